From an optimization exercise on the open Yosys and OpenROAD flow, aimed at small area, a short achievable clock period and few clock cycles per item; shortcuts taken in it are not production practice.
Where RTL was checked, it was by simulation tests only, not by an equivalence proof against the original.
Runs are listed by start time; runs that overlapped did not see each other's results, and the first one shown may already differ from the original design.
Some runs may be left out. An edit can pass the tests and still lose a function that they never use.
No functional check of the RTL was part of runs 2 to 4, 7, 10 to 12, 20, 21 and 25.

### flow/design.v
module pce_codec (
    input  wire        clk,
    input  wire        rst,         
    input  wire        start,       
    input  wire        mode,        
    input  wire [5:0]  n_in,
    input  wire [5:0]  p_in,
    input  wire [5:0]  l_in,
    input  wire [32:0] data_in,
    output reg         done,        
    output reg  [2:0]  err,         
    output reg  [5:0]  res,         
    output wire [32:0] data_out
);
    localparam NB = 33;             
    localparam ERR_NONE      = 3'd0;
    localparam ERR_DIVERGED  = 3'd2;
    localparam ERR_MALFORMED = 3'd3;
    localparam ERR_PRECOND   = 3'd4;
    localparam S_IDLE = 2'd0;
    localparam S_ENC  = 2'd1;
    localparam S_DEC  = 2'd2;
    reg [1:0]    state;
    reg [NB-1:0] buf_q;
    reg [5:0]    n_q, p_q, l_q;
    reg [2:0]    k_q;               
    reg [5:0]    i_q;               
    reg [5:0]    cnt_q;             
    reg          changed_q;         
    assign data_out = buf_q;
    reg [2:0] k_in;
    always @* begin
        if      (n_in <= 6'd1)  k_in = 3'd0;
        else if (n_in <= 6'd2)  k_in = 3'd1;
        else if (n_in <= 6'd4)  k_in = 3'd2;
        else if (n_in <= 6'd8)  k_in = 3'd3;
        else if (n_in <= 6'd16) k_in = 3'd4;
        else if (n_in <= 6'd32) k_in = 3'd5;
        else                    k_in = 3'd6;
    end
    wire params_ok = (n_in >= 6'd1) && (n_in <= 6'd32) &&
                     (p_in >= 6'd1) && (p_in <= l_in) && (l_in <= n_in) &&
                     ({1'b0, l_in} == {1'b0, p_in} + {4'b0, k_in} + 7'd1);
    reg [NB-1:0] load_buf;
    integer b;
    always @* begin
        for (b = 0; b < NB; b = b + 1) begin
            if (mode == 1'b0)
                load_buf[b] = (b < n_in) ? data_in[b] : (b == n_in);
            else
                load_buf[b] = (b <= n_in) ? data_in[b] : 1'b0;
        end
    end
    wire [NB-1:0] win = buf_q >> i_q;
    reg [31:0] per_ok;
    integer q, t;
    always @* begin
        per_ok = 32'd0;
        for (q = 1; q < 32; q = q + 1) begin
            per_ok[q] = 1'b1;
            for (t = 0; t + q < 32; t = t + 1)
                if ((t + q < l_q) && (win[t] != win[t + q]))
                    per_ok[q] = 1'b0;
        end
    end
    reg       viol;
    reg [5:0] vq;
    always @* begin
        viol = 1'b0;
        vq   = 6'd0;
        for (q = 31; q >= 1; q = q - 1)
            if (per_ok[q] && (q < p_q)) begin
                viol = 1'b1;
                vq   = q;
            end
    end
    wire [6:0]    enc_mark = {1'b0, i_q} + {1'b0, vq};      
    wire [6:0]    enc_pend = {1'b0, i_q} + {1'b0, p_q};     
    wire [6:0]    nk       = {1'b0, n_q} - {4'b0, k_q};     
    wire [NB-1:0] enc_tail = buf_q >> (k_q + 3'd1);         
    wire [NB-1:0] enc_idx  = {27'd0, i_q} << nk;            
    reg  [NB-1:0] enc_buf;
    integer j;
    always @* begin
        for (j = 0; j < NB; j = j + 1) begin
            if (j < enc_mark)      enc_buf[j] = buf_q[j];
            else if (j == enc_mark) enc_buf[j] = 1'b1;
            else if (j < enc_pend) enc_buf[j] = 1'b0;
            else if (j < nk)       enc_buf[j] = enc_tail[j];
            else if (j < n_q)      enc_buf[j] = enc_idx[j];
            else                   enc_buf[j] = 1'b0;
        end
    end
    wire [5:0] last_off = n_q + 6'd1 - l_q;                  
    wire [NB-1:0] idx_sh  = buf_q >> nk;
    reg  [5:0]    d_idx;
    always @* begin
        d_idx = 6'd0;
        for (j = 0; j < 6; j = j + 1)
            if (j < k_q) d_idx[j] = idx_sh[j];
    end
    wire          idx_bad = (d_idx > last_off);
    wire [NB-1:0] dwin = buf_q >> d_idx;
    reg           d_found;
    reg  [5:0]    dq;
    always @* begin
        d_found = 1'b0;
        dq      = 6'd0;
        for (q = 1; q < 32; q = q + 1)
            if (q < p_q && dwin[q]) begin
                d_found = 1'b1;
                dq      = q;
            end
    end
    reg [31:0] pattern;
    always @* begin
        pattern = 32'd0;
        for (q = 1; q < 32; q = q + 1)
            if (dq == q)
                for (t = 0; t < 32; t = t + 1)
                    pattern[t] = dwin[t % q];
    end
    wire [6:0]    dec_mark = {1'b0, d_idx} + {1'b0, dq};    
    wire [6:0]    dec_wend = {1'b0, d_idx} + {1'b0, l_q};   
    wire [NB-1:0] dec_rep  = {1'b0, pattern} << d_idx;
    wire [NB-1:0] dec_tail = buf_q << (k_q + 3'd1);         
    reg  [NB-1:0] dec_buf;
    always @* begin
        for (j = 0; j < NB; j = j + 1) begin
            if (j < dec_mark)       dec_buf[j] = buf_q[j];
            else if (j < dec_wend)  dec_buf[j] = dec_rep[j];
            else if (j <= n_q)      dec_buf[j] = dec_tail[j];
            else                    dec_buf[j] = 1'b0;
        end
    end
    wire last_bit = buf_q[n_q];
    always @(posedge clk) begin
        if (rst) begin
            state     <= S_IDLE;
            done      <= 1'b0;
            err       <= ERR_NONE;
            res       <= 6'd0;
            buf_q     <= {NB{1'b0}};
            n_q       <= 6'd0;
            p_q       <= 6'd0;
            l_q       <= 6'd0;
            k_q       <= 3'd0;
            i_q       <= 6'd0;
            cnt_q     <= 6'd0;
            changed_q <= 1'b0;
        end else begin
            done <= 1'b0;
            case (state)
                S_IDLE: begin
                    if (start) begin
                        if (!params_ok) begin
                            done <= 1'b1;
                            err  <= ERR_PRECOND;
                        end else begin
                            n_q       <= n_in;
                            p_q       <= p_in;
                            l_q       <= l_in;
                            k_q       <= k_in;
                            buf_q     <= load_buf;
                            i_q       <= 6'd0;
                            cnt_q     <= 6'd0;
                            changed_q <= 1'b0;
                            state     <= mode ? S_DEC : S_ENC;
                        end
                    end
                end
                S_ENC: begin
                    if (viol && cnt_q == n_q) begin
                        state <= S_IDLE;
                        done  <= 1'b1;
                        err   <= ERR_DIVERGED;
                    end else begin
                        if (viol) begin
                            buf_q <= enc_buf;
                            cnt_q <= cnt_q + 6'd1;
                        end
                        if (i_q == last_off) begin
                            if (changed_q || viol) begin
                                i_q       <= 6'd0;
                                changed_q <= 1'b0;
                            end else begin
                                state <= S_IDLE;
                                done  <= 1'b1;
                                err   <= ERR_NONE;
                                res   <= cnt_q;
                            end
                        end else begin
                            i_q       <= i_q + 6'd1;
                            changed_q <= changed_q | viol;
                        end
                    end
                end
                S_DEC: begin
                    if (last_bit) begin
                        buf_q[n_q] <= 1'b0;             
                        state      <= S_IDLE;
                        done       <= 1'b1;
                        err        <= ERR_NONE;
                        res        <= cnt_q;
                    end else if (cnt_q == n_q || idx_bad || !d_found) begin
                        state <= S_IDLE;
                        done  <= 1'b1;
                        err   <= ERR_MALFORMED;
                    end else begin
                        buf_q <= dec_buf;
                        cnt_q <= cnt_q + 6'd1;
                    end
                end
                default: state <= S_IDLE;
            endcase
        end
    end
endmodule
### flow/run.sh
#!/bin/bash
# synth_recipe.tcl (not shown) runs the flow's synth.tcl, then flattens the netlist and writes it again
# the make line also repeats each setting of config.mk as NAME=value (left out here)
make -C /OpenROAD-flow-scripts/flow DESIGN_CONFIG=/design/flow/config.mk WORK_HOME=/design/flow/orfs CLKGATE_MAP_FILE= SYNTH_SCRIPT=/design/flow/synth_recipe.tcl finish
### flow/config.mk
export PLATFORM = sky130hd
export DESIGN_NAME = pce_codec
export DESIGN_NICKNAME = pce_codec
export VERILOG_FILES = /design/flow/design.v
export SDC_FILE = /design/flow/constraint.sdc
export NUM_CORES = 4
export LEC_CHECK = 0
export CAP_MARGIN = 20
export CORE_MARGIN = 2
export CORE_UTILIZATION = 25
export PLACE_DENSITY = 0.5
export SLEW_MARGIN = 20
### flow/constraint.sdc
create_clock -name core_clock -period 13.0 [get_ports {clk}]
set_input_delay 2.6000 -clock core_clock [delete_from_list [all_inputs] [get_ports {clk}]]
set_output_delay 2.6000 -clock core_clock [all_outputs]
set_load 0.01 [all_outputs]
==> impl_metrics.yaml, run 1 <==
drt:
  drt-total-wl_um: 256000
  top_layer_used: "met5"
  drc_errors: 0
  dr_total_vias: 48422
  wl_met2_um: 106000
  vias_per_cell: 6.93
  wl_per_cell_um: 36.6
  drtPass1Iterations: 7
  met1Wirelength_um: 100000
  met3_length_um: 30200
  drt_iter0_markers: 7954
  ant_nets: 0
floorplan:
  die_area_mm2: 0.141
  die_height_um: 376
  num_io_pins: 98
  rows: 136
  core_mm2: 0.137
  die_w_um: 376
  initial_core_util_pct: 25.2
logic_synthesis:
  syn-mean-instance-area_um2: 6.50
  netlist_instances: 5323
  synth_fp_nets: 5454
  yosysWarnings: 1
  seq_area_frac_synth_pct: 4.57
  synth_seq_cells: 79
  yosys.cell_types.count: 129
  synth_ff_type: "dfxtp_1"
  synth_edf_count: 0
  synthesis.area_mm2: 0.0346
  ys_async_sr_fraction_pct: 0
grt:
  grt_pass1_vias: 44251
  grt_pass1_wl_um: 356000
  track_usage_pct: 34.5
  antenna_found_initial: 13
  grt.overflow.total: 0
  grt_start_max_net_pins: 92
clock_network:
  root_buffer: "clkbuf_16"
  numCtsBuffers: 9
  h-tree-depth: 3
  clkTransAtPathRegs_ps: 90
  post_cts_resized: 0
  cts_setup_buffers: 0
  clk_path_buf_depth: 2
  cts.sinks: 79
  cts_tree: "built"
  hold_buffers: 0
  clk_latency_ps: 410
run:
  drv_cap: 0
finish:
  multi_input_area_mm2: 0.0307
  final_common_cell: "nand2_1"
  n_fill_cell: 15447
  area_delta_synth_final_pct: 10.5
  final_cell_mix: "nand2_1, nor2_1, a21oi_1"
  seq_area_mm2: 0.00159
  instances_no_fill: 6989
  drive_gt1_share_pct: 11.1
  finalNetCount: 5313
worst_setup_path:
  critPathLaunchType: "register"
  critPathMaxStageDelay_ps: 950
  worstPathRequired_ps: 13200
  cp.arrival_ps: 11730
  crit_path_top_delay_cell: "dfxtp_2"
  endpoint_kind: "register"
  crit_fanout: 33
  critical_path.most_common_cell: "nand2_1"
  path_class: "register to register"
timing:
  rsz0062_at_grt: "no"
  setup_slack_ps: 1470
  min_period_ps: 11530
  fmax_mhz: 86.7
  worst_slew_pin_slew_ps: 1300
  whs_ps: 482
  maxSlewHeadroom_pct: 11.2
  hold_viol_final: 0
  setup_tns_ps: 0
  fin_crit_sh_pct: 88.7
  finalClockSkew_ps: 22.9
  slew_viol_final: 0
  setup_violations: 0
min_path:
  hp-class: "register to register"
placement:
  pre_cts_slack_ps: 1980
  placedCellCount: 6965
  dp_hpwl_um: 191000
  finalWeightedCongestion: 1.06
  port_buffers: 97
outcome:
  outcome: "timing/DRC/antenna clean"
==> critical path, delay by kind of cell, from the launching register on <==
| family | cells | cell delay (ps) |
|---|---|---|
| DFF | 1 | 950 |
| xor gates and xnor gates | 2 | 540 |
| buffers and inverters | 2 | 410 |
| and+or+nand+nor | 12 | 3580 |
| muxes | 2 | 1490 |
| adders and majority gates | 1 | 610 |
| AOI/OAI and AO/OA | 10 | 3660 |
==> area by class of cell <==
| type | instances | area share (%) |
|---|---|---|
| well taps | 1794 | 5.87 |
| repair buffers | 371 | 7.91 |
| clock buffers | 10 | 0.625 |
| inverters | 95 | 0.952 |
| diodes | 8 | 0.0524 |
| flip-flops and latches | 79 | 4.15 |
| multi-input cells | 4626 | 80.2 |
| clock inverters | 6 | 0.262 |
==> per-layer routing <==
layer  up-vias  track usage (%)
met3       966             8.40
met1     23492             44.9
li1      19917                -
met4         4             21.1
met5         -                0
met2      4043             51.0
==> synthesized netlist by cell type, drive strengths merged, types with 79 or more instances <==
cell type    n  area (µm²)
a21oi      455        2300
xor2        87         769
buf        191        1040
nand3      181         906
o22ai      145         913
nor3       155         817
nor2       600        2270
mux2i      128        1280
a31oi       85         532
nand2      612        2300
inv         90         340
dfxtp       79        1580
o211ai      86         666
o21ai      403        2020
xnor2      309        2780
a211oi     109         878
clkbuf     332        1250
==> flip-flops by register name (all words and copies together) (netlist names) <==
signal and count:
buf_q 33, changed_q 1, cnt_q 6, done 1, err 3, i_q 6, k_q 3, l_q 6
n_q 6, p_q 6, res 6, state 2
==> cell families after synthesis <==
kind of cell	count (synthesis)	synth area share (%)
compound gates	1999	39.8
simple gates	1929	25.7
buf+inv	618	7.64
xor+xnor	396	10.2
mux	226	9.20
flops	79	4.57
fa+ha+maj	76	2.90
==> final timing paths <==
| kind | start | endpoint | slack (ps) | depth (start not counted) |
|---|---|---|---|---|
| worst max-delay path | i_q[0]$_SDFFE_PP0P_ | buf_q[16]$_SDFFE_PP0P_ | 1470 | 29 |
| worst max register to register | i_q[0]$_SDFFE_PP0P_ | buf_q[16]$_SDFFE_PP0P_ | 1470 | 29 |
| worst min-delay path | buf_q[24]$_SDFFE_PP0P_ | buf_q[24]$_SDFFE_PP0P_ | 480 | 2 |
| worst min register to register | buf_q[24]$_SDFFE_PP0P_ | buf_q[24]$_SDFFE_PP0P_ | 480 | 2 |
==> through the flow <==
stage                     util, %  cell area (µm²)
after floorplan                 -            34600
after global placement       27.5            37900
after detailed placement     27.5            37900
after CTS                    27.8            38200
after global routing         27.8            38200
final                        27.8            38200
Testbench counts, summed over its fixed seeds: cycles 13,345, items 1,920.
Power of run 1 is not shown: the default activity estimate is doubtful for this run.
==> inputs of run 2 (changes only) <==
==> flow/design.v (replaced) <==
module pce_codec (
    input  wire        clk,
    input  wire        rst,         
    input  wire        start,       
    input  wire        mode,        
    input  wire [5:0]  n_in,
    input  wire [5:0]  p_in,
    input  wire [5:0]  l_in,
    input  wire [32:0] data_in,
    output wire        done,        
    output wire [2:0]  err,         
    output wire [5:0]  res,         
    output wire [32:0] data_out
);
    localparam W  = 4;              
    localparam WV = W + 18;         
    localparam ERR_NONE      = 3'd0;
    localparam ERR_DIVERGED  = 3'd2;
    localparam ERR_MALFORMED = 3'd3;
    localparam ERR_PRECOND   = 3'd4;
    localparam S_IDLE = 3'd0;
    localparam S_SCAN = 3'd1;       
    localparam S_MPB  = 3'd2;       
    localparam S_CORR = 3'd3;       
    localparam S_D1   = 3'd4;       
    localparam S_D2   = 3'd5;       
    localparam S_D3   = 3'd6;       
    reg [2:0]  st;
    reg [32:0] R;
    reg [5:0]  n, p, l;
    reg [4:0]  i;                   
    reg [5:0]  rem;                 
    reg [5:0]  cnt;
    reg [3:0]  jq;                  
    reg        qsrc;                
    reg [5:0]  L;                   
    reg        q1;                  
    reg        chg;
    reg [2:0]  err_r;
    reg        done_r;
    assign data_out = R;
    assign res      = cnt;
    assign err      = err_r;
    assign done     = done_r;
    function [32:0] rot;            
        input [32:0] v;
        input [5:0]  a;
        reg   [65:0] d;
        begin
            d   = {v, v} >> a;
            rot = d[32:0];
        end
    endfunction
    function [32:0] therm;          
        input [6:0] v;
        integer b;
        begin
            for (b = 0; b < 33; b = b + 1)
                therm[b] = (b < v);
        end
    endfunction
    reg [2:0] k;
    always @* begin
        if      (n <= 6'd1)  k = 3'd0;
        else if (n <= 6'd2)  k = 3'd1;
        else if (n <= 6'd4)  k = 3'd2;
        else if (n <= 6'd8)  k = 3'd3;
        else if (n <= 6'd16) k = 3'd4;
        else if (n <= 6'd32) k = 3'd5;
        else                 k = 3'd6;
    end
    wire valid = (n >= 6'd1) && (n <= 6'd32) && (p >= 6'd1) && (p <= l) &&
                 (l <= n) && ({1'b0, l} == {1'b0, p} + {4'b0, k} + 7'd1);
    wire [5:0] nl   = n + 6'd1 - l;               
    wire [5:0] nk   = n - {3'b0, k};
    wire       pbig = (p >= 6'd15);
    wire [5:0] uamt  = (p >= 6'd13) ? p - 6'd13 : p + 6'd20;
    wire [32:0] U    = rot(R, uamt);             
    wire m16 = (k >= 3'd3);
    wire m17 = (k >= 3'd4);
    wire m18 = (k >= 3'd5);
    reg [12:0] ok [0:W-1];
    reg [12:0] jv;
    integer o, j, y;
    always @* begin
        for (j = 0; j < 13; j = j + 1)
            jv[j] = (j + 2 <= p);
        for (o = 0; o < W; o = o + 1)
            for (j = 0; j < 13; j = j + 1) begin
                ok[o][j] = 1'b1;
                for (y = 12 - j; y <= 18; y = y + 1)
                    if (R[o + y - 12 + j] != U[o + y] &&
                        (y < 16 || (y == 16 && m16) || (y == 17 && m17) || (y == 18 && m18)))
                        ok[o][j] = 1'b0;
            end
    end
    reg [W-1:0] vw;
    reg [3:0]   jmax [0:W-1];
    always @* begin
        for (o = 0; o < W; o = o + 1) begin
            vw[o]   = (|(ok[o] & jv)) && !rem[5] && (o <= rem);
            jmax[o] = 4'd0;
            for (j = 0; j < 13; j = j + 1)
                if (ok[o][j] && jv[j]) jmax[o] = j;
        end
    end
    reg        viol;
    reg [3:0]  ostar;
    always @* begin
        viol  = 1'b0;
        ostar = 4'd0;
        for (o = W - 1; o >= 0; o = o - 1)
            if (vw[o]) begin
                viol  = 1'b1;
                ostar = o;
            end
    end
    wire pass_end = rem[5] || (rem < W);
    reg [5:0] ga;
    always @* begin
        case (st)
            S_SCAN:  ga = 6'd33 - {1'b0, i};
            S_MPB:   ga = L;
            S_CORR:  ga = {3'b0, k} + 6'd1;
            S_D1:    ga = nk;
            S_D2:    ga = 6'd32 - {3'b0, k};
            S_D3:    ga = q1 ? {1'b0, i} : 6'd33 - L;
            default: ga = 6'd0;
        endcase
    end
    wire [32:0] G = rot(R, ga);
    wire [5:0]  qc   = qsrc ? L : p - 6'd1 - {2'b0, jq};
    wire [32:0] thlL = therm({1'b0, l} - {1'b0, L});
    wire        perL = &((R ~^ G) | ~thlL);
    wire [5:0]  e    = n - {1'b0, i};
    wire [5:0]  ek   = nk - {1'b0, i};
    wire [32:0] thq  = therm({1'b0, qc});
    wire [32:0] thq1 = therm({1'b0, qc} + 7'd1);
    wire [32:0] thp  = therm({1'b0, p});
    wire [32:0] thek = therm({1'b0, ek});
    wire [32:0] the  = therm({1'b0, e});
    wire [32:0] rec  = {28'd0, i} << ek;
    reg  [32:0] corr;
    integer x;
    always @* begin
        for (x = 0; x < 33; x = x + 1) begin
            if (thq[x])       corr[x] = R[x];
            else if (thq1[x]) corr[x] = 1'b1;
            else if (thp[x])  corr[x] = 1'b0;
            else if (thek[x]) corr[x] = G[x];
            else if (the[x])  corr[x] = rec[x];
            else if (x == e)  corr[x] = 1'b0;
            else              corr[x] = R[x];
        end
    end
    wire [4:0]  d_idx  = G[4:0] & ~(5'h1f << k);
    wire        d_last = G[k];
    wire [6:0]  i_p    = {2'b0, i} + {1'b0, p};
    wire [6:0]  i_l    = {2'b0, i} + {1'b0, l};
    wire [6:0]  i_L    = {2'b0, i} + {1'b0, L};
    wire [32:0] th_i1  = therm({2'b0, i} + 7'd1);
    wire [32:0] th_ip  = therm(i_p);
    wire [32:0] th_il  = therm(i_l);
    wire [32:0] th_iL  = therm(i_L);
    wire [32:0] th_n   = therm({1'b0, n});
    wire [32:0] th_n1  = therm({1'b0, n} + 7'd1);
    wire [32:0] mk     = R & ~th_i1 & th_ip;
    reg  [5:0]  jpos;
    always @* begin
        jpos = 6'd0;
        for (x = 0; x < 33; x = x + 1)
            if (mk[x]) jpos = x;
    end
    wire        found  = |mk;
    wire [5:0]  qd     = jpos - {1'b0, i};
    wire        idxbad = ({1'b0, i} > nl);
    reg [32:0] tail, rep;
    always @* begin
        for (x = 0; x < 33; x = x + 1) begin
            tail[x] = (!th_il[x] && th_n1[x]) ? G[x] : R[x];
            rep[x]  = (!th_iL[x] && th_il[x]) ? (q1 ? G[0] : G[x]) : R[x];
        end
    end
    reg [32:0] load;
    integer b;
    always @* begin
        for (b = 0; b < 33; b = b + 1) begin
            if (mode == 1'b0)
                load[b] = (b < n_in) ? data_in[b] : (b == n_in);
            else
                load[b] = (b <= n_in) ? data_in[b] : 1'b0;
        end
    end
    always @(posedge clk) begin
        if (rst) begin
            st     <= S_IDLE;
            done_r <= 1'b0;
        end else begin
            done_r <= 1'b0;
            case (st)
                S_IDLE: begin
                    if (start) begin
                        R    <= load;
                        n    <= n_in;
                        p    <= p_in;
                        l    <= l_in;
                        i    <= 5'd0;
                        rem  <= n_in + 6'd1 - l_in;
                        cnt  <= 6'd0;
                        chg  <= 1'b0;
                        st   <= mode ? S_D1 : S_SCAN;
                    end
                end
                S_SCAN: begin
                    if (!valid) begin
                        st     <= S_IDLE;
                        done_r <= 1'b1;
                        err_r  <= ERR_PRECOND;
                    end else if (viol) begin
                        R    <= rot(R, {2'b0, ostar});
                        i    <= i + ostar;
                        rem  <= rem - ostar;
                        jq   <= jmax[ostar];
                        qsrc <= 1'b0;
                        L    <= 6'd1;
                        st   <= pbig ? S_MPB : S_CORR;
                    end else if (pass_end) begin
                        R <= G;                     
                        if (chg) begin
                            i   <= 5'd0;
                            rem <= nl;
                            chg <= 1'b0;
                        end else begin
                            st     <= S_IDLE;
                            done_r <= 1'b1;
                            err_r  <= ERR_NONE;
                        end
                    end else begin
                        R   <= rot(R, W);
                        i   <= i + W;
                        rem <= rem - W;
                    end
                end
                S_MPB: begin
                    if (perL) begin
                        qsrc <= 1'b1;
                        st   <= S_CORR;
                    end else if (L == p - 6'd14) begin
                        st   <= S_CORR;
                    end else begin
                        L    <= L + 6'd1;
                    end
                end
                S_CORR: begin
                    if (cnt == n) begin
                        st     <= S_IDLE;
                        done_r <= 1'b1;
                        err_r  <= ERR_DIVERGED;
                    end else begin
                        R   <= {corr[0], corr[32:1]};
                        cnt <= cnt + 6'd1;
                        chg <= 1'b1;
                        i   <= i + 5'd1;
                        rem <= rem - 6'd1;
                        st  <= S_SCAN;
                    end
                end
                S_D1: begin
                    if (!valid) begin
                        st     <= S_IDLE;
                        done_r <= 1'b1;
                        err_r  <= ERR_PRECOND;
                    end else if (d_last) begin
                        R      <= R & th_n;
                        st     <= S_IDLE;
                        done_r <= 1'b1;
                        err_r  <= ERR_NONE;
                    end else if (cnt == n) begin
                        st     <= S_IDLE;
                        done_r <= 1'b1;
                        err_r  <= ERR_MALFORMED;
                    end else begin
                        i  <= d_idx;
                        st <= S_D2;
                    end
                end
                S_D2: begin
                    if (idxbad || !found) begin
                        st     <= S_IDLE;
                        done_r <= 1'b1;
                        err_r  <= ERR_MALFORMED;
                    end else begin
                        R   <= tail;
                        L   <= qd;
                        q1  <= (qd == 6'd1);
                        cnt <= cnt + 6'd1;
                        st  <= S_D3;
                    end
                end
                S_D3: begin
                    R <= rep;
                    if (q1 || ({L, 1'b0} >= {1'b0, l}))
                        st <= S_D1;
                    else
                        L <= {L[4:0], 1'b0};
                end
                default: st <= S_IDLE;
            endcase
        end
    end
endmodule
--- a/flow/config.mk
+++ b/flow/config.mk
@@ -5,6 +5,7 @@
 export SDC_FILE = /design/flow/constraint.sdc
 export NUM_CORES = 4
 export LEC_CHECK = 0
+export ABC_AREA = 1
 export CAP_MARGIN = 20
 export CORE_MARGIN = 2
 export CORE_UTILIZATION = 25
==> impl_metrics.yaml, run 2 <==
grt:
  track_usage_pct: 30.3
  antenna_found_initial: 10
  grt_pass1_wl_um: 261000
  grt_pass1_vias: 35909
  grt_start_max_net_pins: 62
  grt.overflow.total: 0
clock_network:
  clk_latency_ps: 400
  hold_buffers: 0
  post_cts_resized: 0
  h-tree-depth: 3
  clkTransAtPathRegs_ps: 70
  cts.sinks: 88
  root_buffer: "clkbuf_16"
  cts_tree: "built"
  numCtsBuffers: 9
  cts_setup_buffers: 0
  clk_path_buf_depth: 2
logic_synthesis:
  synth_comb_area_leader: "simple AND/OR/NAND/NOR gates"
  netlist_top_cells_area: "nand2_1, nand3_1, edfxtp_1"
  synth_top_cell_area_share_pct: 20.9
  yosys.cell_types.count: 73
  synth-xor-area-share_pct: 3.95
  synth_ff_type: "edfxtp_1"
  seq_area_frac_synth_pct: 9.04
  synthesis.area_mm2: 0.0288
  synth_fp_nets: 5654
  syn-mean-instance-area_um2: 5.28
  yosys.cell_count.top_type: "nand2_1"
  ys_async_sr_fraction_pct: 0
  synthMuxAreaShare_pct: 0.0348
  yosys-top-cells-count: "nand2_1, nand3_1, nor2_1"
  yosysWarnings: 3
  yosys.area_share.adder_pct: 6.88
  netlist_instances: 5449
  synth_seq_cells: 88
  yosysTopAreaCell: "nand2_1"
  synth_compound_area_share_pct: 18.2
  synth-simple-area-share_pct: 50.7
  synth_edf_count: 84
finish:
  finalNetCount: 5590
  n_fill_cell: 13206
  largest_register_ff_count: 33
  area_delta_synth_final_pct: 9.93
  seq_area_mm2: 0.00260
  drive_gt1_share_pct: 4.04
  largest_register: "R"
  fin_util_pct: 27.7
  multi_input_area_mm2: 0.0230
  final_common_cell: "nand2_1"
  final_cell_mix: "nand2_1, nand3_1, nor2_1"
placement:
  pre_cts_slack_ps: 3770
  finalWeightedCongestion: 1.13
  dp_hpwl_um: 141000
  port_buffers: 97
drt:
  ant_nets: 0
  drt_iter0_markers: 7166
  drt-total-wl_um: 187000
  drc_errors: 0
  dr_total_vias: 40990
  wl_per_cell_um: 27.1
  vias_per_cell: 5.93
  drtPass1Iterations: 10
min_path:
  min_from: "st[0]$_SDFFE_PP0P_"
  hp-class: "register to register"
timing:
  setup_tns_ps: 0
  hold_viol_final: 0
  setup_violations: 0
  worst_slew_pin_slew_ps: 1240
  finalClockSkew_ps: 15.4
  min_period_ps: 9670
  maxSlewHeadroom_pct: 17.2
  fmax_mhz: 103
  rsz0062_at_grt: "no"
  slew_viol_final: 0
  fin_crit_sh_pct: 74.4
  setup_slack_ps: 3330
worst_setup_path:
  critPathMaxStageDelay_ps: 770
  endpoint_kind: "register"
  worst-path-buf-inv: 5
  crit_fanout: 38
  critPathLaunchType: "register"
  worstPathRequired_ps: 13100
  critPathLaunch: "p[0]$_DFFE_PP_"
  crit_family: "simple AND/OR/NAND/NOR gates"
  path_class: "register to register"
  critical_path.most_common_cell: "nand2_1"
  cp.arrival_ps: 9780
  r2r_slack_ps: 3330
  r2r_start: "p[0]$_DFFE_PP_"
  crit_path_top_delay_cell: "edfxtp_1"
outcome:
  outcome: "timing/DRC/antenna clean"
floorplan:
  num_io_pins: 98
  core_mm2: 0.114
  die_area_mm2: 0.118
  die_w_um: 343
  die_height_um: 343
  rows: 124
  initial_core_util_pct: 25.2
run:
  drv_cap: 0
## run 2: changes by cell type after synthesis, sizes merged, moves of 84 or more
cell and change:
xnor2 -292, nand2 +1020, inv +419, edfxtp +84, a21oi -224, mux2i -127, o22ai -133, clkbuf -171
nand3 +786
## run 2: logic make-up after synthesis
family,Yosys count
compound gates,889
xor+xnor,125
fa+ha+maj,150
buf+inv,803
flops,88
mux,1
simple gates,3393
## run 2: through the flow
stage | hold WS, ps | std cells | instance area (µm²)
floorplan | 489 | 5449 | 28800
global placement | 539 | 6886 | 31300
detailed placement | 542 | 6886 | 31300
CTS | 553 | 6902 | 31600
global route | 607 | 6902 | 31600
finish | 553 | 6911 | 31700
## run 2: cell type report
cell class,count,share of cell area (%)
Multi-Input combinational cell,4558,72.8
Sequential cell,88,8.22
Inverter,529,6.28
Tap cell,1512,5.98
Timing Repair Buffer,199,5.49
Clock buffer,10,0.723
Clock inverter,6,0.443
Antenna cell,9,0.0712
## run 2: path summary, 6_finish.rpt
check | to | cells after the start
setup / recovery | i[2]$_DFFE_PP_ | 33
hold / removal | st[0]$_SDFFE_PP0P_ | 2
setup reg to reg | i[2]$_DFFE_PP_ | 33
hold reg to reg | st[0]$_SDFFE_PP0P_ | 2
## run 2: worst reg2reg max path, delay by kind of cell (launching register included)
family                   cells  cell delay [ps]
buffers and inverters        5             1740
flip-flops                   1              770
XOR/XNOR                     1              140
AO/OA/AOI/OAI                5              880
adder cells (fa/ha/maj)      3             1310
AND/OR/NAND/NOR             19             4540
## run 2: routing by layer
| layer | routed length [µm] | vias to the layer above | GRT usage [%] | part of all wire [%] |
|---|---|---|---|---|
| met5 | 81 | - | 0 | 0.043 |
| met4 | 15700 | 6 | 20.6 | 8.4 |
| met3 | 26100 | 771 | 9.91 | 14 |
| met2 | 73200 | 3186 | 42.5 | 39 |
| met1 | 72300 | 18811 | 39.1 | 39 |
| li1 | - | 18216 | - | - |
Power of run 2 is not shown: the default activity estimate is doubtful for this run.
==> inputs of run 3 (changes only) <==
==> flow/design.v (replaced) <==
module pce_codec (
    input  wire        clk,
    input  wire        rst,         
    input  wire        start,       
    input  wire        mode,        
    input  wire [5:0]  n_in,
    input  wire [5:0]  p_in,
    input  wire [5:0]  l_in,
    input  wire [32:0] data_in,
    output wire        done,        
    output wire [2:0]  err,         
    output wire [5:0]  res,         
    output wire [32:0] data_out
);
    localparam W  = 4;              
    localparam ERR_NONE      = 3'd0;
    localparam ERR_DIVERGED  = 3'd2;
    localparam ERR_MALFORMED = 3'd3;
    localparam ERR_PRECOND   = 3'd4;
    localparam S_IDLE = 3'd0;
    localparam S_SCAN = 3'd1;       
    localparam S_MPB  = 3'd2;       
    localparam S_CORR = 3'd3;       
    localparam S_D1   = 3'd4;       
    localparam S_D2   = 3'd5;       
    localparam S_D3   = 3'd6;       
    reg [2:0]  st;
    reg [32:0] R;
    reg [5:0]  n, p, l;
    reg [2:0]  k;
    reg [5:0]  nl;                  
    reg [5:0]  nk;                  
    reg [5:0]  uamt;                
    reg [4:0]  i;                   
    reg [5:0]  rem;                 
    reg [5:0]  cnt;
    reg [3:0]  jq;                  
    reg        qsrc;                
    reg [5:0]  L;                   
    reg        q1;                  
    reg        chg;
    reg [2:0]  err_r;
    reg        done_r;
    assign data_out = R;
    assign res      = cnt;
    assign err      = err_r;
    assign done     = done_r;
    function [32:0] rot;            
        input [32:0] v;
        input [5:0]  a;
        reg   [65:0] d;
        begin
            d   = {v, v} >> a;
            rot = d[32:0];
        end
    endfunction
    function [32:0] therm;          
        input [6:0] v;
        integer b;
        begin
            for (b = 0; b < 33; b = b + 1)
                therm[b] = (b < v);
        end
    endfunction
    function [2:0] clog2n;
        input [5:0] v;
        begin
            if      (v <= 6'd1)  clog2n = 3'd0;
            else if (v <= 6'd2)  clog2n = 3'd1;
            else if (v <= 6'd4)  clog2n = 3'd2;
            else if (v <= 6'd8)  clog2n = 3'd3;
            else if (v <= 6'd16) clog2n = 3'd4;
            else if (v <= 6'd32) clog2n = 3'd5;
            else                 clog2n = 3'd6;
        end
    endfunction
    wire [2:0]  k_in     = clog2n(n_in);
    wire        valid_in = (n_in >= 6'd1) && (n_in <= 6'd32) && (p_in >= 6'd1) &&
                           (p_in <= l_in) && (l_in <= n_in) &&
                           ({1'b0, l_in} == {1'b0, p_in} + {4'b0, k_in} + 7'd1);
    wire [32:0] th_nin   = therm({1'b0, n_in});
    wire        last_in  = |(data_in & ~th_nin & {th_nin[31:0], 1'b1});
    wire [32:0] load     = (data_in & th_nin) |
                           ({33{~mode}} & ~th_nin & {th_nin[31:0], 1'b1});
    wire [32:0] U   = rot(R, uamt);              
    wire        m16 = (k >= 3'd3);
    wire        m17 = (k >= 3'd4);
    wire        m18 = (k >= 3'd5);
    reg [12:0] ok [0:W-1];
    reg [12:0] jv;
    integer o, j, y;
    always @* begin
        for (j = 0; j < 13; j = j + 1)
            jv[j] = (j + 2 <= p);
        for (o = 0; o < W; o = o + 1)
            for (j = 0; j < 13; j = j + 1) begin
                ok[o][j] = jv[j];
                for (y = 12 - j; y <= 18; y = y + 1)
                    if (R[o + y - 12 + j] != U[o + y] &&
                        (y < 16 || (y == 16 && m16) || (y == 17 && m17) || (y == 18 && m18)))
                        ok[o][j] = 1'b0;
            end
    end
    reg [W-1:0] vw;                 
    reg [W-1:0] first;              
    reg [3:0]   jsel;               
    reg         viol;
    always @* begin
        for (o = 0; o < W; o = o + 1)
            vw[o] = (|ok[o]) && !rem[5] && (o <= rem);
        viol = 1'b0;
        for (o = 0; o < W; o = o + 1) begin
            first[o] = vw[o] && !viol;
            viol     = viol | vw[o];
        end
        jsel = 4'd0;
        for (o = 0; o < W; o = o + 1)
            for (j = 0; j < 13; j = j + 1)
                if (first[o] && ok[o][j]) jsel = j;
    end
    wire pass_end = rem[5] || (rem < W);
    reg [32:0] r_adv;
    reg [4:0]  i_adv;
    reg [5:0]  rem_adv;
    always @* begin
        r_adv   = rot(R, W);
        i_adv   = i + W;
        rem_adv = rem - W;
        for (o = 0; o < W; o = o + 1)
            if (first[o]) begin
                r_adv   = rot(R, o);
                i_adv   = i + o;
                rem_adv = rem - o;
            end
    end
    reg [5:0] ga;
    always @* begin
        case (st)
            S_SCAN:  ga = 6'd33 - {1'b0, i};
            S_MPB:   ga = L;
            S_CORR:  ga = {3'b0, k} + 6'd1;
            S_D1:    ga = nk;
            S_D2:    ga = 6'd32 - {3'b0, k};
            S_D3:    ga = q1 ? {1'b0, i} : 6'd33 - L;
            default: ga = 6'd0;
        endcase
    end
    wire [32:0] G = rot(R, ga);
    wire [5:0] qc  = qsrc ? L : p - 6'd1 - {2'b0, jq};
    wire [6:0] i_l = {2'b0, i} + {1'b0, l};
    reg  [6:0] v1, v2, v3, v4;
    always @* begin
        case (st)
            S_CORR:  v1 = {1'b0, qc};
            S_D2:    v1 = {2'b0, i} + 7'd1;
            default: v1 = {2'b0, i} + {1'b0, L};
        endcase
        case (st)
            S_CORR:  v2 = {1'b0, p};
            S_D2:    v2 = {2'b0, i} + {1'b0, p};
            default: v2 = {1'b0, l} - {1'b0, L};
        endcase
        case (st)
            S_CORR:  v3 = {1'b0, nk} - {2'b0, i};
            default: v3 = i_l;
        endcase
        case (st)
            S_CORR:  v4 = {1'b0, n} - {2'b0, i};
            S_D2:    v4 = {1'b0, n} + 7'd1;
            default: v4 = {1'b0, n};
        endcase
    end
    wire [32:0] t1 = therm(v1);
    wire [32:0] t2 = therm(v2);
    wire [32:0] t3 = therm(v3);
    wire [32:0] t4 = therm(v4);
    wire [32:0] t1e = {t1[31:0], 1'b1} & ~t1;    
    wire [32:0] t4e = {t4[31:0], 1'b1} & ~t4;    
    wire perL = &((R ~^ G) | ~t2);
    wire [32:0] rec = {28'd0, i} << v3[5:0];
    reg  [32:0] corr;
    integer x;
    always @* begin
        for (x = 0; x < 33; x = x + 1) begin
            if (t1[x])       corr[x] = R[x];
            else if (t1e[x]) corr[x] = 1'b1;
            else if (t2[x])  corr[x] = 1'b0;
            else if (t3[x])  corr[x] = G[x];
            else if (t4[x])  corr[x] = rec[x];
            else if (t4e[x]) corr[x] = 1'b0;
            else             corr[x] = R[x];
        end
    end
    wire [4:0]  d_idx  = G[4:0] & ~(5'h1f << k);
    wire        d_last = G[k];
    wire [32:0] mk     = R & ~t1 & t2;           
    reg  [5:0]  jpos;
    always @* begin
        jpos = 6'd0;
        for (x = 0; x < 33; x = x + 1)
            if (mk[x]) jpos = x;
    end
    wire        found  = |mk;
    wire [5:0]  qd     = jpos - {1'b0, i};
    wire        idxbad = ({1'b0, i} > nl);
    reg [32:0] tail, rep;
    always @* begin
        for (x = 0; x < 33; x = x + 1) begin
            tail[x] = (!t3[x] && t4[x]) ? G[x] : R[x];
            rep[x]  = (!t1[x] && t3[x]) ? (q1 ? G[0] : G[x]) : R[x];
        end
    end
    always @(posedge clk) begin
        if (rst) begin
            st     <= S_IDLE;
            done_r <= 1'b0;
        end else begin
            done_r <= 1'b0;
            case (st)
                S_IDLE: begin
                    if (start) begin
                        R    <= load;
                        n    <= n_in;
                        p    <= p_in;
                        l    <= l_in;
                        k    <= k_in;
                        nl   <= n_in + 6'd1 - l_in;
                        nk   <= n_in - {3'b0, k_in};
                        uamt <= (p_in >= 6'd13) ? p_in - 6'd13 : p_in + 6'd20;
                        i    <= 5'd0;
                        rem  <= n_in + 6'd1 - l_in;
                        cnt  <= 6'd0;
                        chg  <= 1'b0;
                        if (!valid_in) begin
                            done_r <= 1'b1;
                            err_r  <= ERR_PRECOND;
                        end else if (mode && last_in) begin
                            done_r <= 1'b1;
                            err_r  <= ERR_NONE;
                        end else begin
                            st <= mode ? S_D1 : S_SCAN;
                        end
                    end
                end
                S_SCAN: begin
                    if (viol) begin
                        R    <= r_adv;
                        i    <= i_adv;
                        rem  <= rem_adv;
                        jq   <= jsel;
                        qsrc <= 1'b0;
                        L    <= 6'd1;
                        st   <= (p >= 6'd15) ? S_MPB : S_CORR;
                    end else if (pass_end) begin
                        R <= G;                     
                        if (chg) begin
                            i   <= 5'd0;
                            rem <= nl;
                            chg <= 1'b0;
                        end else begin
                            st     <= S_IDLE;
                            done_r <= 1'b1;
                            err_r  <= ERR_NONE;
                        end
                    end else begin
                        R   <= r_adv;
                        i   <= i_adv;
                        rem <= rem_adv;
                    end
                end
                S_MPB: begin
                    if (perL) begin
                        qsrc <= 1'b1;
                        st   <= S_CORR;
                    end else if (L == p - 6'd14) begin
                        st   <= S_CORR;
                    end else begin
                        L    <= L + 6'd1;
                    end
                end
                S_CORR: begin
                    if (cnt == n) begin
                        st     <= S_IDLE;
                        done_r <= 1'b1;
                        err_r  <= ERR_DIVERGED;
                    end else begin
                        R   <= {corr[0], corr[32:1]};
                        cnt <= cnt + 6'd1;
                        chg <= 1'b1;
                        i   <= i + 5'd1;
                        rem <= rem - 6'd1;
                        st  <= S_SCAN;
                    end
                end
                S_D1: begin
                    if (d_last) begin
                        R      <= R & t4;           
                        st     <= S_IDLE;
                        done_r <= 1'b1;
                        err_r  <= ERR_NONE;
                    end else if (cnt == n) begin
                        st     <= S_IDLE;
                        done_r <= 1'b1;
                        err_r  <= ERR_MALFORMED;
                    end else begin
                        i  <= d_idx;
                        st <= S_D2;
                    end
                end
                S_D2: begin
                    if (idxbad || !found) begin
                        st     <= S_IDLE;
                        done_r <= 1'b1;
                        err_r  <= ERR_MALFORMED;
                    end else begin
                        R   <= tail;
                        L   <= qd;
                        q1  <= (qd == 6'd1);
                        cnt <= cnt + 6'd1;
                        st  <= S_D3;
                    end
                end
                S_D3: begin
                    R <= rep;
                    if (q1 || ({L, 1'b0} >= {1'b0, l}))
                        st <= S_D1;
                    else
                        L <= {L[4:0], 1'b0};
                end
                default: st <= S_IDLE;
            endcase
        end
    end
endmodule
==> impl_metrics.yaml, run 3 <==
clock_network:
  clk_path_buf_depth: 2
  post_cts_resized: 0
  cts.sinks: 109
  clkTransAtPathRegs_ps: 100
  cts_tree: "built"
  hold_buffers: 0
  h-tree-depth: 3
  numCtsBuffers: 9
  clk_latency_ps: 440
  root_buffer: "clkbuf_16"
  cts_setup_buffers: 0
drt:
  drc_errors: 0
  ant_nets: 0
  vias_per_cell: 5.80
  wl_per_cell_um: 27.1
  drtPass1Iterations: 6
  drt-total-wl_um: 167000
  dr_total_vias: 35800
  drt_iter0_markers: 5144
worst_setup_path:
  cp.arrival_ps: 8120
  r2r_start: "i[1]$_DFFE_PP_"
  cp-endpoint: "L[4]$_DFFE_PP_"
  worstRegToRegCells: 50
  r2r_slack_ps: 5040
  crit_fanout: 16
  crit_path_top_delay_cell: "edfxtp_1"
  critPathMaxStageDelay_ps: 1000
  path_class: "register to register"
  worstPathRequired_ps: 13160
  endpoint_kind: "register"
  critPathLaunch: "i[1]$_DFFE_PP_"
  r2r-end: "L[4]$_DFFE_PP_"
  critical_path.most_common_cell: "nand2_1"
  critPathLaunchType: "register"
timing:
  min_period_ps: 7960
  setup_tns_ps: 0
  setup_violations: 0
  fin_crit_sh_pct: 61.2
  hold_viol_final: 0
  slew_viol_final: 0
  fmax_mhz: 126
  maxSlewHeadroom_pct: 21.5
  rsz0062_at_grt: "no"
  finalClockSkew_ps: 16.0
  worst_slew_pin_slew_ps: 1150
  setup_slack_ps: 5040
floorplan:
  rows: 121
  num_io_pins: 98
  initial_core_util_pct: 25.1
  die_area_mm2: 0.112
  core_mm2: 0.109
  die_height_um: 334
  die_w_um: 334
logic_synthesis:
  yosysWarnings: 2
  synth_top_cell_area_share_pct: 15.7
  synthesis.area_mm2: 0.0273
  synth_fp_nets: 5004
  yosys.cell_count.top_type: "nand2_1"
  syn-mean-instance-area_um2: 5.65
  synth_compound_area_share_pct: 26.6
  yosys.area_share.adder_pct: 5.99
  ys_async_sr_fraction_pct: 0
  yosysTopAreaCell: "nand2_1"
  synth_seq_cells: 109
  netlist_top_cells_area: "nand2_1, edfxtp_1, o21ai_0"
  seq_area_frac_synth_pct: 11.9
  yosys-top-cells-count: "nand2_1, inv_1, nor2_1"
  synth_comb_area_leader: "simple AND/OR/NAND/NOR gates"
  synth-xor-area-share_pct: 5.89
  synth_edf_count: 105
  synthMuxAreaShare_pct: 0.0734
  netlist_instances: 4825
  synth-simple-area-share_pct: 36.7
  yosys.cell_types.count: 81
  synth_ff_type: "edfxtp_1"
finish:
  final_common_cell: "nand2_1"
  largest_register_ff_count: 33
  largest_register: "R"
  final_cell_mix: "nand2_1, inv_1, nor2_1"
  area_delta_synth_final_pct: 9.24
  drive_gt1_share_pct: 5.57
  n_fill_cell: 12444
  finalNetCount: 4931
placement:
  pre_cts_slack_ps: 4760
  port_buffers: 97
  dp_hpwl_um: 130000
  finalWeightedCongestion: 1.05
grt:
  grt_pass1_vias: 32900
  track_usage_pct: 28.9
  grt_start_max_net_pins: 68
  grt.overflow.total: 0
  antenna_found_initial: 12
  grt_pass1_wl_um: 238000
run:
  drv_cap: 0
min_path:
  hp-class: "register to register"
outcome:
  outcome: "timing/DRC/antenna clean"
-- run 3: final cells by class --
class	instances	area, µm²	area share [%]
repair buffers	186	1640	5.50
clock buffers	9	225	0.756
multi-input cells	3844	20500	69.0
well taps	1414	1770	5.94
flip-flops and latches	109	3230	10.9
diodes	2	5.00	0.0168
clock inverters	7	101	0.340
inverters	602	2270	7.61
-- run 3: routing by layer --
layer  vias up  part of all wire [%]  GRT usage [%]
met5         -                 0.029              0
met4         8                   5.2           13.3
met3       398                    11           5.57
met2      2292                    42           43.6
met1     16904                    42           39.6
li1      16198                     -              -
-- run 3: critical path: cells and delay by family (launching register included) --
kind | cells | cell delay (ps)
XOR/XNOR | 2 | 260
adder cells (fa/ha/maj) | 3 | 760
flip-flops | 1 | 1000
AND/OR/NAND/NOR | 28 | 2990
buffers and inverters | 4 | 700
AO/OA/AOI/OAI | 13 | 1960
-- run 3: worst min-delay path by stage --
stage,slack (ps),depth (start not counted),start,to
2_1_floorplan,560,2,nl[3]$_DFFE_PP_,rem[3]$_DFFE_PP_
3_3_place_gp,630,2,nl[3]$_DFFE_PP_,rem[3]$_DFFE_PP_
3_5_place_dp,630,2,nl[2]$_DFFE_PP_,rem[2]$_DFFE_PP_
4_1_cts,660,2,nl[2]$_DFFE_PP_,rem[2]$_DFFE_PP_
5_1_grt,700,2,nl[2]$_DFFE_PP_,rem[2]$_DFFE_PP_
6_report,650,2,nl[2]$_DFFE_PP_,rem[2]$_DFFE_PP_
-- run 3: cell families after synthesis --
| group | Yosys count |
|---|---|
| xor gates and xnor gates | 167 |
| and+or+nand+nor | 2324 |
| adders and majority gates | 124 |
| DFF | 109 |
| buffers and inverters | 872 |
| muxes | 2 |
| AOI/OAI and AO/OA | 1227 |
-- run 3: per-stage QoR --
stage               hold WS, ps  utilization, %  cells  instance area, µm²
floorplan                   565               -   4825               27300
global placement            632            27.1   6155               29500
detailed placement          634            27.1   6155               29500
CTS                         658            27.4   6171               29800
global route                695            27.4   6171               29800
finish                      654            27.4   6173               29800
Power of run 3 is not shown: the default activity estimate is doubtful for this run.
==> inputs of run 4 (changes only) <==
--- a/flow/config.mk
+++ b/flow/config.mk
@@ -5,7 +5,8 @@
 export SDC_FILE = /design/flow/constraint.sdc
 export NUM_CORES = 4
 export LEC_CHECK = 0
-export ABC_AREA = 1
+export ABC_AREA = 0
+export ABC_CLOCK_PERIOD_IN_PS = 5000
 export CAP_MARGIN = 20
 export CORE_MARGIN = 2
 export CORE_UTILIZATION = 25
==> impl_metrics.yaml, run 4 <==
outcome:
  outcome: "timing/DRC/antenna clean"
worst_setup_path:
  cp-endpoint: "R[17]$_DFFE_PP_"
  endpoint_kind: "register"
  critPathLaunchType: "register"
  worstRegToRegCells: 17
  r2r_start: "uamt[3]$_DFFE_PP_"
  path_class: "register to register"
  r2r_slack_ps: 4210
  r2r-end: "R[17]$_DFFE_PP_"
  cp.arrival_ps: 8920
  critPathLaunch: "uamt[3]$_DFFE_PP_"
  crit_fanout: 42
  worstPathRequired_ps: 13130
logic_synthesis:
  yosys.cell_count.top_type: "nand2_1"
  yosysTopAreaCell: "edfxtp_1"
  yosys.cell_types.count: 106
  syn-mean-instance-area_um2: 7.27
  netlist_instances: 4107
  synth-xor-area-share_pct: 7.60
  synth_ff_type: "edfxtp_1"
  synth_seq_cells: 109
  netlist_top_cells_area: "edfxtp_1, xnor2_1, mux2i_1"
  synth_compound_area_share_pct: 35.3
  synth_edf_count: 105
  synthesis.area_mm2: 0.0299
  synth_fp_nets: 4286
  seq_area_frac_synth_pct: 10.8
  yosysWarnings: 2
  yosys.area_share.adder_pct: 5.47
  synth_top_cell_area_share_pct: 10.6
  synthMuxAreaShare_pct: 12.3
  ys_async_sr_fraction_pct: 0
  synth_comb_area_leader: "compound AO/OA/AOI/OAI gates"
  yosys-top-cells-count: "nand2_1, nor2_1, a21oi_1"
  synth-simple-area-share_pct: 21.8
drt:
  drt_iter0_markers: 5762
  dr_total_vias: 38178
  ant_nets: 0
  wl_per_cell_um: 37.2
  drc_errors: 0
  drt-total-wl_um: 209000
  vias_per_cell: 6.80
  drtPass1Iterations: 7
timing:
  maxSlewHeadroom_pct: 20.3
  whs_ps: 731
  slew_viol_final: 0
  min_period_ps: 8790
  fmax_mhz: 114
  setup_tns_ps: 0
  hold_viol_final: 0
  rsz0062_at_grt: "no"
  fin_crit_sh_pct: 67.6
  setup_violations: 0
  finalClockSkew_ps: 28.9
  worst_slew_pin_slew_ps: 1170
grt:
  grt_pass1_vias: 35686
  grt_pass1_wl_um: 287000
  grt_start_max_net_pins: 64
  antenna_found_initial: 13
  track_usage_pct: 32.8
  grt.overflow.total: 0
clock_network:
  clk_latency_ps: 440
  cts.sinks: 109
  clkTransAtPathRegs_ps: 120
  numCtsBuffers: 9
  cts_tree: "built"
  hold_buffers: 0
  h-tree-depth: 3
  post_cts_resized: 0
  root_buffer: "clkbuf_16"
  clk_path_buf_depth: 2
  cts_setup_buffers: 0
floorplan:
  die_height_um: 350
  die_area_mm2: 0.122
  rows: 126
  core_mm2: 0.118
  num_io_pins: 98
  initial_core_util_pct: 25.3
  die_w_um: 350
placement:
  dp_hpwl_um: 157000
  finalWeightedCongestion: 1.04
  port_buffers: 97
finish:
  largest_register: "R"
  area_delta_synth_final_pct: 11.8
  finalNetCount: 4242
  final_cell_mix: "nand2_1, nor2_1, a21oi_1"
  final_common_cell: "nand2_1"
  drive_gt1_share_pct: 10.9
  largest_register_ff_count: 33
run:
  drv_cap: 0
min_path:
  min_from: "nl[3]$_DFFE_PP_"
  hp-class: "register to register"
-- run 4: cell count changes in the layout (fill, tap and decap cells not counted), moves of 51 or more --
cell	delta
mux4_2	+51
nor2_1	-155
xor2_1	-105
o21ai_0	-161
xnor2_1	+215
inv_1	-413
buf_4	+108
mux2_2	+62
mux2i_1	+173
nand2_1	-820
nand3_1	-274
-- run 4: how the worst min path moves through the flow --
stage / to / cells past startpoint
after floorplan: rem[3]$_DFFE_PP_ / 2
after global placement: cnt[5]$_SDFFCE_PP0P_ / 2
after detailed placement: cnt[5]$_SDFFCE_PP0P_ / 2
after CTS: cnt[5]$_SDFFCE_PP0P_ / 2
after global routing: cnt[4]$_SDFFCE_PP0P_ / 2
final: rem[3]$_DFFE_PP_ / 2
-- run 4: final cells by class --
cell class / count / area, µm²
tap: 1536 / 1920
antenna: 9 / 22.5
clock buffer: 10 / 229
clock inverter: 6 / 66.3
multi-input combinational: 3494 / 24900
timing repair buffer: 297 / 2470
sequential: 109 / 3240
inverter: 152 / 571
fill: 13056 / 84800
-- run 4: routing by layer --
metal / wire, µm / global-route usage, % / vias up
li1: - / - / 15837
met1: 81100 / 41.5 / 18636
met2: 87500 / 48.9 / 2954
met3: 24700 / 9.67 / 739
met4: 15400 / 20.3 / 12
met5: 233 / 0 / -
-- run 4: kinds of logic (layout without fill, tap and decap cells) --
group / after synthesis / after routing
buf+inv: 504 / 465
simple gates: 1314 / 1314
other cells: 0 / 9
mux: 294 / 294
flops: 109 / 109
compound gates: 1503 / 1503
xor+xnor: 259 / 259
fa+ha+maj: 124 / 124
-- run 4: worst max-delay path, cell delays in order, from the launching register on --
cell	delay, ps
edfxtp_1	340
buf_4	430
clkinv_1	740
mux4_2	790
a22oi_1	360
a31oi_2	140
buf_4	220
nor2_2	620
xnor2_1	250
a211oi_1	140
a31oi_1	470
nor4b_1	640
nand4_1	760
nand2_1	700
o2111a_1	820
nor2_1	470
o211ai_1	320
o221ai_1	210
-- run 4: per-stage QoR --
step | utilization, % | cells | worst slack (ps) | area [µm²]
after global routing | 28.2 | 5607 | 4050 | 33400
after global placement | 27.9 | 5585 | 4680 | 33000
after floorplan | - | 4107 | 6920 | 29900
after CTS | 28.2 | 5603 | 4610 | 33400
after detailed placement | 28.0 | 5587 | 4690 | 33100
final | 28.2 | 5613 | 4210 | 33400
Power of run 4 is not shown: the default activity estimate is doubtful for this run.
==> inputs of run 5 (changes only) <==
--- a/flow/design.v
+++ b/flow/design.v
@@ -62,6 +62,23 @@
                 therm[b] = (b < v);
         end
     endfunction
+    function [3:0] hj;              
+        input [12:0] v;
+        reg   [15:0] a;
+        reg   [7:0]  b;
+        reg   [3:0]  c;
+        reg   [1:0]  d;
+        begin
+            a     = {3'd0, v};
+            hj[3] = a[15:8] != 8'd0;
+            b     = hj[3] ? a[15:8] : a[7:0];
+            hj[2] = b[7:4] != 4'd0;
+            c     = hj[2] ? b[7:4] : b[3:0];
+            hj[1] = c[3:2] != 2'd0;
+            d     = hj[1] ? c[3:2] : c[1:0];
+            hj[0] = d[1];
+        end
+    endfunction
     function [2:0] clog2n;
         input [5:0] v;
         begin
@@ -75,9 +92,10 @@
         end
     endfunction
     wire [2:0]  k_in     = clog2n(n_in);
-    wire        valid_in = (n_in >= 6'd1) && (n_in <= 6'd32) && (p_in >= 6'd1) &&
-                           (p_in <= l_in) && (l_in <= n_in) &&
-                           ({1'b0, l_in} == {1'b0, p_in} + {4'b0, k_in} + 7'd1);
+    wire [6:0]  lp_in    = {1'b0, l_in} - {1'b0, p_in};
+    wire        valid_in = (n_in != 6'd0) && (!n_in[5] || n_in == 6'd32) &&
+                           (p_in != 6'd0) && (l_in <= n_in) &&
+                           (lp_in == {4'b0, k_in} + 7'd1);
     wire [32:0] th_nin   = therm({1'b0, n_in});
     wire        last_in  = |(data_in & ~th_nin & {th_nin[31:0], 1'b1});
     wire [32:0] load     = (data_in & th_nin) |
@@ -115,8 +133,7 @@
         end
         jsel = 4'd0;
         for (o = 0; o < W; o = o + 1)
-            for (j = 0; j < 13; j = j + 1)
-                if (first[o] && ok[o][j]) jsel = j;
+            if (first[o]) jsel = jsel | hj(ok[o]);
     end
     wire pass_end = rem[5] || (rem < W);
     reg [32:0] r_adv;
@@ -194,12 +211,15 @@
     wire [4:0]  d_idx  = G[4:0] & ~(5'h1f << k);
     wire        d_last = G[k];
     wire [32:0] mk     = R & ~t1 & t2;           
-    reg  [5:0]  jpos;
-    always @* begin
-        jpos = 6'd0;
-        for (x = 0; x < 33; x = x + 1)
-            if (mk[x]) jpos = x;
-    end
+    wire [5:0]  jpos;
+    wire [63:0] mk64 = {31'd0, mk};
+    wire [31:0] h5 = mk64[63:32] != 32'd0 ? mk64[63:32] : mk64[31:0];
+    wire [15:0] h4 = h5[31:16] != 16'd0 ? h5[31:16] : h5[15:0];
+    wire [7:0]  h3 = h4[15:8]  != 8'd0  ? h4[15:8]  : h4[7:0];
+    wire [3:0]  h2 = h3[7:4]   != 4'd0  ? h3[7:4]   : h3[3:0];
+    wire [1:0]  h1 = h2[3:2]   != 2'd0  ? h2[3:2]   : h2[1:0];
+    assign jpos = {mk64[63:32] != 32'd0, h5[31:16] != 16'd0, h4[15:8] != 8'd0,
+                   h3[7:4] != 4'd0, h2[3:2] != 2'd0, h1[1]};
     wire        found  = |mk;
     wire [5:0]  qd     = jpos - {1'b0, i};
     wire        idxbad = ({1'b0, i} > nl);
--- a/flow/config.mk
+++ b/flow/config.mk
@@ -5,10 +5,10 @@
 export SDC_FILE = /design/flow/constraint.sdc
 export NUM_CORES = 4
 export LEC_CHECK = 0
-export ABC_AREA = 0
-export ABC_CLOCK_PERIOD_IN_PS = 5000
+export ABC_AREA = 1
 export CAP_MARGIN = 20
 export CORE_MARGIN = 2
 export CORE_UTILIZATION = 25
 export PLACE_DENSITY = 0.5
+export SETUP_SLACK_MARGIN = 5
 export SLEW_MARGIN = 20
==> impl_metrics.yaml, run 5 <==
grt:
  grt.overflow.total: 0
  grtUsageMet3_pct: 5.57
  gr-usage-met1_pct: 42.0
  grt_pass1_vias: 37015
  grt_use_met2_pct: 47.8
  antenna_found_initial: 10
  track_usage_pct: 31.4
  busiest_layer: "met2"
  grt_start_max_net_pins: 63
  grt_pass1_wl_um: 279000
floorplan:
  num_io_pins: 98
  core_mm2: 0.120
  initial_core_util_pct: 25.2
  die_height_um: 351
  rows: 127
  die_w_um: 351
  die_area_mm2: 0.124
finish:
  finalNetCount: 5631
  n_fill_cell: 13901
  largest_register_ff_count: 33
  final_common_cell: "nand2_1"
  largest_register: "R"
  seq_area_mm2: 0.00323
  final_cell_mix: "nand2_1, nand3_1, nor2_1"
  area_delta_synth_final_pct: 8.58
  multi_input_area_mm2: 0.0235
  drive_gt1_share_pct: 7.14
logic_synthesis:
  synth_ff_type: "edfxtp_1"
  synth_comb_area_leader: "simple AND/OR/NAND/NOR gates"
  yosys-top-cells-count: "nand2_1, nand3_1, nor2_1"
  synth_top_cell_area_share_pct: 21.7
  netlist_top_cells_area: "nand2_1, nand3_1, edfxtp_1"
  synth-simple-area-share_pct: 54.4
  netlist_instances: 5540
  synth_edf_count: 105
  synth_seq_cells: 109
  synth_fp_nets: 5716
  syn-mean-instance-area_um2: 5.45
  yosysWarnings: 2
  ys_async_sr_fraction_pct: 0
  synthesis.area_mm2: 0.0302
  synth-xor-area-share_pct: 3.01
  yosys.cell_types.count: 84
  yosysTopAreaCell: "nand2_1"
  seq_area_frac_synth_pct: 10.7
  synthMuxAreaShare_pct: 0
  yosys.cell_count.top_type: "nand2_1"
  synth_compound_area_share_pct: 15.0
  yosys.area_share.adder_pct: 5.29
clock_network:
  numCtsBuffers: 9
  cts.sinks: 109
  hold_buffers: 0
  clk_path_buf_depth: 2
  post_cts_resized: 0
  cts_tree: "built"
  h-tree-depth: 3
  clkTransAtPathRegs_ps: 120
  cts_setup_buffers: 0
  root_buffer: "clkbuf_16"
  clk_latency_ps: 430
worst_setup_path:
  endpoint_kind: "register"
  cp.arrival_ps: 7450
  worstPathRequired_ps: 13170
  path_class: "register to register"
  r2r_start: "st[0]$_SDFFE_PP0P_"
  r2r_slack_ps: 5730
  r2r-end: "R[32]$_DFFE_PP_"
  critPathLaunchType: "register"
  worstRegToRegCells: 24
  crit_fanout: 36
timing:
  maxSlewHeadroom_pct: 9.44
  min_period_ps: 7270
  worst_slew_pin_slew_ps: 1340
  setup_tns_ps: 0
  slew_viol_final: 0
  setup_violations: 0
  finalClockSkew_ps: 17.4
  setup_slack_ps: 5730
  fmax_mhz: 137
  rsz0062_at_grt: "no"
  fin_crit_sh_pct: 56.0
  hold_viol_final: 0
drt:
  vias_per_cell: 5.74
  drc_errors: 0
  drt_iter0_markers: 6135
  drtPass1Iterations: 8
  dr_total_vias: 40589
  wl_per_cell_um: 28.3
  ant_nets: 0
  drt-total-wl_um: 200000
outcome:
  outcome: "timing/DRC/antenna clean"
min_path:
  min_from: "nl[0]$_DFFE_PP_"
  hold_path_depth: 4
  min_to: "rem[0]$_DFFE_PP_"
  hp-class: "register to register"
placement:
  port_buffers: 97
  dp_hpwl_um: 155000
  finalWeightedCongestion: 1.07
  pre_cts_slack_ps: 6090
run:
  drv_cap: 0
==> run 5: logic make-up (layout without fill, tap and decap cells) <==
logic type,count (synthesis),after routing
and+or+nand+nor,3610,3610
AOI/OAI and AO/OA,805,805
buffers and inverters,792,712
adders and majority gates,121,121
DFF,109,109
xor gates and xnor gates,103,103
other,0,2
==> run 5: how the worst max path moves through the flow <==
stage,slack (ps),cells after the start,startpoint,end
final,5730,24,st[0]$_SDFFE_PP0P_,R[32]$_DFFE_PP_
after CTS,6040,24,st[0]$_SDFFE_PP0P_,R[32]$_DFFE_PP_
after global routing,5500,24,st[0]$_SDFFE_PP0P_,R[32]$_DFFE_PP_
after global placement,6060,20,n_in[5],err_r[0]$_DFFE_PP_
after detailed placement,6090,24,st[0]$_SDFFE_PP0P_,R[32]$_DFFE_PP_
after floorplan,7140,21,n_in[1],err_r[0]$_DFFE_PP_
==> run 5: layout make-up <==
type | count | share of cell area (%)
multi-input cells | 4639 | 71.7
flip-flops and latches | 109 | 9.86
well taps | 1612 | 6.15
inverters | 485 | 5.63
repair buffers | 211 | 5.60
clock buffers | 9 | 0.687
clock inverters | 7 | 0.324
diodes | 2 | 0.0153
==> run 5: stage by stage <==
| step | utilization [%] | hold slack, ps | std cells | instance area (µm²) |
|---|---|---|---|---|
| floorplan | - | 605 | 5540 | 30200 |
| finish | 27.4 | 671 | 7074 | 32800 |
| global placement | 27.1 | 650 | 7055 | 32400 |
| detailed placement | 27.1 | 647 | 7055 | 32400 |
| global route | 27.4 | 712 | 7072 | 32800 |
| CTS | 27.3 | 673 | 7071 | 32800 |
==> run 5: worst max-delay path, stage by stage (launching register included) <==
cell       delay, ps
dfxtp_1          560
nand2_2          260
nor2_4           660
buf_4            460
nand2_1           80
o21ai_1          150
nor2_4            70
buf_4            270
nand2_2          600
nand2_1          140
nand2_1          120
nand2_1           50
nand2_1          170
nand2_1          100
nand3_1          140
nand3_1          120
nand3_1          180
nand2_1          300
o21ai_2          710
inv_2            400
nor2_4           490
inv_2            200
a2111oi_0        430
buf_4            200
nand3_1           70
==> run 5: metal layers <==
metal | share of wire, % | wire length [µm]
met5 | 0.013 | 27
met4 | 6.2 | 12300
met3 | 9.8 | 19700
met2 | 43 | 85100
met1 | 41 | 82900
Testbench counts for the RTL of run 5, summed over its fixed seeds: cycles 7,579, items 1,920.
Power of run 5 is not shown: the default activity estimate is doubtful for this run.
==> inputs of run 6 (changes only) <==
--- a/flow/config.mk
+++ b/flow/config.mk
@@ -10,5 +10,4 @@
 export CORE_MARGIN = 2
 export CORE_UTILIZATION = 25
 export PLACE_DENSITY = 0.5
-export SETUP_SLACK_MARGIN = 5
 export SLEW_MARGIN = 20
==> impl_metrics.yaml, run 6 <==
outcome:
  outcome: "timing/DRC/antenna clean"
logic_synthesis:
  yosysTopAreaCell: "nand2_1"
  yosysWarnings: 2
  syn-mean-instance-area_um2: 5.45
  synth_ff_type: "edfxtp_1"
  synth_seq_cells: 109
  synthesis.area_mm2: 0.0302
  yosys-top-cells-count: "nand2_1, nand3_1, nor2_1"
  seq_area_frac_synth_pct: 10.7
  synth_fp_nets: 5716
  yosys.cell_types.count: 84
  synth_top_cell_area_share_pct: 21.7
  ys_async_sr_fraction_pct: 0
  synth_edf_count: 105
  netlist_instances: 5540
  yosys.cell_count.top_type: "nand2_1"
  netlist_top_cells_area: "nand2_1, nand3_1, edfxtp_1"
floorplan:
  initial_core_util_pct: 25.2
  die_area_mm2: 0.124
  core_mm2: 0.120
  rows: 127
  num_io_pins: 98
  die_height_um: 351
  die_w_um: 351
finish:
  design_area_mm2: 0.0328
  largest_register: "R"
  final_cell_mix: "nand2_1, nand3_1, nor2_1"
  n_fill_cell: 13901
  largest_register_ff_count: 33
  drive_gt1_share_pct: 7.14
  area_delta_synth_final_pct: 8.58
  final_common_cell: "nand2_1"
  fin_util_pct: 27.4
  instances_no_fill: 7074
  finalNetCount: 5631
timing:
  min_period_ps: 7270
  rsz0062_at_grt: "no"
  slew_viol_final: 0
  hold_viol_final: 0
  finalClockSkew_ps: 17.4
  setup_violations: 0
  fmax_mhz: 137
  setup_tns_ps: 0
  fin_crit_sh_pct: 56.0
  worst_slew_pin_slew_ps: 1340
  maxSlewHeadroom_pct: 9.44
worst_setup_path:
  r2r_start: "st[0]$_SDFFE_PP0P_"
  worstPathRequired_ps: 13170
  r2r-end: "R[32]$_DFFE_PP_"
  endpoint_kind: "register"
  crit_fanout: 36
  worstRegToRegCells: 24
  cp.arrival_ps: 7450
  path_class: "register to register"
  r2r_slack_ps: 5730
  critPathLaunchType: "register"
clock_network:
  root_buffer: "clkbuf_16"
  clkTransAtPathRegs_ps: 120
  numCtsBuffers: 9
  hold_buffers: 0
  clk_latency_ps: 430
  cts_setup_buffers: 0
  cts_tree: "built"
  cts.sinks: 109
  post_cts_resized: 0
  h-tree-depth: 3
  clk_path_buf_depth: 2
placement:
  dp_hpwl_um: 155000
  port_buffers: 97
  finalWeightedCongestion: 1.07
  dpl_cell_area_mm2: 0.0324
  placedCellCount: 7055
grt:
  antenna_found_initial: 10
  grt.overflow.total: 0
  grt_pass1_wl_um: 279000
  track_usage_pct: 31.4
  grt_start_max_net_pins: 63
  grt_pass1_vias: 37015
min_path:
  hp-class: "register to register"
  min_to: "rem[0]$_DFFE_PP_"
  min_from: "nl[0]$_DFFE_PP_"
  hold_path_depth: 4
drt:
  drt_iter0_markers: 6135
  drc_errors: 0
  drtPass1Iterations: 8
  dr_total_vias: 40589
  drt-total-wl_um: 200000
  ant_nets: 0
  vias_per_cell: 5.74
  wl_per_cell_um: 28.3
run:
  drv_cap: 0
-- run 6: cell counts in the layout (fill, tap and decap cells not counted) --
No cell type changed its count.
-- run 6: layout make-up --
class / count / area, µm² / area share [%]
multi-input cells: 4639 / 23500 / 71.7
well taps: 1612 / 2020 / 6.15
repair buffers: 211 / 1830 / 5.60
clock inverters: 7 / 106 / 0.324
clock buffers: 9 / 225 / 0.687
flip-flops and latches: 109 / 3230 / 9.86
inverters: 485 / 1850 / 5.63
diodes: 2 / 5.00 / 0.0153
-- run 6: cell families after synthesis --
| family | after synthesis | synth area share, % |
|---|---|---|
| AOI/OAI and AO/OA | 805 | 15.0 |
| xor gates and xnor gates | 103 | 3.01 |
| adders and majority gates | 121 | 5.29 |
| buffers and inverters | 792 | 11.5 |
| DFF | 109 | 10.7 |
| and+or+nand+nor | 3610 | 54.4 |
-- run 6: per-stage QoR --
| step | hold WS (ps) | setup slack (ps) |
|---|---|---|
| after floorplan | 605 | 7140 |
| after global placement | 650 | 6060 |
| after detailed placement | 647 | 6090 |
| after CTS | 673 | 6040 |
| after global routing | 712 | 5500 |
| final | 671 | 5730 |
-- run 6: how the worst max path moves through the flow --
stage,endpoint,cells past startpoint,from,slack [ps]
after CTS,R[32]$_DFFE_PP_,24,st[0]$_SDFFE_PP0P_,6040
after global placement,err_r[0]$_DFFE_PP_,20,n_in[5],6060
final,R[32]$_DFFE_PP_,24,st[0]$_SDFFE_PP0P_,5730
after floorplan,err_r[0]$_DFFE_PP_,21,n_in[1],7140
after global routing,R[32]$_DFFE_PP_,24,st[0]$_SDFFE_PP0P_,5500
after detailed placement,R[32]$_DFFE_PP_,24,st[0]$_SDFFE_PP0P_,6090
-- run 6: layer usage --
metal | wire, µm | track usage (%) | share of wire, % | up-vias
met2 | 85100 | 47.8 | 43 | 2560
met1 | 82900 | 42.0 | 41 | 19150
li1 | - | - | - | 18398
met4 | 12300 | 16.7 | 6.2 | 4
met5 | 27 | 0 | 0.013 | -
met3 | 19700 | 5.57 | 9.8 | 477
-- run 6: critical path: stages, from the launching register on --
cell,delay [ps]
dfxtp_1,560
nand2_2,260
nor2_4,660
buf_4,460
nand2_1,80
o21ai_1,150
nor2_4,70
buf_4,270
nand2_2,600
nand2_1,140
nand2_1,120
nand2_1,50
nand2_1,170
nand2_1,100
nand3_1,140
nand3_1,120
nand3_1,180
nand2_1,300
o21ai_2,710
inv_2,400
nor2_4,490
inv_2,200
a2111oi_0,430
buf_4,200
nand3_1,70
Power of run 6 is not shown: the default activity estimate is doubtful for this run.
==> inputs of run 7 (changes only) <==
--- a/flow/design.v
+++ b/flow/design.v
@@ -13,24 +13,24 @@
     output wire [32:0] data_out
 );
     localparam W  = 4;              
+    localparam WV = W + 18;         
     localparam ERR_NONE      = 3'd0;
     localparam ERR_DIVERGED  = 3'd2;
     localparam ERR_MALFORMED = 3'd3;
     localparam ERR_PRECOND   = 3'd4;
-    localparam S_IDLE = 3'd0;
-    localparam S_SCAN = 3'd1;       
-    localparam S_MPB  = 3'd2;       
-    localparam S_CORR = 3'd3;       
-    localparam S_D1   = 3'd4;       
-    localparam S_D2   = 3'd5;       
-    localparam S_D3   = 3'd6;       
-    reg [2:0]  st;
+    localparam S_IDLE = 0;
+    localparam S_SCAN = 1;          
+    localparam S_MPB  = 2;          
+    localparam S_CORR = 3;          
+    localparam S_D1   = 4;          
+    localparam S_D2   = 5;          
+    localparam S_D3   = 6;          
+    reg [6:0]  st;
     reg [32:0] R;
     reg [5:0]  n, p, l;
     reg [2:0]  k;
     reg [5:0]  nl;                  
     reg [5:0]  nk;                  
-    reg [5:0]  uamt;                
     reg [4:0]  i;                   
     reg [5:0]  rem;                 
     reg [5:0]  cnt;
@@ -100,7 +100,8 @@
     wire        last_in  = |(data_in & ~th_nin & {th_nin[31:0], 1'b1});
     wire [32:0] load     = (data_in & th_nin) |
                            ({33{~mode}} & ~th_nin & {th_nin[31:0], 1'b1});
-    wire [32:0] U   = rot(R, uamt);              
+    wire [45:0] ux  = {R, 13'd0} >> p[4:0];          
+    wire [WV-1:0] U = ux[WV-1:0];
     wire        m16 = (k >= 3'd3);
     wire        m17 = (k >= 3'd4);
     wire        m18 = (k >= 3'd5);
@@ -150,43 +151,22 @@
                 rem_adv = rem - o;
             end
     end
-    reg [5:0] ga;
-    always @* begin
-        case (st)
-            S_SCAN:  ga = 6'd33 - {1'b0, i};
-            S_MPB:   ga = L;
-            S_CORR:  ga = {3'b0, k} + 6'd1;
-            S_D1:    ga = nk;
-            S_D2:    ga = 6'd32 - {3'b0, k};
-            S_D3:    ga = q1 ? {1'b0, i} : 6'd33 - L;
-            default: ga = 6'd0;
-        endcase
-    end
+    wire [5:0] ga = ({6{st[S_SCAN]}} & (6'd33 - {1'b0, i})) |
+                    ({6{st[S_MPB]}}  & L) |
+                    ({6{st[S_CORR]}} & ({3'b0, k} + 6'd1)) |
+                    ({6{st[S_D1]}}   & nk) |
+                    ({6{st[S_D2]}}   & (6'd32 - {3'b0, k})) |
+                    ({6{st[S_D3]}}   & (q1 ? {1'b0, i} : 6'd33 - L));
     wire [32:0] G = rot(R, ga);
     wire [5:0] qc  = qsrc ? L : p - 6'd1 - {2'b0, jq};
     wire [6:0] i_l = {2'b0, i} + {1'b0, l};
-    reg  [6:0] v1, v2, v3, v4;
-    always @* begin
-        case (st)
-            S_CORR:  v1 = {1'b0, qc};
-            S_D2:    v1 = {2'b0, i} + 7'd1;
-            default: v1 = {2'b0, i} + {1'b0, L};
-        endcase
-        case (st)
-            S_CORR:  v2 = {1'b0, p};
-            S_D2:    v2 = {2'b0, i} + {1'b0, p};
-            default: v2 = {1'b0, l} - {1'b0, L};
-        endcase
-        case (st)
-            S_CORR:  v3 = {1'b0, nk} - {2'b0, i};
-            default: v3 = i_l;
-        endcase
-        case (st)
-            S_CORR:  v4 = {1'b0, n} - {2'b0, i};
-            S_D2:    v4 = {1'b0, n} + 7'd1;
-            default: v4 = {1'b0, n};
-        endcase
-    end
+    wire [6:0] v1 = st[S_CORR] ? {1'b0, qc} :
+                    st[S_D2]   ? {2'b0, i} + 7'd1 : {2'b0, i} + {1'b0, L};
+    wire [6:0] v2 = st[S_CORR] ? {1'b0, p} :
+                    st[S_D2]   ? {2'b0, i} + {1'b0, p} : {1'b0, l} - {1'b0, L};
+    wire [6:0] v3 = st[S_CORR] ? {1'b0, nk} - {2'b0, i} : i_l;
+    wire [6:0] v4 = st[S_CORR] ? {1'b0, n} - {2'b0, i} :
+                    st[S_D2]   ? {1'b0, n} + 7'd1 : {1'b0, n};
     wire [32:0] t1 = therm(v1);
     wire [32:0] t2 = therm(v2);
     wire [32:0] t3 = therm(v3);
@@ -222,6 +202,7 @@
                    h3[7:4] != 4'd0, h2[3:2] != 2'd0, h1[1]};
     wire        found  = |mk;
     wire [5:0]  qd     = jpos - {1'b0, i};
+    wire        qd1    = (jpos == v1[5:0]);      
     wire        idxbad = ({1'b0, i} > nl);
     reg [32:0] tail, rep;
     always @* begin
@@ -232,12 +213,12 @@
     end
     always @(posedge clk) begin
         if (rst) begin
-            st     <= S_IDLE;
+            st     <= 7'd1 << S_IDLE;
             done_r <= 1'b0;
         end else begin
             done_r <= 1'b0;
-            case (st)
-                S_IDLE: begin
+            case (1'b1)
+                st[S_IDLE]: begin
                     if (start) begin
                         R    <= load;
                         n    <= n_in;
@@ -246,7 +227,6 @@
                         k    <= k_in;
                         nl   <= n_in + 6'd1 - l_in;
                         nk   <= n_in - {3'b0, k_in};
-                        uamt <= (p_in >= 6'd13) ? p_in - 6'd13 : p_in + 6'd20;
                         i    <= 5'd0;
                         rem  <= n_in + 6'd1 - l_in;
                         cnt  <= 6'd0;
@@ -258,11 +238,11 @@
                             done_r <= 1'b1;
                             err_r  <= ERR_NONE;
                         end else begin
-                            st <= mode ? S_D1 : S_SCAN;
+                            st <= mode ? 7'd1 << S_D1 : 7'd1 << S_SCAN;
                         end
                     end
                 end
-                S_SCAN: begin
+                st[S_SCAN]: begin
                     if (viol) begin
                         R    <= r_adv;
                         i    <= i_adv;
@@ -270,7 +250,7 @@
                         jq   <= jsel;
                         qsrc <= 1'b0;
                         L    <= 6'd1;
-                        st   <= (p >= 6'd15) ? S_MPB : S_CORR;
+                        st   <= (p >= 6'd15) ? 7'd1 << S_MPB : 7'd1 << S_CORR;
                     end else if (pass_end) begin
                         R <= G;                     
                         if (chg) begin
@@ -278,7 +258,7 @@
                             rem <= nl;
                             chg <= 1'b0;
                         end else begin
-                            st     <= S_IDLE;
+                            st     <= 7'd1 << S_IDLE;
                             done_r <= 1'b1;
                             err_r  <= ERR_NONE;
                         end
@@ -288,19 +268,19 @@
                         rem <= rem_adv;
                     end
                 end
-                S_MPB: begin
+                st[S_MPB]: begin
                     if (perL) begin
                         qsrc <= 1'b1;
-                        st   <= S_CORR;
+                        st   <= 7'd1 << S_CORR;
                     end else if (L == p - 6'd14) begin
-                        st   <= S_CORR;
+                        st   <= 7'd1 << S_CORR;
                     end else begin
                         L    <= L + 6'd1;
                     end
                 end
-                S_CORR: begin
+                st[S_CORR]: begin
                     if (cnt == n) begin
-                        st     <= S_IDLE;
+                        st     <= 7'd1 << S_IDLE;
                         done_r <= 1'b1;
                         err_r  <= ERR_DIVERGED;
                     end else begin
@@ -309,45 +289,45 @@
                         chg <= 1'b1;
                         i   <= i + 5'd1;
                         rem <= rem - 6'd1;
-                        st  <= S_SCAN;
+                        st  <= 7'd1 << S_SCAN;
                     end
                 end
-                S_D1: begin
+                st[S_D1]: begin
                     if (d_last) begin
                         R      <= R & t4;           
-                        st     <= S_IDLE;
+                        st     <= 7'd1 << S_IDLE;
                         done_r <= 1'b1;
                         err_r  <= ERR_NONE;
                     end else if (cnt == n) begin
-                        st     <= S_IDLE;
+                        st     <= 7'd1 << S_IDLE;
                         done_r <= 1'b1;
                         err_r  <= ERR_MALFORMED;
                     end else begin
                         i  <= d_idx;
-                        st <= S_D2;
+                        st <= 7'd1 << S_D2;
                     end
                 end
-                S_D2: begin
+                st[S_D2]: begin
                     if (idxbad || !found) begin
-                        st     <= S_IDLE;
+                        st     <= 7'd1 << S_IDLE;
                         done_r <= 1'b1;
                         err_r  <= ERR_MALFORMED;
                     end else begin
                         R   <= tail;
                         L   <= qd;
-                        q1  <= (qd == 6'd1);
+                        q1  <= qd1;
                         cnt <= cnt + 6'd1;
-                        st  <= S_D3;
+                        st  <= 7'd1 << S_D3;
                     end
                 end
-                S_D3: begin
+                st[S_D3]: begin
                     R <= rep;
                     if (q1 || ({L, 1'b0} >= {1'b0, l}))
-                        st <= S_D1;
+                        st <= 7'd1 << S_D1;
                     else
                         L <= {L[4:0], 1'b0};
                 end
-                default: st <= S_IDLE;
+                default: st <= 7'd1 << S_IDLE;
             endcase
         end
     end
==> impl_metrics.yaml, run 7 <==
drt:
  drtPass1Iterations: 7
  drc_errors: 0
  ant_nets: 0
  drt_iter0_markers: 5293
  dr_total_vias: 39059
  wl_per_cell_um: 28.8
  drt-total-wl_um: 192000
  vias_per_cell: 5.84
grt:
  grt_start_max_net_pins: 83
  track_usage_pct: 31.9
  antenna_found_initial: 10
  grt_pass1_wl_um: 268000
  grt_pass1_vias: 35433
  grt.overflow.total: 0
finish:
  drive_gt1_share_pct: 5.38
  finalNetCount: 5352
  n_fill_cell: 13104
  largest_register: "R"
  design_area_mm2: 0.0310
  final_common_cell: "nand2_1"
  instances_no_fill: 6692
  area_delta_synth_final_pct: 9.49
  final_cell_mix: "nand2_1, nand3_1, inv_1"
  top_regs: "R x33, st x7"
  largest_register_ff_count: 33
worst_setup_path:
  crit_family: "simple AND/OR/NAND/NOR gates"
  crit_path_top_delay_cell: "clkdlybuf4s50_1"
  cp.arrival_ps: 7820
  worstPathRequired_ps: 13270
  worstRegToRegCells: 36
  critical_path.most_common_cell: "nand2_1"
  r2r_start: "p[0]$_DFFE_PP_"
  path_cells: "clkdlybuf4s50_1, nor2_1, inv_1, nor2_1, nand2_1, nand2_1, inv_1, o21ai_0, nand3_1, a21oi_1, ha_1, xor2_1, a311oi_1, nand3_1, nor2_1, nand4_1, nor4_1, nand2_1, nand2_1, inv_1, nor2_1, nand3_1, nand2_1, a21oi_1"
  crit_fanout: 12
  r2r-end: "L[4]$_SDFFCE_PP0P_"
  critPathLaunchType: "primary input"
  critPathMaxStageDelay_ps: 770
  r2r_slack_ps: 5480
  endpoint_kind: "register"
  worst-path-buf-inv: 4
  path_class: "primary input to register"
clock_network:
  h-tree-depth: 3
  cts_setup_buffers: 0
  clk_path_buf_depth: 2
  cts.sinks: 107
  hold_buffers: 0
  numCtsBuffers: 9
  post_cts_resized: 0
  clk_latency_ps: 430
  clkTransAtPathRegs_ps: 90
  cts_tree: "built"
  root_buffer: "clkbuf_16"
timing:
  fmax_mhz: 133
  slew_viol_final: 0
  min_period_ps: 7540
  finalClockSkew_ps: 24.2
  setup_violations: 0
  rsz0062_at_grt: "no"
  hold_viol_final: 0
  setup_tns_ps: 0
  fin_crit_sh_pct: 58.0
  maxSlewHeadroom_pct: 11.1
  whs_ps: 573
  worst_slew_pin_slew_ps: 1320
floorplan:
  num_io_pins: 98
  rows: 123
  die_area_mm2: 0.116
  core_mm2: 0.112
  die_height_um: 340
  initial_core_util_pct: 25.2
  die_w_um: 340
min_path:
  min_from: "st[6]$_SDFFE_PP0P_"
  min_to: "st[6]$_SDFFE_PP0P_"
  hp-class: "register to register"
  hold_path_depth: 2
logic_synthesis:
  seq_area_frac_synth_pct: 11.1
  synth_seq_cells: 107
  yosys-top-cells-count: "nand2_1, nand3_1, inv_1, nor2_1, o21ai_0"
  synth_top_cell_area_share_pct: 22.5
  yosysWarnings: 2
  yosysTopAreaCell: "nand2_1"
  ys_async_sr_fraction_pct: 0
  netlist_instances: 5258
  yosys.cell_types.count: 78
  synthesis.area_mm2: 0.0283
  netlist_top_cells_area: "nand2_1, nand3_1, edfxtp_1"
  synth_edf_count: 99
  synth_fp_nets: 5429
  synth_ff_type: "edfxtp_1"
  yosys.cell_count.top_type: "nand2_1"
  syn-mean-instance-area_um2: 5.38
placement:
  finalWeightedCongestion: 1.09
  placedCellCount: 6669
  dp_hpwl_um: 145000
  dpl_cell_area_mm2: 0.0306
  port_buffers: 97
outcome:
  outcome: "timing/DRC/antenna clean"
run:
  drv_cap: 0
run 7: worst max-delay path by stage:
stage            start                  to  slack (ps)  cells after the start
5_1_grt        n_in[0]  st[4]$_SDFFE_PP0P_        4900                     24
4_1_cts        n_in[0]  st[4]$_SDFFE_PP0P_        5590                     24
6_report       n_in[0]  st[4]$_SDFFE_PP0P_        5460                     24
3_5_place_dp   n_in[0]  st[4]$_SDFFE_PP0P_        5180                     24
2_1_floorplan  n_in[0]  st[5]$_SDFFE_PP0P_        7040                     24
3_3_place_gp   n_in[0]  st[4]$_SDFFE_PP0P_        5200                     24
run 7: worst reg2reg max path, delay by kind of cell, from the launching register on:
family                   cells  cell delay, ps
buffers and inverters        8            1400
flip-flops                   1             330
adder cells (fa/ha/maj)      4            1280
XOR/XNOR                     1              90
AO/OA/AOI/OAI                4            1150
AND/OR/NAND/NOR             19            3040
run 7: cell type report:
type                       count  area (µm²)  share of cell area, %
clock buffer                   9         225                  0.727
multi-input combinational   4346       21800                   70.5
clock inverter                 7         115                  0.372
tap                         1500        1880                   6.06
inverter                     504        1900                   6.12
antenna                        6        15.0                 0.0485
sequential                   107        3130                   10.1
timing repair buffer         213        1860                   6.01
run 7: cell families (layout without fill, tap and decap cells):
group	Yosys count	count (layout)	synth area share [%]
fa+ha+maj	116	116	5.42
simple gates	3052	3052	46.0
flops	107	107	11.1
other cells	0	6	0
buf+inv	805	733	12.0
xor+xnor	110	110	3.41
compound gates	1053	1053	21.5
mux	15	15	0.575
run 7: metrics by stage:
step	util, %	setup slack, ps
finish	27.6	5460
global route	27.6	4900
CTS	27.5	5590
detailed placement	27.2	5180
global placement	27.2	5200
floorplan	-	7040
run 7: per-layer routing:
metal / part of all wire [%] / global-route usage, % / vias up
met5: 0.019 / 0 / -
met4: 7.9 / 21.8 / 6
met3: 12 / 8.44 / 654
met2: 40 / 45.9 / 2791
met1: 40 / 41.4 / 18195
li1: - / - / 17413
Power of run 7 is not shown: the default activity estimate is doubtful for this run.
==> inputs of run 8 (changes only) <==
--- a/flow/design.v
+++ b/flow/design.v
@@ -93,9 +93,13 @@
     endfunction
     wire [2:0]  k_in     = clog2n(n_in);
     wire [6:0]  lp_in    = {1'b0, l_in} - {1'b0, p_in};
-    wire        valid_in = (n_in != 6'd0) && (!n_in[5] || n_in == 6'd32) &&
-                           (p_in != 6'd0) && (l_in <= n_in) &&
-                           (lp_in == {4'b0, k_in} + 7'd1);
+    wire        valid_in = (p_in != 6'd0) && (l_in <= n_in) &&
+                           (((n_in == 6'd1)                    && (lp_in == 7'd1)) ||
+                            ((n_in == 6'd2)                    && (lp_in == 7'd2)) ||
+                            ((n_in >= 6'd3)  && (n_in <= 6'd4))  && (lp_in == 7'd3) ||
+                            ((n_in >= 6'd5)  && (n_in <= 6'd8))  && (lp_in == 7'd4) ||
+                            ((n_in >= 6'd9)  && (n_in <= 6'd16)) && (lp_in == 7'd5) ||
+                            ((n_in >= 6'd17) && (n_in <= 6'd32)) && (lp_in == 7'd6));
     wire [32:0] th_nin   = therm({1'b0, n_in});
     wire        last_in  = |(data_in & ~th_nin & {th_nin[31:0], 1'b1});
     wire [32:0] load     = (data_in & th_nin) |
@@ -155,15 +159,13 @@
                     ({6{st[S_MPB]}}  & L) |
                     ({6{st[S_CORR]}} & ({3'b0, k} + 6'd1)) |
                     ({6{st[S_D1]}}   & nk) |
-                    ({6{st[S_D2]}}   & (6'd32 - {3'b0, k})) |
+                    ({6{st[S_D2]}}   & {1'b0, i}) |
                     ({6{st[S_D3]}}   & (q1 ? {1'b0, i} : 6'd33 - L));
     wire [32:0] G = rot(R, ga);
     wire [5:0] qc  = qsrc ? L : p - 6'd1 - {2'b0, jq};
     wire [6:0] i_l = {2'b0, i} + {1'b0, l};
-    wire [6:0] v1 = st[S_CORR] ? {1'b0, qc} :
-                    st[S_D2]   ? {2'b0, i} + 7'd1 : {2'b0, i} + {1'b0, L};
-    wire [6:0] v2 = st[S_CORR] ? {1'b0, p} :
-                    st[S_D2]   ? {2'b0, i} + {1'b0, p} : {1'b0, l} - {1'b0, L};
+    wire [6:0] v1 = st[S_CORR] ? {1'b0, qc} : {2'b0, i} + {1'b0, L};
+    wire [6:0] v2 = (st[S_CORR] | st[S_D2]) ? {1'b0, p} : {1'b0, l} - {1'b0, L};
     wire [6:0] v3 = st[S_CORR] ? {1'b0, nk} - {2'b0, i} : i_l;
     wire [6:0] v4 = st[S_CORR] ? {1'b0, n} - {2'b0, i} :
                     st[S_D2]   ? {1'b0, n} + 7'd1 : {1'b0, n};
@@ -190,24 +192,29 @@
     end
     wire [4:0]  d_idx  = G[4:0] & ~(5'h1f << k);
     wire        d_last = G[k];
-    wire [32:0] mk     = R & ~t1 & t2;           
-    wire [5:0]  jpos;
-    wire [63:0] mk64 = {31'd0, mk};
-    wire [31:0] h5 = mk64[63:32] != 32'd0 ? mk64[63:32] : mk64[31:0];
-    wire [15:0] h4 = h5[31:16] != 16'd0 ? h5[31:16] : h5[15:0];
+    wire [31:0] mk     = G[31:0] & t2[31:0] & 32'hffff_fffe;
+    wire [15:0] h4 = mk[31:16] != 16'd0 ? mk[31:16] : mk[15:0];
     wire [7:0]  h3 = h4[15:8]  != 8'd0  ? h4[15:8]  : h4[7:0];
     wire [3:0]  h2 = h3[7:4]   != 4'd0  ? h3[7:4]   : h3[3:0];
     wire [1:0]  h1 = h2[3:2]   != 2'd0  ? h2[3:2]   : h2[1:0];
-    assign jpos = {mk64[63:32] != 32'd0, h5[31:16] != 16'd0, h4[15:8] != 8'd0,
-                   h3[7:4] != 4'd0, h2[3:2] != 2'd0, h1[1]};
+    wire [5:0]  qd = {1'b0, mk[31:16] != 16'd0, h4[15:8] != 8'd0,
+                      h3[7:4] != 4'd0, h2[3:2] != 2'd0, h1[1]};
     wire        found  = |mk;
-    wire [5:0]  qd     = jpos - {1'b0, i};
-    wire        qd1    = (jpos == v1[5:0]);      
+    wire        qd1    = (qd == 6'd1);
+    reg  [32:0] up;
+    always @* begin
+        case (k)
+            3'd2:    up = {R[29:0], 3'b0};
+            3'd3:    up = {R[28:0], 4'b0};
+            3'd4:    up = {R[27:0], 5'b0};
+            default: up = {R[26:0], 6'b0};
+        endcase
+    end
     wire        idxbad = ({1'b0, i} > nl);
     reg [32:0] tail, rep;
     always @* begin
         for (x = 0; x < 33; x = x + 1) begin
-            tail[x] = (!t3[x] && t4[x]) ? G[x] : R[x];
+            tail[x] = (!t3[x] && t4[x]) ? up[x] : R[x];
             rep[x]  = (!t1[x] && t3[x]) ? (q1 ? G[0] : G[x]) : R[x];
         end
     end
==> impl_metrics.yaml, run 8 <==
logic_synthesis:
  synth_edf_count: 99
  yosys.cell_count.top_type: "nand2_1"
  netlist_top_cells_area: "nand2_1, edfxtp_1, nand3_1"
  yosys-top-cells-count: "nand2_1, nor2_1, nand3_1"
  seq_area_frac_synth_pct: 11.2
  synthesis.area_mm2: 0.0280
  synth_seq_cells: 107
  synth_fp_nets: 5257
  ys_async_sr_fraction_pct: 0
  netlist_instances: 5101
  synth_top_cell_area_share_pct: 19.5
  yosysTopAreaCell: "nand2_1"
  yosys.cell_types.count: 74
  yosysWarnings: 2
  syn-mean-instance-area_um2: 5.49
  synth_ff_type: "edfxtp_1"
min_path:
  min_from: "st[3]$_SDFFE_PP0P_"
  hp-class: "register to register"
  hold_path_depth: 2
  min_to: "st[3]$_SDFFE_PP0P_"
floorplan:
  die_w_um: 339
  rows: 122
  die_height_um: 339
  core_mm2: 0.111
  die_area_mm2: 0.115
  num_io_pins: 98
  initial_core_util_pct: 25.3
clock_network:
  numCtsBuffers: 9
  h-tree-depth: 3
  cts_setup_buffers: 0
  clk_path_buf_depth: 2
  clk_latency_ps: 430
  clkTransAtPathRegs_ps: 100
  cts.sinks: 107
  hold_buffers: 0
  post_cts_resized: 0
  cts_tree: "built"
  root_buffer: "clkbuf_16"
drt:
  met3_length_um: 22000
  wl_met2_um: 73100
  drt-total-wl_um: 180000
  dr_total_vias: 37733
  drc_errors: 0
  drt_iter0_markers: 5505
  top_layer_used: "met5"
  wl_per_cell_um: 27.7
  vias_per_cell: 5.81
  drtPass1Iterations: 7
  ant_nets: 0
  met1Wirelength_um: 71400
placement:
  finalWeightedCongestion: 1.07
  placedCellCount: 6478
  dpl_cell_area_mm2: 0.0301
  port_buffers: 97
  dp_hpwl_um: 136000
worst_setup_path:
  worst-path-buf-inv: 2
  critPathMaxStageDelay_ps: 870
  critical_path.most_common_cell: "nand2_1"
  endpoint_kind: "register"
  path_class: "register to register"
  critPathLaunchType: "register"
  worstPathRequired_ps: 13040
  r2r-end: "R[13]$_DFFE_PP_"
  crit_path_top_delay_cell: "edfxtp_1"
  crit_fanout: 34
  crit_family: "simple AND/OR/NAND/NOR gates"
  r2r_start: "i[0]$_SDFFCE_PP0P_"
  r2r_slack_ps: 5620
  worstRegToRegCells: 23
  cp.arrival_ps: 7420
  path_cells: "inv_2, nand2_1, nand2_2, nor2_8, nand3_4, nand2_1, nand2_1, nand2_1, nand3_1, nand3_1, nand2_1, nand2_1, nand3_1, nand2_1, inv_1, nor2_1, nor4_1, nor3b_1, nand4_1, nand2_1, nand2_1, nand2_2, nor4_1"
grt:
  grt_pass1_vias: 34625
  antenna_found_initial: 5
  track_usage_pct: 29.8
  grt.overflow.total: 0
  grt_start_max_net_pins: 74
  grt_pass1_wl_um: 253000
timing:
  fin_crit_sh_pct: 56.7
  hold_viol_final: 0
  rsz0062_at_grt: "no"
  min_period_ps: 7380
  fmax_mhz: 136
  worst_slew_pin_slew_ps: 1230
  setup_violations: 0
  slew_viol_final: 0
  setup_tns_ps: 0
  finalClockSkew_ps: 28.2
  maxSlewHeadroom_pct: 17.2
finish:
  instances_no_fill: 6497
  final_common_cell: "nand2_1"
  design_area_mm2: 0.0304
  drive_gt1_share_pct: 6.05
  area_delta_synth_final_pct: 8.54
  final_cell_mix: "nand2_1, nor2_1, nand3_1"
  finalNetCount: 5157
  fin_util_pct: 27.4
  top_regs: "R x33, st x7"
  largest_register_ff_count: 33
  seq_area_mm2: 0.00313
  multi_input_area_mm2: 0.0212
  n_fill_cell: 12960
  largest_register: "R"
outcome:
  outcome: "timing/DRC/antenna clean"
run:
  drv_cap: 0
run 8: cell type report:
| type | instances | area share (%) |
|---|---|---|
| Antenna cell | 3 | 0.0247 |
| Clock buffer | 9 | 0.741 |
| Clock inverter | 7 | 0.301 |
| Inverter | 565 | 6.99 |
| Multi-Input combinational cell | 4117 | 69.7 |
| Sequential cell | 107 | 10.3 |
| Tap cell | 1488 | 6.13 |
| Timing Repair Buffer | 201 | 5.76 |
run 8: how the worst max path moves through the flow:
stage	start	end	slack, ps	cells past startpoint
after global placement	n_in[5]	st[5]$_SDFFE_PP0P_	5530	19
after floorplan	n_in[4]	st[3]$_SDFFE_PP0P_	7870	17
after detailed placement	n_in[5]	st[3]$_SDFFE_PP0P_	5610	19
after global routing	i[0]$_SDFFCE_PP0P_	R[13]$_DFFE_PP_	5690	23
final	i[0]$_SDFFCE_PP0P_	R[13]$_DFFE_PP_	5620	23
after CTS	n_in[5]	st[3]$_SDFFE_PP0P_	6040	19
run 8: stage by stage:
step	hold slack, ps	worst slack (ps)
floorplan	547	7870
global placement	616	5530
detailed placement	622	5610
CTS	635	6040
global route	660	5690
finish	636	5620
run 8: worst register-to-register path, stage by stage, from the launching register on:
cell and delay [ps]:
edfxtp_1 870, inv_2 170, nand2_1 120, nand2_2 100
nor2_8 500, nand3_4 670, nand2_1 250, nand2_1 100
nand2_1 90, nand3_1 170, nand3_1 160, nand2_1 140
nand2_1 110, nand3_1 80, nand2_1 450, inv_1 340
nor2_1 300, nor4_1 100, nor3b_1 150, nand4_1 360
nand2_1 300, nand2_1 210, nand2_2 380, nor4_1 890
run 8: metal layers:
layer  global-route usage (%)  up-vias
met5                        0        -
met4                     18.4        2
met3                     7.69      603
met2                     43.6     2746
met1                     39.0    17516
li1                         -    16866
run 8: cells by family after synthesis:
| group | after synthesis | synth area share [%] |
|---|---|---|
| AO/OA/AOI/OAI | 1051 | 22.3 |
| XOR/XNOR | 152 | 4.92 |
| buffers and inverters | 877 | 13.3 |
| adder cells (fa/ha/maj) | 101 | 4.75 |
| AND/OR/NAND/NOR | 2799 | 43.1 |
| flip-flops | 107 | 11.2 |
| multiplexers | 14 | 0.500 |
Testbench counts for the RTL of run 8, summed over its fixed seeds: cycles 7,579, items 1,920.
Power of run 8 is not shown: the default activity estimate is doubtful for this run.
==> inputs of run 9 (changes only) <==
==> flow/flow/run.sh (new file) <==
#!/bin/bash
# Layout flow: the standard flow (standard.sh), with ORFS's timing repair
# asked to leave a setup margin of 9 ns instead of the default, so that the
# repair sizes and buffers the critical paths. The clock and the constraints
# are the standard flow's own.
set -euo pipefail
bash standard.sh SETUP_SLACK_MARGIN=9 finish > standard.log 2>&1
==> flow/standard.sh (new file) <==
#!/bin/bash
# synth_recipe.tcl (not shown) runs the flow's synth.tcl, then flattens the netlist and writes it again
# the make line also repeats each setting of config.mk as NAME=value (left out here)
make -C /OpenROAD-flow-scripts/flow DESIGN_CONFIG=/design/flow/config.mk WORK_HOME=/design/flow/orfs CLKGATE_MAP_FILE= SYNTH_SCRIPT=/design/flow/synth_recipe.tcl "${@:-finish}"
removed: flow/run.sh
==> impl_metrics.yaml, run 9 <==
worst_setup_path:
  critPathMaxStageDelay_ps: 650
  r2r_start: "k[1]$_DFFE_PP_"
  critPathLaunch: "k[1]$_DFFE_PP_"
  endpoint_kind: "register"
  critPathLaunchType: "register"
  crit_fanout: 6
  cp.arrival_ps: 5580
  worstRegToRegCells: 28
  crit_path_top_delay_cell: "nand4_1"
  r2r-end: "q1$_DFFE_PP_"
  r2r_slack_ps: 7670
  path_class: "register to register"
  worstPathRequired_ps: 13260
timing:
  maxSlewHeadroom_pct: 6.92
  hold_viol_final: 0
  min_period_ps: 5330
  finalClockSkew_ps: 20.4
  setup_violations: 0
  fmax_mhz: 188
  worst_slew_pin_slew_ps: 1390
  setup_tns_ps: 0
  slew_viol_final: 0
  rsz0062_at_grt: "yes"
  fin_crit_sh_pct: 41.0
clock_network:
  cts.sinks: 107
  clkTransAtPathRegs_ps: 110
  clk_path_buf_depth: 2
  cts_tree: "built"
  numCtsBuffers: 9
  hold_buffers: 0
  clk_latency_ps: 430
  root_buffer: "clkbuf_16"
  h-tree-depth: 3
finish:
  largest_register_ff_count: 33
  largest_register: "R"
  area_delta_synth_final_pct: 57.4
  final_common_cell: "nand2_1"
  seq_area_mm2: 0.00314
  final_cell_mix: "nand2_1, buf_4, inv_1"
  drive_gt1_share_pct: 33.4
  multi_input_area_mm2: 0.0266
  fin_util_pct: 39.8
  finalNetCount: 5803
  n_fill_cell: 11516
  top_regs: "R x33, st x7"
grt:
  grt_pass1_vias: 40283
  antenna_found_initial: 17
  grt_pass1_wl_um: 302000
  track_usage_pct: 36.3
  grt_start_max_net_pins: 59
  grt.overflow.total: 0
floorplan:
  die_w_um: 339
  num_io_pins: 98
  rows: 122
  die_height_um: 339
  initial_core_util_pct: 25.3
  die_area_mm2: 0.115
  core_mm2: 0.111
run:
  drv_cap: 0
drt:
  wl_met2_um: 86700
  top_layer_used: "met5"
  ant_nets: 0
  wl_per_cell_um: 31.2
  drtPass1Iterations: 11
  drt-total-wl_um: 223000
  met3_length_um: 35000
  met1Wirelength_um: 77900
  drt_iter0_markers: 7606
  drc_errors: 0
  vias_per_cell: 6.13
  dr_total_vias: 43845
logic_synthesis:
  synth_seq_cells: 107
  syn-mean-instance-area_um2: 5.49
  synth_fp_nets: 5257
  synth_ff_type: "edfxtp_1"
  yosysTopAreaCell: "nand2_1"
  synth_top_cell_area_share_pct: 19.5
  seq_area_frac_synth_pct: 11.2
  yosys.cell_types.count: 74
  synth_edf_count: 99
  ys_async_sr_fraction_pct: 0
  yosys-top-cells-count: "nand2_1, nor2_1, nand3_1"
  netlist_instances: 5101
  yosysWarnings: 2
  synthesis.area_mm2: 0.0280
  netlist_top_cells_area: "nand2_1, edfxtp_1, nand3_1"
  yosys.cell_count.top_type: "nand2_1"
outcome:
  outcome: "timing/DRC/antenna clean"
min_path:
  min_from: "st[2]$_SDFFE_PP0P_"
  min_to: "st[2]$_SDFFE_PP0P_"
  hp-class: "register to register"
  hold_path_depth: 2
placement:
  finalWeightedCongestion: 1.11
  port_buffers: 97
  dp_hpwl_um: 139000
-- run 9: cell counts after synthesis --
Identical to the previous run, type by type.
-- run 9: per-stage QoR --
stage | instance area, µm² | hold WS [ps] | setup slack, ps | instances
global route | 44000 | 612 | 7460 | 7142
detailed placement | 30300 | 650 | 5920 | 6482
global placement | 30200 | 644 | 5940 | 6481
finish | 44100 | 607 | 7670 | 7150
CTS | 41000 | 666 | 8220 | 7025
floorplan | 28200 | 545 | 8270 | 5101
-- run 9: layout make-up --
class | instances | area share, %
sequential | 107 | 7.14
clock inverter | 7 | 0.219
antenna | 10 | 0.0568
timing repair inverter | 4 | 0.0767
inverter | 565 | 5.51
clock buffer | 9 | 0.511
multi-input combinational | 4127 | 60.4
tap | 1488 | 4.23
timing repair buffer | 833 | 21.8
-- run 9: worst max-delay path by stage --
stage,cells past startpoint,slack (ps),endpoint
global placement,24,5940,R[3]$_DFFE_PP_
detailed placement,26,5920,R[3]$_DFFE_PP_
CTS,33,8220,q1$_DFFE_PP_
global route,30,7460,q1$_DFFE_PP_
floorplan,20,8270,st[1]$_SDFFE_PP0P_
finish,28,7670,q1$_DFFE_PP_
-- run 9: kinds of logic after synthesis --
kind of cell             count (synthesis)  share of synthesized area [%]
multiplexers                            14                          0.500
AND/OR/NAND/NOR                       2799                           43.1
AO/OA/AOI/OAI                         1051                           22.3
adder cells (fa/ha/maj)                101                           4.75
flip-flops                             107                           11.2
buffers and inverters                  877                           13.3
XOR/XNOR                               152                           4.92
-- run 9: what timing repair did --
| item | CTS | global route |
|---|---|---|
| setup buffers | 461 | 108 |
| gates cloned | 66 | 7 |
| pin swaps | 320 | 217 |
| setup endpoints to repair | 217 | 155 |
| hold endpoints to repair | 0 | 0 |
| resized for setup | 1392 | 460 |
-- run 9: critical path: cells and delay by family (launching register included) --
| family | cells | cell delay [ps] |
|---|---|---|
| and+or+nand+nor | 20 | 3200 |
| buffers and inverters | 5 | 870 |
| AOI/OAI and AO/OA | 1 | 110 |
| DFF | 1 | 540 |
| adders and majority gates | 2 | 410 |
-- run 9: layer usage --
layer  vias up  global-route usage, %
met1     20440                   42.7
met4        18                   27.9
met3      1274                   16.3
met2      3875                   51.1
met5         -                   1.88
li1      18238                      -
Power of run 9 is not shown: the default activity estimate is doubtful for this run.
==> inputs of run 10 (changes only) <==
--- a/flow/design.v
+++ b/flow/design.v
@@ -250,16 +250,15 @@
                     end
                 end
                 st[S_SCAN]: begin
+                    R    <= (pass_end && !viol) ? G : r_adv;    
+                    jq   <= jsel;
+                    qsrc <= 1'b0;
+                    L    <= 6'd1;
                     if (viol) begin
-                        R    <= r_adv;
                         i    <= i_adv;
                         rem  <= rem_adv;
-                        jq   <= jsel;
-                        qsrc <= 1'b0;
-                        L    <= 6'd1;
                         st   <= (p >= 6'd15) ? 7'd1 << S_MPB : 7'd1 << S_CORR;
                     end else if (pass_end) begin
-                        R <= G;                     
                         if (chg) begin
                             i   <= 5'd0;
                             rem <= nl;
@@ -270,7 +269,6 @@
                             err_r  <= ERR_NONE;
                         end
                     end else begin
-                        R   <= r_adv;
                         i   <= i_adv;
                         rem <= rem_adv;
                     end
@@ -286,22 +284,23 @@
                     end
                 end
                 st[S_CORR]: begin
+                    R   <= {corr[0], corr[32:1]};
+                    cnt <= cnt + 6'd1;
+                    chg <= 1'b1;
+                    i   <= i + 5'd1;
+                    rem <= rem - 6'd1;
                     if (cnt == n) begin
                         st     <= 7'd1 << S_IDLE;
                         done_r <= 1'b1;
                         err_r  <= ERR_DIVERGED;
                     end else begin
-                        R   <= {corr[0], corr[32:1]};
-                        cnt <= cnt + 6'd1;
-                        chg <= 1'b1;
-                        i   <= i + 5'd1;
-                        rem <= rem - 6'd1;
                         st  <= 7'd1 << S_SCAN;
                     end
                 end
                 st[S_D1]: begin
+                    R <= R & t4;        
+                    i <= d_idx;
                     if (d_last) begin
-                        R      <= R & t4;           
                         st     <= 7'd1 << S_IDLE;
                         done_r <= 1'b1;
                         err_r  <= ERR_NONE;
@@ -310,20 +309,19 @@
                         done_r <= 1'b1;
                         err_r  <= ERR_MALFORMED;
                     end else begin
-                        i  <= d_idx;
                         st <= 7'd1 << S_D2;
                     end
                 end
                 st[S_D2]: begin
+                    R   <= tail;
+                    L   <= qd;
+                    q1  <= qd1;
+                    cnt <= cnt + 6'd1;
                     if (idxbad || !found) begin
                         st     <= 7'd1 << S_IDLE;
                         done_r <= 1'b1;
                         err_r  <= ERR_MALFORMED;
                     end else begin
-                        R   <= tail;
-                        L   <= qd;
-                        q1  <= qd1;
-                        cnt <= cnt + 6'd1;
                         st  <= 7'd1 << S_D3;
                     end
                 end
==> flow/flow/run.sh (replaced) <==
#!/bin/bash
# Layout flow: the standard flow (standard.sh), with ORFS's timing repair
# asked to leave a setup margin of 8 ns instead of the default, so that the
# repair sizes and buffers the critical paths. The clock and the constraints
# are the standard flow's own.
set -euo pipefail
bash standard.sh SETUP_SLACK_MARGIN=8 finish > standard.log 2>&1
==> impl_metrics.yaml, run 10 <==
clock_network:
  h-tree-depth: 3
  clk_path_buf_depth: 2
  cts.sinks: 107
  hold_buffers: 0
  numCtsBuffers: 9
  cts_tree: "built"
  clk_latency_ps: 410
  root_buffer: "clkbuf_16"
  clkTransAtPathRegs_ps: 90
placement:
  dp_hpwl_um: 145000
  finalWeightedCongestion: 1.08
  port_buffers: 97
logic_synthesis:
  seq_area_frac_synth_pct: 11.5
  synthesis.area_mm2: 0.0273
  netlist_top_cells_area: "nand2_1, nand3_1, edfxtp_1"
  yosysWarnings: 2
  yosys.cell_count.top_type: "nand2_1"
  yosys.cell_types.count: 83
  netlist_instances: 4949
  yosys-top-cells-count: "nand2_1, nand3_1, nor2_1"
  synth_fp_nets: 5105
  synth_top_cell_area_share_pct: 17.6
  synth_seq_cells: 107
  synth_ff_type: "edfxtp_1"
  yosysTopAreaCell: "nand2_1"
  syn-mean-instance-area_um2: 5.53
  ys_async_sr_fraction_pct: 0
  synth_edf_count: 99
drt:
  drt_iter0_markers: 7090
  drc_errors: 0
  wl_per_cell_um: 31.6
  drtPass1Iterations: 10
  vias_per_cell: 6.22
  ant_nets: 0
  dr_total_vias: 41689
  drt-total-wl_um: 212000
finish:
  final_common_cell: "nand2_1"
  top_regs: "R x33, st x7"
  largest_register_ff_count: 33
  final_cell_mix: "nand2_1, nand3_1, inv_1"
  finalNetCount: 5432
  largest_register: "R"
  drive_gt1_share_pct: 22.9
  area_delta_synth_final_pct: 37.7
grt:
  grt_pass1_vias: 36568
  grt.overflow.total: 0
  track_usage_pct: 34.7
  grt_pass1_wl_um: 280000
  grt_start_max_net_pins: 48
  antenna_found_initial: 13
timing:
  fin_crit_sh_pct: 40.5
  hold_viol_final: 0
  rsz0062_at_grt: "yes"
  min_period_ps: 5270
  slew_viol_final: 0
  worst_slew_pin_slew_ps: 1250
  setup_tns_ps: 0
  fmax_mhz: 190
  maxSlewHeadroom_pct: 15.5
  finalClockSkew_ps: 16.2
  setup_violations: 0
worst_setup_path:
  path_class: "primary input to register"
  crit_fanout: 5
  worstPathRequired_ps: 13270
  cp.arrival_ps: 5540
  endpoint_kind: "register"
  critPathLaunchType: "primary input"
floorplan:
  die_w_um: 335
  core_mm2: 0.109
  rows: 121
  num_io_pins: 98
  die_area_mm2: 0.112
  die_height_um: 335
  initial_core_util_pct: 25.2
outcome:
  outcome: "timing/DRC/antenna clean"
run:
  drv_cap: 0
min_path:
  hp-class: "register to register"
==> run 10: kinds of logic after synthesis <==
kind of cell | synth area share (%)
AO/OA/AOI/OAI | 22.9
XOR/XNOR | 4.82
adder cells (fa/ha/maj) | 4.87
multiplexers | 0.512
buffers and inverters | 12.9
AND/OR/NAND/NOR | 42.5
flip-flops | 11.5
==> run 10: layout make-up <==
cell class	instances	area [µm²]
fillers	11996	71000
multi-input cells	4007	23800
repair buffers	591	6130
flip-flops and latches	107	3140
inverters	551	2370
well taps	1414	1770
clock buffers	10	229
repair inverters	9	93.8
clock inverters	6	61.3
diodes	12	30.0
==> run 10: path summary, 6_finish.rpt <==
path,startpoint,endpoint,slack (ps),cells past startpoint
setup / recovery,l_in[2],st[6]$_SDFFE_PP0P_,7730,14
hold / removal,nl[0]$_DFFE_PP_,rem[0]$_DFFE_PP_,660,4
setup reg to reg,k[1]$_DFFE_PP_,q1$_DFFE_PP_,7850,30
hold reg to reg,nl[0]$_DFFE_PP_,rem[0]$_DFFE_PP_,660,4
==> run 10: repair_timing <==
action / CTS / global route
setup buffers: 192 / 160
gates resized for setup: 518 / 544
pin swaps: 92 / 134
gates cloned: 21 / 28
endpoints found under the setup margin: 127 / 119
==> run 10: per-stage QoR <==
| step | worst slack [ps] | instance area, µm² | std cells | util [%] | hold slack (ps) |
|---|---|---|---|---|---|
| 6_report | 7730 | 37700 | 6707 | 34.6 | 659 |
| 4_1_cts | 7880 | 33700 | 6506 | 31.0 | 668 |
| 2_1_floorplan | 8010 | 27400 | 4949 | - | 554 |
| 3_3_place_gp | 5190 | 29500 | 6276 | 27.2 | 632 |
| 5_1_grt | 7620 | 37600 | 6695 | 34.6 | 703 |
| 3_5_place_dp | 5200 | 29600 | 6277 | 27.2 | 645 |
==> run 10: metal layers <==
layer | wire length [µm] | global-route usage [%] | up-vias | share of wire [%]
met5 | 134 | 0 | - | 0.063
met4 | 19800 | 23.0 | 16 | 9.3
met3 | 29700 | 10.8 | 1058 | 14
met2 | 83800 | 50.4 | 3617 | 40
met1 | 78600 | 43.9 | 19557 | 37
li1 | - | - | 17441 | -
==> run 10: critical path, cell delays in order <==
cell	delay, ps
clkdlybuf4s50_1	590
ha_4	380
xor2_1	280
inv_1	120
nor2_1	220
o31ai_4	120
o31ai_4	80
o2111ai_2	170
a2111oi_4	260
nor2_1	90
nor2_2	270
nand3_2	190
nand2_1	110
a21oi_1	70
Power of run 10 is not shown: the default activity estimate is doubtful for this run.
==> inputs of run 11 (changes only) <==
--- a/flow/design.v
+++ b/flow/design.v
@@ -22,10 +22,9 @@
     localparam S_SCAN = 1;          
     localparam S_MPB  = 2;          
     localparam S_CORR = 3;          
-    localparam S_D1   = 4;          
-    localparam S_D2   = 5;          
-    localparam S_D3   = 6;          
-    reg [6:0]  st;
+    localparam S_D2   = 4;          
+    localparam S_D3   = 5;          
+    reg [5:0]  st;
     reg [32:0] R;
     reg [5:0]  n, p, l;
     reg [2:0]  k;
@@ -101,7 +100,7 @@
                             ((n_in >= 6'd9)  && (n_in <= 6'd16)) && (lp_in == 7'd5) ||
                             ((n_in >= 6'd17) && (n_in <= 6'd32)) && (lp_in == 7'd6));
     wire [32:0] th_nin   = therm({1'b0, n_in});
-    wire        last_in  = |(data_in & ~th_nin & {th_nin[31:0], 1'b1});
+    wire [5:0]  nk_in    = n_in - {3'b0, k_in};
     wire [32:0] load     = (data_in & th_nin) |
                            ({33{~mode}} & ~th_nin & {th_nin[31:0], 1'b1});
     wire [45:0] ux  = {R, 13'd0} >> p[4:0];          
@@ -158,7 +157,6 @@
     wire [5:0] ga = ({6{st[S_SCAN]}} & (6'd33 - {1'b0, i})) |
                     ({6{st[S_MPB]}}  & L) |
                     ({6{st[S_CORR]}} & ({3'b0, k} + 6'd1)) |
-                    ({6{st[S_D1]}}   & nk) |
                     ({6{st[S_D2]}}   & {1'b0, i}) |
                     ({6{st[S_D3]}}   & (q1 ? {1'b0, i} : 6'd33 - L));
     wire [32:0] G = rot(R, ga);
@@ -190,8 +188,12 @@
             else             corr[x] = R[x];
         end
     end
-    wire [4:0]  d_idx  = G[4:0] & ~(5'h1f << k);
-    wire        d_last = G[k];
+    wire [32:0] ein    = st[S_IDLE] ? data_in : rep;
+    wire [5:0]  eamt   = st[S_IDLE] ? nk_in : nk;
+    wire [2:0]  ek3    = st[S_IDLE] ? k_in : k;
+    wire [32:0] esh    = ein >> eamt[4:0];         
+    wire [4:0]  d_idx  = esh[4:0] & ~(5'h1f << ek3);
+    wire        d_last = esh[ek3];
     wire [31:0] mk     = G[31:0] & t2[31:0] & 32'hffff_fffe;
     wire [15:0] h4 = mk[31:16] != 16'd0 ? mk[31:16] : mk[15:0];
     wire [7:0]  h3 = h4[15:8]  != 8'd0  ? h4[15:8]  : h4[7:0];
@@ -220,7 +222,7 @@
     end
     always @(posedge clk) begin
         if (rst) begin
-            st     <= 7'd1 << S_IDLE;
+            st     <= 6'd1 << S_IDLE;
             done_r <= 1'b0;
         end else begin
             done_r <= 1'b0;
@@ -233,19 +235,19 @@
                         l    <= l_in;
                         k    <= k_in;
                         nl   <= n_in + 6'd1 - l_in;
-                        nk   <= n_in - {3'b0, k_in};
-                        i    <= 5'd0;
+                        nk   <= nk_in;
+                        i    <= mode ? d_idx : 5'd0;
                         rem  <= n_in + 6'd1 - l_in;
                         cnt  <= 6'd0;
                         chg  <= 1'b0;
                         if (!valid_in) begin
                             done_r <= 1'b1;
                             err_r  <= ERR_PRECOND;
-                        end else if (mode && last_in) begin
+                        end else if (mode && d_last) begin
                             done_r <= 1'b1;
                             err_r  <= ERR_NONE;
                         end else begin
-                            st <= mode ? 7'd1 << S_D1 : 7'd1 << S_SCAN;
+                            st <= mode ? 6'd1 << S_D2 : 6'd1 << S_SCAN;
                         end
                     end
                 end
@@ -257,14 +259,14 @@
                     if (viol) begin
                         i    <= i_adv;
                         rem  <= rem_adv;
-                        st   <= (p >= 6'd15) ? 7'd1 << S_MPB : 7'd1 << S_CORR;
+                        st   <= (p >= 6'd15) ? 6'd1 << S_MPB : 6'd1 << S_CORR;
                     end else if (pass_end) begin
                         if (chg) begin
                             i   <= 5'd0;
                             rem <= nl;
                             chg <= 1'b0;
                         end else begin
-                            st     <= 7'd1 << S_IDLE;
+                            st     <= 6'd1 << S_IDLE;
                             done_r <= 1'b1;
                             err_r  <= ERR_NONE;
                         end
@@ -276,9 +278,9 @@
                 st[S_MPB]: begin
                     if (perL) begin
                         qsrc <= 1'b1;
-                        st   <= 7'd1 << S_CORR;
+                        st   <= 6'd1 << S_CORR;
                     end else if (L == p - 6'd14) begin
-                        st   <= 7'd1 << S_CORR;
+                        st   <= 6'd1 << S_CORR;
                     end else begin
                         L    <= L + 6'd1;
                     end
@@ -290,26 +292,11 @@
                     i   <= i + 5'd1;
                     rem <= rem - 6'd1;
                     if (cnt == n) begin
-                        st     <= 7'd1 << S_IDLE;
+                        st     <= 6'd1 << S_IDLE;
                         done_r <= 1'b1;
                         err_r  <= ERR_DIVERGED;
                     end else begin
-                        st  <= 7'd1 << S_SCAN;
-                    end
-                end
-                st[S_D1]: begin
-                    R <= R & t4;        
-                    i <= d_idx;
-                    if (d_last) begin
-                        st     <= 7'd1 << S_IDLE;
-                        done_r <= 1'b1;
-                        err_r  <= ERR_NONE;
-                    end else if (cnt == n) begin
-                        st     <= 7'd1 << S_IDLE;
-                        done_r <= 1'b1;
-                        err_r  <= ERR_MALFORMED;
-                    end else begin
-                        st <= 7'd1 << S_D2;
+                        st  <= 6'd1 << S_SCAN;
                     end
                 end
                 st[S_D2]: begin
@@ -318,21 +305,34 @@
                     q1  <= qd1;
                     cnt <= cnt + 6'd1;
                     if (idxbad || !found) begin
-                        st     <= 7'd1 << S_IDLE;
+                        st     <= 6'd1 << S_IDLE;
                         done_r <= 1'b1;
                         err_r  <= ERR_MALFORMED;
                     end else begin
-                        st  <= 7'd1 << S_D3;
+                        st  <= 6'd1 << S_D3;
                     end
                 end
                 st[S_D3]: begin
-                    R <= rep;
-                    if (q1 || ({L, 1'b0} >= {1'b0, l}))
-                        st <= 7'd1 << S_D1;
-                    else
-                        L <= {L[4:0], 1'b0};
+                    L <= {L[4:0], 1'b0};
+                    if (q1 || ({L, 1'b0} >= {1'b0, l})) begin
+                        R <= rep & t4;
+                        i <= d_idx;
+                        if (d_last) begin
+                            st     <= 6'd1 << S_IDLE;
+                            done_r <= 1'b1;
+                            err_r  <= ERR_NONE;
+                        end else if (cnt == n) begin
+                            st     <= 6'd1 << S_IDLE;
+                            done_r <= 1'b1;
+                            err_r  <= ERR_MALFORMED;
+                        end else begin
+                            st     <= 6'd1 << S_D2;
+                        end
+                    end else begin
+                        R <= rep;
+                    end
                 end
-                default: st <= 7'd1 << S_IDLE;
+                default: st <= 6'd1 << S_IDLE;
             endcase
         end
     end
==> flow/flow/run.sh (replaced) <==
#!/bin/bash
# Layout flow: the standard flow (standard.sh), with ORFS's timing repair
# asked to leave a setup margin of 7 ns instead of the default, so that the
# repair sizes and buffers the critical paths. The clock and the constraints
# are the standard flow's own.
set -euo pipefail
bash standard.sh SETUP_SLACK_MARGIN=7 finish > standard.log 2>&1
==> impl_metrics.yaml, run 11 <==
grt:
  grt_pass1_wl_um: 284000
  grt_pass1_vias: 36317
  grt.overflow.total: 0
  grt_start_max_net_pins: 76
  track_usage_pct: 33.5
  antenna_found_initial: 15
placement:
  finalWeightedCongestion: 1.05
  dp_hpwl_um: 157000
  placedCellCount: 6596
  port_buffers: 97
finish:
  largest_register: "R"
  finalNetCount: 5339
  final_cell_mix: "nand2_1, nand3_1, inv_1"
  instances_no_fill: 6709
  drive_gt1_share_pct: 11.3
  fin_util_pct: 29.0
  area_delta_synth_final_pct: 14.8
  final_common_cell: "nand2_1"
  largest_register_ff_count: 33
timing:
  setup_violations: 0
  hold_viol_final: 0
  slew_viol_final: 0
  fin_crit_sh_pct: 49.1
  rsz0062_at_grt: "yes"
  maxSlewHeadroom_pct: 12.2
  fmax_mhz: 157
  worst_slew_pin_slew_ps: 1300
  finalClockSkew_ps: 42.3
  whs_ps: 635
  setup_tns_ps: 0
  min_period_ps: 6380
worst_setup_path:
  r2r_slack_ps: 6860
  critical_path.most_common_cell: "nand3_1"
  worstPathRequired_ps: 13100
  crit_fanout: 11
  crit_path_top_delay_cell: "fa_2"
  cp.arrival_ps: 6480
  endpoint_kind: "register"
  critPathLaunchType: "primary input"
  path_class: "primary input to register"
  critPathMaxStageDelay_ps: 550
clock_network:
  clkTransAtPathRegs_ps: 90
  cts_tree: "built"
  root_buffer: "clkbuf_16"
  hold_buffers: 0
  cts.sinks: 106
  clk_latency_ps: 440
  clk_path_buf_depth: 2
  h-tree-depth: 3
  numCtsBuffers: 9
logic_synthesis:
  syn-mean-instance-area_um2: 5.59
  yosysTopAreaCell: "nand2_1"
  synth_fp_nets: 5338
  synth_edf_count: 99
  netlist_instances: 5182
  yosys-top-cells-count: "nand2_1, nand3_1, inv_1"
  synth_top_cell_area_share_pct: 17.6
  ys_async_sr_fraction_pct: 0
  yosysWarnings: 2
  netlist_top_cells_area: "nand2_1, nand3_1, edfxtp_1"
  yosys.cell_count.top_type: "nand2_1"
  yosys.cell_types.count: 79
  synth_seq_cells: 106
  seq_area_frac_synth_pct: 10.7
  synthesis.area_mm2: 0.0290
  synth_ff_type: "edfxtp_1"
drt:
  drt_iter0_markers: 5714
  wl_per_cell_um: 30.9
  drt-total-wl_um: 207000
  vias_per_cell: 5.97
  drtPass1Iterations: 8
  drc_errors: 0
  dr_total_vias: 40026
  ant_nets: 0
floorplan:
  rows: 124
  initial_core_util_pct: 25.3
  die_area_mm2: 0.119
  die_w_um: 344
  core_mm2: 0.115
  die_height_um: 344
  num_io_pins: 98
run:
  drv_cap: 0
outcome:
  outcome: "timing/DRC/antenna clean"
min_path:
  hp-class: "register to register"
-- run 11: timing repair --
item | CTS | global route
endpoints found under the setup margin | 112 | 109
cloned | 5 | 2
gates resized for setup | 136 | 114
pin swaps | 34 | 32
setup buffers | 52 | 29
-- run 11: metal layers --
| layer | routed length (µm) | GRT usage [%] | vias up |
|---|---|---|---|
| li1 | - | - | 17724 |
| met1 | 80200 | 42.0 | 18883 |
| met2 | 84700 | 49.4 | 2658 |
| met3 | 22100 | 7.95 | 745 |
| met4 | 19900 | 25.9 | 16 |
| met5 | 98 | 0 | - |
-- run 11: logic make-up (layout without fill, tap and decap cells) --
group / Yosys count / in the layout / synth area share (%)
other: 0 / 9 / 0
and+or+nand+nor: 2851 / 2852 / 43.4
muxes: 23 / 23 / 0.795
DFF: 106 / 106 / 10.7
buffers and inverters: 818 / 823 / 12.0
AOI/OAI and AO/OA: 1096 / 1096 / 22.6
adders and majority gates: 101 / 101 / 4.59
xor gates and xnor gates: 187 / 187 / 5.83
-- run 11: final cells by class --
type | instances | area (µm²)
Fill cell | 13127 | 81400
Multi-Input combinational cell | 4259 | 23000
Sequential cell | 106 | 3120
Timing Repair Buffer | 314 | 2930
Inverter | 489 | 1940
Tap cell | 1512 | 1890
Clock buffer | 9 | 225
Clock inverter | 7 | 88.8
Timing Repair inverter | 4 | 27.5
Antenna cell | 9 | 22.5
-- run 11: worst max-delay path, delay by kind of cell --
| family | cells | cell delay (ps) |
|---|---|---|
| simple gates | 14 | 1520 |
| fa+ha+maj | 2 | 690 |
| buf+inv | 9 | 1110 |
| compound gates | 4 | 550 |
-- run 11: final timing paths --
check                                startpoint                     end  cells past startpoint
worst max-delay path                    n_in[1]  err_r[2]$_SDFFCE_PN0P_                     29
worst min-delay path            nl[5]$_DFFE_PP_        rem[5]$_DFFE_PP_                      2
worst max register to register   k[2]$_DFFE_PP_  err_r[2]$_SDFFCE_PN0P_                     36
worst min register to register  nl[5]$_DFFE_PP_        rem[5]$_DFFE_PP_                      2
-- run 11: metrics by stage --
stage | worst slack (ps) | area [µm²]
final | 6620 | 33300
after global routing | 6490 | 33200
after CTS | 6480 | 32600
after detailed placement | 4430 | 31400
after global placement | 4360 | 31300
after floorplan | 6830 | 29100
Power of run 11 is not shown: the default activity estimate is doubtful for this run.
==> inputs of run 12 (changes only) <==
==> flow/flow/run.sh (replaced) <==
#!/bin/bash
# Layout flow: the standard flow (standard.sh), with ORFS's timing repair
# asked to leave a setup margin of 6 ns instead of the default, so that the
# repair sizes and buffers the critical paths. The clock and the constraints
# are the standard flow's own.
set -euo pipefail
bash standard.sh SETUP_SLACK_MARGIN=6 finish > standard.log 2>&1
==> impl_metrics.yaml, run 12 <==
grt:
  grtUsageMet3_pct: 8.98
  busiest_layer: "met2"
  grt_pass1_vias: 36069
  antenna_found_initial: 5
  grt_use_met2_pct: 44.6
  grt.overflow.total: 0
  gr-usage-met1_pct: 42.3
  grt_start_max_net_pins: 76
  grt_pass1_wl_um: 268000
  track_usage_pct: 31.2
logic_synthesis:
  yosys-top-cells-count: "nand2_1, nand3_1, inv_1"
  netlist_top_cells_area: "nand2_1, nand3_1, edfxtp_1"
  yosys.cell_types.count: 79
  synth_top_cell_area_share_pct: 17.6
  syn-mean-instance-area_um2: 5.59
  netlist_instances: 5182
  ys_async_sr_fraction_pct: 0
  yosysWarnings: 2
  yosysTopAreaCell: "nand2_1"
  synth_edf_count: 99
  yosys.cell_count.top_type: "nand2_1"
  synth_seq_cells: 106
  synth_fp_nets: 5338
  seq_area_frac_synth_pct: 10.7
  synth_ff_type: "edfxtp_1"
  synthesis.area_mm2: 0.0290
drt:
  wl_per_cell_um: 29.1
  drtPass1Iterations: 9
  vias_per_cell: 5.99
  drt_iter0_markers: 6234
  drc_errors: 0
  drt-total-wl_um: 193000
  dr_total_vias: 39758
  ant_nets: 0
timing:
  whs_ps: 579
  fin_crit_sh_pct: 53.0
  setup_tns_ps: 0
  setup_violations: 0
  rsz0062_at_grt: "no"
  hold_viol_final: 0
  finalClockSkew_ps: 20.8
  slew_viol_final: 0
  min_period_ps: 6890
  maxSlewHeadroom_pct: 16.6
  worst_slew_pin_slew_ps: 1240
  setup_slack_ps: 6110
  fmax_mhz: 145
clock_network:
  h-tree-depth: 3
  clk_path_buf_depth: 2
  cts.sinks: 106
  clkTransAtPathRegs_ps: 100
  root_buffer: "clkbuf_16"
  hold_buffers: 0
  clk_latency_ps: 410
  cts_tree: "built"
  numCtsBuffers: 9
worst_setup_path:
  endpoint_kind: "register"
  critPathLaunchType: "register"
  critPathMaxStageDelay_ps: 520
  worstPathRequired_ps: 13220
  critical_path.most_common_cell: "nand3_1"
  path_class: "register to register"
  crit_path_top_delay_cell: "a31oi_4"
  cp.arrival_ps: 7110
  crit_fanout: 35
floorplan:
  die_w_um: 344
  core_mm2: 0.115
  rows: 124
  die_height_um: 344
  num_io_pins: 98
  die_area_mm2: 0.119
  initial_core_util_pct: 25.3
finish:
  n_fill_cell: 13244
  drive_gt1_share_pct: 8.38
  final_cell_mix: "nand2_1, nand3_1, inv_1"
  finalNetCount: 5270
  instances_no_fill: 6633
  area_delta_synth_final_pct: 10.3
  final_common_cell: "nand2_1"
  largest_register: "R"
  largest_register_ff_count: 33
placement:
  port_buffers: 97
  dp_hpwl_um: 146000
  pre_cts_slack_ps: 3660
  finalWeightedCongestion: 1.10
  placedCellCount: 6578
run:
  drv_cap: 0
min_path:
  hp-class: "register to register"
outcome:
  outcome: "timing/DRC/antenna clean"
## run 12: logic make-up (layout without fill, tap and decap cells)
kind of cell | Yosys count | count (layout) | synth area share [%]
and+or+nand+nor | 2851 | 2852 | 43.4
other | 0 | 2 | 0
AOI/OAI and AO/OA | 1096 | 1097 | 22.6
xor gates and xnor gates | 187 | 187 | 5.83
buffers and inverters | 818 | 753 | 12.0
DFF | 106 | 106 | 10.7
adders and majority gates | 101 | 101 | 4.59
muxes | 23 | 23 | 0.795
## run 12: stage by stage
step	cell area, µm²	util, %
after floorplan	29000	-
after global placement	31200	27.2
after detailed placement	31200	27.2
after CTS	31700	27.7
after global routing	32000	27.9
final	32000	27.9
## run 12: cell type report
class / instances / area (µm²) / area share [%]
diodes: 2 / 5.00 / 0.0157
clock buffers: 9 / 225 / 0.705
clock inverters: 7 / 88.8 / 0.278
inverters: 489 / 1870 / 5.86
multi-input cells: 4260 / 22600 / 70.8
flip-flops and latches: 106 / 3120 / 9.75
well taps: 1512 / 1890 / 5.92
repair buffers: 245 / 2120 / 6.63
repair inverters: 3 / 20.0 / 0.0626
## run 12: per-layer routing
layer  routed length, µm  vias up  part of all wire [%]
met2               77000     2821                    40
li1                    -    17547                     -
met3               25300      532                    13
met5                  22        -                 0.011
met1               78900    18854                    41
met4               11900        4                   6.2
## run 12: worst paths after layout
path | slack (ps) | cells past startpoint | from | endpoint
setup / recovery | 6110 | 27 | i[2]$_DFFE_PP_ | q1$_DFFE_PP_
hold / removal | 580 | 2 | st[5]$_SDFFE_PP0P_ | st[5]$_SDFFE_PP0P_
setup reg to reg | 6110 | 27 | i[2]$_DFFE_PP_ | q1$_DFFE_PP_
hold reg to reg | 580 | 2 | st[5]$_SDFFE_PP0P_ | st[5]$_SDFFE_PP0P_
## run 12: worst max-delay path: cells and delay by family (launching register included)
kind | cells | cell delay [ps]
adders and majority gates | 1 | 250
DFF | 1 | 370
and+or+nand+nor | 20 | 4020
AOI/OAI and AO/OA | 1 | 520
buffers and inverters | 5 | 1530
## run 12: timing repair
item,in CTS,in global routing
endpoints found under the setup margin,19,42
setup buffers,17,12
gates cloned,3,3
resized for setup,47,37
pin swaps,3,4
Power of run 12 is not shown: the default activity estimate is doubtful for this run.
==> inputs of run 13 (changes only) <==
==> flow/design.v: back to that of run 8 <==
==> flow/flow/run.sh (replaced) <==
#!/bin/bash
# Layout flow: the standard flow (standard.sh), with ORFS's timing repair
# asked to leave a setup margin of 7 ns instead of the default, so that the
# repair sizes and buffers the critical paths. The clock and the constraints
# are the standard flow's own.
set -euo pipefail
bash standard.sh SETUP_SLACK_MARGIN=7 finish > standard.log 2>&1
==> impl_metrics.yaml, run 13 <==
outcome:
  outcome: "timing/DRC/antenna clean"
run:
  drv_cap: 0
clock_network:
  hold_buffers: 0
  numCtsBuffers: 9
  clk_path_buf_depth: 2
  root_buffer: "clkbuf_16"
  cts_tree: "built"
  clkTransAtPathRegs_ps: 110
  cts.sinks: 107
  h-tree-depth: 3
  clk_latency_ps: 430
logic_synthesis:
  yosysTopAreaCell: "nand2_1"
  syn-mean-instance-area_um2: 5.49
  synth_fp_nets: 5257
  ys_async_sr_fraction_pct: 0
  seq_area_frac_synth_pct: 11.2
  yosys-top-cells-count: "nand2_1, nor2_1, nand3_1"
  synthesis.area_mm2: 0.0280
  yosys.cell_types.count: 74
  synth_edf_count: 99
  synth_seq_cells: 107
  synth_top_cell_area_share_pct: 19.5
  netlist_top_cells_area: "nand2_1, edfxtp_1, nand3_1"
  synth_ff_type: "edfxtp_1"
  netlist_instances: 5101
  yosysWarnings: 2
  yosys.cell_count.top_type: "nand2_1"
timing:
  setup_violations: 0
  hold_viol_final: 0
  worst_slew_pin_slew_ps: 1270
  fmax_mhz: 167
  setup_tns_ps: 0
  finalClockSkew_ps: 26.0
  min_period_ps: 5980
  maxSlewHeadroom_pct: 14.7
  rsz0062_at_grt: "no"
  slew_viol_final: 0
  fin_crit_sh_pct: 46.0
  setup_slack_ps: 7020
drt:
  drtPass1Iterations: 7
  vias_per_cell: 5.81
  drc_errors: 0
  drt_iter0_markers: 5161
  wl_per_cell_um: 27.8
  dr_total_vias: 38074
  ant_nets: 0
  drt-total-wl_um: 182000
worst_setup_path:
  r2r_start: "R[27]$_DFFE_PP_"
  worstPathRequired_ps: 13190
  critPathLaunch: "R[27]$_DFFE_PP_"
  cp.arrival_ps: 6170
  critical_path.most_common_cell: "nand2_1"
  endpoint_kind: "register"
  path_class: "register to register"
  critPathLaunchType: "register"
  critPathMaxStageDelay_ps: 470
  crit_path_top_delay_cell: "o21ai_1"
  crit_fanout: 37
min_path:
  hp-class: "register to register"
  min_from: "st[3]$_SDFFE_PP0P_"
finish:
  drive_gt1_share_pct: 8.03
  area_delta_synth_final_pct: 11.3
  finalNetCount: 5209
  top_regs: "R x33, st x7"
  largest_register_ff_count: 33
  final_common_cell: "nand2_1"
  largest_register: "R"
  final_cell_mix: "nand2_1, nand3_1, nor2_1"
floorplan:
  rows: 122
  die_height_um: 339
  core_mm2: 0.111
  die_area_mm2: 0.115
  initial_core_util_pct: 25.3
  num_io_pins: 98
  die_w_um: 339
placement:
  finalWeightedCongestion: 1.07
  dp_hpwl_um: 136000
  port_buffers: 97
  pre_cts_slack_ps: 5610
grt:
  grt_pass1_vias: 34833
  grt_pass1_wl_um: 255000
  grt_start_max_net_pins: 74
  track_usage_pct: 30.1
  grt.overflow.total: 0
  antenna_found_initial: 2
-- run 13: timing repair --
action,CTS,global route
setup endpoints to repair,105,105
pin swaps,3,2
setup buffers,16,32
resized for setup,66,55
gates cloned,2,2
-- run 13: cell type report --
class / count / area [µm²]
well taps: 1488 / 1860
clock buffers: 9 / 225
diodes: 4 / 10.0
repair inverters: 1 / 7.51
repair buffers: 250 / 2220
fillers: 12914 / 79700
inverters: 565 / 2150
multi-input cells: 4119 / 21500
clock inverters: 7 / 91.3
flip-flops and latches: 107 / 3140
-- run 13: metrics by stage --
stage | hold WS, ps | instance area, µm² | utilization [%] | instances
6_report | 647 | 31200 | 28.1 | 6550
3_3_place_gp | 616 | 30100 | 27.1 | 6478
5_1_grt | 664 | 31200 | 28.1 | 6546
2_1_floorplan | 547 | 28000 | - | 5101
3_5_place_dp | 622 | 30100 | 27.1 | 6478
4_1_cts | 641 | 30800 | 27.7 | 6512
-- run 13: path summary, 6_finish.rpt --
check / to / slack (ps) / cells past startpoint
setup / recovery: R[15]$_DFFE_PP_ / 7020 / 28
setup reg to reg: R[15]$_DFFE_PP_ / 7020 / 28
hold reg to reg: st[3]$_SDFFE_PP0P_ / 650 / 2
hold / removal: st[3]$_SDFFE_PP0P_ / 650 / 2
-- run 13: cells by family (layout without fill, tap and decap cells) --
family                     after synthesis  after routing  share of synthesized area, %
AOI/OAI and AO/OA                     1051           1051                          22.3
xor gates and xnor gates               152            152                          4.92
adders and majority gates              101            101                          4.75
buffers and inverters                  877            832                          13.3
DFF                                    107            107                          11.2
muxes                                   14             14                         0.500
other                                    0              4                             0
and+or+nand+nor                       2799           2801                          43.1
-- run 13: critical path, delay by kind of cell (launching register included) --
family | cells | cell delay [ps]
buffers and inverters | 5 | 1310
AOI/OAI and AO/OA | 4 | 900
DFF | 1 | 340
and+or+nand+nor | 19 | 3100
-- run 13: layer usage --
layer / GRT usage [%] / share of wire (%)
met5: 0 / 0.0071
met4: 18.4 / 7.4
met3: 7.68 / 12
met2: 44.2 / 41
met1: 39.3 / 40
Testbench counts for the RTL of run 13, summed over its fixed seeds: cycles 7,579, items 1,920.
Power of run 13 is not shown: the default activity estimate is doubtful for this run.
==> inputs of run 14 (changes only) <==
--- a/flow/design.v
+++ b/flow/design.v
@@ -22,10 +22,9 @@
     localparam S_SCAN = 1;          
     localparam S_MPB  = 2;          
     localparam S_CORR = 3;          
-    localparam S_D1   = 4;          
-    localparam S_D2   = 5;          
-    localparam S_D3   = 6;          
-    reg [6:0]  st;
+    localparam S_D2   = 4;          
+    localparam S_D3   = 5;          
+    reg [5:0]  st;
     reg [32:0] R;
     reg [5:0]  n, p, l;
     reg [2:0]  k;
@@ -37,7 +36,6 @@
     reg [3:0]  jq;                  
     reg        qsrc;                
     reg [5:0]  L;                   
-    reg        q1;                  
     reg        chg;
     reg [2:0]  err_r;
     reg        done_r;
@@ -101,7 +99,7 @@
                             ((n_in >= 6'd9)  && (n_in <= 6'd16)) && (lp_in == 7'd5) ||
                             ((n_in >= 6'd17) && (n_in <= 6'd32)) && (lp_in == 7'd6));
     wire [32:0] th_nin   = therm({1'b0, n_in});
-    wire        last_in  = |(data_in & ~th_nin & {th_nin[31:0], 1'b1});
+    wire [5:0]  nk_in    = n_in - {3'b0, k_in};
     wire [32:0] load     = (data_in & th_nin) |
                            ({33{~mode}} & ~th_nin & {th_nin[31:0], 1'b1});
     wire [45:0] ux  = {R, 13'd0} >> p[4:0];          
@@ -158,13 +156,13 @@
     wire [5:0] ga = ({6{st[S_SCAN]}} & (6'd33 - {1'b0, i})) |
                     ({6{st[S_MPB]}}  & L) |
                     ({6{st[S_CORR]}} & ({3'b0, k} + 6'd1)) |
-                    ({6{st[S_D1]}}   & nk) |
                     ({6{st[S_D2]}}   & {1'b0, i}) |
-                    ({6{st[S_D3]}}   & (q1 ? {1'b0, i} : 6'd33 - L));
+                    ({6{st[S_D3]}}   & (6'd33 - L));
     wire [32:0] G = rot(R, ga);
     wire [5:0] qc  = qsrc ? L : p - 6'd1 - {2'b0, jq};
     wire [6:0] i_l = {2'b0, i} + {1'b0, l};
-    wire [6:0] v1 = st[S_CORR] ? {1'b0, qc} : {2'b0, i} + {1'b0, L};
+    wire [6:0] v1 = st[S_CORR] ? {1'b0, qc} :
+                    st[S_D2]   ? {2'b0, i} + 7'd1 : {2'b0, i} + {1'b0, L};
     wire [6:0] v2 = (st[S_CORR] | st[S_D2]) ? {1'b0, p} : {1'b0, l} - {1'b0, L};
     wire [6:0] v3 = st[S_CORR] ? {1'b0, nk} - {2'b0, i} : i_l;
     wire [6:0] v4 = st[S_CORR] ? {1'b0, n} - {2'b0, i} :
@@ -190,8 +188,20 @@
             else             corr[x] = R[x];
         end
     end
-    wire [4:0]  d_idx  = G[4:0] & ~(5'h1f << k);
-    wire        d_last = G[k];
+    wire [32:0] ein    = st[S_IDLE] ? data_in : st[S_D2] ? d2n : rep;
+    wire [5:0]  en     = st[S_IDLE] ? n_in : n;
+    wire [2:0]  ek3    = st[S_IDLE] ? k_in : k;
+    wire [32:0] ev     = en[5] ? (ein >> 1) : (ein << ~en[4:0]);
+    reg  [4:0]  d_idx;
+    always @* begin
+        case (ek3)
+            3'd2:    d_idx = {3'b0, ev[30:29]};
+            3'd3:    d_idx = {2'b0, ev[30:28]};
+            3'd4:    d_idx = {1'b0, ev[30:27]};
+            default: d_idx = ev[30:26];
+        endcase
+    end
+    wire        d_last = ev[31];
     wire [31:0] mk     = G[31:0] & t2[31:0] & 32'hffff_fffe;
     wire [15:0] h4 = mk[31:16] != 16'd0 ? mk[31:16] : mk[15:0];
     wire [7:0]  h3 = h4[15:8]  != 8'd0  ? h4[15:8]  : h4[7:0];
@@ -200,7 +210,8 @@
     wire [5:0]  qd = {1'b0, mk[31:16] != 16'd0, h4[15:8] != 8'd0,
                       h3[7:4] != 4'd0, h2[3:2] != 2'd0, h1[1]};
     wire        found  = |mk;
-    wire        qd1    = (qd == 6'd1);
+    wire        q1now  = mk[1] && (mk[31:2] == 30'd0);
+    wire [5:0]  cnt1   = cnt + 6'd1;
     reg  [32:0] up;
     always @* begin
         case (k)
@@ -211,16 +222,17 @@
         endcase
     end
     wire        idxbad = ({1'b0, i} > nl);
-    reg [32:0] tail, rep;
+    reg [32:0] rep, d2n;
     always @* begin
         for (x = 0; x < 33; x = x + 1) begin
-            tail[x] = (!t3[x] && t4[x]) ? up[x] : R[x];
-            rep[x]  = (!t1[x] && t3[x]) ? (q1 ? G[0] : G[x]) : R[x];
+            rep[x]  = (!t1[x] && t3[x]) ? G[x] : R[x];
+            d2n[x]  = (!t3[x] && t4[x]) ? up[x] :
+                      (q1now && !t1[x] && t3[x]) ? G[0] : R[x];
         end
     end
     always @(posedge clk) begin
         if (rst) begin
-            st     <= 7'd1 << S_IDLE;
+            st     <= 6'd1 << S_IDLE;
             done_r <= 1'b0;
         end else begin
             done_r <= 1'b0;
@@ -233,44 +245,42 @@
                         l    <= l_in;
                         k    <= k_in;
                         nl   <= n_in + 6'd1 - l_in;
-                        nk   <= n_in - {3'b0, k_in};
-                        i    <= 5'd0;
+                        nk   <= nk_in;
+                        i    <= mode ? d_idx : 5'd0;
                         rem  <= n_in + 6'd1 - l_in;
                         cnt  <= 6'd0;
                         chg  <= 1'b0;
                         if (!valid_in) begin
                             done_r <= 1'b1;
                             err_r  <= ERR_PRECOND;
-                        end else if (mode && last_in) begin
+                        end else if (mode && d_last) begin
                             done_r <= 1'b1;
                             err_r  <= ERR_NONE;
                         end else begin
-                            st <= mode ? 7'd1 << S_D1 : 7'd1 << S_SCAN;
+                            st <= mode ? 6'd1 << S_D2 : 6'd1 << S_SCAN;
                         end
                     end
                 end
                 st[S_SCAN]: begin
+                    R    <= (pass_end && !viol) ? G : r_adv;    
+                    jq   <= jsel;
+                    qsrc <= 1'b0;
+                    L    <= 6'd1;
                     if (viol) begin
-                        R    <= r_adv;
                         i    <= i_adv;
                         rem  <= rem_adv;
-                        jq   <= jsel;
-                        qsrc <= 1'b0;
-                        L    <= 6'd1;
-                        st   <= (p >= 6'd15) ? 7'd1 << S_MPB : 7'd1 << S_CORR;
+                        st   <= (p >= 6'd15) ? 6'd1 << S_MPB : 6'd1 << S_CORR;
                     end else if (pass_end) begin
-                        R <= G;                     
                         if (chg) begin
                             i   <= 5'd0;
                             rem <= nl;
                             chg <= 1'b0;
                         end else begin
-                            st     <= 7'd1 << S_IDLE;
+                            st     <= 6'd1 << S_IDLE;
                             done_r <= 1'b1;
                             err_r  <= ERR_NONE;
                         end
                     end else begin
-                        R   <= r_adv;
                         i   <= i_adv;
                         rem <= rem_adv;
                     end
@@ -278,63 +288,73 @@
                 st[S_MPB]: begin
                     if (perL) begin
                         qsrc <= 1'b1;
-                        st   <= 7'd1 << S_CORR;
+                        st   <= 6'd1 << S_CORR;
                     end else if (L == p - 6'd14) begin
-                        st   <= 7'd1 << S_CORR;
+                        st   <= 6'd1 << S_CORR;
                     end else begin
                         L    <= L + 6'd1;
                     end
                 end
                 st[S_CORR]: begin
+                    R   <= {corr[0], corr[32:1]};
+                    cnt <= cnt + 6'd1;
+                    chg <= 1'b1;
+                    i   <= i + 5'd1;
+                    rem <= rem - 6'd1;
                     if (cnt == n) begin
-                        st     <= 7'd1 << S_IDLE;
+                        st     <= 6'd1 << S_IDLE;
                         done_r <= 1'b1;
                         err_r  <= ERR_DIVERGED;
                     end else begin
-                        R   <= {corr[0], corr[32:1]};
-                        cnt <= cnt + 6'd1;
-                        chg <= 1'b1;
-                        i   <= i + 5'd1;
-                        rem <= rem - 6'd1;
-                        st  <= 7'd1 << S_SCAN;
-                    end
-                end
-                st[S_D1]: begin
-                    if (d_last) begin
-                        R      <= R & t4;           
-                        st     <= 7'd1 << S_IDLE;
-                        done_r <= 1'b1;
-                        err_r  <= ERR_NONE;
-                    end else if (cnt == n) begin
-                        st     <= 7'd1 << S_IDLE;
-                        done_r <= 1'b1;
-                        err_r  <= ERR_MALFORMED;
-                    end else begin
-                        i  <= d_idx;
-                        st <= 7'd1 << S_D2;
+                        st  <= 6'd1 << S_SCAN;
                     end
                 end
                 st[S_D2]: begin
+                    L   <= qd;
+                    cnt <= cnt1;
                     if (idxbad || !found) begin
-                        st     <= 7'd1 << S_IDLE;
+                        R      <= d2n;
+                        st     <= 6'd1 << S_IDLE;
                         done_r <= 1'b1;
                         err_r  <= ERR_MALFORMED;
+                    end else if (q1now) begin
+                        R <= d2n & {1'b0, t4[32:1]};
+                        i <= d_idx;
+                        if (d_last) begin
+                            st     <= 6'd1 << S_IDLE;
+                            done_r <= 1'b1;
+                            err_r  <= ERR_NONE;
+                        end else if (cnt1 == n) begin
+                            st     <= 6'd1 << S_IDLE;
+                            done_r <= 1'b1;
+                            err_r  <= ERR_MALFORMED;
+                        end
                     end else begin
-                        R   <= tail;
-                        L   <= qd;
-                        q1  <= qd1;
-                        cnt <= cnt + 6'd1;
-                        st  <= 7'd1 << S_D3;
+                        R   <= d2n;
+                        st  <= 6'd1 << S_D3;
                     end
                 end
                 st[S_D3]: begin
-                    R <= rep;
-                    if (q1 || ({L, 1'b0} >= {1'b0, l}))
-                        st <= 7'd1 << S_D1;
-                    else
-                        L <= {L[4:0], 1'b0};
+                    L <= {L[4:0], 1'b0};
+                    if ({L, 1'b0} >= {1'b0, l}) begin
+                        R <= rep & t4;
+                        i <= d_idx;
+                        if (d_last) begin
+                            st     <= 6'd1 << S_IDLE;
+                            done_r <= 1'b1;
+                            err_r  <= ERR_NONE;
+                        end else if (cnt == n) begin
+                            st     <= 6'd1 << S_IDLE;
+                            done_r <= 1'b1;
+                            err_r  <= ERR_MALFORMED;
+                        end else begin
+                            st     <= 6'd1 << S_D2;
+                        end
+                    end else begin
+                        R <= rep;
+                    end
                 end
-                default: st <= 7'd1 << S_IDLE;
+                default: st <= 6'd1 << S_IDLE;
             endcase
         end
     end
--- a/flow/config.mk
+++ b/flow/config.mk
@@ -8,6 +8,6 @@
 export ABC_AREA = 1
 export CAP_MARGIN = 20
 export CORE_MARGIN = 2
-export CORE_UTILIZATION = 25
-export PLACE_DENSITY = 0.5
+export CORE_UTILIZATION = 40
+export PLACE_DENSITY = 0.6
 export SLEW_MARGIN = 20
==> impl_metrics.yaml, run 14 <==
logic_synthesis:
  netlist_instances: 5189
  synthesis.area_mm2: 0.0286
  yosysWarnings: 2
  seq_area_frac_synth_pct: 10.8
  yosys.cell_types.count: 72
  netlist_top_cells_area: "nand2_1, nand3_1, edfxtp_1"
  synth_edf_count: 98
  ys_async_sr_fraction_pct: 0
  synth_top_cell_area_share_pct: 17.0
  yosysTopAreaCell: "nand2_1"
  yosys-top-cells-count: "nand2_1, nand3_1, nor2_1"
  synth_seq_cells: 105
  synth_ff_type: "edfxtp_1"
  synth_fp_nets: 5345
  syn-mean-instance-area_um2: 5.51
  yosys.cell_count.top_type: "nand2_1"
drt:
  drtPass1Iterations: 9
  drt-total-wl_um: 192000
  dr_total_vias: 41716
  ant_nets: 0
  vias_per_cell: 6.71
  drt_iter0_markers: 7719
  drc_errors: 0
  wl_per_cell_um: 30.8
clock_network:
  numCtsBuffers: 9
  cts_tree: "built"
  clkTransAtPathRegs_ps: 100
  clk_latency_ps: 410
  hold_buffers: 0
  clk_path_buf_depth: 2
  cts.sinks: 105
  root_buffer: "clkbuf_16"
  h-tree-depth: 3
grt:
  grt.overflow.total: 0
  track_usage_pct: 48.2
  grt_pass1_wl_um: 262000
  antenna_found_initial: 15
  grt_pass1_vias: 36577
  grt_start_max_net_pins: 73
worst_setup_path:
  critPathLaunch: "i[2]$_DFFE_PP_"
  critPathMaxStageDelay_ps: 630
  cp_num_cells: 27
  worst-path-buf-inv: 7
  endpoint_kind: "register"
  path_class: "register to register"
  crit_fanout: 24
  r2r_start: "i[2]$_DFFE_PP_"
  crit_family: "simple AND/OR/NAND/NOR gates"
  crit_path_top_delay_cell: "o21ai_0"
  worstRegToRegCells: 27
  worstPathRequired_ps: 13280
  critPathLaunchType: "register"
  cp.arrival_ps: 6370
finish:
  final_common_cell: "nand2_1"
  finalNetCount: 5415
  area_delta_synth_final_pct: 18.6
  seq_area_mm2: 0.00310
  multi_input_area_mm2: 0.0234
  n_fill_cell: 7793
  final_cell_mix: "nand2_1, nand3_1, nor2_1"
  largest_register: "R"
  drive_gt1_share_pct: 12.8
  largest_register_ff_count: 33
floorplan:
  rows: 98
  die_w_um: 271
  initial_core_util_pct: 40.2
  num_io_pins: 98
  die_area_mm2: 0.0736
  die_height_um: 271
  core_mm2: 0.0711
min_path:
  min_from: "st[0]$_SDFF_PP1_"
  hp-class: "register to register"
  hold_path_depth: 3
timing:
  setup_violations: 0
  finalClockSkew_ps: 23.6
  slew_viol_final: 0
  fin_crit_sh_pct: 46.9
  maxSlewHeadroom_pct: 16.3
  setup_tns_ps: 0
  setup_slack_ps: 6910
  hold_viol_final: 0
  min_period_ps: 6090
  worst_slew_pin_slew_ps: 1250
  rsz0062_at_grt: "no"
  fmax_mhz: 164
run:
  drv_cap: 0
placement:
  pre_cts_slack_ps: 5010
  dp_hpwl_um: 138000
  port_buffers: 97
  finalWeightedCongestion: 1.09
outcome:
  outcome: "timing/DRC/antenna clean"
-- run 14: cell types whose count changed in the layout (fill, tap and decap cells not counted), moves of 25 or more --
cell	delta
nor2_1	-46
o21ai_0	+116
nand3_1	+111
buf_4	+85
a21oi_1	+25
inv_1	-70
nand2_1	-202
xor2_1	+33
-- run 14: metrics by stage --
step	hold slack (ps)	std cells	area, µm²	utilization [%]
after floorplan	535	5189	28600	-
after CTS	574	6102	31800	44.7
after global routing	625	6215	33900	47.7
after global placement	531	6038	30200	42.5
final	578	6219	33900	47.7
after detailed placement	533	6038	30200	42.5
-- run 14: final timing paths --
check | slack [ps] | end
min reg2reg | 580 | st[2]$_SDFFE_PP0P_
max | 6910 | R[21]$_DFFE_PP_
max reg2reg | 6910 | R[21]$_DFFE_PP_
min | 580 | st[2]$_SDFFE_PP0P_
-- run 14: per-layer routing --
layer	part of all wire [%]	vias to the layer above	global-route usage (%)
met2	40	3687	70.6
met1	36	19155	60.8
li1	-	17889	-
met4	8.9	16	30.7
met3	15	969	15.4
met5	0.066	-	0
-- run 14: repair_timing --
| action | in CTS | in global routing |
|---|---|---|
| pin swaps | 12 | 44 |
| endpoints found under the setup margin | 119 | 108 |
| gates resized for setup | 194 | 276 |
| cloned | 8 | 22 |
| setup buffers | 40 | 90 |
| hold endpoints to repair | 0 | 0 |
-- run 14: cells by family after synthesis --
group	share of synthesized area, %
flip-flops	10.8
adder cells (fa/ha/maj)	4.66
AO/OA/AOI/OAI	25.5
buffers and inverters	12.1
XOR/XNOR	5.67
AND/OR/NAND/NOR	40.7
multiplexers	0.595
-- run 14: area by class of cell --
cell class                 count  share of cell area (%)
tap                          950                    3.50
timing repair inverter         3                  0.0516
inverter                     510                    6.06
antenna                        5                  0.0369
timing repair buffer         376                    11.4
multi-input combinational   4254                    69.0
sequential                   105                    9.12
clock buffer                  10                   0.704
clock inverter                 6                   0.207
-- run 14: tightest hold or removal path, cell delays in order (launching register included) --
cell and delay, ps:
dfxtp_2 340, inv_2 70, nand2_1 70, a21oi_1 50
Testbench counts for the RTL of run 14, summed over its fixed seeds: cycles 6,638, items 1,920.
Power of run 14 is not shown: the default activity estimate is doubtful for this run.
==> inputs of run 15 (changes only) <==
==> flow/flow/run.sh (replaced) <==
#!/bin/bash
# Layout flow: the standard flow (standard.sh), with ORFS's timing repair
# asked to leave a setup margin of 6 ns instead of the default, so that the
# repair sizes and buffers the critical paths. The clock and the constraints
# are the standard flow's own.
set -euo pipefail
bash standard.sh SETUP_SLACK_MARGIN=6 finish > standard.log 2>&1
--- a/flow/config.mk
+++ b/flow/config.mk
@@ -8,6 +8,6 @@
 export ABC_AREA = 1
 export CAP_MARGIN = 20
 export CORE_MARGIN = 2
-export CORE_UTILIZATION = 40
-export PLACE_DENSITY = 0.6
+export CORE_UTILIZATION = 25
+export PLACE_DENSITY = 0.5
 export SLEW_MARGIN = 20
==> impl_metrics.yaml, run 15 <==
outcome:
  outcome: "timing/DRC/antenna clean"
logic_synthesis:
  synth_top_cell_area_share_pct: 17.0
  netlist_top_cells_area: "nand2_1, nand3_1, edfxtp_1"
  synthesis.area_mm2: 0.0286
  ys_async_sr_fraction_pct: 0
  synth_fp_nets: 5345
  synth_seq_cells: 105
  yosysWarnings: 2
  seq_area_frac_synth_pct: 10.8
  yosys.cell_count.top_type: "nand2_1"
  synth_edf_count: 98
  yosysTopAreaCell: "nand2_1"
  yosys.cell_types.count: 72
  netlist_instances: 5189
  synth_ff_type: "edfxtp_1"
  yosys-top-cells-count: "nand2_1, nand3_1, nor2_1"
  syn-mean-instance-area_um2: 5.51
drt:
  drt_iter0_markers: 6060
  drtPass1Iterations: 6
  wl_per_cell_um: 29.9
  drt-total-wl_um: 199000
  dr_total_vias: 39747
  ant_nets: 0
  drc_errors: 0
  vias_per_cell: 5.97
worst_setup_path:
  cp.arrival_ps: 6950
  crit_path_top_delay_cell: "o21ai_1"
  path_class: "register to register"
  endpoint_kind: "register"
  worst-path-buf-inv: 7
  worstPathRequired_ps: 13100
  critical_path.most_common_cell: "nor2_1"
  crit_family: "compound AO/OA/AOI/OAI gates"
  critPathMaxStageDelay_ps: 610
  critPathLaunchType: "register"
  critPathLaunch: "R[18]$_DFFE_PP_"
  r2r_start: "R[18]$_DFFE_PP_"
  crit_fanout: 58
finish:
  multi_input_area_mm2: 0.0223
  drive_gt1_share_pct: 7.12
  n_antenna_cell: 0
  final_cell_mix: "nand2_1, nand3_1, nor2_1"
  finalNetCount: 5302
  n_fill_cell: 13297
  area_delta_synth_final_pct: 12.1
  largest_register_ff_count: 33
  seq_area_mm2: 0.00309
  largest_register: "R"
  final_common_cell: "nand2_1"
min_path:
  min_from: "st[5]$_SDFFE_PP0P_"
  hp-class: "register to register"
clock_network:
  clk_path_buf_depth: 2
  clk_latency_ps: 420
  cts_tree: "built"
  h-tree-depth: 3
  hold_buffers: 0
  root_buffer: "clkbuf_16"
  clkTransAtPathRegs_ps: 110
  cts.sinks: 105
  numCtsBuffers: 9
timing:
  fmax_mhz: 146
  setup_tns_ps: 0
  min_period_ps: 6840
  fin_crit_sh_pct: 52.6
  worst_slew_pin_slew_ps: 1220
  maxSlewHeadroom_pct: 17.5
  hold_viol_final: 0
  rsz0062_at_grt: "no"
  setup_violations: 0
  slew_viol_final: 0
  finalClockSkew_ps: 27.1
grt:
  grt.overflow.total: 0
  grt_start_max_net_pins: 73
  grt_pass1_wl_um: 277000
  grt_pass1_vias: 36392
  track_usage_pct: 32.6
  antenna_found_initial: 6
floorplan:
  core_mm2: 0.114
  rows: 124
  die_height_um: 342
  initial_core_util_pct: 25.1
  num_io_pins: 98
  die_w_um: 342
  die_area_mm2: 0.117
placement:
  dp_hpwl_um: 153000
  port_buffers: 97
  finalWeightedCongestion: 1.02
run:
  drv_cap: 0
==> run 15: cell counts after synthesis <==
No cell type changed its count.
==> run 15: stage by stage <==
step	util, %	cell area (µm²)	setup slack [ps]	hold slack [ps]	std cells
2_1_floorplan	-	28600	7770	535	5189
3_3_place_gp	27.3	31100	4560	624	6616
3_5_place_dp	27.3	31100	4630	624	6617
4_1_cts	27.7	31500	6000	645	6637
5_1_grt	28.1	32000	6010	659	6663
6_report	28.1	32000	6160	647	6663
==> run 15: logic make-up (layout without fill, tap and decap cells) <==
logic type	Yosys count	count (layout)	synth area share (%)
adders and majority gates	101	101	4.66
AOI/OAI and AO/OA	1244	1244	25.5
buffers and inverters	836	796	12.1
and+or+nand+nor	2701	2703	40.7
xor gates and xnor gates	185	185	5.67
muxes	17	17	0.595
DFF	105	105	10.8
==> run 15: cell type report <==
class                   count  area share (%)
flip-flops and latches    105            9.65
clock inverters             7           0.246
multi-input cells        4250            69.7
clock buffers               9           0.703
inverters                 510            6.13
repair buffers            270            7.62
well taps                1512            5.90
==> run 15: per-layer routing <==
layer	track usage [%]	routed length, µm	up-vias	share of wire, %
met5	0	41	-	0.021
met4	19.5	14500	6	7.3
met2	50.3	85400	2630	43
li1	-	-	17651	-
met3	6.30	20600	579	10
met1	42.0	78600	18881	39
==> run 15: what timing repair did <==
action | 4_1_cts | 5_1_grt
resized for setup | 32 | 81
pin swaps | 0 | 2
endpoints found under the setup margin | 91 | 90
gates cloned | 0 | 2
setup buffers | 4 | 23
==> run 15: final timing paths <==
path | endpoint | slack [ps] | cells past startpoint
max | R[22]$_DFFE_PP_ | 6160 | 27
min | st[5]$_SDFFE_PP0P_ | 650 | 2
max reg2reg | R[22]$_DFFE_PP_ | 6160 | 27
min reg2reg | st[5]$_SDFFE_PP0P_ | 650 | 2
==> run 15: tightest hold or removal path, delay by kind of cell (launching register included) <==
family          cells  cell delay, ps
compound gates      1             150
flops               1             420
simple gates        1              50
Power of run 15 is not shown: the default activity estimate is doubtful for this run.
==> inputs of run 16 (changes only) <==
==> flow/flow/run.sh (replaced) <==
#!/bin/bash
# Layout flow: the standard flow (standard.sh), with ORFS's timing repair
# asked to leave a setup margin of 6.5 ns instead of the default, so that the
# repair sizes and buffers the critical paths. The clock and the constraints
# are the standard flow's own.
set -euo pipefail
bash standard.sh SETUP_SLACK_MARGIN=6.5 finish > standard.log 2>&1
==> impl_metrics.yaml, run 16 <==
logic_synthesis:
  yosysWarnings: 2
  yosys.cell_types.count: 72
  seq_area_frac_synth_pct: 10.8
  netlist_instances: 5189
  synth_fp_nets: 5345
  synth_ff_type: "edfxtp_1"
  yosys-top-cells-count: "nand2_1, nand3_1, nor2_1"
  yosysTopAreaCell: "nand2_1"
  ys_async_sr_fraction_pct: 0
  syn-mean-instance-area_um2: 5.51
  synth_seq_cells: 105
  synth_top_cell_area_share_pct: 17.0
  synthesis.area_mm2: 0.0286
  synth_edf_count: 98
  netlist_top_cells_area: "nand2_1, nand3_1, edfxtp_1"
  yosys.cell_count.top_type: "nand2_1"
finish:
  largest_register_ff_count: 33
  finalNetCount: 5361
  final_cell_mix: "nand2_1, nand3_1, nor2_1"
  area_delta_synth_final_pct: 16.6
  n_fill_cell: 13205
  seq_area_mm2: 0.00310
  drive_gt1_share_pct: 9.58
  multi_input_area_mm2: 0.0227
  largest_register: "R"
  final_common_cell: "nand2_1"
timing:
  rsz0062_at_grt: "no"
  fin_crit_sh_pct: 49.7
  slew_viol_final: 0
  hold_viol_final: 0
  min_period_ps: 6460
  worst_slew_pin_slew_ps: 1330
  setup_tns_ps: 0
  finalClockSkew_ps: 31.1
  maxSlewHeadroom_pct: 10.6
  fmax_mhz: 155
  setup_violations: 0
worst_setup_path:
  cp.arrival_ps: 6570
  path_class: "register to register"
  critPathLaunchType: "register"
  critPathMaxStageDelay_ps: 540
  crit_path_top_delay_cell: "a211oi_1"
  endpoint_kind: "register"
  worstPathRequired_ps: 13110
  crit_fanout: 58
drt:
  dr_total_vias: 40835
  drc_errors: 0
  vias_per_cell: 6.07
  drt_iter0_markers: 6147
  wl_per_cell_um: 30.9
  drtPass1Iterations: 9
  drt-total-wl_um: 208000
  ant_nets: 0
floorplan:
  core_mm2: 0.114
  die_area_mm2: 0.117
  rows: 124
  die_height_um: 342
  initial_core_util_pct: 25.1
  die_w_um: 342
  num_io_pins: 98
placement:
  port_buffers: 97
  finalWeightedCongestion: 1.02
  dp_hpwl_um: 153000
clock_network:
  cts_tree: "built"
  clk_path_buf_depth: 2
  h-tree-depth: 3
  numCtsBuffers: 9
  clkTransAtPathRegs_ps: 80
  hold_buffers: 0
  clk_latency_ps: 430
  root_buffer: "clkbuf_16"
  cts.sinks: 105
grt:
  grt.overflow.total: 0
  grt_start_max_net_pins: 73
  track_usage_pct: 33.1
  grt_pass1_vias: 36636
  grt_pass1_wl_um: 281000
  antenna_found_initial: 4
run:
  drv_cap: 0
outcome:
  outcome: "timing/DRC/antenna clean"
min_path:
  hp-class: "register to register"
-- run 16: cell counts after synthesis --
Identical to the previous run, type by type.
-- run 16: cell families (layout without fill, tap and decap cells) --
logic type	Yosys count	after routing	share of synthesized area (%)
and+or+nand+nor	2701	2702	40.7
AOI/OAI and AO/OA	1244	1244	25.5
buffers and inverters	836	856	12.1
xor gates and xnor gates	185	185	5.67
DFF	105	105	10.8
adders and majority gates	101	101	4.66
muxes	17	17	0.595
other	0	4	0
-- run 16: final cells by class --
type / count / area share [%]
Timing Repair Buffer: 330 / 9.95
Sequential cell: 105 / 9.28
Antenna cell: 4 / 0.0300
Inverter: 510 / 6.03
Multi-Input combinational cell: 4249 / 68.1
Clock inverter: 7 / 0.236
Tap cell: 1512 / 5.67
Clock buffer: 9 / 0.675
-- run 16: path summary, 6_finish.rpt --
kind	from	end	slack (ps)	depth (start not counted)
max	R[21]$_DFFE_PP_	R[21]$_DFFE_PP_	6540	25
min reg2reg	st[1]$_SDFFE_PP0P_	st[1]$_SDFFE_PP0P_	620	2
min	st[1]$_SDFFE_PP0P_	st[1]$_SDFFE_PP0P_	620	2
max reg2reg	R[21]$_DFFE_PP_	R[21]$_DFFE_PP_	6540	25
-- run 16: critical path, delay by kind of cell, from the launching register on --
kind            cells  cell delay (ps)
buf+inv             6             1280
compound gates      7             2240
mux                 1              150
simple gates       10             1720
flops               1              400
xor+xnor            1              250
-- run 16: what timing repair did --
action                     in CTS  in global routing
pin swaps                       2                 13
cloned                          5                 13
resized for setup              97                161
setup endpoints to repair     108                100
setup buffers                  17                 53
hold endpoints to repair        0                  0
-- run 16: metal layers --
| layer | routed length, µm | track usage (%) |
|---|---|---|
| met5 | 0 | 0 |
| met4 | 15400 | 19.5 |
| met3 | 22400 | 5.71 |
| met2 | 88400 | 51.1 |
| met1 | 81400 | 43.1 |
-- run 16: per-stage QoR --
step           hold slack, ps  cell area, µm²  utilization [%]  setup slack, ps  cells
2_1_floorplan             535           28600                -             7770   5189
3_3_place_gp              624           31100             27.3             4560   6616
3_5_place_dp              624           31100             27.3             4630   6617
4_1_cts                   632           32000             28.1             6510   6655
5_1_grt                   660           33300             29.3             6470   6722
6_report                  622           33300             29.3             6540   6726
Power of run 16 is not shown: the default activity estimate is doubtful for this run.
==> inputs of run 17 (changes only) <==
==> flow/flow/run.sh (replaced) <==
#!/bin/bash
# Layout flow: the standard flow (standard.sh), with ORFS's timing repair
# asked to leave a setup margin of 7 ns instead of the default, so that the
# repair sizes and buffers the critical paths. The clock and the constraints
# are the standard flow's own.
set -euo pipefail
bash standard.sh SETUP_SLACK_MARGIN=7 finish > standard.log 2>&1
==> impl_metrics.yaml, run 17 <==
outcome:
  outcome: "timing/DRC/antenna clean"
worst_setup_path:
  r2r_start: "l[0]$_DFFE_PP_"
  critPathLaunchType: "register"
  crit_path_top_delay_cell: "a221oi_1"
  worstPathRequired_ps: 13140
  r2r_slack_ps: 6980
  path_class: "register to register"
  endpoint_kind: "register"
  r2r-end: "R[22]$_DFFE_PP_"
  critPathMaxStageDelay_ps: 770
  worstRegToRegCells: 27
  crit_fanout: 24
  cp.arrival_ps: 6160
drt:
  drt-total-wl_um: 211000
  drc_errors: 0
  wl_per_cell_um: 30.9
  dr_total_vias: 41353
  drt_iter0_markers: 6311
  drtPass1Iterations: 9
  ant_nets: 0
  vias_per_cell: 6.07
placement:
  finalWeightedCongestion: 1.02
  placedCellCount: 6617
  dp_hpwl_um: 153000
  port_buffers: 97
logic_synthesis:
  yosys.cell_count.top_type: "nand2_1"
  synth_top_cell_area_share_pct: 17.0
  yosysTopAreaCell: "nand2_1"
  synth_fp_nets: 5345
  netlist_instances: 5189
  yosysWarnings: 2
  synth_ff_type: "edfxtp_1"
  syn-mean-instance-area_um2: 5.51
  ys_async_sr_fraction_pct: 0
  synthesis.area_mm2: 0.0286
  yosys.cell_types.count: 72
  yosys-top-cells-count: "nand2_1, nand3_1, nor2_1"
  netlist_top_cells_area: "nand2_1, nand3_1, edfxtp_1"
  synth_seq_cells: 105
  synth_edf_count: 98
  seq_area_frac_synth_pct: 10.8
clock_network:
  cts_tree: "built"
  cts.sinks: 105
  root_buffer: "clkbuf_16"
  clk_latency_ps: 420
  h-tree-depth: 3
  clk_path_buf_depth: 2
  numCtsBuffers: 9
  hold_buffers: 0
  clkTransAtPathRegs_ps: 80
floorplan:
  die_w_um: 342
  num_io_pins: 98
  rows: 124
  die_height_um: 342
  initial_core_util_pct: 25.1
  die_area_mm2: 0.117
  core_mm2: 0.114
finish:
  largest_register: "R"
  final_cell_mix: "nand2_1, nand3_1, nor2_1"
  seq_area_mm2: 0.00310
  n_fill_cell: 13096
  drive_gt1_share_pct: 14.0
  multi_input_area_mm2: 0.0235
  finalNetCount: 5445
  instances_no_fill: 6811
  area_delta_synth_final_pct: 23.1
  final_common_cell: "nand2_1"
  largest_register_ff_count: 33
timing:
  setup_violations: 0
  worst_slew_pin_slew_ps: 1300
  fmax_mhz: 166
  hold_viol_final: 0
  whs_ps: 624
  rsz0062_at_grt: "yes"
  fin_crit_sh_pct: 46.3
  finalClockSkew_ps: 23.3
  maxSlewHeadroom_pct: 12.5
  setup_tns_ps: 0
  slew_viol_final: 0
  min_period_ps: 6020
min_path:
  min_from: "st[1]$_SDFFE_PP0P_"
  hold_path_depth: 2
  hp-class: "register to register"
  min_to: "st[1]$_SDFFE_PP0P_"
run:
  drv_cap: 0
grt:
  grt_pass1_vias: 37345
  grt_start_max_net_pins: 73
  antenna_found_initial: 6
  grt.overflow.total: 0
  track_usage_pct: 34.0
  grt_pass1_wl_um: 288000
-- run 17: cell count changes in the layout (fill, tap and decap cells not counted), moves of 16 or more --
cell	previous run	this run
nand3_2	18	46
nor2_1	476	459
nand2_1	1265	1219
nand3_1	653	616
buf_4	191	242
o21ai_0	433	417
nand2_2	24	60
-- run 17: kinds of logic (layout without fill, tap and decap cells) --
kind of cell | Yosys count | count (layout) | synth area share, %
simple gates | 2701 | 2703 | 40.7
buf+inv | 836 | 939 | 12.1
xor+xnor | 185 | 185 | 5.67
fa+ha+maj | 101 | 101 | 4.66
compound gates | 1244 | 1244 | 25.5
other cells | 0 | 5 | 0
flops | 105 | 105 | 10.8
mux | 17 | 17 | 0.595
-- run 17: worst max path at each step --
stage                                   from                      to  slack, ps  cells after the start
after global routing          l[0]$_DFFE_PP_          i[0]$_DFFE_PP_       6970                     38
after detailed placement      i[1]$_DFFE_PP_  err_r[0]$_SDFFCE_PN0P_       4630                     33
after global placement        i[1]$_DFFE_PP_  err_r[1]$_SDFFCE_PP0P_       4560                     33
after floorplan                      n_in[5]         nk[5]$_DFFE_PP_       7770                     14
final                         l[0]$_DFFE_PP_         R[22]$_DFFE_PP_       6980                     27
after CTS                 st[3]$_SDFFE_PP0P_  err_r[2]$_SDFFCE_PN0P_       7000                     43
-- run 17: metal layers --
metal / vias up / GRT usage, % / routed length (µm)
met2: 3034 / 51.8 / 88800
li1: 17974 / - / -
met1: 19541 / 43.1 / 81100
met4: 6 / 21.8 / 17500
met5: - / 0 / 40
met3: 798 / 7.87 / 23400
-- run 17: metrics by stage --
step	setup WS [ps]	cell area, µm²	utilization (%)
global route	6970	35200	30.9
CTS	7000	33300	29.2
detailed placement	4630	31100	27.3
floorplan	7770	28600	-
finish	6980	35200	30.9
global placement	4560	31100	27.3
-- run 17: what timing repair did --
action | CTS | global route
gates cloned | 17 | 11
setup buffers | 55 | 90
gates resized for setup | 256 | 260
pin swaps | 15 | 47
endpoints found under the setup margin | 122 | 109
-- run 17: layout make-up --
cell class	instances	share of cell area, %
clock inverter	7	0.224
clock buffer	9	0.640
sequential	105	8.81
tap	1512	5.38
timing repair inverter	2	0.0284
inverter	510	5.82
antenna	5	0.0356
timing repair buffer	411	12.2
multi-input combinational	4250	66.9
-- run 17: critical path: cells and delay by family (launching register included) --
| family | cells | cell delay [ps] |
|---|---|---|
| simple gates | 11 | 1570 |
| compound gates | 6 | 1650 |
| flops | 1 | 520 |
| fa+ha+maj | 2 | 720 |
| buf+inv | 8 | 1250 |
Power of run 17 is not shown: the default activity estimate is doubtful for this run.
==> inputs of run 18 (changes only) <==
==> flow/flow/run.sh (replaced) <==
#!/bin/bash
# Layout flow: the standard flow (standard.sh), with ORFS's timing repair
# asked to leave a setup margin of 7.5 ns instead of the default, so that the
# repair sizes and buffers the critical paths. The clock and the constraints
# are the standard flow's own.
set -euo pipefail
bash standard.sh SETUP_SLACK_MARGIN=7.5 finish > standard.log 2>&1
==> impl_metrics.yaml, run 18 <==
logic_synthesis:
  syn-mean-instance-area_um2: 5.51
  seq_area_frac_synth_pct: 10.8
  synth_top_cell_area_share_pct: 17.0
  yosys-top-cells-count: "nand2_1, nand3_1, nor2_1"
  netlist_top_cells_area: "nand2_1, nand3_1, edfxtp_1"
  yosysTopAreaCell: "nand2_1"
  synth_ff_type: "edfxtp_1"
  yosys.cell_types.count: 72
  synth_fp_nets: 5345
  ys_async_sr_fraction_pct: 0
  netlist_instances: 5189
  yosys.cell_count.top_type: "nand2_1"
  synth_edf_count: 98
  synthesis.area_mm2: 0.0286
  synth_seq_cells: 105
  yosysWarnings: 2
finish:
  final_common_cell: "nand2_1"
  drive_gt1_share_pct: 23.1
  seq_area_mm2: 0.00310
  largest_register: "R"
  finalNetCount: 5644
  n_fill_cell: 12727
  area_delta_synth_final_pct: 37.6
  final_cell_mix: "nand2_1, nand3_1, nor2_1"
  multi_input_area_mm2: 0.0254
  largest_register_ff_count: 33
worst_setup_path:
  worstPathRequired_ps: 13110
  r2r_start: "st[4]$_SDFFE_PP0P_"
  cp.arrival_ps: 5770
  crit_fanout: 13
  critPathMaxStageDelay_ps: 560
  endpoint_kind: "register"
  critPathLaunchType: "register"
  critical_path.most_common_cell: "inv_1"
  r2r-end: "err_r[2]$_SDFFCE_PN0P_"
  crit_path_top_delay_cell: "nor2_1"
  r2r_slack_ps: 7350
  path_class: "register to register"
  worstRegToRegCells: 29
timing:
  worst_slew_pin_slew_ps: 1290
  min_period_ps: 5650
  maxSlewHeadroom_pct: 12.9
  hold_viol_final: 0
  finalClockSkew_ps: 30.3
  fmax_mhz: 177
  setup_violations: 0
  setup_tns_ps: 0
  slew_viol_final: 0
  rsz0062_at_grt: "yes"
  fin_crit_sh_pct: 43.5
placement:
  dp_hpwl_um: 153000
  port_buffers: 97
  finalWeightedCongestion: 1.02
drt:
  drt_iter0_markers: 6506
  vias_per_cell: 6.14
  drtPass1Iterations: 9
  wl_per_cell_um: 31.4
  ant_nets: 0
  drt-total-wl_um: 220000
  dr_total_vias: 43010
  drc_errors: 0
clock_network:
  h-tree-depth: 3
  clkTransAtPathRegs_ps: 80
  clk_latency_ps: 440
  root_buffer: "clkbuf_16"
  clk_path_buf_depth: 2
  cts.sinks: 105
  hold_buffers: 0
  cts_tree: "built"
  numCtsBuffers: 9
floorplan:
  die_height_um: 342
  die_w_um: 342
  rows: 124
  core_mm2: 0.114
  num_io_pins: 98
  initial_core_util_pct: 25.1
  die_area_mm2: 0.117
outcome:
  outcome: "timing/DRC/antenna clean"
grt:
  busiest_layer: "met2"
  grt_pass1_vias: 38757
  grt.overflow.total: 0
  antenna_found_initial: 7
  track_usage_pct: 35.4
  grt_start_max_net_pins: 73
  grtUsageMet3_pct: 8.27
  grt_use_met2_pct: 53.9
  grt_pass1_wl_um: 299000
  gr-usage-met1_pct: 44.1
min_path:
  hold_path_depth: 2
  hp-class: "register to register"
  min_to: "st[1]$_SDFFE_PP0P_"
  min_from: "st[1]$_SDFFE_PP0P_"
run:
  drv_cap: 0
run 18: cell counts after synthesis:
No cell type changed its count.
run 18: per-stage QoR:
stage	setup WS [ps]	area (µm²)	hold WS (ps)	instances	util, %
floorplan	7770	28600	535	5189	-
global placement	4560	31100	624	6616	27.3
detailed placement	4630	31100	624	6617	27.3
CTS	7430	36200	615	6855	31.8
global route	7210	39300	607	7005	34.5
finish	7350	39300	594	7009	34.5
run 18: how the worst max path moves through the flow:
stage,endpoint,cells after the start,startpoint
6_report,err_r[2]$_SDFFCE_PN0P_,29,st[4]$_SDFFE_PP0P_
5_1_grt,err_r[2]$_SDFFCE_PN0P_,41,l[0]$_DFFE_PP_
4_1_cts,err_r[2]$_SDFFCE_PN0P_,37,k[0]$_DFFE_PP_
3_5_place_dp,err_r[0]$_SDFFCE_PN0P_,33,i[1]$_DFFE_PP_
3_3_place_gp,err_r[1]$_SDFFCE_PP0P_,33,i[1]$_DFFE_PP_
2_1_floorplan,nk[5]$_DFFE_PP_,14,n_in[5]
run 18: routing by layer:
metal | up-vias | part of all wire [%]
met5 | - | 0.010
met4 | 4 | 9.5
met3 | 960 | 12
met2 | 3393 | 42
met1 | 20260 | 37
li1 | 18393 | -
run 18: cells by family (layout without fill, tap and decap cells):
logic type / Yosys count / count (layout) / synth area share (%)
mux: 17 / 17 / 0.595
xor+xnor: 185 / 185 / 5.67
buf+inv: 836 / 1135 / 12.1
simple gates: 2701 / 2706 / 40.7
other cells: 0 / 4 / 0
flops: 105 / 105 / 10.8
compound gates: 1244 / 1244 / 25.5
fa+ha+maj: 101 / 101 / 4.66
run 18: area by class of cell:
cell class,instances,area share [%]
Timing Repair Buffer,608,16.5
Sequential cell,105,7.89
Inverter,510,5.45
Clock buffer,9,0.572
Multi-Input combinational cell,4253,64.6
Clock inverter,7,0.200
Timing Repair inverter,1,0.0191
Antenna cell,4,0.0254
Tap cell,1512,4.81
run 18: timing repair:
action,in CTS,in global routing
setup buffers,189,139
cloned,33,11
pin swaps,90,138
setup endpoints to repair,126,112
gates resized for setup,641,466
run 18: worst max-delay path: cells and delay by family, from the launching register on:
kind / cells / cell delay, ps
simple gates: 14 / 2360
buf+inv: 6 / 1010
flops: 1 / 440
compound gates: 9 / 1500
Power of run 18 is not shown: the default activity estimate is doubtful for this run.
==> inputs of run 19 (changes only) <==
==> flow/flow/run.sh (replaced) <==
#!/bin/bash
# Layout flow: the standard flow (standard.sh), with ORFS's timing repair
# asked to leave a setup margin of 7 ns instead of the default, so that the
# repair sizes and buffers the critical paths. The clock and the constraints
# are the standard flow's own.
set -euo pipefail
bash standard.sh SETUP_SLACK_MARGIN=7 finish > standard.log 2>&1
--- a/flow/config.mk
+++ b/flow/config.mk
@@ -9,5 +9,6 @@
 export CAP_MARGIN = 20
 export CORE_MARGIN = 2
 export CORE_UTILIZATION = 25
+export GPL_TIMING_DRIVEN = 1
 export PLACE_DENSITY = 0.5
 export SLEW_MARGIN = 20
==> impl_metrics.yaml, run 19 <==
finish:
  largest_register: "R"
  final_cell_mix: "nand2_1, nand3_1, nor2_1"
  n_fill_cell: 13096
  area_delta_synth_final_pct: 23.1
  multi_input_area_mm2: 0.0235
  seq_area_mm2: 0.00310
  drive_gt1_share_pct: 14.0
  largest_register_ff_count: 33
  final_common_cell: "nand2_1"
  finalNetCount: 5445
logic_synthesis:
  yosysWarnings: 2
  synth_ff_type: "edfxtp_1"
  seq_area_frac_synth_pct: 10.8
  yosys-top-cells-count: "nand2_1, nand3_1, nor2_1"
  syn-mean-instance-area_um2: 5.51
  synth_fp_nets: 5345
  synth_top_cell_area_share_pct: 17.0
  synth_edf_count: 98
  yosys.cell_types.count: 72
  synth_seq_cells: 105
  netlist_instances: 5189
  netlist_top_cells_area: "nand2_1, nand3_1, edfxtp_1"
  yosysTopAreaCell: "nand2_1"
  synthesis.area_mm2: 0.0286
  ys_async_sr_fraction_pct: 0
  yosys.cell_count.top_type: "nand2_1"
timing:
  setup_tns_ps: 0
  rsz0062_at_grt: "yes"
  worst_slew_pin_slew_ps: 1300
  min_period_ps: 6020
  fmax_mhz: 166
  setup_violations: 0
  slew_viol_final: 0
  maxSlewHeadroom_pct: 12.5
  fin_crit_sh_pct: 46.3
  hold_viol_final: 0
  finalClockSkew_ps: 23.3
grt:
  antenna_found_initial: 6
  grt_pass1_wl_um: 288000
  grt_start_max_net_pins: 73
  grt_pass1_vias: 37345
  track_usage_pct: 34.0
  grt.overflow.total: 0
worst_setup_path:
  path_class: "register to register"
  critPathLaunchType: "register"
  critPathMaxStageDelay_ps: 770
  worst-path-buf-inv: 8
  cp.arrival_ps: 6160
  worstPathRequired_ps: 13140
  crit_family: "compound AO/OA/AOI/OAI gates"
  crit_fanout: 24
  crit_path_top_delay_cell: "a221oi_1"
  endpoint_kind: "register"
clock_network:
  h-tree-depth: 3
  clk_path_buf_depth: 2
  cts.sinks: 105
  cts_tree: "built"
  root_buffer: "clkbuf_16"
  numCtsBuffers: 9
  clk_latency_ps: 420
  hold_buffers: 0
  clkTransAtPathRegs_ps: 80
floorplan:
  num_io_pins: 98
  rows: 124
  core_mm2: 0.114
  initial_core_util_pct: 25.1
  die_area_mm2: 0.117
  die_height_um: 342
  die_w_um: 342
drt:
  drt-total-wl_um: 211000
  dr_total_vias: 41353
  drt_iter0_markers: 6311
  drc_errors: 0
  ant_nets: 0
  wl_per_cell_um: 30.9
  drtPass1Iterations: 9
  vias_per_cell: 6.07
placement:
  dp_hpwl_um: 153000
  port_buffers: 97
  finalWeightedCongestion: 1.02
run:
  drv_cap: 0
min_path:
  hp-class: "register to register"
outcome:
  outcome: "timing/DRC/antenna clean"
[run 19: cell types whose count changed in the layout (fill, tap and decap cells not counted), sizes merged]
cell           delta
buf             -196
clkdlybuf4s50     +2
clkdlybuf4s18     -1
nand2             -3
dlygate4sd2       -1
clkbuf            +1
bufbuf            -2
inv               +7
clkinvlp          -6
diode             +1
[run 19: per-layer routing]
metal,share of wire [%],vias to the layer above,GRT usage [%]
met5,0.019,-,0
met4,8.3,6,21.8
met3,11,798,7.87
met2,42,3034,51.8
met1,38,19541,43.1
li1,-,17974,-
[run 19: path summary, 6_finish.rpt]
kind                      start            endpoint  slack, ps  cells past startpoint
max              l[0]$_DFFE_PP_     R[22]$_DFFE_PP_       6980                     27
min          st[1]$_SDFFE_PP0P_  st[1]$_SDFFE_PP0P_        620                      2
max reg2reg      l[0]$_DFFE_PP_     R[22]$_DFFE_PP_       6980                     27
min reg2reg  st[1]$_SDFFE_PP0P_  st[1]$_SDFFE_PP0P_        620                      2
[run 19: metrics by stage]
| stage | instances | setup slack (ps) | hold slack [ps] | instance area, µm² | util (%) |
|---|---|---|---|---|---|
| final | 6811 | 6980 | 624 | 35200 | 30.9 |
| after global routing | 6806 | 6970 | 663 | 35200 | 30.9 |
| after CTS | 6705 | 7000 | 637 | 33300 | 29.2 |
| after detailed placement | 6617 | 4630 | 624 | 31100 | 27.3 |
| after global placement | 6616 | 4560 | 624 | 31100 | 27.3 |
| after floorplan | 5189 | 7770 | 535 | 28600 | - |
[run 19: logic make-up (layout without fill, tap and decap cells)]
kind of cell               count (synthesis)  count (layout)  share of synthesized area, %
buffers and inverters                    836             939                          12.1
AOI/OAI and AO/OA                       1244            1244                          25.5
muxes                                     17              17                         0.595
adders and majority gates                101             101                          4.66
and+or+nand+nor                         2701            2703                          40.7
DFF                                      105             105                          10.8
other                                      0               5                             0
xor gates and xnor gates                 185             185                          5.67
[run 19: worst reg2reg max path: stages, from the launching register on]
cell and delay (ps):
edfxtp_1 520, inv_2 110, ha_1 130, inv_1 80
fa_2 590, nand2_1 70, o21ai_2 200, inv_1 140
nor2_2 260, inv_2 130, nor2_4 180, inv_2 110
a31oi_4 280, nand2_2 130, nand2_1 80, nor2_1 50
nand3_2 130, nor2_4 80, o21ai_0 160, o41ai_2 160
buf_4 230, nor2_1 380, buf_4 300, inv_6 150
nor2_1 140, o21ai_0 80, a221oi_1 770, nand2_1 110
[run 19: repair_timing]
item / in CTS / in global routing
setup buffers: 55 / 90
endpoints found under the setup margin: 122 / 109
gates resized for setup: 256 / 260
endpoints found under the hold margin: 0 / 0
cloned: 17 / 11
pin swaps: 15 / 47
[run 19: cell type report]
type | instances | share of cell area (%)
multi-input cells | 4250 | 66.9
repair buffers | 411 | 12.2
flip-flops and latches | 105 | 8.81
inverters | 510 | 5.82
well taps | 1512 | 5.38
clock buffers | 9 | 0.640
clock inverters | 7 | 0.224
diodes | 5 | 0.0356
repair inverters | 2 | 0.0284
Power of run 19 is not shown: the default activity estimate is doubtful for this run.
==> inputs of run 20 (changes only) <==
--- a/flow/design.v
+++ b/flow/design.v
@@ -24,7 +24,8 @@
     localparam S_CORR = 3;          
     localparam S_D2   = 4;          
     localparam S_D3   = 5;          
-    reg [5:0]  st;
+    localparam S_D1   = 6;          
+    reg [6:0]  st;
     reg [32:0] R;
     reg [5:0]  n, p, l;
     reg [2:0]  k;
@@ -100,6 +101,7 @@
                             ((n_in >= 6'd17) && (n_in <= 6'd32)) && (lp_in == 7'd6));
     wire [32:0] th_nin   = therm({1'b0, n_in});
     wire [5:0]  nk_in    = n_in - {3'b0, k_in};
+    wire        last_in  = |(data_in & ~th_nin & {th_nin[31:0], 1'b1});
     wire [32:0] load     = (data_in & th_nin) |
                            ({33{~mode}} & ~th_nin & {th_nin[31:0], 1'b1});
     wire [45:0] ux  = {R, 13'd0} >> p[4:0];          
@@ -188,9 +190,9 @@
             else             corr[x] = R[x];
         end
     end
-    wire [32:0] ein    = st[S_IDLE] ? data_in : st[S_D2] ? d2n : rep;
-    wire [5:0]  en     = st[S_IDLE] ? n_in : n;
-    wire [2:0]  ek3    = st[S_IDLE] ? k_in : k;
+    wire [32:0] ein    = st[S_D1] ? R : st[S_D2] ? d2n : rep;
+    wire [5:0]  en     = n;
+    wire [2:0]  ek3    = k;
     wire [32:0] ev     = en[5] ? (ein >> 1) : (ein << ~en[4:0]);
     reg  [4:0]  d_idx;
     always @* begin
@@ -232,7 +234,7 @@
     end
     always @(posedge clk) begin
         if (rst) begin
-            st     <= 6'd1 << S_IDLE;
+            st     <= 7'd1 << S_IDLE;
             done_r <= 1'b0;
         end else begin
             done_r <= 1'b0;
@@ -246,21 +248,25 @@
                         k    <= k_in;
                         nl   <= n_in + 6'd1 - l_in;
                         nk   <= nk_in;
-                        i    <= mode ? d_idx : 5'd0;
+                        i    <= 5'd0;
                         rem  <= n_in + 6'd1 - l_in;
                         cnt  <= 6'd0;
                         chg  <= 1'b0;
                         if (!valid_in) begin
                             done_r <= 1'b1;
                             err_r  <= ERR_PRECOND;
-                        end else if (mode && d_last) begin
+                        end else if (mode && last_in) begin
                             done_r <= 1'b1;
                             err_r  <= ERR_NONE;
                         end else begin
-                            st <= mode ? 6'd1 << S_D2 : 6'd1 << S_SCAN;
+                            st <= mode ? 7'd1 << S_D1 : 7'd1 << S_SCAN;
                         end
                     end
                 end
+                st[S_D1]: begin
+                    i  <= d_idx;
+                    st <= 7'd1 << S_D2;
+                end
                 st[S_SCAN]: begin
                     R    <= (pass_end && !viol) ? G : r_adv;    
                     jq   <= jsel;
@@ -269,14 +275,14 @@
                     if (viol) begin
                         i    <= i_adv;
                         rem  <= rem_adv;
-                        st   <= (p >= 6'd15) ? 6'd1 << S_MPB : 6'd1 << S_CORR;
+                        st   <= (p >= 6'd15) ? 7'd1 << S_MPB : 7'd1 << S_CORR;
                     end else if (pass_end) begin
                         if (chg) begin
                             i   <= 5'd0;
                             rem <= nl;
                             chg <= 1'b0;
                         end else begin
-                            st     <= 6'd1 << S_IDLE;
+                            st     <= 7'd1 << S_IDLE;
                             done_r <= 1'b1;
                             err_r  <= ERR_NONE;
                         end
@@ -288,9 +294,9 @@
                 st[S_MPB]: begin
                     if (perL) begin
                         qsrc <= 1'b1;
-                        st   <= 6'd1 << S_CORR;
+                        st   <= 7'd1 << S_CORR;
                     end else if (L == p - 6'd14) begin
-                        st   <= 6'd1 << S_CORR;
+                        st   <= 7'd1 << S_CORR;
                     end else begin
                         L    <= L + 6'd1;
                     end
@@ -302,11 +308,11 @@
                     i   <= i + 5'd1;
                     rem <= rem - 6'd1;
                     if (cnt == n) begin
-                        st     <= 6'd1 << S_IDLE;
+                        st     <= 7'd1 << S_IDLE;
                         done_r <= 1'b1;
                         err_r  <= ERR_DIVERGED;
                     end else begin
-                        st  <= 6'd1 << S_SCAN;
+                        st  <= 7'd1 << S_SCAN;
                     end
                 end
                 st[S_D2]: begin
@@ -314,24 +320,24 @@
                     cnt <= cnt1;
                     if (idxbad || !found) begin
                         R      <= d2n;
-                        st     <= 6'd1 << S_IDLE;
+                        st     <= 7'd1 << S_IDLE;
                         done_r <= 1'b1;
                         err_r  <= ERR_MALFORMED;
                     end else if (q1now) begin
                         R <= d2n & {1'b0, t4[32:1]};
                         i <= d_idx;
                         if (d_last) begin
-                            st     <= 6'd1 << S_IDLE;
+                            st     <= 7'd1 << S_IDLE;
                             done_r <= 1'b1;
                             err_r  <= ERR_NONE;
                         end else if (cnt1 == n) begin
-                            st     <= 6'd1 << S_IDLE;
+                            st     <= 7'd1 << S_IDLE;
                             done_r <= 1'b1;
                             err_r  <= ERR_MALFORMED;
                         end
                     end else begin
                         R   <= d2n;
-                        st  <= 6'd1 << S_D3;
+                        st  <= 7'd1 << S_D3;
                     end
                 end
                 st[S_D3]: begin
@@ -340,21 +346,21 @@
                         R <= rep & t4;
                         i <= d_idx;
                         if (d_last) begin
-                            st     <= 6'd1 << S_IDLE;
+                            st     <= 7'd1 << S_IDLE;
                             done_r <= 1'b1;
                             err_r  <= ERR_NONE;
                         end else if (cnt == n) begin
-                            st     <= 6'd1 << S_IDLE;
+                            st     <= 7'd1 << S_IDLE;
                             done_r <= 1'b1;
                             err_r  <= ERR_MALFORMED;
                         end else begin
-                            st     <= 6'd1 << S_D2;
+                            st     <= 7'd1 << S_D2;
                         end
                     end else begin
                         R <= rep;
                     end
                 end
-                default: st <= 6'd1 << S_IDLE;
+                default: st <= 7'd1 << S_IDLE;
             endcase
         end
     end
--- a/flow/config.mk
+++ b/flow/config.mk
@@ -9,6 +9,5 @@
 export CAP_MARGIN = 20
 export CORE_MARGIN = 2
 export CORE_UTILIZATION = 25
-export GPL_TIMING_DRIVEN = 1
 export PLACE_DENSITY = 0.5
 export SLEW_MARGIN = 20
==> impl_metrics.yaml, run 20 <==
outcome:
  outcome: "timing/DRC/antenna clean"
drt:
  drt_iter0_markers: 6883
  vias_per_cell: 6.25
  drc_errors: 0
  dr_total_vias: 43365
  met3_length_um: 30200
  top_layer_used: "met5"
  ant_nets: 0
  drtPass1Iterations: 8
  wl_met2_um: 91300
  drt-total-wl_um: 231000
  met1Wirelength_um: 89300
  wl_per_cell_um: 33.3
worst_setup_path:
  crit_path_top_delay_cell: "nor2_1"
  worstPathRequired_ps: 13080
  worstRegToRegCells: 28
  critPathLaunchType: "register"
  r2r_slack_ps: 6840
  critPathLaunch: "R[9]$_DFFE_PP_"
  cp.arrival_ps: 6240
  endpoint_kind: "register"
  crit_fanout: 15
  critical_path.most_common_cell: "nand2_1"
  r2r-end: "jq[0]$_DFFE_PP_"
  cp-endpoint: "jq[0]$_DFFE_PP_"
  critPathMaxStageDelay_ps: 520
  r2r_start: "R[9]$_DFFE_PP_"
  path_class: "register to register"
timing:
  min_period_ps: 6160
  setup_slack_ps: 6840
  rsz0062_at_grt: "yes"
  fin_crit_sh_pct: 47.4
  hold_viol_final: 0
  finalClockSkew_ps: 25.1
  slew_viol_final: 0
  setup_tns_ps: 0
  whs_ps: 577
  maxSlewHeadroom_pct: 9.07
  setup_violations: 0
  fmax_mhz: 162
  worst_slew_pin_slew_ps: 1360
finish:
  largest_register_ff_count: 33
  drive_gt1_share_pct: 16.8
  area_delta_synth_final_pct: 24.5
  final_common_cell: "nand2_1"
  final_cell_mix: "nand2_1, nand3_1, inv_1"
  n_fill_cell: 13359
  largest_register: "R"
  top_regs: "R x33, st x7"
  finalNetCount: 5552
logic_synthesis:
  synth_ff_type: "edfxtp_1"
  yosys.cell_types.count: 82
  yosysTopAreaCell: "nand2_1"
  netlist_instances: 5276
  yosys.cell_count.top_type: "nand2_1"
  synthesis.area_mm2: 0.0297
  netlist_top_cells_area: "nand2_1, nand3_1, edfxtp_1"
  ys_async_sr_fraction_pct: 0
  synth_fp_nets: 5432
  seq_area_frac_synth_pct: 10.4
  yosys-top-cells-count: "nand2_1, nand3_1, inv_1"
  synth_edf_count: 98
  synth_seq_cells: 106
  yosysWarnings: 2
  synth_top_cell_area_share_pct: 17.6
  syn-mean-instance-area_um2: 5.63
clock_network:
  cts_tree: "built"
  h-tree-depth: 3
  numCtsBuffers: 9
  clk_latency_ps: 420
  cts.sinks: 106
  root_buffer: "clkbuf_16"
  clkTransAtPathRegs_ps: 100
  clk_path_buf_depth: 2
floorplan:
  die_height_um: 349
  die_area_mm2: 0.122
  num_io_pins: 98
  core_mm2: 0.118
  initial_core_util_pct: 25.2
  die_w_um: 349
  rows: 126
grt:
  grt_start_max_net_pins: 64
  antenna_found_initial: 12
  grt_pass1_wl_um: 308000
  grt.overflow.total: 0
  track_usage_pct: 35.5
  grt_pass1_vias: 38537
placement:
  finalWeightedCongestion: 1.11
  dp_hpwl_um: 167000
  pre_cts_slack_ps: 3790
  port_buffers: 97
min_path:
  hp-class: "register to register"
run:
  drv_cap: 0
[run 20: changes by cell type after synthesis, sizes merged, moves of 29 or more]
| cell | change |
|---|---|
| nor2 | -94 |
| o21ai | -76 |
| inv | +41 |
| nand2 | +102 |
| a21oi | -31 |
| o211ai | +89 |
| o2111ai | +38 |
| buf | +29 |
| nand3 | +36 |
[run 20: cell families after synthesis]
logic type               Yosys count  share of synthesized area (%)
AND/OR/NAND/NOR                 2729                           40.2
AO/OA/AOI/OAI                   1240                           25.8
multiplexers                      19                          0.640
buffers and inverters            887                           12.7
adder cells (fa/ha/maj)          101                           4.48
XOR/XNOR                         194                           5.75
flip-flops                       106                           10.4
[run 20: worst max-delay path, delay by kind of cell (launching register included)]
| kind | cells | cell delay, ps |
|---|---|---|
| muxes | 1 | 320 |
| buffers and inverters | 6 | 1220 |
| AOI/OAI and AO/OA | 6 | 1130 |
| DFF | 1 | 400 |
| and+or+nand+nor | 15 | 2710 |
[run 20: metal layers]
| layer | global-route usage, % | vias up |
|---|---|---|
| met3 | 9.98 | 944 |
| met1 | 46.1 | 20568 |
| met4 | 23.5 | 10 |
| met2 | 50.7 | 3425 |
| met5 | 0 | - |
| li1 | - | 18418 |
[run 20: area by class of cell]
class                           instances  area (µm²)  share of cell area, %
Antenna cell                            4        10.0                 0.0271
Tap cell                             1536        1920                   5.20
Clock inverter                          6        97.6                  0.264
Multi-Input combinational cell       4288       24900                   67.4
Inverter                              547        2260                   6.10
Clock buffer                           10         229                  0.619
Timing Repair inverter                  3        25.0                 0.0677
Timing Repair Buffer                  441        4390                   11.9
Sequential cell                       106        3120                   8.43
[run 20: repair_timing]
action                                  4_1_cts  5_1_grt
pin swaps                                    19       84
endpoints found under the setup margin       94       81
cloned                                        9       18
setup buffers                                79      103
resized for setup                           293      426
hold buffers                                  0        0
endpoints found under the hold margin         0        0
[run 20: worst min path at each step]
stage                         endpoint  cells past startpoint               start  slack (ps)
floorplan           st[5]$_SDFFE_PP0P_                      2  st[5]$_SDFFE_PP0P_         500
global placement    st[5]$_SDFFE_PP0P_                      2  st[5]$_SDFFE_PP0P_         620
detailed placement  st[5]$_SDFFE_PP0P_                      2  st[5]$_SDFFE_PP0P_         620
CTS                 st[5]$_SDFFE_PP0P_                      2  st[5]$_SDFFE_PP0P_         640
global route        st[5]$_SDFFE_PP0P_                      2  st[5]$_SDFFE_PP0P_         580
finish              st[5]$_SDFFE_PP0P_                      2  st[5]$_SDFFE_PP0P_         580
[run 20: through the flow]
stage	util, %	instance area [µm²]	instances
after floorplan	-	29700	5276
after global placement	27.1	32000	6712
after detailed placement	27.1	32000	6712
after CTS	29.0	34200	6816
after global routing	31.3	37000	6937
final	31.4	37000	6941
Power of run 20 is not shown: the default activity estimate is doubtful for this run.
==> inputs of run 21 (changes only) <==
==> flow/design.v: back to that of run 10 <==
==> impl_metrics.yaml, run 21 <==
drt:
  wl_per_cell_um: 31.5
  vias_per_cell: 6.05
  drc_errors: 0
  dr_total_vias: 38695
  drt_iter0_markers: 6073
  drtPass1Iterations: 12
  drt-total-wl_um: 201000
  ant_nets: 0
logic_synthesis:
  ys_async_sr_fraction_pct: 0
  yosysTopAreaCell: "nand2_1"
  yosys.cell_types.count: 83
  synth_top_cell_area_share_pct: 17.6
  synth_seq_cells: 107
  netlist_instances: 4949
  seq_area_frac_synth_pct: 11.5
  synth_fp_nets: 5105
  yosys.cell_count.top_type: "nand2_1"
  syn-mean-instance-area_um2: 5.53
  synthesis.area_mm2: 0.0273
  synth_edf_count: 99
  synth_ff_type: "edfxtp_1"
  yosys-top-cells-count: "nand2_1, nand3_1, nor2_1"
  yosysWarnings: 2
  netlist_top_cells_area: "nand2_1, nand3_1, edfxtp_1"
finish:
  n_fill_cell: 12518
  finalNetCount: 5124
  largest_register: "R"
  drive_gt1_share_pct: 9.29
  area_delta_synth_final_pct: 14.8
  final_cell_mix: "nand2_1, nand3_1, inv_1, nor2_1, o21ai_0"
  final_common_cell: "nand2_1"
  largest_register_ff_count: 33
  top_regs: "R x33, st x7"
placement:
  dp_hpwl_um: 148000
  port_buffers: 97
  finalWeightedCongestion: 1.04
clock_network:
  h-tree-depth: 3
  clk_latency_ps: 430
  clkTransAtPathRegs_ps: 90
  cts.sinks: 107
  root_buffer: "clkbuf_16"
  cts_tree: "built"
  clk_path_buf_depth: 2
  numCtsBuffers: 9
floorplan:
  initial_core_util_pct: 25.2
  rows: 121
  core_mm2: 0.109
  die_w_um: 335
  die_height_um: 335
  num_io_pins: 98
  die_area_mm2: 0.112
grt:
  grt.overflow.total: 0
  track_usage_pct: 34.3
  antenna_found_initial: 22
  grt_pass1_wl_um: 275000
  grt_start_max_net_pins: 75
  grt_pass1_vias: 35452
outcome:
  outcome: "timing/DRC/antenna clean"
worst_setup_path:
  critical_path.most_common_cell: "nand2_1"
  worstPathRequired_ps: 13160
  worstRegToRegCells: 23
  crit_fanout: 36
  r2r_start: "st[5]$_SDFFE_PP0P_"
  path_class: "register to register"
  critPathLaunchType: "register"
  crit_path_top_delay_cell: "nand2_1"
  cp.arrival_ps: 6170
  r2r_slack_ps: 6990
  critPathMaxStageDelay_ps: 610
  endpoint_kind: "register"
  path_cells: "inv_1, buf_4, nand3_1, nand2_2, nand3b_4, inv_8, nand3_1, nand3_1, nand2_1, nand2_1, nand3_1, nand2_1, nand2_1, nand2_1, inv_1, nor3_1, a21oi_1, o21ai_1, nand2_1, nand2_1, nand3b_1, nand3_1, a21oi_1"
  r2r-end: "L[0]$_SDFFCE_PP1P_"
timing:
  min_period_ps: 6010
  fin_crit_sh_pct: 46.3
  finalClockSkew_ps: 25.7
  worst_slew_pin_slew_ps: 1260
  maxSlewHeadroom_pct: 15.1
  slew_viol_final: 0
  rsz0062_at_grt: "no"
  hold_viol_final: 0
  fmax_mhz: 166
  setup_violations: 0
  setup_tns_ps: 0
min_path:
  min_from: "st[5]$_SDFFE_PP0P_"
  hold_path_depth: 2
  hp-class: "register to register"
  min_to: "st[5]$_SDFFE_PP0P_"
run:
  drv_cap: 0
## run 21: cell types whose count changed in the layout (fill, tap and decap cells not counted), sizes merged, moves of 36 or more
| cell | change |
|---|---|
| a21oi | -50 |
| buf | -143 |
| nand2 | -103 |
| nand3 | -74 |
| nand4 | +36 |
| nor2 | +110 |
| o211ai | -99 |
| xor2 | -40 |
## run 21: per-stage QoR
step | cells | worst slack (ps) | instance area [µm²] | hold WS [ps] | util [%]
6_report | 6391 | 6990 | 31400 | 631 | 28.9
5_1_grt | 6387 | 6990 | 31400 | 673 | 28.9
4_1_cts | 6342 | 7000 | 30600 | 635 | 28.2
3_5_place_dp | 6277 | 5270 | 29500 | 645 | 27.1
3_3_place_gp | 6277 | 5240 | 29500 | 658 | 27.1
2_1_floorplan | 4949 | 7570 | 27300 | 554 | -
## run 21: how the worst max path moves through the flow
stage / from / endpoint / cells after the start
finish: st[5]$_SDFFE_PP0P_ / L[0]$_SDFFCE_PP1P_ / 23
global route: l_in[0] / st[4]$_SDFFE_PP0P_ / 19
CTS: R[10]$_DFFE_PP_ / R[20]$_DFFE_PP_ / 27
detailed placement: p[3]$_DFFE_PP_ / R[25]$_DFFE_PP_ / 24
global placement: p[3]$_DFFE_PP_ / R[25]$_DFFE_PP_ / 24
floorplan: n_in[4] / st[6]$_SDFFE_PP0P_ / 17
## run 21: layout make-up
| class | instances | area [µm²] | area share [%] |
|---|---|---|---|
| Timing Repair inverter | 4 | 25.0 | 0.0797 |
| Timing Repair Buffer | 288 | 2610 | 8.32 |
| Clock buffer | 10 | 250 | 0.797 |
| Antenna cell | 4 | 10.0 | 0.0319 |
| Inverter | 551 | 2190 | 6.98 |
| Multi-Input combinational cell | 4007 | 21300 | 67.9 |
| Sequential cell | 107 | 3140 | 10.0 |
| Tap cell | 1414 | 1770 | 5.64 |
| Clock inverter | 6 | 72.6 | 0.231 |
## run 21: layer usage
layer,share of wire [%],GRT usage (%),wire length [µm],vias to the layer above
li1,-,-,-,16784
met1,39,43.1,77900,18422
met2,42,51.4,83900,2803
met3,12,10.4,24900,670
met4,7.2,20.1,14500,16
met5,0.097,0,195,-
## run 21: cells by family after synthesis
family | Yosys count | synth area share (%)
flops | 107 | 11.5
simple gates | 2684 | 42.5
mux | 14 | 0.512
fa+ha+maj | 101 | 4.87
buf+inv | 844 | 12.9
compound gates | 1052 | 22.9
xor+xnor | 147 | 4.82
## run 21: worst max-delay path, delay by kind of cell (launching register included)
family                 cells  cell delay (ps)
buffers and inverters      4             1220
AOI/OAI and AO/OA          3              340
and+or+nand+nor           16             3670
DFF                        1              440
## run 21: what timing repair did
item,4_1_cts,5_1_grt
hold buffers,0,0
gates cloned,10,3
resized for setup,119,110
pin swaps,7,17
setup buffers,39,41
endpoints found under the setup margin,118,110
Power of run 21 is not shown: the default activity estimate is doubtful for this run.
==> inputs of run 22 (changes only) <==
==> flow/design.v: back to that of run 14 <==
--- a/flow/config.mk
+++ b/flow/config.mk
@@ -6,8 +6,8 @@
 export NUM_CORES = 4
 export LEC_CHECK = 0
 export ABC_AREA = 1
-export CAP_MARGIN = 20
+export CAP_MARGIN = 5
 export CORE_MARGIN = 2
 export CORE_UTILIZATION = 25
 export PLACE_DENSITY = 0.5
-export SLEW_MARGIN = 20
+export SLEW_MARGIN = 5
==> impl_metrics.yaml, run 22 <==
timing:
  worst_slew_pin_slew_ps: 1390
  rsz0062_at_grt: "yes"
  setup_violations: 0
  hold_viol_final: 0
  slew_viol_final: 0
  setup_tns_ps: 0
  fin_crit_sh_pct: 45.9
  min_period_ps: 5970
  maxSlewHeadroom_pct: 6.72
  fmax_mhz: 168
  finalClockSkew_ps: 31.9
min_path:
  min_from: "st[1]$_SDFFE_PP0P_"
  hold_path_depth: 2
  hp-class: "register to register"
floorplan:
  core_mm2: 0.114
  num_io_pins: 98
  die_area_mm2: 0.117
  die_height_um: 342
  initial_core_util_pct: 25.1
  die_w_um: 342
  rows: 124
finish:
  final_common_cell: "nand2_1"
  area_delta_synth_final_pct: 23.6
  seq_area_mm2: 0.00310
  n_fill_cell: 13119
  finalNetCount: 5447
  final_cell_mix: "nand2_1, nand3_1, nor2_1"
  multi_input_area_mm2: 0.0236
  drive_gt1_share_pct: 14.2
  largest_register_ff_count: 33
  fin_util_pct: 31.0
  largest_register: "R"
grt:
  grt_pass1_wl_um: 288000
  grt_start_max_net_pins: 73
  antenna_found_initial: 6
  grt_pass1_vias: 37359
  track_usage_pct: 34.1
  grt.overflow.total: 0
drt:
  vias_per_cell: 6.11
  drc_errors: 0
  ant_nets: 0
  dr_total_vias: 41594
  drt-total-wl_um: 214000
  drt_iter0_markers: 6492
  wl_per_cell_um: 31.5
  drtPass1Iterations: 7
clock_network:
  cts.sinks: 105
  clk_latency_ps: 420
  clkTransAtPathRegs_ps: 100
  numCtsBuffers: 9
  h-tree-depth: 3
  hold_buffers: 0
  clk_path_buf_depth: 2
  cts_tree: "built"
  root_buffer: "clkbuf_16"
logic_synthesis:
  synth_ff_type: "edfxtp_1"
  ys_async_sr_fraction_pct: 0
  seq_area_frac_synth_pct: 10.8
  synthesis.area_mm2: 0.0286
  yosys-top-cells-count: "nand2_1, nand3_1, nor2_1"
  synth_edf_count: 98
  yosys.cell_types.count: 72
  netlist_instances: 5189
  synth_fp_nets: 5345
  synth_seq_cells: 105
  synth_top_cell_area_share_pct: 17.0
  yosys.cell_count.top_type: "nand2_1"
  netlist_top_cells_area: "nand2_1, nand3_1, edfxtp_1"
  yosysTopAreaCell: "nand2_1"
  syn-mean-instance-area_um2: 5.51
  yosysWarnings: 2
worst_setup_path:
  critical_path.most_common_cell: "nand2_1"
  crit_path_top_delay_cell: "a21oi_1"
  critPathMaxStageDelay_ps: 730
  endpoint_kind: "register"
  critPathLaunch: "k[1]$_DFFE_PP_"
  r2r_start: "k[1]$_DFFE_PP_"
  cp.arrival_ps: 6000
  crit_fanout: 20
  path_class: "register to register"
  worstPathRequired_ps: 13030
  worstRegToRegCells: 21
  path_cells: "buf_4, ha_1, ha_1, o21ai_2, nand3b_1, buf_6, bufbuf_16, nand2_1, nand3_1, a21oi_1, a31oi_1, nand2_1, o21ai_1, inv_1, nand2_1, nand2_1, o2111ai_1, nor4_2, nand2_1, a31oi_1, a21oi_1"
  critPathLaunchType: "register"
placement:
  dp_hpwl_um: 153000
  finalWeightedCongestion: 1.02
  port_buffers: 97
run:
  drv_cap: 0
outcome:
  outcome: "timing/DRC/antenna clean"
-- run 22: changes by cell type after synthesis, moves of 14 or more --
cell      change
a21oi_1      +80
a221oi_1     +25
a31oi_1      +18
clkbuf_1     +40
inv_1        -34
nand2_1      +14
nand2_2      -14
nand3_1      +48
nand4_1      -33
nor2_1       -21
o21ai_0      +41
o22ai_1      +25
xor2_1       +38
-- run 22: metal layers --
| metal | GRT usage (%) | wire, µm | part of all wire, % |
|---|---|---|---|
| met1 | 43.7 | 82100 | 38 |
| met3 | 7.02 | 23800 | 11 |
| met4 | 20.8 | 17700 | 8.2 |
| met5 | 0 | 65 | 0.030 |
| met2 | 52.2 | 90600 | 42 |
-- run 22: cell type report --
type	instances	area share (%)
Antenna cell	2	0.0142
Tap cell	1512	5.35
Clock buffer	10	0.648
Inverter	510	5.82
Timing Repair Buffer	411	12.3
Multi-Input combinational cell	4252	66.9
Timing Repair inverter	2	0.0283
Sequential cell	105	8.77
Clock inverter	6	0.216
-- run 22: final timing paths --
kind                        end  slack [ps]
min          st[1]$_SDFFE_PP0P_         620
min reg2reg  st[1]$_SDFFE_PP0P_         620
max          L[0]$_SDFFCE_PP1P_        7030
max reg2reg  L[0]$_SDFFCE_PP1P_        7030
-- run 22: critical path, delay by kind of cell (launching register included) --
kind / cells / cell delay, ps
AOI/OAI and AO/OA: 7 / 2560
adders and majority gates: 2 / 490
DFF: 1 / 420
buffers and inverters: 4 / 940
and+or+nand+nor: 8 / 1160
-- run 22: kinds of logic after synthesis --
group	count (synthesis)	share of synthesized area, %
multiplexers	17	0.595
AND/OR/NAND/NOR	2701	40.7
adder cells (fa/ha/maj)	101	4.66
flip-flops	105	10.8
XOR/XNOR	185	5.67
buffers and inverters	836	12.1
AO/OA/AOI/OAI	1244	25.5
-- run 22: stage by stage --
| step | hold slack, ps | setup WS (ps) | cell area (µm²) | cells |
|---|---|---|---|---|
| final | 624 | 7030 | 35300 | 6810 |
| after global routing | 647 | 6880 | 35300 | 6808 |
| after CTS | 635 | 7000 | 33200 | 6700 |
| after detailed placement | 629 | 4600 | 31100 | 6616 |
| after global placement | 624 | 4560 | 31100 | 6616 |
| after floorplan | 535 | 7770 | 28600 | 5189 |
-- run 22: repair_timing --
| item | CTS | global route |
|---|---|---|
| pin swaps | 13 | 56 |
| resized for setup | 261 | 267 |
| cloned | 16 | 17 |
| setup buffers | 52 | 91 |
| setup endpoints to repair | 123 | 110 |
Testbench counts for the RTL of run 22, summed over its fixed seeds: cycles 6,638, items 1,920.
Power of run 22 is not shown: the default activity estimate is doubtful for this run.
==> inputs of run 23 (changes only) <==
==> flow/flow/run.sh (replaced) <==
#!/bin/bash
# Layout flow: the standard flow (standard.sh), with ORFS's timing repair
# asked to leave a setup margin of 6.8 ns instead of the default, so that the
# repair sizes and buffers the critical paths. The clock and the constraints
# are the standard flow's own.
set -euo pipefail
bash standard.sh SETUP_SLACK_MARGIN=6.8 finish > standard.log 2>&1
--- a/flow/config.mk
+++ b/flow/config.mk
@@ -6,8 +6,8 @@
 export NUM_CORES = 4
 export LEC_CHECK = 0
 export ABC_AREA = 1
-export CAP_MARGIN = 5
+export CAP_MARGIN = 20
 export CORE_MARGIN = 2
 export CORE_UTILIZATION = 25
 export PLACE_DENSITY = 0.5
-export SLEW_MARGIN = 5
+export SLEW_MARGIN = 20
==> impl_metrics.yaml, run 23 <==
outcome:
  outcome: "timing/DRC/antenna clean"
timing:
  worst_slew_pin_slew_ps: 1360
  min_period_ps: 6190
  fin_crit_sh_pct: 47.6
  fmax_mhz: 162
  maxSlewHeadroom_pct: 8.44
  hold_viol_final: 0
  slew_viol_final: 0
  setup_violations: 0
  setup_slack_ps: 6810
  finalClockSkew_ps: 27.9
  setup_tns_ps: 0
  rsz0062_at_grt: "yes"
clock_network:
  hold_buffers: 0
  root_buffer: "clkbuf_16"
  cts_tree: "built"
  numCtsBuffers: 9
  clk_path_buf_depth: 2
  h-tree-depth: 3
  cts.sinks: 105
  clkTransAtPathRegs_ps: 80
  clk_latency_ps: 430
logic_synthesis:
  netlist_instances: 5189
  synth_seq_cells: 105
  synth_fp_nets: 5345
  ys_async_sr_fraction_pct: 0
  yosysWarnings: 2
  synth_top_cell_area_share_pct: 17.0
  syn-mean-instance-area_um2: 5.51
  synthesis.area_mm2: 0.0286
  synth_edf_count: 98
  synth_ff_type: "edfxtp_1"
  yosys-top-cells-count: "nand2_1, nand3_1, nor2_1"
  yosys.cell_count.top_type: "nand2_1"
  yosysTopAreaCell: "nand2_1"
  seq_area_frac_synth_pct: 10.8
  netlist_top_cells_area: "nand2_1, nand3_1, edfxtp_1"
  yosys.cell_types.count: 72
grt:
  grt_start_max_net_pins: 73
  grt_pass1_wl_um: 284000
  grt.overflow.total: 0
  grt_pass1_vias: 36902
  track_usage_pct: 33.5
  antenna_found_initial: 7
floorplan:
  initial_core_util_pct: 25.1
  die_w_um: 342
  num_io_pins: 98
  core_mm2: 0.114
  die_area_mm2: 0.117
  rows: 124
  die_height_um: 342
worst_setup_path:
  critPathLaunchType: "register"
  endpoint_kind: "register"
  cp.arrival_ps: 6320
  worstPathRequired_ps: 13130
  path_class: "register to register"
  crit_fanout: 24
  critPathMaxStageDelay_ps: 750
  r2r_slack_ps: 6810
  crit_path_top_delay_cell: "a221oi_1"
finish:
  final_cell_mix: "nand2_1, nand3_1, nor2_1"
  n_fill_cell: 13151
  final_common_cell: "nand2_1"
  drive_gt1_share_pct: 11.4
  finalNetCount: 5396
  area_delta_synth_final_pct: 19.3
  design_area_mm2: 0.0341
  largest_register: "R"
  fin_util_pct: 30.0
  largest_register_ff_count: 33
drt:
  vias_per_cell: 6.06
  drt-total-wl_um: 209000
  ant_nets: 0
  drtPass1Iterations: 8
  dr_total_vias: 40965
  drt_iter0_markers: 6411
  drc_errors: 0
  wl_per_cell_um: 30.9
run:
  drv_cap: 0
placement:
  port_buffers: 97
  dpl_cell_area_mm2: 0.0311
  finalWeightedCongestion: 1.02
  dp_hpwl_um: 153000
  pre_cts_slack_ps: 4630
min_path:
  hp-class: "register to register"
## run 23: cell counts after synthesis
Identical to the previous run, type by type.
## run 23: area by class of cell
cell class | instances | area [µm²] | share of cell area (%)
timing repair buffer | 364 | 3710 | 10.9
sequential | 105 | 3100 | 9.08
clock buffer | 9 | 225 | 0.660
antenna | 5 | 12.5 | 0.0367
clock inverter | 7 | 78.8 | 0.231
tap | 1512 | 1890 | 5.54
timing repair inverter | 1 | 5.00 | 0.0147
inverter | 510 | 2030 | 5.94
multi-input combinational | 4249 | 23100 | 67.6
## run 23: final timing paths
kind / to / startpoint / cells after the start
max: R[22]$_DFFE_PP_ / l[0]$_DFFE_PP_ / 27
min: st[2]$_SDFFE_PP0P_ / st[2]$_SDFFE_PP0P_ / 2
max reg2reg: R[22]$_DFFE_PP_ / l[0]$_DFFE_PP_ / 27
min reg2reg: st[2]$_SDFFE_PP0P_ / st[2]$_SDFFE_PP0P_ / 2
## run 23: repair_timing
action / 4_1_cts / 5_1_grt
pin swaps: 12 / 18
setup endpoints to repair: 122 / 103
gates cloned: 9 / 13
setup buffers: 38 / 64
gates resized for setup: 178 / 188
## run 23: stage by stage
| step | hold WS, ps | cells |
|---|---|---|
| 3_5_place_dp | 624 | 6617 |
| 2_1_floorplan | 535 | 5189 |
| 3_3_place_gp | 624 | 6616 |
| 5_1_grt | 660 | 6757 |
| 6_report | 637 | 6762 |
| 4_1_cts | 632 | 6680 |
## run 23: routing by layer
layer / track usage, % / part of all wire [%] / vias up
met3: 6.11 / 11 / 731
li1: - / - / 17849
met4: 19.9 / 7.9 / 2
met2: 51.7 / 42 / 3006
met1: 43.3 / 39 / 19377
met5: 0 / 0.0067 / -
## run 23: kinds of logic after synthesis
kind of cell | Yosys count | synth area share [%]
AND/OR/NAND/NOR | 2701 | 40.7
flip-flops | 105 | 10.8
AO/OA/AOI/OAI | 1244 | 25.5
buffers and inverters | 836 | 12.1
XOR/XNOR | 185 | 5.67
adder cells (fa/ha/maj) | 101 | 4.66
multiplexers | 17 | 0.595
## run 23: worst max-delay path, delay by kind of cell, from the launching register on
kind | cells | cell delay [ps]
buffers and inverters | 8 | 1340
AOI/OAI and AO/OA | 6 | 1630
DFF | 1 | 520
and+or+nand+nor | 11 | 1680
adders and majority gates | 2 | 690
Power of run 23 is not shown: the default activity estimate is doubtful for this run.
==> inputs of run 24 (changes only) <==
==> flow/flow/run.sh (replaced) <==
#!/bin/bash
# Layout flow: the standard flow (standard.sh), with ORFS's timing repair
# asked to leave a setup margin of 7.2 ns instead of the default, so that the
# repair sizes and buffers the critical paths. The clock and the constraints
# are the standard flow's own.
set -euo pipefail
bash standard.sh SETUP_SLACK_MARGIN=7.2 finish > standard.log 2>&1
==> impl_metrics.yaml, run 24 <==
logic_synthesis:
  synth_top_cell_area_share_pct: 17.0
  synthesis.area_mm2: 0.0286
  synth_fp_nets: 5345
  netlist_instances: 5189
  yosys.cell_count.top_type: "nand2_1"
  yosysWarnings: 2
  synth_edf_count: 98
  synth_seq_cells: 105
  yosys-top-cells-count: "nand2_1, nand3_1, nor2_1"
  netlist_top_cells_area: "nand2_1, nand3_1, edfxtp_1"
  synth_ff_type: "edfxtp_1"
  syn-mean-instance-area_um2: 5.51
  yosys.cell_types.count: 72
  seq_area_frac_synth_pct: 10.8
  yosysTopAreaCell: "nand2_1"
  ys_async_sr_fraction_pct: 0
timing:
  fin_crit_sh_pct: 44.5
  fmax_mhz: 173
  worst_slew_pin_slew_ps: 1290
  hold_viol_final: 0
  maxSlewHeadroom_pct: 13.4
  slew_viol_final: 0
  setup_violations: 0
  min_period_ps: 5790
  setup_tns_ps: 0
  finalClockSkew_ps: 25.6
  rsz0062_at_grt: "yes"
grt:
  grt_pass1_wl_um: 290000
  antenna_found_initial: 3
  grt_pass1_vias: 37646
  grt.overflow.total: 0
  track_usage_pct: 34.4
  grt_start_max_net_pins: 73
floorplan:
  die_w_um: 342
  num_io_pins: 98
  initial_core_util_pct: 25.1
  core_mm2: 0.114
  rows: 124
  die_height_um: 342
  die_area_mm2: 0.117
clock_network:
  cts_tree: "built"
  hold_buffers: 0
  clk_latency_ps: 420
  clk_path_buf_depth: 2
  numCtsBuffers: 9
  cts.sinks: 105
  root_buffer: "clkbuf_16"
  h-tree-depth: 3
  clkTransAtPathRegs_ps: 100
finish:
  largest_register: "R"
  area_delta_synth_final_pct: 29.1
  drive_gt1_share_pct: 18.2
  final_cell_mix: "nand2_1, nand3_1, nor2_1"
  final_common_cell: "nand2_1"
  finalNetCount: 5516
  largest_register_ff_count: 33
  n_fill_cell: 12933
drt:
  drt-total-wl_um: 213000
  dr_total_vias: 41681
  drc_errors: 0
  wl_per_cell_um: 31.0
  drtPass1Iterations: 7
  vias_per_cell: 6.06
  ant_nets: 0
  drt_iter0_markers: 6504
worst_setup_path:
  r2r_slack_ps: 7210
  crit_path_top_delay_cell: "edfxtp_1"
  r2r_start: "l[0]$_DFFE_PP_"
  crit_fanout: 8
  critPathLaunchType: "register"
  critical_path.most_common_cell: "nand2_1"
  critPathMaxStageDelay_ps: 540
  critPathLaunch: "l[0]$_DFFE_PP_"
  worstPathRequired_ps: 13170
  endpoint_kind: "register"
  path_class: "register to register"
  cp.arrival_ps: 5960
placement:
  port_buffers: 97
  dp_hpwl_um: 153000
  finalWeightedCongestion: 1.02
run:
  drv_cap: 0
outcome:
  outcome: "timing/DRC/antenna clean"
min_path:
  hp-class: "register to register"
  min_from: "st[5]$_SDFFE_PP0P_"
-- run 24: what timing repair did --
action,in CTS,in global routing
endpoints found under the setup margin,124,109
pin swaps,28,122
cloned,21,10
resized for setup,353,441
setup buffers,86,127
-- run 24: cells by family (layout without fill, tap and decap cells) --
logic type	after synthesis	count (layout)	synth area share, %
fa+ha+maj	101	101	4.66
buf+inv	836	1010	12.1
other cells	0	3	0
mux	17	17	0.595
simple gates	2701	2703	40.7
flops	105	105	10.8
compound gates	1244	1244	25.5
xor+xnor	185	185	5.67
-- run 24: worst paths after layout --
kind	end	depth (start not counted)
max	i[1]$_DFFE_PP_	41
min	st[5]$_SDFFE_PP0P_	2
max reg2reg	i[1]$_DFFE_PP_	41
min reg2reg	st[5]$_SDFFE_PP0P_	2
-- run 24: stage by stage --
step,utilization (%),cells,worst slack (ps),cell area [µm²],hold WS (ps)
final,32.4,6880,7210,36900,620
after floorplan,-,5189,7770,28600,535
after CTS,29.9,6740,7200,34000,609
after global placement,27.3,6616,4560,31100,624
after global routing,32.4,6877,7030,36900,633
after detailed placement,27.3,6617,4630,31100,624
-- run 24: final cells by class --
type | instances | area [µm²] | area share (%)
clock inverters | 7 | 78.8 | 0.213
repair inverters | 2 | 13.8 | 0.0373
multi-input cells | 4250 | 24500 | 66.3
flip-flops and latches | 105 | 3100 | 8.40
inverters | 510 | 2080 | 5.65
diodes | 3 | 7.51 | 0.0203
repair buffers | 482 | 5020 | 13.6
clock buffers | 9 | 225 | 0.610
well taps | 1512 | 1890 | 5.12
-- run 24: worst max-delay path: cells and delay by family (launching register included) --
family | cells | cell delay (ps)
adder cells (fa/ha/maj) | 2 | 560
flip-flops | 1 | 540
buffers and inverters | 9 | 1150
XOR/XNOR | 1 | 200
AND/OR/NAND/NOR | 27 | 2720
AO/OA/AOI/OAI | 2 | 350
-- run 24: routing by layer --
| metal | vias to the layer above | track usage, % | wire [µm] |
|---|---|---|---|
| met2 | 3121 | 52.6 | 89900 |
| li1 | 18118 | - | - |
| met1 | 19646 | 43.5 | 81500 |
| met4 | 4 | 21.8 | 17600 |
| met3 | 792 | 7.74 | 24400 |
| met5 | - | 0 | 29 |
Power of run 24 is not shown: the default activity estimate is doubtful for this run.
==> inputs of run 25 (changes only) <==
--- a/flow/design.v
+++ b/flow/design.v
@@ -12,7 +12,7 @@
     output wire [5:0]  res,         
     output wire [32:0] data_out
 );
-    localparam W  = 4;              
+    localparam W  = 5;              
     localparam WV = W + 18;         
     localparam ERR_NONE      = 3'd0;
     localparam ERR_DIVERGED  = 3'd2;
==> flow/flow/run.sh (replaced) <==
#!/bin/bash
# Layout flow: the standard flow (standard.sh), with ORFS's timing repair
# asked to leave a setup margin of 7 ns instead of the default, so that the
# repair sizes and buffers the critical paths. The clock and the constraints
# are the standard flow's own.
set -euo pipefail
bash standard.sh SETUP_SLACK_MARGIN=7 finish > standard.log 2>&1
==> impl_metrics.yaml, run 25 <==
finish:
  area_delta_synth_final_pct: 23.3
  largest_register: "R"
  finalNetCount: 5801
  fin_util_pct: 31.1
  final_cell_mix: "nand2_1, nand3_1, inv_1"
  largest_register_ff_count: 33
  final_common_cell: "nand2_1"
  drive_gt1_share_pct: 14.5
clock_network:
  clk_latency_ps: 450
  cts.sinks: 105
  h-tree-depth: 3
  hold_buffers: 0
  cts_tree: "built"
  numCtsBuffers: 9
  root_buffer: "clkbuf_16"
  clkTransAtPathRegs_ps: 120
  clk_path_buf_depth: 2
logic_synthesis:
  netlist_top_cells_area: "nand2_1, nand3_1, edfxtp_1"
  synth_ff_type: "edfxtp_1"
  synth_top_cell_area_share_pct: 18.6
  yosysWarnings: 2
  yosys-top-cells-count: "nand2_1, nand3_1, inv_1"
  synthesis.area_mm2: 0.0303
  netlist_instances: 5496
  ys_async_sr_fraction_pct: 0
  yosys.cell_types.count: 78
  synth_edf_count: 98
  yosys.cell_count.top_type: "nand2_1"
  yosysTopAreaCell: "nand2_1"
  seq_area_frac_synth_pct: 10.2
  synth_seq_cells: 105
  syn-mean-instance-area_um2: 5.51
  synth_fp_nets: 5658
drt:
  dr_total_vias: 43844
  wl_per_cell_um: 31.5
  drtPass1Iterations: 7
  drt_iter0_markers: 6392
  ant_nets: 0
  drt-total-wl_um: 229000
  drc_errors: 0
  vias_per_cell: 6.04
worst_setup_path:
  cp.arrival_ps: 6120
  worstPathRequired_ps: 13100
  crit_fanout: 36
  worstRegToRegCells: 24
  path_class: "register to register"
  endpoint_kind: "register"
  critPathLaunchType: "register"
floorplan:
  num_io_pins: 98
  initial_core_util_pct: 25.2
  rows: 127
  die_w_um: 352
  die_height_um: 352
  core_mm2: 0.120
  die_area_mm2: 0.124
grt:
  grt_pass1_wl_um: 308000
  track_usage_pct: 34.3
  grt.overflow.total: 0
  grt_start_max_net_pins: 76
  grt_pass1_vias: 39465
  antenna_found_initial: 6
min_path:
  hold_path_depth: 2
  hp-class: "register to register"
timing:
  worst_slew_pin_slew_ps: 1280
  rsz0062_at_grt: "yes"
  finalClockSkew_ps: 37.8
  fin_crit_sh_pct: 46.3
  maxSlewHeadroom_pct: 13.7
  slew_viol_final: 0
  min_period_ps: 6010
  setup_violations: 0
  fmax_mhz: 166
  setup_tns_ps: 0
  hold_viol_final: 0
outcome:
  outcome: "timing/DRC/antenna clean"
placement:
  port_buffers: 97
  dp_hpwl_um: 169000
  finalWeightedCongestion: 1.06
run:
  drv_cap: 0
-- run 25: area by class of cell --
class / count / area [µm²]
diodes: 3 / 7.51
clock inverters: 7 / 90.1
flip-flops and latches: 105 / 3090
clock buffers: 9 / 225
repair buffers: 453 / 4360
well taps: 1612 / 2020
inverters: 571 / 2320
fillers: 13604 / 82600
multi-input cells: 4492 / 25200
repair inverters: 7 / 42.5
-- run 25: through the flow --
step                std cells  setup slack [ps]  hold WS, ps  instance area, µm²
floorplan                5496              7450          545               30300
global placement         7016              4280          650               32900
detailed placement       7016              4310          652               32900
CTS                      7141              6910          634               35200
global route             7256              6890          669               37300
finish                   7259              6990          652               37300
-- run 25: final timing paths --
check,startpoint,endpoint,slack (ps)
max reg2reg,k[1]$_DFFE_PP_,L[1]$_SDFFCE_PP0P_,6990
min,st[5]$_SDFFE_PP0P_,st[5]$_SDFFE_PP0P_,650
max,k[1]$_DFFE_PP_,L[1]$_SDFFCE_PP0P_,6990
min reg2reg,st[5]$_SDFFE_PP0P_,st[5]$_SDFFE_PP0P_,650
-- run 25: logic make-up (layout without fill, tap and decap cells) --
kind of cell / Yosys count / after routing / synth area share (%)
and+or+nand+nor: 2940 / 2947 / 41.9
xor gates and xnor gates: 227 / 227 / 6.57
DFF: 105 / 105 / 10.2
muxes: 32 / 32 / 1.07
other: 0 / 3 / 0
AOI/OAI and AO/OA: 1179 / 1179 / 23.4
adders and majority gates: 107 / 107 / 4.65
buffers and inverters: 906 / 1047 / 12.2
-- run 25: routing by layer --
layer  up-vias  part of all wire [%]  GRT usage, %
li1      18992                     -             -
met1     20845                    38          43.2
met2      3216                    42          53.0
met3       785                    11          6.67
met4         6                   8.4          22.9
met5         -                 0.018             0
-- run 25: critical path: stages (launching register included) --
cell      delay (ps)
edfxtp_1         440
buf_4            200
ha_2             200
ha_4             300
o21ai_2           90
nor3_4           210
buf_12           230
nand3_1          260
nand3_1          180
a21oi_1           90
a31o_2           250
nand2_1           60
nand2_1           50
buf_4            240
inv_2            620
nand2_1          200
o211ai_1         160
nand3_1          120
nor3_1           150
nand3_1          130
or4_1            650
o41ai_1          250
nor2_1            80
nor2_1           150
a21oi_1          300
-- run 25: repair_timing --
item	CTS	global route
pin swaps	26	39
endpoints found under the hold margin	0	0
setup buffers	98	102
cloned	11	13
endpoints found under the setup margin	120	113
gates resized for setup	280	295
Power of run 25 is not shown: the default activity estimate is doubtful for this run.
==> inputs of run 26 (changes only) <==
--- a/flow/design.v
+++ b/flow/design.v
@@ -12,7 +12,7 @@
     output wire [5:0]  res,         
     output wire [32:0] data_out
 );
-    localparam W  = 5;              
+    localparam W  = 4;              
     localparam WV = W + 18;         
     localparam ERR_NONE      = 3'd0;
     localparam ERR_DIVERGED  = 3'd2;
==> flow/flow/run.sh (replaced) <==
#!/bin/bash
# Layout flow: the standard flow (standard.sh), with ORFS's timing repair
# asked to leave a setup margin of 7 ns instead of the default (without gate
# cloning), so that the
# repair sizes and buffers the critical paths. The clock and the constraints
# are the standard flow's own.
set -euo pipefail
bash standard.sh SETUP_SLACK_MARGIN=7 SKIP_GATE_CLONING=1 finish > standard.log 2>&1
==> impl_metrics.yaml, run 26 <==
outcome:
  outcome: "timing/DRC/antenna clean"
logic_synthesis:
  yosys.cell_types.count: 72
  seq_area_frac_synth_pct: 10.8
  ys_async_sr_fraction_pct: 0
  syn-mean-instance-area_um2: 5.51
  synth_ff_type: "edfxtp_1"
  synthesis.area_mm2: 0.0286
  netlist_top_cells_area: "nand2_1, nand3_1, edfxtp_1"
  netlist_instances: 5189
  yosys.cell_count.top_type: "nand2_1"
  synth_fp_nets: 5345
  yosys-top-cells-count: "nand2_1, nand3_1, nor2_1"
  synth_edf_count: 98
  yosysWarnings: 2
  synth_seq_cells: 105
  synth_top_cell_area_share_pct: 17.0
  yosysTopAreaCell: "nand2_1"
finish:
  largest_register_ff_count: 33
  final_common_cell: "nand2_1"
  finalNetCount: 5435
  n_fill_cell: 13117
  final_cell_mix: "nand2_1, nand3_1, nor2_1"
  area_delta_synth_final_pct: 22.4
  largest_register: "R"
  drive_gt1_share_pct: 14.0
grt:
  busiest_layer: "met2"
  antenna_found_initial: 6
  gr-usage-met1_pct: 43.3
  track_usage_pct: 33.8
  grtUsageMet3_pct: 6.67
  grt_pass1_wl_um: 286000
  grt_use_met2_pct: 52.2
  grt_start_max_net_pins: 73
  grt_pass1_vias: 37194
  grt.overflow.total: 0
worst_setup_path:
  critPathLaunchType: "register"
  worstPathRequired_ps: 13030
  crit_fanout: 12
  endpoint_kind: "register"
  path_cells: "clkinvlp_4, ha_1, inv_1, o22ai_2, inv_2, nand3b_1, buf_12, buf_8, nand2_1, nand3_1, a21oi_1, a31oi_1, nand2_1, o21ai_1, inv_1, nand2_1, nand2_1, o2111ai_1, nor4_2, nand2_1, a31oi_1, a21oi_1"
  path_class: "register to register"
  crit_family: "compound AO/OA/AOI/OAI gates"
  cp.arrival_ps: 6020
  crit_path_top_delay_cell: "a21oi_1"
  critical_path.most_common_cell: "nand2_1"
  critPathMaxStageDelay_ps: 730
  worst-path-buf-inv: 6
timing:
  maxSlewHeadroom_pct: 15.4
  slew_viol_final: 0
  min_period_ps: 5990
  fmax_mhz: 167
  hold_viol_final: 0
  fin_crit_sh_pct: 46.1
  setup_violations: 0
  finalClockSkew_ps: 27.6
  setup_tns_ps: 0
  rsz0062_at_grt: "no"
  worst_slew_pin_slew_ps: 1260
floorplan:
  die_w_um: 342
  die_height_um: 342
  rows: 124
  die_area_mm2: 0.117
  core_mm2: 0.114
  num_io_pins: 98
  initial_core_util_pct: 25.1
placement:
  dp_hpwl_um: 153000
  port_buffers: 97
  finalWeightedCongestion: 1.02
clock_network:
  h-tree-depth: 3
  clk_path_buf_depth: 2
  root_buffer: "clkbuf_16"
  numCtsBuffers: 9
  clkTransAtPathRegs_ps: 100
  clk_latency_ps: 420
  cts_tree: "built"
  hold_buffers: 0
  cts.sinks: 105
drt:
  wl_per_cell_um: 31.1
  drc_errors: 0
  dr_total_vias: 41229
  drt-total-wl_um: 211000
  vias_per_cell: 6.06
  drtPass1Iterations: 7
  drt_iter0_markers: 6450
  ant_nets: 0
min_path:
  hp-class: "register to register"
run:
  drv_cap: 0
run 26: cell count changes after synthesis, sizes merged, moves of 19 or more:
cell    change
nand2     -207
o21ai      +65
inv        -63
nand3      -43
xor2       -41
o211ai     -37
nor2       +36
buf        -25
o22ai      +22
a21oi      +19
run 26: layer usage:
metal,routed length [µm],part of all wire (%)
met4,17300,8.2
met3,23400,11
met5,53,0.025
met2,89400,42
met1,81000,38
run 26: what timing repair did:
action | 4_1_cts | 5_1_grt
gates resized for setup | 243 | 274
setup endpoints to repair | 122 | 109
setup buffers | 64 | 99
pin swaps | 9 | 40
run 26: metrics by stage:
stage / setup slack [ps] / cell area (µm²) / hold slack [ps] / cells / utilization (%)
final: 7010 / 35000 / 621 / 6798 / 30.7
after global routing: 6900 / 35000 / 663 / 6796 / 30.7
after CTS: 6990 / 33000 / 622 / 6697 / 29.0
after detailed placement: 4630 / 31100 / 624 / 6617 / 27.3
after global placement: 4560 / 31100 / 624 / 6616 / 27.3
after floorplan: 7770 / 28600 / 535 / 5189 / -
run 26: path summary, 6_finish.rpt:
check | start | to | slack, ps | depth (start not counted)
worst min-delay path | st[1]$_SDFFE_PP0P_ | st[1]$_SDFFE_PP0P_ | 620 | 2
worst min register to register | st[1]$_SDFFE_PP0P_ | st[1]$_SDFFE_PP0P_ | 620 | 2
worst max-delay path | i[1]$_DFFE_PP_ | L[0]$_SDFFCE_PP1P_ | 7010 | 22
worst max register to register | i[1]$_DFFE_PP_ | L[0]$_SDFFCE_PP1P_ | 7010 | 22
run 26: cell type report:
type | instances | area [µm²] | share of cell area, %
diodes | 2 | 5.00 | 0.0143
clock inverters | 7 | 78.8 | 0.225
flip-flops and latches | 105 | 3090 | 8.84
multi-input cells | 4248 | 23500 | 67.2
well taps | 1512 | 1890 | 5.41
clock buffers | 9 | 225 | 0.644
repair buffers | 405 | 4140 | 11.8
inverters | 510 | 2040 | 5.84
run 26: cell families after synthesis:
family,Yosys count,synth area share (%)
fa+ha+maj,101,4.66
mux,17,0.595
simple gates,2701,40.7
compound gates,1244,25.5
flops,105,10.8
buf+inv,836,12.1
xor+xnor,185,5.67
run 26: worst register-to-register path, cell delays in order, from the launching register on:
cell        delay (ps)
edfxtp_1           430
clkinvlp_4         190
ha_1               370
inv_1               80
o22ai_2            240
inv_2               40
nand3b_1           140
buf_12             200
buf_8              220
nand2_1            120
nand3_1            140
a21oi_1             80
a31oi_1            250
nand2_1             80
o21ai_1            610
inv_1              240
nand2_1            130
nand2_1            140
o2111ai_1          430
nor4_2             130
nand2_1            330
a31oi_1            270
a21oi_1            730
Testbench counts for the RTL of run 26, summed over its fixed seeds: cycles 6,638, items 1,920.
Power of run 26 is not shown: the default activity estimate is doubtful for this run.
==> inputs of run 27 (changes only) <==
==> flow/flow/run.sh (replaced) <==
#!/bin/bash
# Layout flow: the standard flow (standard.sh), with ORFS's timing repair
# asked to leave a setup margin of 7 ns instead of the default, so that the
# repair sizes and buffers the critical paths. The clock and the constraints
# are the standard flow's own.
set -euo pipefail
bash standard.sh SETUP_SLACK_MARGIN=7 finish > standard.log 2>&1
--- a/flow/config.mk
+++ b/flow/config.mk
@@ -5,7 +5,7 @@
 export SDC_FILE = /design/flow/constraint.sdc
 export NUM_CORES = 4
 export LEC_CHECK = 0
-export ABC_AREA = 1
+export ABC_AREA = 0
 export CAP_MARGIN = 20
 export CORE_MARGIN = 2
 export CORE_UTILIZATION = 25
==> impl_metrics.yaml, run 27 <==
outcome:
  outcome: "timing/DRC/antenna clean"
finish:
  final_cell_mix: "nand2_1, nor2_1, buf_4"
  area_delta_synth_final_pct: 31.4
  n_fill_cell: 13012
  drive_gt1_share_pct: 23.3
  final_common_cell: "nand2_1"
  finalNetCount: 4786
  largest_register_ff_count: 33
  largest_register: "R"
  seq_area_mm2: 0.00310
  multi_input_area_mm2: 0.0282
logic_synthesis:
  synth_top_cell_area_share_pct: 9.63
  yosysWarnings: 2
  synth_seq_cells: 105
  netlist_instances: 4439
  netlist_top_cells_area: "edfxtp_1, xnor2_1, a21oi_1"
  synthesis.area_mm2: 0.0306
  synth_ff_type: "edfxtp_1"
  yosys.cell_count.top_type: "nand2_1"
  seq_area_frac_synth_pct: 10.1
  yosys.cell_types.count: 105
  synth_edf_count: 98
  yosysTopAreaCell: "edfxtp_1"
  synth_fp_nets: 4595
  ys_async_sr_fraction_pct: 0
  yosys-top-cells-count: "nand2_1, nor2_1, a21oi_1"
  syn-mean-instance-area_um2: 6.89
drt:
  drt-total-wl_um: 225000
  drt_iter0_markers: 7156
  wl_per_cell_um: 35.9
  ant_nets: 0
  drtPass1Iterations: 9
  vias_per_cell: 6.78
  drc_errors: 0
  dr_total_vias: 42498
floorplan:
  die_height_um: 354
  core_mm2: 0.122
  die_area_mm2: 0.125
  rows: 128
  num_io_pins: 98
  initial_core_util_pct: 25.2
  die_w_um: 354
clock_network:
  root_buffer: "clkbuf_16"
  cts.sinks: 105
  h-tree-depth: 3
  clkTransAtPathRegs_ps: 100
  clk_path_buf_depth: 2
  cts_tree: "built"
  clk_latency_ps: 440
  numCtsBuffers: 9
grt:
  grt_start_max_net_pins: 60
  grt.overflow.total: 0
  grt_pass1_wl_um: 309000
  antenna_found_initial: 13
  track_usage_pct: 33.9
  grt_pass1_vias: 39121
timing:
  fmax_mhz: 145
  whs_ps: 646
  rsz0062_at_grt: "yes"
  hold_viol_final: 0
  fin_crit_sh_pct: 53.1
  min_period_ps: 6900
  worst_slew_pin_slew_ps: 1300
  setup_slack_ps: 6100
  setup_tns_ps: 0
  maxSlewHeadroom_pct: 12.2
  setup_violations: 0
  slew_viol_final: 0
  finalClockSkew_ps: 38.8
worst_setup_path:
  cp-endpoint: "i[2]$_DFFE_PP_"
  path_cells: "buf_4, ha_1, a21oi_1, o211ai_1, xnor2_1, a31oi_1, o211a_1, o21ai_0, nor2_1, mux2i_1, o21ai_0, a41o_1, o22ai_1, o22a_1, o221ai_1, a21oi_1, nand3b_1, o21ai_2, o221ai_1, or3_4"
  path_class: "register to register"
  critPathMaxStageDelay_ps: 570
  crit_path_top_delay_cell: "o211a_1"
  worst-path-buf-inv: 1
  critPathLaunch: "p[2]$_DFFE_PP_"
  endpoint_kind: "register"
  cp_num_cells: 20
  critPathLaunchType: "register"
  r2r_slack_ps: 6100
  crit_fanout: 31
  cp.arrival_ps: 7050
  r2r_start: "p[2]$_DFFE_PP_"
  crit_family: "compound AO/OA/AOI/OAI gates"
  r2r-end: "i[2]$_DFFE_PP_"
  worstRegToRegCells: 20
  worstPathRequired_ps: 13150
placement:
  finalWeightedCongestion: 1.07
  port_buffers: 97
  dp_hpwl_um: 153000
  pre_cts_slack_ps: 4090
run:
  drv_cap: 0
min_path:
  hp-class: "register to register"
-- run 27: cell count changes in the layout (fill, tap and decap cells not counted), moves of 41 or more --
cell | before | now
inv_1 | 427 | 120
xor2_1 | 165 | 56
nor3_1 | 45 | 101
xnor2_1 | 16 | 237
mux2i_1 | 17 | 103
buf_4 | 233 | 345
a22oi_1 | 13 | 66
o22ai_1 | 94 | 53
nand2b_1 | 0 | 46
nand3_1 | 611 | 189
o21ai_0 | 414 | 243
mux4_2 | 0 | 63
nand2_1 | 1211 | 429
nand2_2 | 72 | 18
-- run 27: final cells by class --
cell class                 instances  share of cell area [%]
multi-input combinational       3796                    70.1
timing repair buffer             579                    15.0
sequential                       105                    7.71
tap                             1625                    5.06
inverter                         139                    1.35
clock buffer                       9                   0.561
clock inverter                     7                   0.206
antenna                            9                  0.0561
-- run 27: cells by family after synthesis --
group | share of synthesized area [%]
buf+inv | 7.11
xor+xnor | 8.68
mux | 9.61
flops | 10.1
simple gates | 24.7
compound gates | 35.4
fa+ha+maj | 4.35
-- run 27: tightest hold or removal path, cell delays in order, from the launching register on --
cell	delay, ps
edfxtp_1	360
nand3_1	80
o211ai_1	100
-- run 27: per-layer routing --
metal / vias to the layer above / track usage (%) / share of wire (%) / wire length (µm)
met1: 20464 / 42.2 / 37 / 83800
met4: 10 / 22.2 / 8.5 / 19100
met3: 1021 / 12.1 / 14 / 30700
met2: 3702 / 49.1 / 40 / 91000
met5: - / 0.566 / 0.066 / 149
li1: 17301 / - / - / -
-- run 27: worst min-delay path by stage --
stage,startpoint,to,slack (ps),depth (start not counted)
2_1_floorplan,nl[4]$_DFFE_PP_,rem[4]$_DFFE_PP_,570,2
3_3_place_gp,nl[4]$_DFFE_PP_,rem[4]$_DFFE_PP_,600,2
3_5_place_dp,nl[4]$_DFFE_PP_,rem[4]$_DFFE_PP_,600,2
4_1_cts,nl[4]$_DFFE_PP_,rem[4]$_DFFE_PP_,630,2
5_1_grt,nl[4]$_DFFE_PP_,rem[4]$_DFFE_PP_,680,2
6_report,nl[4]$_DFFE_PP_,rem[4]$_DFFE_PP_,650,2
-- run 27: timing repair --
action | in CTS | in global routing
gates cloned | 25 | 6
setup buffers | 227 | 50
endpoints found under the setup margin | 117 | 80
gates resized for setup | 506 | 180
hold buffers | 0 | 0
pin swaps | 157 | 97
-- run 27: metrics by stage --
stage          instance area [µm²]  utilization [%]  cells
2_1_floorplan                30800                -   4439
3_3_place_gp                 33600             27.6   5934
3_5_place_dp                 33600             27.6   5934
4_1_cts                      38800             31.9   6202
5_1_grt                      40200             33.0   6263
6_report                     40200             33.1   6269
Power of run 27 is not shown: the default activity estimate is doubtful for this run.

static timing again, ports no longer ideal:
In the flow no input, the clock included, has a driving cell. The finished layouts below were timed again as built, in two steps. Step 1, drivers: a clkbuf_16 drives clk and a buf_2 each remaining input, both assumed. Step 2, shift: input delay + t, output delay - t, t = (earliest + latest rising clock arrival at the registers) / 2. This alone moves slack from input paths to output paths. a / b / c = no drivers / after step 1 / after step 2; a / b = the first two.
run | shift t [ns] | setup slack, ns | clock arrival spread, ns | worst data-port slew with drivers (ns)
run 1 | 0.451 | 1.470 / 1.470 / 1.470 | 0.022 / 0.023 | 0.05
run 2 | 0.442 | 3.326 / 3.326 / 3.326 | 0.016 / 0.016 | 0.06
run 3 | 0.491 | 5.039 / 5.039 / 4.673 | 0.016 / 0.016 | 0.09
run 4 | 0.483 | 4.209 / 4.209 / 4.209 | 0.029 / 0.029 | 0.16
run 5 | 0.488 | 5.726 / 5.726 / 5.726 | 0.018 / 0.018 | 0.10
run 6 | 0.488 | 5.726 / 5.726 / 5.726 | 0.018 / 0.018 | 0.10
run 7 | 0.484 | 5.458 / 5.481 / 5.014 | 0.024 / 0.024 | 0.07
run 8 | 0.474 | 5.624 / 5.624 / 5.600 | 0.029 / 0.028 | 0.05
run 9 | 0.483 | 7.673 / 7.673 / 7.673 | 0.020 / 0.021 | 0.08
run 10 | 0.470 | 7.731 / 7.756 / 7.286 | 0.016 / 0.016 | 0.06
run 11 | 0.482 | 6.615 / 6.657 / 6.175 | 0.042 / 0.043 | 0.07
run 12 | 0.464 | 6.114 / 6.114 / 5.962 | 0.021 / 0.021 | 0.08
run 13 | 0.474 | 7.021 / 7.021 / 6.965 | 0.026 / 0.026 | 0.05
run 14 | 0.463 | 6.908 / 6.908 / 6.842 | 0.024 / 0.024 | 0.06
run 15 | 0.472 | 6.160 / 6.160 / 5.939 | 0.027 / 0.027 | 0.05
run 16 | 0.478 | 6.541 / 6.541 / 6.269 | 0.032 / 0.032 | 0.05
run 17 | 0.476 | 6.979 / 6.979 / 6.811 | 0.023 / 0.023 | 0.05
run 18 | 0.481 | 7.349 / 7.349 / 7.037 | 0.031 / 0.030 | 0.05
run 19 | 0.476 | 6.979 / 6.979 / 6.811 | 0.023 / 0.023 | 0.05
run 20 | 0.469 | 6.844 / 6.844 / 6.825 | 0.025 / 0.025 | 0.05
run 21 | 0.482 | 6.987 / 6.987 / 6.808 | 0.025 / 0.026 | 0.07
run 22 | 0.473 | 7.032 / 7.032 / 6.718 | 0.032 / 0.032 | 0.05
run 23 | 0.473 | 6.809 / 6.809 / 6.598 | 0.028 / 0.028 | 0.05
run 24 | 0.475 | 7.215 / 7.215 / 6.876 | 0.026 / 0.025 | 0.05
run 25 | 0.495 | 6.986 / 6.986 / 6.699 | 0.038 / 0.038 | 0.06
run 26 | 0.472 | 7.013 / 7.013 / 6.771 | 0.028 / 0.028 | 0.05
run 27 | 0.487 | 6.098 / 6.098 / 5.785 | 0.038 / 0.039 | 0.06
After both steps setup and hold are still met in every run listed. The setup slack of run 10, which loses most, moves by +0.025 ns with the drivers and by -0.445 ns with both steps.
